Source: an optimization exercise on an open RTL-to-GDS flow (aim: small area). Production flows keep margins and buffers that such runs may drop.
Where RTL was checked, it was by simulation tests only, not by an equivalence proof against the original.
Runs are listed by start time; runs that overlapped did not see each other's results, and the first one shown may already differ from the original design.
Some runs may be left out. An edit can pass the tests and still lose a function that they never use.
Function not checked in runs 6 to 9: the RTL went through the layout flow alone.
No activity file was given, so power comes from the tool's default toggle rates.

File: run.sh
#!/bin/bash
# synth_recipe.tcl (not shown) runs the flow's synth.tcl, then flattens the netlist and writes it again
# the make line also repeats each setting of config.mk as NAME=value (left out here)
make -C /OpenROAD-flow-scripts/flow DESIGN_CONFIG=/design/flow/config.mk WORK_HOME=/design/flow/orfs CLKGATE_MAP_FILE= SYNTH_SCRIPT=/design/flow/synth_recipe.tcl finish
File: config.mk
export PLATFORM = sky130hd
export DESIGN_NAME = miniplant_bridge
export DESIGN_NICKNAME = miniplant_bridge
export VERILOG_FILES = /design/flow/design.v
export SDC_FILE = /design/flow/constraint.sdc
export NUM_CORES = 4
export LEC_CHECK = 0
export CAP_MARGIN = 20
export CORE_MARGIN = 2
export CORE_UTILIZATION = 40
export SLEW_MARGIN = 20
File: constraint.sdc
create_clock -name core_clock -period 6.0 [get_ports {clk}]
set_input_delay 1.2000 -clock core_clock [delete_from_list [all_inputs] [get_ports {clk}]]
set_output_delay 1.2000 -clock core_clock [all_outputs]
set_load 0.01 [all_outputs]
File: design.v
module mp_rx_fifo #(
  parameter integer DEPTH     = 32,   
  parameter integer AW        = 5,    
  parameter integer FRAME_LEN = 10
) (
  input  wire                    clk,
  input  wire                    rst,
  input  wire                    push,         
  input  wire [7:0]              push_data,
  input  wire                    pop,          
  output wire [8*FRAME_LEN-1:0]  head_bytes,
  output wire [AW:0]             count,
  output wire                    overflow      
);
  reg [7:0]  mem [0:DEPTH-1];
  reg [AW-1:0] wr_ptr;
  reg [AW-1:0] rd_ptr;
  reg [AW:0]   count_q;
  wire full    = (count_q == DEPTH);
  wire do_push = push && !full;
  assign overflow = push && full;
  assign count    = count_q;
  always @(posedge clk) begin
    if (do_push)
      mem[wr_ptr] <= push_data;
  end
  always @(posedge clk) begin
    if (rst) begin
      wr_ptr  <= {AW{1'b0}};
      rd_ptr  <= {AW{1'b0}};
      count_q <= {(AW+1){1'b0}};
    end else begin
      if (do_push)
        wr_ptr <= wr_ptr + 1'b1;
      if (pop)
        rd_ptr <= rd_ptr + FRAME_LEN[AW-1:0];
      count_q <= count_q + {{AW{1'b0}}, do_push} - (pop ? FRAME_LEN[AW:0] : {(AW+1){1'b0}});
    end
  end
  genvar k;
  generate
    for (k = 0; k < FRAME_LEN; k = k + 1) begin : g_head
      wire [AW-1:0] idx = rd_ptr + k[AW-1:0];
      assign head_bytes[8*k+7:8*k] = mem[idx];
    end
  endgenerate
endmodule
module miniplant_bridge #(
  parameter [15:0]  ANALOG_BASE    = 16'd0,
  parameter [15:0]  INFLAG_BASE    = 16'd0,
  parameter [15:0]  OUTFLAG_BASE   = 16'd8,
  parameter [15:0]  OUTFLAG2_BASE  = 16'd16,
  parameter [15:0]  OVERRIDE_COIL  = 16'd100,
  parameter [15:0]  ACT_BASE       = 16'd8,
  parameter integer ACT_COUNT      = 14,    
  parameter integer RX_DEPTH       = 32,    
  parameter integer RX_AW          = 5,
  parameter integer BACKOFF_CYCLES = 16     
) (
  input  wire         clk,
  input  wire         rst,
  input  wire         rx_valid,
  input  wire [7:0]   rx_data,
  output wire         tx_valid,
  output wire [7:0]   tx_data,
  input  wire         tx_ready,
  input  wire         ser_link_ok,
  input  wire         plc_link_ok,
  output wire         plc_req_valid,
  input  wire         plc_req_ready,
  output reg  [7:0]   plc_req_fc,
  output reg  [15:0]  plc_req_addr,
  output reg  [4:0]   plc_req_cnt,
  output reg  [79:0]  plc_req_wdata,
  input  wire         plc_rsp_valid,
  input  wire         plc_rsp_ok,
  input  wire [1:0]   plc_rsp_cause,
  input  wire [15:0]  plc_rsp_rdata,
  input  wire         shutdown_req,
  input  wire [63:0]  wallclock,
  output wire         pst_valid,
  output wire [151:0] pst_data,
  output wire         log_valid,
  output wire [31:0]  log_word,
  output wire         ser_close,
  output wire         plc_close,
  output wire [3:0]   fsm_state,
  output wire         rx_overflow_o
);
  localparam [3:0] S_INIT         = 4'h0,
                   S_AWAIT        = 4'h1,
                   S_DECODE       = 4'h2,
                   S_WR_ANALOG    = 4'h3,
                   S_RD_OVERRIDE  = 4'h4,
                   S_WR_INFLAGS   = 4'h5,
                   S_WR_OUTFLAGS  = 4'h6,
                   S_WR_OUTFLAGS2 = 4'h7,
                   S_RD_ACTUATORS = 4'h8,
                   S_SEND_REPLY   = 4'h9,
                   S_PERSIST      = 4'hA,
                   S_BACKOFF      = 4'hB,
                   S_TEARDOWN     = 4'hC,
                   S_HALTED       = 4'hD,
                   S_FAILED       = 4'hE;
  localparam [3:0] L_BAD_START   = 4'h2,
                   L_CHECKSUM    = 4'h3,
                   L_GATEWAY     = 4'h4,
                   L_STARTUP     = 4'h5;
  localparam [7:0] FC_WRITE_REGS  = 8'h10,
                   FC_WRITE_COILS = 8'h0F,
                   FC_READ_COILS  = 8'h01;
  localparam [15:0] ACT_MASK = (ACT_COUNT >= 16) ? 16'hFFFF
                                                 : ((16'd1 << ACT_COUNT) - 16'd1);
  reg [3:0]  st;
  reg        pend;           
  reg        shutdown;       
  reg        rx_overflow;    
  reg [79:0] frm;            
  reg [7:0]  level1, level2, tds, flow, pressure;
  reg [7:0]  inF, outF;
  reg [5:0]  outF2;
  reg        ovr;            
  reg [15:0] act;            
  reg [23:0] txb;            
  reg [1:0]  txn;
  reg [1:0]  txi;
  reg [4:0]  backoff_cnt;
  reg          pst_valid_q;
  reg [151:0]  pst_data_q;
  reg          log_valid_q;
  reg [31:0]   log_word_q;
  wire        link_open = (st != S_HALTED) && (st != S_FAILED);
  wire        rx_push   = rx_valid && link_open;
  wire        rx_pop;
  wire [79:0] rx_head;
  wire [RX_AW:0] rx_count;
  wire        rx_ovf_evt;
  mp_rx_fifo #(
    .DEPTH     (RX_DEPTH),
    .AW        (RX_AW),
    .FRAME_LEN (10)
  ) u_rxq (
    .clk        (clk),
    .rst        (rst),
    .push       (rx_push),
    .push_data  (rx_data),
    .pop        (rx_pop),
    .head_bytes (rx_head),
    .count      (rx_count),
    .overflow   (rx_ovf_evt)
  );
  wire frame_ready = (rx_count >= 10);
  assign rx_pop = (st == S_AWAIT) && !shutdown && frame_ready;
  wire [7:0] fold = frm[7:0]   ^ frm[15:8]  ^ frm[23:16] ^ frm[31:24] ^ frm[39:32] ^
                    frm[47:40] ^ frm[55:48] ^ frm[63:56] ^ frm[71:64];
  wire       start_ok = (frm[7:0] == 8'hAA);
  wire       csum_ok  = (fold == frm[79:72]);
  wire is_plc_state = (st == S_WR_ANALOG)   || (st == S_RD_OVERRIDE)  ||
                      (st == S_WR_INFLAGS)  || (st == S_WR_OUTFLAGS)  ||
                      (st == S_WR_OUTFLAGS2)|| (st == S_RD_ACTUATORS);
  assign plc_req_valid = is_plc_state && !pend && !rst;
  wire req_fire = plc_req_valid && plc_req_ready;
  wire rsp_fire = is_plc_state && pend && plc_rsp_valid;
  reg [3:0] cur_op;   
  always @(*) begin
    plc_req_fc    = 8'h00;
    plc_req_addr  = 16'h0000;
    plc_req_cnt   = 5'd0;
    plc_req_wdata = 80'd0;
    cur_op        = 4'hF;
    case (st)
      S_WR_ANALOG: begin
        plc_req_fc    = FC_WRITE_REGS;
        plc_req_addr  = ANALOG_BASE;
        plc_req_cnt   = 5'd5;
        plc_req_wdata = {8'h00, pressure, 8'h00, flow, 8'h00, tds,
                         8'h00, level2, 8'h00, level1};
        cur_op        = 4'd0;
      end
      S_RD_OVERRIDE: begin
        plc_req_fc    = FC_READ_COILS;
        plc_req_addr  = OVERRIDE_COIL;
        plc_req_cnt   = 5'd1;
        cur_op        = 4'd4;
      end
      S_WR_INFLAGS: begin
        plc_req_fc    = FC_WRITE_COILS;
        plc_req_addr  = INFLAG_BASE;
        plc_req_cnt   = 5'd8;
        plc_req_wdata = {72'd0, inF};
        cur_op        = 4'd1;
      end
      S_WR_OUTFLAGS: begin
        plc_req_fc    = FC_WRITE_COILS;
        plc_req_addr  = OUTFLAG_BASE;
        plc_req_cnt   = 5'd8;
        plc_req_wdata = {72'd0, outF};
        cur_op        = 4'd2;
      end
      S_WR_OUTFLAGS2: begin
        plc_req_fc    = FC_WRITE_COILS;
        plc_req_addr  = OUTFLAG2_BASE;
        plc_req_cnt   = 5'd6;
        plc_req_wdata = {74'd0, outF2};
        cur_op        = 4'd3;
      end
      S_RD_ACTUATORS: begin
        plc_req_fc    = FC_READ_COILS;
        plc_req_addr  = ACT_BASE;
        plc_req_cnt   = ACT_COUNT[4:0];
        cur_op        = 4'd5;
      end
      default: ;
    endcase
  end
  reg [7:0] tx_byte;
  always @(*) begin
    case (txi)
      2'd0:    tx_byte = txb[7:0];
      2'd1:    tx_byte = txb[15:8];
      default: tx_byte = txb[23:16];
    endcase
  end
  assign tx_valid = (st == S_SEND_REPLY) && (txi != txn) && !rst;
  assign tx_data  = tx_byte;
  wire   tx_fire  = tx_valid && tx_ready;
  assign ser_close     = (st == S_TEARDOWN) && !rst;
  assign plc_close     = (st == S_TEARDOWN) && !rst;
  assign fsm_state     = st;
  assign rx_overflow_o = rx_overflow;
  assign pst_valid     = pst_valid_q && !rst;
  assign pst_data      = pst_data_q;
  assign log_valid     = log_valid_q && !rst;
  assign log_word      = log_word_q;
  wire [7:0]   applied0 = ovr ? act[7:0]  : outF;
  wire [7:0]   applied1 = ovr ? act[15:8] : {2'b00, outF2};
  wire [151:0] record   = {wallclock, applied1, applied0, {7'd0, ovr},
                           {2'b00, outF2}, outF, inF,
                           pressure, flow, tds, level2, level1};
  always @(posedge clk) begin
    if (rst) begin
      st          <= S_INIT;
      pend        <= 1'b0;
      shutdown    <= 1'b0;
      rx_overflow <= 1'b0;
      txn         <= 2'd0;
      txi         <= 2'd0;
      backoff_cnt <= 5'd0;
      pst_valid_q <= 1'b0;
      log_valid_q <= 1'b0;
    end else begin
      pst_valid_q <= 1'b0;
      log_valid_q <= 1'b0;
      if (shutdown_req)
        shutdown <= 1'b1;
      if (rx_ovf_evt)
        rx_overflow <= 1'b1;
      if (req_fire)
        pend <= 1'b1;
      case (st)
        S_INIT: begin
          if (ser_link_ok && plc_link_ok) begin
            txn <= 2'd0;
            txi <= 2'd0;
            st  <= S_AWAIT;
          end else begin
            log_valid_q <= 1'b1;
            log_word_q  <= {8'h00, 6'd0, !plc_link_ok, !ser_link_ok,
                            6'd0, 2'd0, 4'hF, L_STARTUP};
            st          <= S_FAILED;
          end
        end
        S_AWAIT: begin
          if (shutdown) begin
            st <= S_TEARDOWN;
          end else if (frame_ready) begin
            frm <= rx_head;
            st  <= S_DECODE;
          end
        end
        S_DECODE: begin
          if (!start_ok) begin
            log_valid_q <= 1'b1;
            log_word_q  <= {8'h00, frm[7:0], 6'd0, 2'd0, 4'hF, L_BAD_START};
            txn         <= 2'd0;
            txi         <= 2'd0;
            st          <= S_AWAIT;
          end else if (!csum_ok) begin
            log_valid_q <= 1'b1;
            log_word_q  <= {frm[79:72], fold, 6'd0, 2'd0, 4'hF, L_CHECKSUM};
            txn         <= 2'd0;
            txi         <= 2'd0;
            st          <= S_AWAIT;
          end else begin
            level1   <= frm[15:8];
            level2   <= frm[23:16];
            tds      <= frm[31:24];
            flow     <= frm[39:32];
            pressure <= frm[47:40];
            inF      <= frm[55:48];
            outF     <= frm[63:56];
            outF2    <= frm[69:64];
            st       <= S_WR_ANALOG;
          end
        end
        S_WR_ANALOG, S_RD_OVERRIDE, S_WR_INFLAGS,
        S_WR_OUTFLAGS, S_WR_OUTFLAGS2, S_RD_ACTUATORS: begin
          if (rsp_fire) begin
            pend <= 1'b0;
            if (!plc_rsp_ok) begin
              log_valid_q <= 1'b1;
              log_word_q  <= {8'h00, 8'h00, 6'd0, plc_rsp_cause, cur_op, L_GATEWAY};
              backoff_cnt <= 5'd0;
              st          <= S_BACKOFF;
            end else begin
              case (st)
                S_WR_ANALOG:    st <= S_RD_OVERRIDE;
                S_RD_OVERRIDE: begin
                  ovr <= plc_rsp_rdata[0];
                  st  <= plc_rsp_rdata[0] ? S_RD_ACTUATORS : S_WR_INFLAGS;
                end
                S_WR_INFLAGS:   st <= S_WR_OUTFLAGS;
                S_WR_OUTFLAGS:  st <= S_WR_OUTFLAGS2;
                S_WR_OUTFLAGS2: begin
                  txb[7:0] <= 8'hFF;             
                  txn      <= 2'd1;
                  txi      <= 2'd0;
                  st       <= S_SEND_REPLY;
                end
                default: begin                   
                  act <= plc_rsp_rdata & ACT_MASK;
                  txb <= {plc_rsp_rdata[15:8] & ACT_MASK[15:8],
                          plc_rsp_rdata[7:0]  & ACT_MASK[7:0],
                          8'hBB};                
                  txn <= 2'd3;
                  txi <= 2'd0;
                  st  <= S_SEND_REPLY;
                end
              endcase
            end
          end
        end
        S_SEND_REPLY: begin
          if (txi == txn)
            st <= S_PERSIST;
          else if (tx_fire)
            txi <= txi + 2'd1;
        end
        S_PERSIST: begin
          pst_valid_q <= 1'b1;
          pst_data_q  <= record;
          txn         <= 2'd0;
          txi         <= 2'd0;
          st          <= S_AWAIT;
        end
        S_BACKOFF: begin
          if (backoff_cnt == BACKOFF_CYCLES - 1) begin
            txn <= 2'd0;
            txi <= 2'd0;
            st  <= S_AWAIT;
          end else begin
            backoff_cnt <= backoff_cnt + 5'd1;
          end
        end
        S_TEARDOWN: st <= S_HALTED;
        default: ;   
      endcase
    end
  end
endmodule
==> results of run 1 <==
==> registers in the layout, summed over array words and instances (netlist names), 2 cells and up <==
register,cells
u_rxq.wr_ptr,5
st,4
txi,2
act,14
tds,8
pst_data_q,141
flow,8
level1,8
u_rxq.mem,256
u_rxq.rd_ptr,4
frm,80
level2,8
outF,8
pressure,8
log_word_q,25
u_rxq.count_q,6
inF,8
txn,2
outF2,6
backoff_cnt,5
==> final timing paths <==
path,start,end,depth (start not counted)
setup / recovery,st[1],plc_req_wdata[7],5
hold / removal,level2[7],pst_data_q[15],0
setup reg to reg,u_rxq.rd_ptr[1],frm[25],5
hold reg to reg,level2[7],pst_data_q[15],0
==> cells in the mapped netlist (3+ instances only) <==
cell type / n
edfxtp_1: 580
mux4_2: 304
nor2_1: 104
buf_4: 79
xnor2_1: 61
nand2_1: 60
clkbuf_1: 52
a21oi_1: 45
and2_1: 44
o21ai_0: 37
mux2i_1: 35
dfxtp_1: 33
mux2_2: 30
buf_1: 28
buf_2: 24
ha_1: 22
inv_1: 21
xor2_1: 19
a22oi_1: 14
nor2b_1: 14
nor3_1: 13
nand3_1: 9
nand2b_1: 8
nand4_1: 6
or3_1: 6
xnor3_1: 6
a211o_1: 5
and3_1: 5
a21o_1: 4
nand3b_1: 4
nor4_1: 4
o211ai_1: 4
o21a_1: 4
xnor2_2: 4
o2111ai_1: 3
or2_2: 3
==> kinds of logic after synthesis <==
family | count (synthesis) | synth area share, %
AO/OA/AOI/OAI | 135 | 2.817
XOR/XNOR | 91 | 3.057
adder cells (fa/ha/maj) | 22 | 0.9101
buffers and inverters | 207 | 3.653
flip-flops | 613 | 59.77
multiplexers | 369 | 24.91
other | 1 | 0.01240
AND/OR/NAND/NOR | 297 | 4.873
==> where the power goes <==
group          internal (uW)  switching (uW)  leakage [uW]
combinational           1200            1320       0.00500
clock                   2470            1760       0.00109
sequential              4960             173       0.00550
total                   8620            3250        0.0116
==> critical path, cell delays in order (launching register included) <==
cell and delay, ps:
dfxtp_1 730, nand2b_1 300, nor2_4 810, a222oi_1 290, inv_1 170, clkdlybuf4s50_1 580
==> layout make-up <==
class,count,area share [%]
Multi-Input combinational cell,987,31.03
Clock inverter,42,1.215
Inverter,24,0.2477
Tap cell,969,3.288
Sequential cell,613,49.05
Timing Repair Buffer,390,10.29
Clock buffer,82,4.872
Antenna cell,2,0.01357
==> through the flow <==
| step | cell area [sq um] | power, uW | setup slack (ps) | utilization [%] | hold WS, ps |
|---|---|---|---|---|---|
| 3_5_place_dp | 34640 | 7745 | 1886 | 46.38 | 426.6 |
| 4_1_cts | 36890 | 11990 | 1267 | 49.38 | 439.9 |
| 2_1_floorplan | 30530 | 6794 | 212.6 | - | 417.4 |
| 3_3_place_gp | 34640 | 7720 | 1920 | 46.38 | 427.6 |
| 6_report | 36880 | 11870 | 1287 | 49.37 | 438.4 |
| 5_1_grt | 36870 | 12360 | 1101 | 49.36 | 461.0 |
==> metal layers <==
metal | share of wire (%) | vias up | GRT usage, % | wire length (microns)
met5 | 0.015 | - | 0 | 13
met4 | 2.8 | 2 | 7.044 | 2335
met3 | 8.5 | 117 | 4.443 | 7196
met2 | 50 | 919 | 35.80 | 42000
met1 | 39 | 9157 | 27.75 | 32710
li1 | - | 7576 | - | -
==> metrics.yaml, run 1 <==
ff2ff_setup_slack_ps: 2190
cts_buffers: 70
rows: 100
cp_max_fo: 42
initial_core_util_pct: 40.49
syn_area_sq_um: 30250
drtPass1Iterations: 5
maxCapViolCount: 0
ctsHoldBuffers: 0
synth_top_area_share_pct: 57.58
critPathKind: "reg2out"
synth_area_leaders: "edfxtp_1 58%, mux4_2 23%, dfxtp_1 2.2%"
nFillCells: 6177
ys_dominant_reg_cell: "edfxtp_1"
relSlewSlack_pct: 22.75
fin_nets: 2208
wire_per_inst_microns: 27.10
clk_latency_ps: 620
grt_pass1_vias: 17190
wl_mm: 84.26
worstSetupStartpointType: "register"
worstPathRequired_ps: 4800
grt_max_degree: 126
post_cts_buffers: 0
period_minus_slack_ps: 4713
drc: 0
drt_iter0_drc: 1722
antenna_found_initial: 8
io_pins: 412
place.gp.congestion: 0.9084
power.density_nw_per_um2: 322.0
synth-seq-cells: 613
place_inst: 2983
slew_viol_final: 0
hold_viol_final: 0
clock_sinks: 613
cp-end-kind: "output port"
vias: 17770
layout-drive-gt1-share_pct: 24.93
cts_buffer_depth: 3
synth_largest_area_cell: "edfxtp_1"
numPortBuffers: 336
final_cell_mix: "580 x edfxtp_1, 331 x clkdlybuf4s50_1, 304 x mux4_2, 98 x nor2_1, 73 x conb_1"
hpwl_mm: 59.15
die_y_microns: 279.0
timing.fmax_ghz: 0.2122
yosys_warnings: 2
power.leakage_uw: 0.01159
rsz0062_at_grt: "no"
final_common_cell: "edfxtp_1"
cts_tree: "done"
die_w_microns: 279.0
htreeDepth: 3
setup_tns_ps: 0
fp.dieArea_sq_um: 77830
viasPerCell: 5.716
postSynthCellCount: 1735
outcome: "complete, no violations"
grt_pass1_wl_mm: 119.7
avgSynthCellArea_sq_um: 17.43
gr-usage-all-layers_pct: 21.32
min_period_over_period_pct: 78.54
root_buffer: "clkbuf_16"
synth_edf_count: 580
ctsResizeCount: 0
vdd_drop_max_mv: 0.1887
final_cells: 3109
ys_async_sr_fraction_pct: 0
worst_pin_slew_ps: 1155
yosysSeqAreaShare_pct: 59.77
hold_path.class: "reg2reg"
ant_nets: 0
clock_skew_ps: 18.82
synthDistinctLibCells: 69
path_clk_slew_ps: 60
multi_input_area_sq_um: 11440
regArea_sq_um: 18090
syn_to_final_growth_pct: 21.92
setup_violations: 0
cp_data_arrival_time_ps: 3510
grt.overflow.total: 0
core_sq_um: 74700
==> run 2: changes to the inputs <==
==> design.v (replaced) <==
module mp_rx_fifo (
  input  wire        clk,
  input  wire        rst,
  input  wire        push,         
  input  wire [7:0]  push_data,
  input  wire        pop,          
  output wire [72:0] head,         
  output wire        ready,        
  output wire        overflow      
);
  reg [72:0] r0, r1, r2;
  reg [8:0]  r3;
  reg [1:0]  rows;    
  reg [3:0]  col;     
  wire full    = (rows == 2'd3) && col[1];
  wire do_push = push && !full;
  assign overflow = push && full;
  assign ready    = (rows != 2'd0);
  assign head     = r0;
  wire [1:0] wrow     = rows - {1'b0, pop};
  wire       col_last = (col == 4'd9);
  wire       bad_sb   = (push_data != 8'hAA);
  always @(posedge clk) begin
    if (rst) begin
      rows <= 2'd0;
      col  <= 4'd0;
    end else begin
      if (do_push)
        col <= col_last ? 4'd0 : col + 4'd1;
      rows <= rows - {1'b0, pop} + {1'b0, do_push && col_last};
    end
  end
  wire [3:0] wr;      
  assign wr[0] = do_push && (wrow == 2'd0);
  assign wr[1] = do_push && (wrow == 2'd1);
  assign wr[2] = do_push && (wrow == 2'd2);
  assign wr[3] = do_push && (wrow == 2'd3);
  wire c0 = (col == 4'd0);
  wire c1 = (col == 4'd1);
  wire bs0_n = pop ? r1[0] : r0[0];
  wire bs1_n = pop ? r2[0] : r1[0];
  wire bs2_n = pop ? r3[0] : r2[0];
  wire bs3_n = r3[0];
  always @(posedge clk) begin
    if (wr[0] && c0) r0[0] <= bad_sb; else if (pop) r0[0] <= r1[0];
    if (wr[0] && (c0 || (c1 && !bs0_n))) r0[8:1] <= push_data;
    else if (pop) r0[8:1] <= r1[8:1];
    if (wr[1] && c0) r1[0] <= bad_sb; else if (pop) r1[0] <= r2[0];
    if (wr[1] && (c0 || (c1 && !bs1_n))) r1[8:1] <= push_data;
    else if (pop) r1[8:1] <= r2[8:1];
    if (wr[2] && c0) r2[0] <= bad_sb; else if (pop) r2[0] <= r3[0];
    if (wr[2] && (c0 || (c1 && !bs2_n))) r2[8:1] <= push_data;
    else if (pop) r2[8:1] <= r3[8:1];
    if (wr[3] && c0) r3[0] <= bad_sb;
    if (wr[3] && (c0 || (c1 && !bs3_n))) r3[8:1] <= push_data;
  end
  genvar k;
  generate
    for (k = 2; k < 10; k = k + 1) begin : g_col
      wire wc = (col == k);
      always @(posedge clk) begin
        if (wr[0] && wc)
          r0[8*k:8*k-7] <= push_data;
        else if (pop)
          r0[8*k:8*k-7] <= r1[8*k:8*k-7];
        if (wr[1] && wc)
          r1[8*k:8*k-7] <= push_data;
        else if (pop)
          r1[8*k:8*k-7] <= r2[8*k:8*k-7];
        if (wr[2] && wc)
          r2[8*k:8*k-7] <= push_data;
      end
    end
  endgenerate
endmodule
module miniplant_bridge #(
  parameter [15:0]  ANALOG_BASE    = 16'd0,
  parameter [15:0]  INFLAG_BASE    = 16'd0,
  parameter [15:0]  OUTFLAG_BASE   = 16'd8,
  parameter [15:0]  OUTFLAG2_BASE  = 16'd16,
  parameter [15:0]  OVERRIDE_COIL  = 16'd100,
  parameter [15:0]  ACT_BASE       = 16'd8,
  parameter integer ACT_COUNT      = 14,    
  parameter integer RX_DEPTH       = 32,    
  parameter integer RX_AW          = 5,
  parameter integer BACKOFF_CYCLES = 16     
) (
  input  wire         clk,
  input  wire         rst,
  input  wire         rx_valid,
  input  wire [7:0]   rx_data,
  output wire         tx_valid,
  output wire [7:0]   tx_data,
  input  wire         tx_ready,
  input  wire         ser_link_ok,
  input  wire         plc_link_ok,
  output wire         plc_req_valid,
  input  wire         plc_req_ready,
  output reg  [7:0]   plc_req_fc,
  output reg  [15:0]  plc_req_addr,
  output reg  [4:0]   plc_req_cnt,
  output reg  [79:0]  plc_req_wdata,
  input  wire         plc_rsp_valid,
  input  wire         plc_rsp_ok,
  input  wire [1:0]   plc_rsp_cause,
  input  wire [15:0]  plc_rsp_rdata,
  input  wire         shutdown_req,
  input  wire [63:0]  wallclock,
  output wire         pst_valid,
  output wire [151:0] pst_data,
  output wire         log_valid,
  output wire [31:0]  log_word,
  output wire         ser_close,
  output wire         plc_close,
  output wire [3:0]   fsm_state,
  output wire         rx_overflow_o
);
  localparam [3:0] S_INIT         = 4'h0,
                   S_AWAIT        = 4'h1,
                   S_DECODE       = 4'h2,
                   S_WR_ANALOG    = 4'h3,
                   S_RD_OVERRIDE  = 4'h4,
                   S_WR_INFLAGS   = 4'h5,
                   S_WR_OUTFLAGS  = 4'h6,
                   S_WR_OUTFLAGS2 = 4'h7,
                   S_RD_ACTUATORS = 4'h8,
                   S_SEND_REPLY   = 4'h9,
                   S_PERSIST      = 4'hA,
                   S_BACKOFF      = 4'hB,
                   S_TEARDOWN     = 4'hC,
                   S_HALTED       = 4'hD,
                   S_FAILED       = 4'hE;
  localparam [7:0] FC_WRITE_REGS  = 8'h10,
                   FC_WRITE_COILS = 8'h0F,
                   FC_READ_COILS  = 8'h01;
  localparam [15:0] ACT_MASK = (ACT_COUNT >= 16) ? 16'hFFFF
                                                 : ((16'd1 << ACT_COUNT) - 16'd1);
  reg [3:0]  st;
  reg        pend;
  reg        shutdown;
  reg        rx_overflow;
  reg [72:0] frm;
  reg        ovr;
  reg [15:0] act;
  reg [3:0]  cnt;           
  reg [63:0] wc_q;          
  reg [1:0]  lnk_q;         
  reg [1:0]  cause_q;       
  reg [2:0]  op_q;          
  reg        pst_valid_q;
  reg        log_valid_q;
  wire       bad_start = frm[0];
  wire [7:0] level1    = frm[8:1];      
  wire [7:0] level2    = frm[16:9];
  wire [7:0] tds       = frm[24:17];
  wire [7:0] flow      = frm[32:25];
  wire [7:0] pressure  = frm[40:33];
  wire [7:0] inF       = frm[48:41];
  wire [7:0] outF      = frm[56:49];
  wire [7:0] byte8     = frm[64:57];
  wire [5:0] outF2     = byte8[5:0];
  wire [7:0] rx_csum   = frm[72:65];
  wire        link_open = (st != S_HALTED) && (st != S_FAILED);
  wire        rx_push   = rx_valid && link_open;
  wire        rx_pop;
  wire [72:0] rx_head;
  wire        frame_ready;
  wire        rx_ovf_evt;
  mp_rx_fifo u_rxq (
    .clk        (clk),
    .rst        (rst),
    .push       (rx_push),
    .push_data  (rx_data),
    .pop        (rx_pop),
    .head       (rx_head),
    .ready      (frame_ready),
    .overflow   (rx_ovf_evt)
  );
  assign rx_pop = (st == S_AWAIT) && !shutdown && frame_ready;
  wire [7:0] fold = 8'hAA ^ level1 ^ level2 ^ tds ^ flow ^ pressure ^
                    inF ^ outF ^ byte8;
  wire       start_ok = !bad_start;
  wire       csum_ok  = (fold == rx_csum);
  wire is_plc_state = (st == S_WR_ANALOG)   || (st == S_RD_OVERRIDE)  ||
                      (st == S_WR_INFLAGS)  || (st == S_WR_OUTFLAGS)  ||
                      (st == S_WR_OUTFLAGS2)|| (st == S_RD_ACTUATORS);
  assign plc_req_valid = is_plc_state && !pend && !rst;
  wire req_fire = plc_req_valid && plc_req_ready;
  wire rsp_fire = is_plc_state && pend && plc_rsp_valid;
  reg [2:0] cur_op;
  always @(*) begin
    plc_req_fc    = 8'h00;
    plc_req_addr  = 16'h0000;
    plc_req_cnt   = 5'd0;
    plc_req_wdata = 80'd0;
    cur_op        = 3'd0;
    case (st)
      S_WR_ANALOG: begin
        plc_req_fc    = FC_WRITE_REGS;
        plc_req_addr  = ANALOG_BASE;
        plc_req_cnt   = 5'd5;
        plc_req_wdata = {8'h00, pressure, 8'h00, flow, 8'h00, tds,
                         8'h00, level2, 8'h00, level1};
        cur_op        = 3'd0;
      end
      S_RD_OVERRIDE: begin
        plc_req_fc    = FC_READ_COILS;
        plc_req_addr  = OVERRIDE_COIL;
        plc_req_cnt   = 5'd1;
        cur_op        = 3'd4;
      end
      S_WR_INFLAGS: begin
        plc_req_fc    = FC_WRITE_COILS;
        plc_req_addr  = INFLAG_BASE;
        plc_req_cnt   = 5'd8;
        plc_req_wdata = {72'd0, inF};
        cur_op        = 3'd1;
      end
      S_WR_OUTFLAGS: begin
        plc_req_fc    = FC_WRITE_COILS;
        plc_req_addr  = OUTFLAG_BASE;
        plc_req_cnt   = 5'd8;
        plc_req_wdata = {72'd0, outF};
        cur_op        = 3'd2;
      end
      S_WR_OUTFLAGS2: begin
        plc_req_fc    = FC_WRITE_COILS;
        plc_req_addr  = OUTFLAG2_BASE;
        plc_req_cnt   = 5'd6;
        plc_req_wdata = {74'd0, outF2};
        cur_op        = 3'd3;
      end
      S_RD_ACTUATORS: begin
        plc_req_fc    = FC_READ_COILS;
        plc_req_addr  = ACT_BASE;
        plc_req_cnt   = ACT_COUNT[4:0];
        cur_op        = 3'd5;
      end
      default: ;
    endcase
  end
  wire [1:0] txn = ovr ? 2'd3 : 2'd1;
  reg  [7:0] tx_byte;
  always @(*) begin
    if (!ovr)
      tx_byte = 8'hFF;
    else case (cnt[1:0])
      2'd0:    tx_byte = 8'hBB;
      2'd1:    tx_byte = act[7:0];
      default: tx_byte = act[15:8];
    endcase
  end
  wire   tx_more  = (cnt[1:0] != txn);
  assign tx_valid = (st == S_SEND_REPLY) && tx_more && !rst;
  assign tx_data  = tx_byte;
  wire   tx_fire  = tx_valid && tx_ready;
  assign ser_close     = (st == S_TEARDOWN) && !rst;
  assign plc_close     = (st == S_TEARDOWN) && !rst;
  assign fsm_state     = st;
  assign rx_overflow_o = rx_overflow;
  assign pst_valid     = pst_valid_q && !rst;
  assign log_valid     = log_valid_q && !rst;
  wire [7:0] applied0 = ovr ? act[7:0]  : outF;
  wire [7:0] applied1 = ovr ? act[15:8] : {2'b00, outF2};
  assign pst_data = {wc_q, applied1, applied0, {7'd0, ovr},
                     {2'b00, outF2}, outF, inF,
                     pressure, flow, tds, level2, level1};
  wire lg_start = (st == S_FAILED);
  wire lg_gw    = (st == S_BACKOFF);
  wire lg_bad   = !lg_start && !lg_gw && !start_ok;
  wire lg_csum  = !lg_start && !lg_gw && start_ok;
  assign log_word[3:0]   = lg_start ? 4'h5 : lg_gw ? 4'h4 : lg_bad ? 4'h2 : 4'h3;
  assign log_word[7:4]   = lg_gw ? {1'b0, op_q} : 4'hF;
  assign log_word[9:8]   = lg_gw ? cause_q : 2'd0;
  assign log_word[15:10] = 6'd0;
  assign log_word[23:16] = lg_start ? {6'd0, lnk_q} :
                           lg_bad   ? level1 :
                           lg_csum  ? fold : 8'h00;
  assign log_word[31:24] = lg_csum ? rx_csum : 8'h00;
  always @(posedge clk) begin
    wc_q    <= wallclock;
    lnk_q   <= {!plc_link_ok, !ser_link_ok};
    cause_q <= plc_rsp_cause;
    op_q    <= cur_op;
    if (rx_pop)
      frm <= rx_head;
    if (st == S_SEND_REPLY) begin
      if (tx_fire)
        cnt <= cnt + 4'd1;
    end else if (st == S_BACKOFF)
      cnt <= cnt + 4'd1;
    else
      cnt <= 4'd0;
    if (rst) begin
      st          <= S_INIT;
      pend        <= 1'b0;
      shutdown    <= 1'b0;
      rx_overflow <= 1'b0;
      pst_valid_q <= 1'b0;
      log_valid_q <= 1'b0;
    end else begin
      pst_valid_q <= 1'b0;
      log_valid_q <= 1'b0;
      if (shutdown_req)
        shutdown <= 1'b1;
      if (rx_ovf_evt)
        rx_overflow <= 1'b1;
      if (req_fire)
        pend <= 1'b1;
      case (st)
        S_INIT: begin
          if (ser_link_ok && plc_link_ok) begin
            st <= S_AWAIT;
          end else begin
            log_valid_q <= 1'b1;
            st          <= S_FAILED;
          end
        end
        S_AWAIT: begin
          if (shutdown)
            st <= S_TEARDOWN;
          else if (frame_ready)
            st <= S_DECODE;
        end
        S_DECODE: begin
          if (!start_ok || !csum_ok) begin
            log_valid_q <= 1'b1;
            st          <= S_AWAIT;
          end else begin
            st          <= S_WR_ANALOG;
          end
        end
        S_WR_ANALOG, S_RD_OVERRIDE, S_WR_INFLAGS,
        S_WR_OUTFLAGS, S_WR_OUTFLAGS2, S_RD_ACTUATORS: begin
          if (rsp_fire) begin
            pend <= 1'b0;
            if (!plc_rsp_ok) begin
              log_valid_q <= 1'b1;
              st          <= S_BACKOFF;
            end else begin
              case (st)
                S_WR_ANALOG:    st <= S_RD_OVERRIDE;
                S_RD_OVERRIDE: begin
                  ovr <= plc_rsp_rdata[0];
                  st  <= plc_rsp_rdata[0] ? S_RD_ACTUATORS : S_WR_INFLAGS;
                end
                S_WR_INFLAGS:   st <= S_WR_OUTFLAGS;
                S_WR_OUTFLAGS:  st <= S_WR_OUTFLAGS2;
                S_WR_OUTFLAGS2: st <= S_SEND_REPLY;
                default: begin                   
                  act <= plc_rsp_rdata & ACT_MASK;
                  st  <= S_SEND_REPLY;
                end
              endcase
            end
          end
        end
        S_SEND_REPLY: begin
          if (!tx_more)
            st <= S_PERSIST;
        end
        S_PERSIST: begin
          pst_valid_q <= 1'b1;
          st          <= S_AWAIT;
        end
        S_BACKOFF: begin
          if (cnt == BACKOFF_CYCLES - 1)
            st <= S_AWAIT;
        end
        S_TEARDOWN: st <= S_HALTED;
        default: ;
      endcase
    end
  end
endmodule
==> run 2 against run 1 <==
  * Core utilization is 2.2 points higher
  * First-iteration DRC count is 64% lower
  * Total power is 45% lower
  * Global-route usage is 2.8 points lower
  * Critical path type unchanged
  * Critical endpoint is now plc_req_wdata[3]
==> metrics.yaml, run 2 <==
outcome: "complete, no violations"
synthDistinctLibCells: 58  # -16%
final_cell_mix: "334 x clkdlybuf4s50_1, 317 x edfxtp_1, 170 x mux2_2, 89 x dfxtp_1, 73 x conb_1"
clk_latency_ps: 570  # -50 ps
pwr-share-clk_pct: 39.7  # +4.1 points
slew_viol_final: 0  # unchanged
drt_iter0_drc: 618  # -64%
synth-adder-area-share_pct: 0.3637  # -0.55 points
die_y_microns: 211.4  # -24%
post_cts_buffers: 0  # unchanged
cts_tree: "done"
clock_sinks: 406  # -34%
wire_per_inst_microns: 20.61  # -24%
cts_buffers: 44  # -37%
final_common_cell: "clkdlybuf4s50_1"
viasPerCell: 4.811  # -16%
grt_max_degree: 79  # -37%
core_sq_um: 42230  # -43%
relSlewSlack_pct: 28.35  # +5.6 points
ys_dominant_reg_cell: "edfxtp_1"
muxShareOfSynthArea_pct: 11.80  # -13 points
initial_core_util_pct: 40.73  # +0.24 points
cts_buffer_depth: 3  # unchanged
timing.fmax_ghz: 0.2217  # +4.5%
share_comb_of_total_power_pct: 11.9  # -9.3 points
cp_max_fo: 41  # -2.4%
critPathKind: "reg2out"
fp.dieArea_sq_um: 44680  # -43%
p_int_uw: 4953  # -43%
antenna_found_initial: 1  # -7
synthXorXnorAreaFrac_pct: 4.110  # +1.1 points
synth-compound-area-share_pct: 3.412  # +0.59 points
yosys-top-cells-count: "317 x edfxtp_1, 170 x mux2_2, 141 x buf_4"
hold_path_depth: 0  # unchanged
fin_nets: 1572  # -29%
ctsHoldBuffers: 0  # unchanged
yosysSeqAreaShare_pct: 65.70  # +5.9 points
drc: 0  # unchanged
gr-usage-all-layers_pct: 18.47  # -2.8 points
ctsResizeCount: 0  # unchanged
setup_violations: 0  # unchanged
root_buffer: "clkbuf_16"
min_period_over_period_pct: 75.19  # -3.3 points
numPortBuffers: 336  # unchanged
vdd_drop_max_mv: 0.2181  # +16%
syn_area_sq_um: 17200  # -43%
synth_comb_area_leader: "multiplexers"
switchingPower_uw: 1561  # -52%
maxCapViolCount: 0  # unchanged
avgSynthCellArea_sq_um: 14.49  # -17%
p_total_uw: 6513  # -45%
pre_cts_ws_ps: 1811  # -74.36 ps
rsz0062_at_grt: "no"
cp_data_arrival_time_ps: 3310  # -200 ps
grt.overflow.total: 0  # unchanged
place_inst: 1960  # -34%
die_w_microns: 211.4  # -24%
drtPass1Iterations: 7  # +2
io_pins: 412  # unchanged
worstRegToRegCells: 9  # +4
postSynthCellCount: 1187  # -32%
synth_simple_gate_area_share_pct: 6.954  # +2.1 points
wl_mm: 41.99  # -50%
synth_largest_area_cell: "edfxtp_1"
period_minus_slack_ps: 4512  # -201.0 ps
worstSetupStartpointType: "register"
syn_to_final_growth_pct: 26.58
worst_pin_slew_ps: 1075  # -79.83 ps
cp-end-kind: "output port"
power.leakage_uw: 0.007618  # -34%
power.density_nw_per_um2: 299.2  # -7.1%
grt_pass1_vias: 9751  # -43%
htreeDepth: 2  # -1
yosys_warnings: 2  # unchanged
n_antenna_cell: 0  # -2
vias: 9800  # -45%
worstPathRequired_ps: 4800  # about the same
ys_async_sr_fraction_pct: 0  # unchanged
grt_pass1_wl_mm: 61.11  # -49%
place.gp.congestion: 0.8370  # -7.9%
ant_nets: 0  # unchanged
layout-drive-gt1-share_pct: 18.09  # -6.8 points
path_clk_slew_ps: 60  # about the same
pwr-share-seq_pct: 48.3  # +5.1 points
synth-seq-cells: 406  # -34%
setup_tns_ps: 0  # unchanged
hpwl_mm: 29.28  # -50%
clock_skew_ps: 19.81  # +0.9876 ps
synth_area_leaders: "edfxtp_1 55%, mux2_2 11%, dfxtp_1 10%"
fin_util_pct: 51.56  # +2.2 points
setup_ws_ps: 1488  # +201.0 ps
rows: 75  # -25%
yosysMostFrequentCell: "edfxtp_1"
hold_path.class: "reg2reg"
switching_share_pct: 23.96  # -3.4 points
final_cells: 2037  # -34%
hold_viol_final: 0  # unchanged
synth_top_area_share_pct: 55.34  # -2.2 points
synth_edf_count: 317  # -45%
==> run 2: cell types whose count changed after synthesis, sizes merged, moves of 25 or more <==
cell    delta
a21oi     -27
dfxtp     +56
edfxtp   -263
mux2     +141
mux2i     -25
mux4     -304
nor2      -46
==> run 2: logic make-up (layout without fill, tap and decap cells) <==
| kind of cell | Yosys count | count (layout) |
|---|---|---|
| buffers and inverters | 208 | 447 |
| other | 1 | 73 |
| and+or+nand+nor | 236 | 236 |
| muxes | 181 | 181 |
| adders and majority gates | 5 | 5 |
| AOI/OAI and AO/OA | 82 | 82 |
| DFF | 406 | 406 |
| xor gates and xnor gates | 68 | 68 |
==> run 2: metrics by stage <==
stage | instance area [sq um] | hold slack (ps)
global route | 21770 | 416.6
finish | 21770 | 402.0
detailed placement | 20380 | 404.5
floorplan | 17470 | 400.3
global placement | 20380 | 400.6
CTS | 21760 | 406.3
==> run 2: final timing paths <==
kind	from	endpoint	slack (ps)
setup / recovery	st[1]	plc_req_wdata[3]	1490
hold / removal	u_rxq.r0[1]	frm[1]	400
setup reg to reg	st[1]	u_rxq.r1[36]	2170
hold reg to reg	u_rxq.r0[1]	frm[1]	400
==> run 2: worst max-delay path: stages (launching register included) <==
cell	delay [ps]
dfxtp_1	920
nand2b_1	280
nor2_2	270
buf_4	390
a222oi_1	220
nand2_1	110
clkdlybuf4s50_1	550
==> run 2: area by class of cell <==
cell class,instances,area [sq um]
fillers,3572,20460
repair buffers,352,3473
clock buffers,51,1149
well taps,539,674.4
flip-flops and latches,406,11300
clock inverters,26,230.2
inverters,18,67.56
multi-input cells,645,4877
==> run 2: power groups by stage <==
stage	sequential (uW)	combinational (uW)	clock, uW
floorplan	3180	444	0
global placement	3200	775	0
detailed placement	3210	778	0
CTS	3150	783	2640
global route	3160	844	2770
finish	3150	778	2590
==> run 2: routing by layer <==
layer / global-route usage (%) / vias up / routed length [microns]
met2: 30.94 / 457 / 20100
met5: 0 / - / 0
li1: - / 4609 / -
met4: 6.289 / 0 / 1116
met1: 23.88 / 4670 / 17980
met3: 3.872 / 64 / 2793
==> run 3: changes to the inputs <==
--- a/config.mk
+++ b/config.mk
@@ -8,4 +8,5 @@
 export CAP_MARGIN = 20
 export CORE_MARGIN = 2
 export CORE_UTILIZATION = 40
+export CTS_BUF_LIST = sky130_fd_sc_hd__clkbuf_4
 export SLEW_MARGIN = 20
==> run 3 against run 2 <==
  * Critical endpoint is now plc_req_wdata[0]
  * Final area decreased by 0.16%
  * Clock power decreased by about 10%
  * First-iteration DRC count down 0.97%
  * Routed wire length up 0.73%
  * Via count increased by 4.5%
  * Critical path depth is the same
  * Synthesized area unchanged
  * Die area did not move
  * Core utilization down 0.080 points
  * Largest cell class unchanged
  * Worst setup slack worse by 230 ps
  * Total power down 4.1%
  * Clock skew rose by 46 ps
==> metrics.yaml, run 3 <==
post_cts_buffers: 0  # unchanged
power.leakage_uw: 0.007746  # +1.7%
timing.fmax_ghz: 0.2111  # -4.8%
grt.overflow.total: 0  # unchanged
synth_area_leaders: "edfxtp_1 55%, mux2_2 11%, dfxtp_1 10%"
vdd_drop_max_mv: 0.1910  # -12%
root_buffer: "clkbuf_4"
ctsResizeCount: 0  # unchanged
fp.dieArea_sq_um: 44680  # unchanged
place_inst: 1960  # unchanged
grt_pass1_vias: 10260  # +5.2%
postSynthCellCount: 1187  # unchanged
cp-startpoint: "st[1]"
fin_nets: 1633  # +3.9%
hold_path.class: "reg2reg"
r2r_end: "u_rxq.r1[6]"
hold_viol_final: 0  # unchanged
antenna_found_initial: 2  # +1
layout-drive-gt1-share_pct: 23.15  # +5.1 points
setup_violations: 0  # unchanged
maxCapViolCount: 0  # unchanged
wire_per_inst_microns: 19.66  # -4.6%
final_cells: 2151  # +5.6%
synth_largest_area_cell: "edfxtp_1"
critPathKind: "reg2out"
outcome: "complete, no violations"
clk_latency_ps: 850  # +280 ps
synth_edf_count: 317  # unchanged
path_clk_slew_ps: 60  # about the same
hold_slack_ps: 409.1  # +7.121 ps
synth_top_area_share_pct: 55.34  # unchanged
min_period_over_period_pct: 78.94  # +3.8 points
clock_sinks: 406  # unchanged
ctsHoldBuffers: 0  # unchanged
rows: 75  # unchanged
place.gp.congestion: 0.8370  # unchanged
clock_skew_ps: 65.59  # +45.78 ps
ant_nets: 0  # unchanged
synthDistinctLibCells: 58  # unchanged
design_area_sq_um: 21740  # -0.16%
yosys_warnings: 2  # unchanged
syn_area_sq_um: 17200  # unchanged
viasPerCell: 4.760  # -1.1%
final_cell_mix: "334 x clkdlybuf4s50_1, 317 x edfxtp_1, 170 x mux2_2, 143 x clkbuf_4, 89 x dfxtp_1"
htreeDepth: 3  # +1
grt_max_degree: 79  # unchanged
yosysSeqAreaShare_pct: 65.70  # unchanged
core_sq_um: 42230  # unchanged
drt_iter0_drc: 612  # -0.97%
relSlewSlack_pct: 28.13  # -0.22 points
drtPass1Iterations: 6  # -1
final_common_cell: "clkdlybuf4s50_1"
rsz0062_at_grt: "no"
worstSetupStartpointType: "register"
endpoint: "plc_req_wdata[0]"
synth-seq-cells: 406  # unchanged
dpl-instance-area_sq_um: 20380  # unchanged
worst_pin_slew_ps: 1078  # +3.307 ps
vias: 10240  # +4.5%
yosysMostFrequentCell: "edfxtp_1"
avgSynthCellArea_sq_um: 14.49  # unchanged
hpwl_mm: 29.28  # unchanged
gr-usage-all-layers_pct: 18.78  # +0.31 points
ys_async_sr_fraction_pct: 0  # unchanged
grt_pass1_wl_mm: 61.62  # +0.82%
wl_mm: 42.30  # +0.73%
setup_tns_ps: 0  # unchanged
cts_buffer_depth: 3  # unchanged
yosys-top-cells-count: "317 x edfxtp_1, 170 x mux2_2, 141 x buf_4"
die_w_microns: 211.4  # unchanged
cts_buffers: 105  # +140%
worstRegToRegCells: 9  # unchanged
power.density_nw_per_um2: 287.5  # -3.9%
regToRegStartpoint: "st[1]"
ff2ff_setup_slack_ps: 2210  # +40 ps
worstPathRequired_ps: 4800  # about the same
cts_tree: "done"
cp-end-kind: "output port"
period_minus_slack_ps: 4737  # +225.0 ps
initial_core_util_pct: 40.73  # unchanged
numPortBuffers: 336  # unchanged
ys_dominant_reg_cell: "edfxtp_1"
io_pins: 412  # unchanged
cp_data_arrival_time_ps: 3540  # +230 ps
syn_to_final_growth_pct: 26.38
cp_max_fo: 41  # unchanged
die_y_microns: 211.4  # unchanged
slew_viol_final: 0  # unchanged
drc: 0  # unchanged
-- run 3: cell counts after synthesis --
No cell type changed its count.
-- run 3: per-stage QoR --
stage	total power [uW]	setup WS [ps]	utilization [%]
6_report	6249	1263	51.48
5_1_grt	6562	1049	51.48
4_1_cts	6345	1195	51.44
3_5_place_dp	3985	1811	48.26
3_3_place_gp	3977	1875	48.26
2_1_floorplan	3627	1562	-
-- run 3: power breakdown --
| part | internal [uW] | leakage, uW | switching [uW] |
|---|---|---|---|
| Sequential | 3080 | 0.00361 | 70.7 |
| Combinational | 372 | 0.00334 | 406 |
| Clock | 1200 | 0.000792 | 1120 |
| Total | 4650 | 0.00775 | 1600 |
-- run 3: cells by family after synthesis --
| group | after synthesis | synth area share [%] |
|---|---|---|
| flip-flops | 406 | 65.70 |
| multiplexers | 181 | 11.80 |
| XOR/XNOR | 68 | 4.110 |
| adder cells (fa/ha/maj) | 5 | 0.3637 |
| buffers and inverters | 208 | 7.638 |
| other | 1 | 0.02180 |
| AO/OA/AOI/OAI | 82 | 3.412 |
| AND/OR/NAND/NOR | 236 | 6.954 |
-- run 3: how the worst min path moves through the flow --
| stage | startpoint | to | slack (ps) | depth (start not counted) |
|---|---|---|---|---|
| finish | u_rxq.r0[66] | frm[66] | 410 | 0 |
| global route | u_rxq.r0[56] | frm[56] | 410 | 0 |
| CTS | u_rxq.r0[66] | frm[66] | 410 | 0 |
| detailed placement | u_rxq.r0[10] | frm[10] | 400 | 0 |
| global placement | u_rxq.r0[14] | frm[14] | 400 | 0 |
| floorplan | u_rxq.r0[10] | frm[10] | 400 | 0 |
-- run 3: layout make-up --
type,instances,area (sq um)
multi-input combinational,645,4877
timing repair buffer,352,3473
inverter,18,67.56
clock inverter,47,269.0
antenna,1,2.502
clock buffer,143,1074
tap,539,674.4
fill,3625,20490
sequential,406,11300
-- run 3: critical path, stage by stage (launching register included) --
cell and delay (ps):
dfxtp_1 920, nand2b_1 270, nor2_2 260, buf_4 390
a222oi_1 200, nand2_1 110, clkdlybuf4s50_1 580
-- run 3: routing by layer --
layer  GRT usage [%]  routed length (microns)
met5               0                        0
met3           5.059                     3389
met4           8.354                     1175
met2           31.17                    20200
met1           22.99                    17530
==> run 4: changes to the inputs <==
--- a/config.mk
+++ b/config.mk
@@ -8,5 +8,6 @@
 export CAP_MARGIN = 20
 export CORE_MARGIN = 2
 export CORE_UTILIZATION = 40
-export CTS_BUF_LIST = sky130_fd_sc_hd__clkbuf_4
+export CTS_CLUSTER_DIAMETER = 80
+export CTS_CLUSTER_SIZE = 40
 export SLEW_MARGIN = 20
==> run 4 against run 3 <==
  * Worst hold slack improved by 11 ps
  * Largest cell class unchanged
  * Synthesized area unchanged
  * Die area unchanged
  * Still clean on timing, DRC and antenna
  * Routed wire length decreased by 3.0%
  * Worst setup slack improved by 210 ps
  * Clock power decreased by 21%
  * Cell count decreased by 7.0%
  * Maximum frequency increased by 4.7%
==> metrics.yaml, run 4 <==
rows: 75  # unchanged
min_from: "u_rxq.r0[25]"
period_minus_slack_ps: 4526  # -210.5 ps
root_buffer: "clkbuf_16"
nFillCells: 3609  # -0.44%
outcome: "complete, no violations"
cts_tree: "done"
drtPass1Iterations: 8  # +2
hold_path_depth: 0  # unchanged
die_w_microns: 211.4  # unchanged
synth_edf_count: 317  # unchanged
cts_buffer_depth: 3  # unchanged
power.density_nw_per_um2: 271.2  # -5.7%
syn_area_sq_um: 17200  # unchanged
clock_sinks: 406  # unchanged
hold_path.class: "reg2reg"
numPortBuffers: 336  # unchanged
postSynthCellCount: 1187  # unchanged
dpl-instance-area_sq_um: 20380  # unchanged
avgSynthCellArea_sq_um: 14.49  # unchanged
hpwl_mm: 29.28  # unchanged
ys_async_sr_fraction_pct: 0  # unchanged
cp_max_fo: 41  # unchanged
drt_iter0_drc: 632  # +3.3%
rsz0062_at_grt: "no"
cts_buffers: 22  # -79%
min_to: "frm[25]"
initial_core_util_pct: 40.73  # unchanged
worstRegToRegCells: 7  # -2
n_antenna_cell: 0  # -1
antenna_found_initial: 0  # -2
cp_slowest_cell: "dfxtp_1"
final_common_cell: "clkdlybuf4s50_1"
critPathBufInv: 2  # unchanged
wl_met1_mm: 17.64  # +0.63%
met3WireLength_mm: 2.474  # -27%
grt_max_degree: 79  # unchanged
yosysMostFrequentCell: "edfxtp_1"
cp-end-kind: "output port"
setup_violations: 0  # unchanged
htreeDepth: 1  # -2
r2r_end: "u_rxq.r2[8]"
grt_pass1_wl_mm: 59.75  # -3.0%
worst_pin_slew_ps: 1046  # -32.36 ps
die_y_microns: 211.4  # unchanged
setup_tns_ps: 0  # unchanged
regToRegStartpoint: "st[1]"
layout-drive-gt1-share_pct: 17.32  # -5.8 points
dr_wl_met2_mm: 19.80  # -2.0%
synth_top_area_share_pct: 55.34  # unchanged
post_cts_buffers: 0  # unchanged
final_cell_mix: "334 x clkdlybuf4s50_1, 317 x edfxtp_1, 170 x mux2_2, 89 x dfxtp_1, 73 x conb_1"
synth_largest_area_cell: "edfxtp_1"
place.gp.congestion: 0.8370  # unchanged
power.leakage_uw: 0.007357  # -5.0%
top_layer_used: "met4"
min_period_over_period_pct: 75.44  # -3.5 points
fin_nets: 1550  # -5.1%
ctsHoldBuffers: 0  # unchanged
synth-seq-cells: 406  # unchanged
hold_viol_final: 0  # unchanged
io_pins: 412  # unchanged
yosys_warnings: 2  # unchanged
vdd_drop_max_mv: 0.2332  # +22%
yosysSeqAreaShare_pct: 65.70  # unchanged
drc: 0  # unchanged
cp-startpoint: "st[1]"
syn_to_final_growth_pct: 23.40
grt.overflow.total: 0  # unchanged
relSlewSlack_pct: 29.55  # +1.4 points
cp_cell_sequence: "nand2b_1 -> nor2_2 -> buf_4 -> a222oi_1 -> nand2_1 -> clkdlybuf4s50_1"
ant_nets: 0  # unchanged
vias: 9657  # -5.7%
ff2ff_setup_slack_ps: 2170  # -40 ps
path_clk_slew_ps: 120  # +60 ps
worstSetupStartpointType: "register"
ctsResizeCount: 0  # unchanged
timing.fmax_ghz: 0.2209  # +4.7%
critPathKind: "reg2out"
clock_skew_ps: 27.71  # -37.88 ps
yosys-top-cells-count: "317 x edfxtp_1, 170 x mux2_2, 141 x buf_4"
worstPathRequired_ps: 4800  # about the same
design_area_sq_um: 21230  # -2.4%
wl_mm: 41.02  # -3.0%
synthDistinctLibCells: 58  # unchanged
cp_data_arrival_time_ps: 3330  # -210 ps
slew_viol_final: 0  # unchanged
crit_family: "buffers and inverters"
ys_dominant_reg_cell: "edfxtp_1"
viasPerCell: 4.829  # +1.4%
clk_latency_ps: 560  # -290 ps
worst_path_largest_cell_delay_ps: 940  # +20 ps
grt_pass1_vias: 9482  # -7.5%
synth_area_leaders: "edfxtp_1 55%, mux2_2 11%, dfxtp_1 10%"
fp.dieArea_sq_um: 44680  # unchanged
core_sq_um: 42230  # unchanged
wire_per_inst_microns: 20.51  # +4.3%
gr-usage-all-layers_pct: 17.92  # -0.86 points
maxCapViolCount: 0  # unchanged
run 4: changes by cell type in the layout (fill, tap and decap cells not counted):
cell and delta:
inv_12 +2, clkinv_1 -30, clkbuf_16 +23, inv_16 +4
clkinv_16 +1, clkinv_8 +1, diode_2 -1, clkinv_2 -8
bufinv_16 -1, inv_8 +1, clkbuf_4 -143
run 4: worst reg2reg max path, cell delays in order, from the launching register on:
cell and delay [ps]:
dfxtp_1 620, nor4_4 470, o21ai_2 120, inv_2 70
buf_4 760, mux2_2 470, a2111oi_4 650, mux2_2 400
run 4: worst max-delay path by stage:
stage / to / cells past startpoint
after floorplan: u_rxq.r3[1] / 7
after global placement: u_rxq.r1[14] / 5
after detailed placement: u_rxq.r1[41] / 5
after CTS: plc_req_wdata[0] / 6
after global routing: plc_req_wdata[2] / 6
final: plc_req_wdata[0] / 6
run 4: logic make-up after synthesis:
family | after synthesis | synth area share, %
flip-flops | 406 | 65.70
AND/OR/NAND/NOR | 236 | 6.954
buffers and inverters | 208 | 7.638
multiplexers | 181 | 11.80
AO/OA/AOI/OAI | 82 | 3.412
XOR/XNOR | 68 | 4.110
adder cells (fa/ha/maj) | 5 | 0.3637
other | 1 | 0.02180
run 4: cell type report:
type                            instances  area, sq um  area share (%)
Clock buffer                           23        575.6           2.712
Clock inverter                         17        256.5           1.208
Inverter                               18        67.56          0.3183
Multi-Input combinational cell        645         4877           22.98
Sequential cell                       406        11300           53.24
Tap cell                              539        674.4           3.177
Timing Repair Buffer                  352         3473           16.36
run 4: report_power, final:
group / leakage [uW] / internal [uW] / total [uW] / switching (uW)
clock network: 0.000403 / 825 / 1840 / 1010
registers: 0.00361 / 3070 / 3140 / 71.1
logic: 0.00334 / 372 / 777 / 406
total: 0.00736 / 4270 / 5760 / 1490
run 4: routing by layer:
metal	GRT usage (%)	up-vias
met5	0	-
met4	4.662	0
met3	3.056	56
met2	30.91	429
met1	23.42	4621
li1	-	4551
run 4: per-stage QoR:
stage / instances / power [uW] / utilization (%) / hold WS, ps / worst slack [ps]
floorplan: 1259 / 3627 / - / 400.3 / 1562
global placement: 1960 / 3977 / 48.26 / 400.6 / 1875
detailed placement: 1960 / 3985 / 48.26 / 404.5 / 1811
CTS: 2000 / 5818 / 50.23 / 426.4 / 1489
global route: 2000 / 5987 / 50.26 / 436.0 / 1310
finish: 2000 / 5757 / 50.26 / 419.7 / 1474
==> run 5: changes to the inputs <==
==> flow/run.sh (new file) <==
#!/bin/bash
# Standard layout, but the port buffers use the smallest buffer cell.
cp standard.sh standard.sh.txt
export BUFFER_PORTS_ARGS="-buffer_cell sky130_fd_sc_hd__buf_1"
bash standard.sh > standard.log 2>&1
==> standard.sh (new file) <==
#!/bin/bash
# synth_recipe.tcl (not shown) runs the flow's synth.tcl, then flattens the netlist and writes it again
# the make line also repeats each setting of config.mk as NAME=value (left out here)
make -C /OpenROAD-flow-scripts/flow DESIGN_CONFIG=/design/flow/config.mk WORK_HOME=/design/flow/orfs CLKGATE_MAP_FILE= SYNTH_SCRIPT=/design/flow/synth_recipe.tcl "${@:-finish}"
--- a/config.mk
+++ b/config.mk
@@ -8,6 +8,4 @@
 export CAP_MARGIN = 20
 export CORE_MARGIN = 2
 export CORE_UTILIZATION = 40
-export CTS_CLUSTER_DIAMETER = 80
-export CTS_CLUSTER_SIZE = 40
 export SLEW_MARGIN = 20
removed: run.sh
==> run 5 against run 4 <==
  * Final area decreased by 7.4%
  * Maximum frequency increased by 12%
  * Critical path depth increased by 2
  * Still clean
  * Clock skew decreased by 10 ps
  * Critical endpoint is now u_rxq.r2[5]
  * Clock power increased by 39%
  * Routed wire length decreased by 1.8%
  * Sequential share of layout area increased by 4.3 points
  * Non-clock buffer count unchanged
  * Largest cell class unchanged
==> metrics.yaml, run 5 <==
clk_latency_ps: 570  # about the same
p_int_uw: 4763  # +12%
gr-usage-all-layers_pct: 17.79  # -0.13 points
synth_largest_area_cell: "edfxtp_1"
vias: 9850  # +2.0%
rsz0062_at_grt: "no"
clock_skew_ps: 17.44  # -10.27 ps
synth_edf_count: 317  # unchanged
cts_buffer_depth: 3  # unchanged
setup_violations: 0  # unchanged
drt_iter0_drc: 791  # +25%
pwr-share-clk_pct: 40.4  # +8.5 points
cts_tree: "done"
relSlewSlack_pct: 28.49  # -1.1 points
setup_tns_ps: 0  # unchanged
synth-seq-cells: 406  # unchanged
synthDistinctLibCells: 58  # unchanged
postSynthCellCount: 1187  # unchanged
grt_max_degree: 79  # unchanged
cp-end-kind: "register"
period_minus_slack_ps: 4051  # -474.8 ps
worst_path_largest_cell_delay_ps: 730  # -210 ps
hold_viol_final: 0  # unchanged
synth_top_area_share_pct: 55.34  # unchanged
yosys-top-cells-count: "317 x edfxtp_1, 170 x mux2_2, 141 x buf_4"
viasPerCell: 4.831  # about the same
grt_pass1_wl_mm: 58.85  # -1.5%
ys_async_sr_fraction_pct: 0  # unchanged
place.gp.congestion: 0.8786  # +5.0%
design_area_sq_um: 19650  # -7.4%
n_antenna_cell: 0  # unchanged
numPortBuffers: 336  # unchanged
ant_nets: 0  # unchanged
crit_family: "buffers and inverters"
htreeDepth: 2  # +1
dpl-instance-area_sq_um: 18290  # -10%
hold_slack_ps: 411.7  # -7.990 ps
crit_cells: 8  # +2
final_cell_mix: "334 x buf_1, 317 x edfxtp_1, 170 x mux2_2, 89 x dfxtp_1, 73 x conb_1"
antenna_found_initial: 1  # +1
ys_dominant_reg_cell: "edfxtp_1"
hpwl_mm: 27.97  # -4.5%
switchingPower_uw: 1539  # +3.4%
switching_share_pct: 24.42  # -1.4 points
grt_pass1_vias: 9605  # +1.3%
hold_path.class: "reg2reg"
pwr-share-seq_pct: 49.8  # -4.8 points
grt.overflow.total: 0  # unchanged
layout-drive-gt1-share_pct: 18.20  # +0.88 points
cp_slowest_cell: "buf_4"
initial_core_util_pct: 40.73  # unchanged
io_pins: 412  # unchanged
min_period_over_period_pct: 67.52  # -7.9 points
wire_per_inst_microns: 19.76  # -3.6%
avgSynthCellArea_sq_um: 14.49  # unchanged
ctsHoldBuffers: 0  # unchanged
cp_max_fo: 78  # +90%
path_clk_slew_ps: 60  # -60 ps
outcome: "complete, no violations"
share_comb_of_total_power_pct: 9.7  # -3.8 points
hold_path_depth: 0  # unchanged
root_buffer: "clkbuf_16"
worstSetupStartpointType: "register"
yosysSeqAreaShare_pct: 65.70  # unchanged
core_sq_um: 42230  # unchanged
worstPathRequired_ps: 6310  # +1510 ps
critPathKind: "reg2reg"
drc: 0  # unchanged
nFillCells: 3754  # +4.0%
synth_area_leaders: "edfxtp_1 55%, mux2_2 11%, dfxtp_1 10%"
drtPass1Iterations: 5  # -3
post_cts_buffers: 0  # unchanged
fp.dieArea_sq_um: 44680  # unchanged
yosys_warnings: 2  # unchanged
cp_cell_sequence: "nor4_4 -> o21ai_2 -> buf_4 -> inv_2 -> buf_4 -> mux2_2 -> a2111oi_4 -> mux2_2"
final_common_cell: "buf_1"
syn_to_final_growth_pct: 14.24
syn_area_sq_um: 17200  # unchanged
timing.fmax_ghz: 0.2468  # +12%
die_y_microns: 211.4  # unchanged
yosysMostFrequentCell: "edfxtp_1"
fin_nets: 1573  # +1.5%
die_w_microns: 211.4  # unchanged
vdd_drop_max_mv: 0.2395  # +2.7%
worst_pin_slew_ps: 1061  # +15.85 ps
rows: 75  # unchanged
worstRegToRegCells: 8  # +1
cts_buffers: 45  # +100%
clock_sinks: 406  # unchanged
cp_data_arrival_time_ps: 4360  # +1030 ps
slew_viol_final: 0  # unchanged
power.density_nw_per_um2: 320.7  # +18%
wl_mm: 40.30  # -1.8%
power.leakage_uw: 0.006727  # -8.6%
maxCapViolCount: 0  # unchanged
critPathBufInv: 3  # +1
ctsResizeCount: 0  # unchanged
-- run 5: cell counts after synthesis --
Identical to the previous run, type by type.
-- run 5: metal layers --
metal,vias up,track usage [%],part of all wire (%)
met5,-,0,0
met4,0,8.086,4.0
met3,83,3.649,7.5
met2,517,29.05,48
met1,4637,22.87,41
li1,4613,-,-
-- run 5: through the flow --
step	total power (uW)	setup slack [ps]	utilization (%)	instances
after CTS	6367	1901	46.50	2039
after global routing	6548	1684	46.53	2039
after detailed placement	3812	1937	43.32	1960
final	6302	1949	46.53	2039
after global placement	3805	2072	43.32	1960
after floorplan	3627	1562	-	1259
-- run 5: worst paths after layout --
path                from          end  slack, ps
min reg2reg  u_rxq.r0[9]       frm[9]        410
max reg2reg        st[1]  u_rxq.r2[5]       1950
min          u_rxq.r0[9]       frm[9]        410
max                st[1]  u_rxq.r2[5]       1950
-- run 5: final cells by class --
class	instances	area [sq um]	area share, %
Timing Repair Buffer	352	1384	7.042
Clock buffer	60	1187	6.043
Clock inverter	19	158.9	0.8087
Sequential cell	406	11300	57.51
Tap cell	539	674.4	3.432
Inverter	18	67.56	0.3438
Multi-Input combinational cell	645	4877	24.82
-- run 5: cells by family (layout without fill, tap and decap cells) --
logic type	Yosys count	after routing	share of synthesized area [%]
adders and majority gates	5	5	0.3637
and+or+nand+nor	236	236	6.954
muxes	181	181	11.80
buffers and inverters	208	449	7.638
DFF	406	406	65.70
other	1	73	0.02180
AOI/OAI and AO/OA	82	82	3.412
xor gates and xnor gates	68	68	4.110
-- run 5: power groups by stage --
stage / combinational [uW] / clock [uW] / sequential, uW
finish: 613 / 2550 / 3140
global route: 673 / 2720 / 3150
CTS: 615 / 2610 / 3140
detailed placement: 612 / 0 / 3200
global placement: 607 / 0 / 3200
floorplan: 444 / 0 / 3180
==> run 6: changes to the inputs <==
--- a/design.v
+++ b/design.v
@@ -35,39 +35,45 @@
   assign wr[1] = do_push && (wrow == 2'd1);
   assign wr[2] = do_push && (wrow == 2'd2);
   assign wr[3] = do_push && (wrow == 2'd3);
-  wire c0 = (col == 4'd0);
-  wire c1 = (col == 4'd1);
+  wire [9:0] wc;      
+  genvar k;
+  generate
+    for (k = 0; k < 10; k = k + 1) begin : g_wc
+      assign wc[k] = (col == k);
+    end
+  endgenerate
+  function [7:0] slot;
+    input       w;        
+    input       s;        
+    input [7:0] d, n, q;
+    slot = ({8{w}} & d) | ({8{s && !w}} & n) | ({8{!s && !w}} & q);
+  endfunction
   wire bs0_n = pop ? r1[0] : r0[0];
   wire bs1_n = pop ? r2[0] : r1[0];
   wire bs2_n = pop ? r3[0] : r2[0];
   wire bs3_n = r3[0];
+  wire w0b1 = wr[0] && (wc[0] || (wc[1] && !bs0_n));
+  wire w1b1 = wr[1] && (wc[0] || (wc[1] && !bs1_n));
+  wire w2b1 = wr[2] && (wc[0] || (wc[1] && !bs2_n));
+  wire w3b1 = wr[3] && (wc[0] || (wc[1] && !bs3_n));
   always @(posedge clk) begin
-    if (wr[0] && c0) r0[0] <= bad_sb; else if (pop) r0[0] <= r1[0];
-    if (wr[0] && (c0 || (c1 && !bs0_n))) r0[8:1] <= push_data;
-    else if (pop) r0[8:1] <= r1[8:1];
-    if (wr[1] && c0) r1[0] <= bad_sb; else if (pop) r1[0] <= r2[0];
-    if (wr[1] && (c0 || (c1 && !bs1_n))) r1[8:1] <= push_data;
-    else if (pop) r1[8:1] <= r2[8:1];
-    if (wr[2] && c0) r2[0] <= bad_sb; else if (pop) r2[0] <= r3[0];
-    if (wr[2] && (c0 || (c1 && !bs2_n))) r2[8:1] <= push_data;
-    else if (pop) r2[8:1] <= r3[8:1];
-    if (wr[3] && c0) r3[0] <= bad_sb;
-    if (wr[3] && (c0 || (c1 && !bs3_n))) r3[8:1] <= push_data;
+    if (wr[0] && wc[0]) r0[0] <= bad_sb; else if (pop) r0[0] <= r1[0];
+    if (wr[1] && wc[0]) r1[0] <= bad_sb; else if (pop) r1[0] <= r2[0];
+    if (wr[2] && wc[0]) r2[0] <= bad_sb; else if (pop) r2[0] <= r3[0];
+    if (wr[3] && wc[0]) r3[0] <= bad_sb;
+    r0[8:1] <= slot(w0b1, pop, push_data, r1[8:1], r0[8:1]);
+    r1[8:1] <= slot(w1b1, pop, push_data, r2[8:1], r1[8:1]);
+    r2[8:1] <= slot(w2b1, pop, push_data, r3[8:1], r2[8:1]);
+    if (w3b1) r3[8:1] <= push_data;
   end
-  genvar k;
   generate
     for (k = 2; k < 10; k = k + 1) begin : g_col
-      wire wc = (col == k);
       always @(posedge clk) begin
-        if (wr[0] && wc)
-          r0[8*k:8*k-7] <= push_data;
-        else if (pop)
-          r0[8*k:8*k-7] <= r1[8*k:8*k-7];
-        if (wr[1] && wc)
-          r1[8*k:8*k-7] <= push_data;
-        else if (pop)
-          r1[8*k:8*k-7] <= r2[8*k:8*k-7];
-        if (wr[2] && wc)
+        r0[8*k:8*k-7] <= slot(wr[0] && wc[k], pop, push_data,
+                              r1[8*k:8*k-7], r0[8*k:8*k-7]);
+        r1[8*k:8*k-7] <= slot(wr[1] && wc[k], pop, push_data,
+                              r2[8*k:8*k-7], r1[8*k:8*k-7]);
+        if (wr[2] && wc[k])
           r2[8*k:8*k-7] <= push_data;
       end
     end
@@ -141,7 +147,7 @@
   reg        rx_overflow;
   reg [72:0] frm;
   reg        ovr;
-  reg [15:0] act;
+  reg [2:0]  act_hi;        
   reg [3:0]  cnt;           
   reg [63:0] wc_q;          
   reg [1:0]  lnk_q;         
@@ -160,6 +166,7 @@
   wire [7:0] byte8     = frm[64:57];
   wire [5:0] outF2     = byte8[5:0];
   wire [7:0] rx_csum   = frm[72:65];
+  wire [15:0] act = {2'b00, act_hi, frm[0], frm[64:63], frm[72:65]};
   wire        link_open = (st != S_HALTED) && (st != S_FAILED);
   wire        rx_push   = rx_valid && link_open;
   wire        rx_pop;
@@ -284,6 +291,14 @@
     op_q    <= cur_op;
     if (rx_pop)
       frm <= rx_head;
+    else if (st == S_RD_ACTUATORS) begin
+      frm[72:65] <= plc_rsp_rdata[7:0];
+      frm[64:63] <= plc_rsp_rdata[9:8];
+      frm[0]     <= plc_rsp_rdata[10];
+      act_hi     <= plc_rsp_rdata[13:11];
+    end
+    if (st == S_RD_OVERRIDE)
+      ovr <= plc_rsp_rdata[0];
     if (st == S_SEND_REPLY) begin
       if (tx_fire)
         cnt <= cnt + 4'd1;
@@ -340,17 +355,12 @@
             end else begin
               case (st)
                 S_WR_ANALOG:    st <= S_RD_OVERRIDE;
-                S_RD_OVERRIDE: begin
-                  ovr <= plc_rsp_rdata[0];
-                  st  <= plc_rsp_rdata[0] ? S_RD_ACTUATORS : S_WR_INFLAGS;
-                end
+                S_RD_OVERRIDE:  st <= plc_rsp_rdata[0] ? S_RD_ACTUATORS
+                                                       : S_WR_INFLAGS;
                 S_WR_INFLAGS:   st <= S_WR_OUTFLAGS;
                 S_WR_OUTFLAGS:  st <= S_WR_OUTFLAGS2;
                 S_WR_OUTFLAGS2: st <= S_SEND_REPLY;
-                default: begin                   
-                  act <= plc_rsp_rdata & ACT_MASK;
-                  st  <= S_SEND_REPLY;
-                end
+                default:        st <= S_SEND_REPLY;   
               endcase
             end
           end
==> flow/run.sh (replaced) <==
#!/bin/bash
# The standard layout (standard.sh), with these changes to how it is made:
# the port buffers use the smallest buffer cell (every port still gets one),
# and the constant outputs share one tie cell.
export BUFFER_PORTS_ARGS="-buffer_cell sky130_fd_sc_hd__buf_1"
export SKIP_REPAIR_TIE_FANOUT=1

bash standard.sh > standard.log 2>&1
--- a/config.mk
+++ b/config.mk
@@ -8,4 +8,6 @@
 export CAP_MARGIN = 20
 export CORE_MARGIN = 2
 export CORE_UTILIZATION = 40
+export CTS_CLUSTER_DIAMETER = 50
+export CTS_CLUSTER_SIZE = 30
 export SLEW_MARGIN = 20
==> run 6 against run 5 <==
  * Worst setup slack got worse by 570 ps
  * Critical endpoint is now log_word[30]
  * Sequential share of layout area shrank 7.0 points
  * Clock skew rose by 17 ps
  * Global-route usage is 3.5 points higher
  * Via count up 15%
  * Still clean
  * Sequential cell count is 11 lower
  * Synthesized area decreased by 5.9%
  * Combinational power grew 46%
==> metrics.yaml, run 6 <==
outcome: "complete, no violations"
vias: 11330  # +15%
synthXorXnorAreaFrac_pct: 4.615  # +0.51 points
clock_sinks: 395  # -2.7%
antenna_found_initial: 1  # unchanged
grt_pass1_wl_mm: 65.81  # +12%
min_period_over_period_pct: 77.09  # +9.6 points
grt.overflow.total: 0  # unchanged
cp_common_cell: "nor2_1"
die_y_microns: 205.2  # -2.9%
n_antenna_cell: 0  # unchanged
synth_largest_area_cell: "dfxtp_1"
io_pins: 412  # unchanged
synth-seq-cells: 395  # -2.7%
hpwl_mm: 32.05  # +15%
relSlewSlack_pct: 26.71  # -1.8 points
cp-startpoint: "st[0]"
multi_input_area_sq_um: 5722  # +17%
worstPathRequired_ps: 4800  # -1510 ps
cts_tree: "done"
cp_max_fo: 21  # -73%
fp.dieArea_sq_um: 42090  # -5.8%
drt_iter0_drc: 848  # +7.2%
drtPass1Iterations: 7  # +2
core_sq_um: 39820  # -5.7%
fin_nets: 1771  # +13%
worstSetupStartpointType: "register"
htreeDepth: 2  # unchanged
endpoint: "log_word[30]"
crit_cells: 8  # unchanged
ctsResizeCount: 0  # unchanged
synth-compound-area-share_pct: 7.553  # +4.1 points
hold_slack_ps: 419.3  # +7.602 ps
numPortBuffers: 336  # unchanged
setup_tns_ps: 0  # unchanged
synth_edf_count: 154  # -51%
place_inst: 2149  # +9.6%
yosysMostFrequentCell: "dfxtp_1"
syn_area_sq_um: 16190  # -5.9%
cts_buffers: 40  # -11%
yosysSeqAreaShare_pct: 58.38  # -7.3 points
layout-drive-gt1-share_pct: 7.362  # -11 points
post_cts_buffers: 0  # unchanged
final_cells: 2223  # +9.0%
path_clk_slew_ps: 80  # +20 ps
p_total_uw: 6669  # +5.8%
gr-usage-all-layers_pct: 21.24  # +3.5 points
viasPerCell: 5.097  # +5.5%
initial_core_util_pct: 40.64  # -0.088 points
grt_pass1_vias: 10590  # +10%
place.gp.congestion: 0.9335  # +6.2%
final_cell_mix: "336 x buf_1, 241 x dfxtp_1, 165 x mux2i_1, 164 x nor2_1, 154 x edfxtp_1"
ff2ff_setup_slack_ps: 1880  # -70 ps
crit_family: "simple AND/OR/NAND/NOR gates"
synth_area_leaders: "dfxtp_1 30%, edfxtp_1 29%, mux2i_1 10%"
synth-adder-area-share_pct: 0.3865  # +0.023 points
critPathBufInv: 3  # unchanged
hold_viol_final: 0  # unchanged
power.leakage_uw: 0.006476  # -3.7%
muxShareOfSynthArea_pct: 12.08  # +0.28 points
root_buffer: "clkbuf_16"
period_minus_slack_ps: 4625  # +573.8 ps
min_from: "u_rxq.r0[20]"
timing.fmax_ghz: 0.2162  # -12%
final_common_cell: "buf_1"
fin_util_pct: 46.98  # +0.45 points
setup_violations: 0  # unchanged
postSynthCellCount: 1431  # +21%
cp_slowest_cell: "dfxtp_1"
synth_top_area_share_pct: 29.81  # -26 points
drc: 0  # unchanged
syn_to_final_growth_pct: 15.59
wl_mm: 45.56  # +13%
die_w_microns: 205.2  # -2.9%
power.density_nw_per_um2: 356.5  # +11%
clk_latency_ps: 570  # about the same
clock_skew_ps: 34.10  # +16.66 ps
synth_simple_gate_area_share_pct: 10.64  # +3.7 points
worst_path_largest_cell_delay_ps: 830  # +100 ps
yosys_warnings: 2  # unchanged
regArea_sq_um: 9449  # -16%
maxCapViolCount: 0  # unchanged
grt_max_degree: 163  # +110%
nFillCells: 3738  # -0.43%
cp_data_arrival_time_ps: 3430  # -930 ps
cp_cell_sequence: "nand2_1 -> nor2_1 -> inv_1 -> o21ai_0 -> buf_4 -> nor2_1 -> and2_1 -> buf_1"
cp-end-kind: "output port"
ant_nets: 0  # unchanged
critPathKind: "reg2out"
regToRegStartpoint: "st[0]"
rsz0062_at_grt: "no"
ctsHoldBuffers: 0  # unchanged
avgSynthCellArea_sq_um: 11.31  # -22%
wire_per_inst_microns: 20.49  # +3.7%
worstRegToRegCells: 6  # -2
ys_dominant_reg_cell: "dfxtp_1"
rows: 73  # -2.7%
vdd_drop_max_mv: 0.2605  # +8.8%
worst_pin_slew_ps: 1099  # +37.87 ps
hold_path.class: "reg2reg"
slew_viol_final: 0  # unchanged
synthDistinctLibCells: 58  # unchanged
r2r_end: "u_rxq.r2[5]"
cts_buffer_depth: 3  # unchanged
yosys-top-cells-count: "241 x dfxtp_1, 165 x mux2i_1, 165 x nor2_1"
synth_comb_area_leader: "multiplexers"
ys_async_sr_fraction_pct: 0  # unchanged
[run 6: cell count changes after synthesis, moves of 106 or more]
cell      before  now
edfxtp_1     317  154
a21oi_1       18  136
mux2_2       170   27
dfxtp_1       89  241
nor2_1        59  165
mux2i_1       10  165
[run 6: cell type report]
| cell class | instances | share of cell area [%] |
|---|---|---|
| Clock buffer | 47 | 5.999 |
| Clock inverter | 27 | 1.612 |
| Inverter | 17 | 0.3411 |
| Multi-Input combinational cell | 860 | 30.58 |
| Sequential cell | 395 | 50.50 |
| Tap cell | 525 | 3.511 |
| Timing Repair Buffer | 352 | 7.450 |
[run 6: how the worst min path moves through the flow]
| stage | endpoint | cells after the start |
|---|---|---|
| 6_report | frm[20] | 0 |
| 5_1_grt | frm[20] | 0 |
| 4_1_cts | frm[20] | 0 |
| 3_5_place_dp | frm[34] | 0 |
| 3_3_place_gp | frm[34] | 0 |
| 2_1_floorplan | frm[10] | 0 |
[run 6: through the flow]
step / area, sq um / worst slack (ps)
finish: 18710 / 1375
global route: 18710 / 1151
CTS: 18710 / 1435
detailed placement: 17290 / 1905
global placement: 17290 / 2011
floorplan: 16190 / 2111
[run 6: worst register-to-register path: stages (launching register included)]
cell      delay [ps]
dfxtp_1          830
nand2b_1         380
nor4_4           460
buf_12           720
mux2_2           540
a211oi_2         810
o21ai_0          220
[run 6: kinds of logic after synthesis]
group,after synthesis
simple gates,373
mux,192
flops,395
other cells,1
xor+xnor,72
buf+inv,176
compound gates,217
fa+ha+maj,5
[run 6: routing by layer]
metal | global-route usage (%) | wire (microns)
met2 | 34.64 | 21180
met1 | 27.61 | 18740
met4 | 6.732 | 1103
met5 | 0 | 13
met3 | 5.441 | 4520
[run 6: power breakdown]
group          total, uW  internal (uW)  switching, uW
combinational        892            347            546
sequential          3150           2970            171
clock               2630           1430           1200
total               6670           4750           1920
==> run 7: changes to the inputs <==
--- a/config.mk
+++ b/config.mk
@@ -7,7 +7,8 @@
 export LEC_CHECK = 0
 export CAP_MARGIN = 20
 export CORE_MARGIN = 2
-export CORE_UTILIZATION = 40
+export CORE_UTILIZATION = 60
 export CTS_CLUSTER_DIAMETER = 50
 export CTS_CLUSTER_SIZE = 30
+export PLACE_DENSITY = 0.7
 export SLEW_MARGIN = 20
==> run 7 against run 6 <==
  * Synthesized cell count unchanged
  * Synthesized area unchanged
  * Maximum frequency increased by 4.2%
  * Sequential cell count unchanged
  * Sequential power about the same
  * Cell count decreased by 8.8%
  * Routed wire length decreased by 11%
  * Highest routed layer is now met4
  * Critical endpoint is now log_word[17]
  * First-iteration DRC count increased by 23%
  * Largest power group unchanged
==> metrics.yaml, run 7 <==
gr-usage-all-layers_pct: 27.62  # +6.4 points
hold_path.class: "reg2reg"
ctsResizeCount: 0  # unchanged
final_cell_mix: "336 x buf_1, 241 x dfxtp_1, 165 x mux2i_1, 164 x nor2_1, 154 x edfxtp_1"
cp-end-kind: "output port"
r2r_end: "u_rxq.r1[19]"
io_pins: 412  # unchanged
fin_nets: 1766  # -0.28%
cp-startpoint: "st[0]"
synth-seq-cells: 395  # unchanged
ant_nets: 0  # unchanged
cts_buffer_depth: 3  # unchanged
min_period_over_period_pct: 74.00  # -3.1 points
regToRegStartpoint: "st[0]"
yosysMostFrequentCell: "dfxtp_1"
worst_pin_slew_ps: 1015  # -84.68 ps
post_cts_buffers: 0  # unchanged
grt_use_met2_pct: 46.25  # +12 points
busiest_layer: "met2"
grt_pass1_wl_mm: 59.53  # -9.6%
p_int_uw: 4729  # -0.45%
yosys-top-cells-count: "241 x dfxtp_1, 165 x mux2i_1, 165 x nor2_1"
drtPass1Iterations: 5  # -2
wl_mm: 40.48  # -11%
final_common_cell: "buf_1"
hpwl_mm: 27.91  # -13%
synthDistinctLibCells: 58  # unchanged
pwr-share-clk_pct: 37.6  # -1.8 points
synth_top_area_share_pct: 29.81  # unchanged
maxCapViolCount: 0  # unchanged
ys_dominant_reg_cell: "dfxtp_1"
cts_tree: "done"
worstSetupStartpointType: "register"
htreeDepth: 2  # unchanged
viasPerCell: 5.568  # +9.2%
fp.dieArea_sq_um: 28310  # -33%
syn_to_final_growth_pct: 13.18
ff2ff_setup_slack_ps: 2060  # +180 ps
avgSynthCellArea_sq_um: 11.31  # unchanged
critPathKind: "reg2out"
root_buffer: "clkbuf_16"
worstPathRequired_ps: 4800  # about the same
endpoint: "log_word[17]"
core_sq_um: 26730  # -33%
pwr-share-seq_pct: 49.0  # +1.8 points
yosys_warnings: 2  # unchanged
switching_share_pct: 26.42  # -2.4 points
postSynthCellCount: 1431  # unchanged
power.leakage_uw: 0.006395  # -1.3%
die_y_microns: 168.2  # -18%
ctsHoldBuffers: 0  # unchanged
pre_cts_ws_ps: 2088  # +183.0 ps
share_comb_of_total_power_pct: 13.4  # about the same
cp_max_fo: 21  # unchanged
cts_buffers: 34  # -15%
timing.fmax_ghz: 0.2252  # +4.2%
vdd_drop_max_mv: 0.2958  # +14%
slew_viol_final: 0  # unchanged
rows: 60  # -18%
drt_iter0_drc: 1041  # +23%
grtUsageMet3_pct: 4.114  # -1.3 points
layout-drive-gt1-share_pct: 6.580  # -0.78 points
syn_area_sq_um: 16190  # unchanged
grt_use_met1_pct: 36.35  # +8.7 points
synth_largest_area_cell: "dfxtp_1"
synth_edf_count: 154  # unchanged
clock_sinks: 395  # unchanged
antenna_found_initial: 3  # +2
power.density_nw_per_um2: 350.8  # -1.6%
initial_core_util_pct: 60.56  # +20 points
cp_data_arrival_time_ps: 3240  # -190 ps
rsz0062_at_grt: "no"
wire_per_inst_microns: 19.96  # -2.6%
hold_viol_final: 0  # unchanged
hold_slack_ps: 423.7  # +4.413 ps
drc: 0  # unchanged
synth_area_leaders: "dfxtp_1 30%, edfxtp_1 29%, mux2i_1 10%"
grt.overflow.total: 0  # unchanged
yosysSeqAreaShare_pct: 58.38  # unchanged
clock_skew_ps: 22.49  # -11.61 ps
relSlewSlack_pct: 32.23  # +5.5 points
path_clk_slew_ps: 70  # about the same
grt_max_degree: 125  # -23%
clk_latency_ps: 530  # -40 ps
n_antenna_cell: 0  # unchanged
setup_ws_ps: 1560  # +185.1 ps
vias: 11290  # -0.34%
setup_tns_ps: 0  # unchanged
numPortBuffers: 336  # unchanged
worstRegToRegCells: 8  # +2
switchingPower_uw: 1698  # -12%
setup_violations: 0  # unchanged
place.gp.congestion: 0.9310  # -0.27%
die_w_microns: 168.2  # -18%
ys_async_sr_fraction_pct: 0  # unchanged
p_total_uw: 6427  # -3.6%
period_minus_slack_ps: 4440  # -185.1 ps
grt_pass1_vias: 10340  # -2.3%
outcome: "complete, no violations"
run 7: cell counts after synthesis:
Identical to the previous run, type by type.
run 7: how the worst min path moves through the flow:
| stage | start | end | slack [ps] | depth (start not counted) |
|---|---|---|---|---|
| after floorplan | u_rxq.r0[10] | frm[10] | 410 | 0 |
| after global placement | u_rxq.r0[21] | frm[21] | 410 | 0 |
| after detailed placement | u_rxq.r0[17] | frm[17] | 410 | 0 |
| after CTS | u_rxq.r0[43] | frm[43] | 430 | 0 |
| after global routing | u_rxq.r0[59] | frm[59] | 430 | 0 |
| final | u_rxq.r0[62] | frm[62] | 420 | 0 |
run 7: cells by family after synthesis:
family | share of synthesized area (%)
adders and majority gates | 0.3865
xor gates and xnor gates | 4.615
buffers and inverters | 6.316
muxes | 12.08
AOI/OAI and AO/OA | 7.553
and+or+nand+nor | 10.64
DFF | 58.38
other | 0.02317
run 7: final cells by class:
cell class / instances / area [sq um]
Tap cell: 341 / 426.7
Timing Repair Buffer: 353 / 1401
Fill cell: 2060 / 8407
Multi-Input combinational cell: 860 / 5722
Clock buffer: 46 / 1032
Clock inverter: 16 / 224.0
Inverter: 17 / 63.81
Sequential cell: 395 / 9449
run 7: critical path, stage by stage (launching register included):
cell     delay [ps]
dfxtp_1         890
nand2_1         420
nor2_1          520
inv_1           150
o21ai_0         140
buf_4           250
o21ai_0         180
buf_1           170
run 7: metrics by stage:
| stage | cells | utilization (%) | instance area [sq um] |
|---|---|---|---|
| global placement | 1966 | 63.84 | 17060 |
| CTS | 2028 | 68.54 | 18320 |
| finish | 2028 | 68.54 | 18320 |
| global route | 2028 | 68.54 | 18320 |
| detailed placement | 1966 | 63.84 | 17060 |
| floorplan | 1431 | - | 16190 |
run 7: power groups by stage:
stage	combinational [uW]	sequential, uW	clock [uW]
after floorplan	689	3110	0
after global placement	839	3200	0
after detailed placement	851	3200	0
after CTS	855	3140	2450
after global routing	948	3170	2540
final	861	3150	2410
run 7: layer usage:
| layer | vias up | share of wire, % |
|---|---|---|
| met2 | 532 | 48 |
| met3 | 104 | 7.8 |
| li1 | 5348 | - |
| met5 | - | 0 |
| met1 | 5308 | 40 |
| met4 | 0 | 4.2 |
==> run 8: changes to the inputs <==
--- a/config.mk
+++ b/config.mk
@@ -8,7 +8,7 @@
 export CAP_MARGIN = 20
 export CORE_MARGIN = 2
 export CORE_UTILIZATION = 60
-export CTS_CLUSTER_DIAMETER = 50
-export CTS_CLUSTER_SIZE = 30
+export CTS_CLUSTER_DIAMETER = 60
+export CTS_CLUSTER_SIZE = 40
 export PLACE_DENSITY = 0.7
 export SLEW_MARGIN = 20
==> run 8 against run 7 <==
  * Maximum frequency fell by 0.95%
  * Total power fell by 6.1%
  * First-iteration DRC count increased by 1.2%
  * Final area fell by 1.4%
  * Critical path type unchanged
  * Cell count down 0.69%
==> metrics.yaml, run 8 <==
path_clk_slew_ps: 80  # about the same
wl_mm: 40.19  # -0.71%
timing.fmax_ghz: 0.2231  # -0.95%
ys_dominant_reg_cell: "dfxtp_1"
root_buffer: "clkbuf_16"
worst_pin_slew_ps: 1023  # +8.028 ps
final_common_cell: "buf_1"
gr-usage-all-layers_pct: 27.26  # -0.36 points
setup_tns_ps: 0  # unchanged
design_area_sq_um: 18060  # -1.4%
synth_area_leaders: "dfxtp_1 30%, edfxtp_1 29%, mux2i_1 10%"
post_cts_buffers: 0  # unchanged
numPortBuffers: 336  # unchanged
worstSetupStartpointType: "register"
nFillCells: 2101  # +2.0%
dpl-instance-area_sq_um: 17060  # unchanged
wire_per_inst_microns: 19.95  # about the same
setup_violations: 0  # unchanged
viasPerCell: 5.560  # -0.14%
grt_pass1_wl_mm: 58.98  # -0.92%
cts_buffers: 26  # -24%
yosys_warnings: 2  # unchanged
htreeDepth: 1  # -1
outcome: "complete, no violations"
cts_buffer_depth: 3  # unchanged
io_pins: 412  # unchanged
ant_nets: 0  # unchanged
setup_ws_ps: 1517  # -42.53 ps
cp_data_arrival_time_ps: 3280  # +40 ps
hold_slack_ps: 436.2  # +12.54 ps
ys_async_sr_fraction_pct: 0  # unchanged
n_antenna_cell: 0  # unchanged
period_minus_slack_ps: 4483  # +42.53 ps
hpwl_mm: 27.91  # unchanged
place.gp.congestion: 0.9310  # unchanged
clock_skew_ps: 39.44  # +16.95 ps
syn_to_final_growth_pct: 11.58
min_period_over_period_pct: 74.71  # +0.71 points
synth_top_area_share_pct: 29.81  # unchanged
drc: 0  # unchanged
fp.dieArea_sq_um: 28310  # unchanged
power.density_nw_per_um2: 334.3  # -4.7%
cts_tree: "done"
yosysMostFrequentCell: "dfxtp_1"
yosys-top-cells-count: "241 x dfxtp_1, 165 x mux2i_1, 165 x nor2_1"
drt_iter0_drc: 1053  # +1.2%
cp_max_fo: 21  # unchanged
final_cell_mix: "336 x buf_1, 241 x dfxtp_1, 165 x mux2i_1, 164 x nor2_1, 154 x edfxtp_1"
antenna_found_initial: 2  # -1
maxCapViolCount: 0  # unchanged
cp-end-kind: "output port"
critPathKind: "reg2out"
vdd_drop_max_mv: 0.2798  # -5.4%
clock_sinks: 395  # unchanged
worstPathRequired_ps: 4800  # about the same
fin_util_pct: 67.57  # -0.97 points
grt_max_degree: 125  # unchanged
grt.overflow.total: 0  # unchanged
syn_area_sq_um: 16190  # unchanged
relSlewSlack_pct: 31.66  # -0.57 points
clk_latency_ps: 580  # +50 ps
vias: 11200  # -0.83%
power.leakage_uw: 0.006263  # -2.1%
grt_pass1_vias: 10160  # -1.7%
synth_largest_area_cell: "dfxtp_1"
hold_viol_final: 0  # unchanged
ctsResizeCount: 0  # unchanged
hold_path.class: "reg2reg"
core_sq_um: 26730  # unchanged
fin_nets: 1758  # -0.45%
postSynthCellCount: 1431  # unchanged
synth-seq-cells: 395  # unchanged
layout-drive-gt1-share_pct: 6.097  # -0.48 points
slew_viol_final: 0  # unchanged
synthDistinctLibCells: 58  # unchanged
ctsHoldBuffers: 0  # unchanged
pre_cts_ws_ps: 2088  # unchanged
avgSynthCellArea_sq_um: 11.31  # unchanged
rsz0062_at_grt: "no"
rows: 60  # unchanged
synth_edf_count: 154  # unchanged
drtPass1Iterations: 8  # +3
initial_core_util_pct: 60.56  # unchanged
yosysSeqAreaShare_pct: 58.38  # unchanged
die_y_microns: 168.2  # unchanged
die_w_microns: 168.2  # unchanged
run 8: cell counts after synthesis:
No cell type changed its count.
run 8: layout make-up:
| cell class | instances | area, sq um | area share, % |
|---|---|---|---|
| repair buffers | 353 | 1401 | 7.759 |
| flip-flops and latches | 395 | 9449 | 52.32 |
| clock buffers | 27 | 664.4 | 3.679 |
| clock inverters | 21 | 332.8 | 1.843 |
| inverters | 17 | 63.81 | 0.3533 |
| well taps | 341 | 426.7 | 2.362 |
| multi-input cells | 860 | 5722 | 31.68 |
run 8: stage by stage:
step / instances / total power (uW)
6_report: 2014 / 6037
5_1_grt: 2014 / 6267
4_1_cts: 2014 / 6054
3_5_place_dp: 1966 / 4053
3_3_place_gp: 1966 / 4034
2_1_floorplan: 1431 / 3797
run 8: final timing paths:
check	startpoint	to	slack, ps	cells past startpoint
setup / recovery	st[0]	log_word[17]	1520	7
hold / removal	u_rxq.r0[43]	frm[43]	440	0
setup reg to reg	st[0]	u_rxq.r0[47]	2060	8
hold reg to reg	u_rxq.r0[43]	frm[43]	440	0
run 8: logic make-up (layout without fill, tap and decap cells):
group	count (synthesis)	in the layout	share of synthesized area [%]
XOR/XNOR	72	72	4.615
buffers and inverters	176	418	6.316
other	1	1	0.02317
AND/OR/NAND/NOR	373	373	10.64
AO/OA/AOI/OAI	217	217	7.553
adder cells (fa/ha/maj)	5	5	0.3865
flip-flops	395	395	58.38
multiplexers	192	192	12.08
run 8: report_power, final:
group          internal (uW)  total (uW)  switching, uW  leakage (uW)
Sequential              2970        3150            176       0.00343
Clock                    922        2030           1100      0.000482
Combinational            346         863            517       0.00236
run 8: per-layer routing:
| layer | global-route usage (%) | routed length, microns | up-vias |
|---|---|---|---|
| met3 | 3.949 | 3191 | 88 |
| met1 | 36.34 | 16110 | 5277 |
| met5 | 0 | 0 | - |
| met4 | 9.558 | 1668 | 0 |
| li1 | - | - | 5327 |
| met2 | 45.88 | 19220 | 506 |
run 8: critical path, stage by stage (launching register included):
cell     delay (ps)
dfxtp_1         890
nand2_1         420
nor2_1          520
inv_1           150
o21ai_0         150
buf_4           250
o21ai_0         180
buf_1           170
==> run 9: changes to the inputs <==
==> flow/run.sh (replaced) <==
#!/bin/bash
# The standard layout (standard.sh), with these changes to how it is made:
# the port buffers use the smallest buffer cell (every port still gets one),
# the constant outputs share one tie cell, and the clock tree is built
# from smaller clock buffers.
export BUFFER_PORTS_ARGS="-buffer_cell sky130_fd_sc_hd__buf_1"
export SKIP_REPAIR_TIE_FANOUT=1
export CTS_ARGS="-sink_clustering_enable -repair_clock_nets -sink_clustering_size 20 -sink_clustering_max_diameter 50 -buf_list sky130_fd_sc_hd__clkbuf_8 -root_buf sky130_fd_sc_hd__clkbuf_16"
bash standard.sh > standard.log 2>&1
--- a/config.mk
+++ b/config.mk
@@ -8,7 +8,5 @@
 export CAP_MARGIN = 20
 export CORE_MARGIN = 2
 export CORE_UTILIZATION = 60
-export CTS_CLUSTER_DIAMETER = 60
-export CTS_CLUSTER_SIZE = 40
 export PLACE_DENSITY = 0.7
 export SLEW_MARGIN = 20
==> run 9 against run 8 <==
  * Non-clock buffer count did not move
  * Sequential power about the same
  * Worst setup slack improved by 37 ps
  * Combinational power about the same
  * Sequential cell count did not move
  * Cell count is 0.70% higher
  * Die area stayed put
  * Total power fell by 6.0%
  * Via count rose by 0.45%
  * Critical path depth is the same
==> metrics.yaml, run 9 <==
pre_cts_ws_ps: 2088  # unchanged
vdd_drop_max_mv: 0.2731  # -2.4%
timing.fmax_ghz: 0.2249  # +0.82%
gr-usage-all-layers_pct: 27.21  # -0.057 points
io_pins: 412  # unchanged
hold_viol_final: 0  # unchanged
yosysSeqAreaShare_pct: 58.38  # unchanged
setup_violations: 0  # unchanged
cts_buffer_depth: 3  # unchanged
viasPerCell: 5.546  # -0.25%
synthDistinctLibCells: 58  # unchanged
setup_ws_ps: 1554  # +36.65 ps
outcome: "complete, no violations"
cp_max_fo: 21  # unchanged
synth_largest_area_cell: "dfxtp_1"
relSlewSlack_pct: 32.31  # +0.65 points
cp_common_cell: "o21ai_0"
fin_nets: 1766  # +0.46%
fp.dieArea_sq_um: 28310  # unchanged
grt_pass1_vias: 10270  # +1.0%
maxCapViolCount: 0  # unchanged
rows: 60  # unchanged
nFillCells: 2134  # +1.6%
layout-drive-gt1-share_pct: 6.402  # +0.31 points
cp_slowest_cell: "dfxtp_1"
multi_input_area_sq_um: 5722  # unchanged
avgSynthCellArea_sq_um: 11.31  # unchanged
cp_data_arrival_time_ps: 3250  # -30 ps
grt_pass1_wl_mm: 58.91  # -0.12%
drt_iter0_drc: 870  # -17%
synth_area_leaders: "dfxtp_1 30%, edfxtp_1 29%, mux2i_1 10%"
critPathKind: "reg2out"
hold_path.class: "reg2reg"
clock_sinks: 395  # unchanged
die_y_microns: 168.2  # unchanged
drtPass1Iterations: 5  # -3
root_buffer: "clkbuf_16"
cts_tree: "done"
final_common_cell: "buf_1"
dpl-instance-area_sq_um: 17060  # unchanged
cts_buffers: 34  # +31%
final_cell_mix: "336 x buf_1, 241 x dfxtp_1, 165 x mux2i_1, 164 x nor2_1, 154 x edfxtp_1"
wl_mm: 40.09  # -0.24%
ant_nets: 0  # unchanged
worst_path_largest_cell_delay_ps: 890  # about the same
worstSetupStartpointType: "register"
grt_max_degree: 125  # unchanged
syn_area_sq_um: 16190  # unchanged
cp-end-kind: "output port"
yosysMostFrequentCell: "dfxtp_1"
n_antenna_cell: 0  # unchanged
clock_skew_ps: 26.80  # -12.64 ps
wire_per_inst_microns: 19.77  # -0.93%
ctsResizeCount: 0  # unchanged
hold_slack_ps: 431.5  # -4.698 ps
clk_latency_ps: 510  # -70 ps
period_minus_slack_ps: 4446  # -36.65 ps
grt.overflow.total: 0  # unchanged
synth_edf_count: 154  # unchanged
synth-seq-cells: 395  # unchanged
numPortBuffers: 336  # unchanged
die_w_microns: 168.2  # unchanged
path_clk_slew_ps: 90  # about the same
antenna_found_initial: 0  # -2
power.leakage_uw: 0.006191  # -1.2%
rsz0062_at_grt: "no"
worst_pin_slew_ps: 1013  # -9.785 ps
core_sq_um: 26730  # unchanged
min_period_over_period_pct: 74.10  # -0.61 points
initial_core_util_pct: 60.56  # unchanged
cp_cell_sequence: "nand2_1 -> nor2_1 -> inv_1 -> o21ai_0 -> buf_4 -> o21ai_0 -> buf_1"
ys_dominant_reg_cell: "dfxtp_1"
hpwl_mm: 27.91  # unchanged
setup_tns_ps: 0  # unchanged
yosys_warnings: 2  # unchanged
design_area_sq_um: 17830  # -1.3%
place.gp.congestion: 0.9310  # unchanged
fin_util_pct: 66.70  # -0.88 points
ctsHoldBuffers: 0  # unchanged
power.density_nw_per_um2: 318.3  # -4.8%
postSynthCellCount: 1431  # unchanged
htreeDepth: 2  # +1
drc: 0  # unchanged
slew_viol_final: 0  # unchanged
ys_async_sr_fraction_pct: 0  # unchanged
synth_top_area_share_pct: 29.81  # unchanged
worstPathRequired_ps: 4800  # about the same
yosys-top-cells-count: "241 x dfxtp_1, 165 x mux2i_1, 165 x nor2_1"
syn_to_final_growth_pct: 10.13
vias: 11250  # +0.45%
regArea_sq_um: 9449  # unchanged
post_cts_buffers: 0  # unchanged
## run 9: logic make-up after synthesis
| family | after synthesis | synth area share, % |
|---|---|---|
| and+or+nand+nor | 373 | 10.64 |
| muxes | 192 | 12.08 |
| buffers and inverters | 176 | 6.316 |
| AOI/OAI and AO/OA | 217 | 7.553 |
| xor gates and xnor gates | 72 | 4.615 |
| DFF | 395 | 58.38 |
| other | 1 | 0.02317 |
| adders and majority gates | 5 | 0.3865 |
## run 9: power by group
group | leakage (uW) | switching (uW) | internal, uW | total, uW
combinational | 0.00236 | 515 | 346 | 861
clock | 0.000409 | 917 | 747 | 1660
sequential | 0.00343 | 175 | 2970 | 3150
total | 0.00619 | 1610 | 4070 | 5670
## run 9: per-stage QoR
stage / cells / total power [uW]
after detailed placement: 1966 / 4053
after global placement: 1966 / 4034
after global routing: 2028 / 5900
final: 2028 / 5674
after floorplan: 1431 / 3797
after CTS: 2028 / 5696
## run 9: per-layer routing
metal | track usage, % | vias up | part of all wire [%]
met5 | 0 | - | 0
met4 | 10.34 | 0 | 3.8
met3 | 3.503 | 91 | 7.4
met2 | 45.59 | 525 | 48
met1 | 36.38 | 5304 | 41
li1 | - | 5328 | -
## run 9: final cells by class
| cell class | instances | area share (%) |
|---|---|---|
| clock buffers | 39 | 3.327 |
| clock inverters | 23 | 0.9546 |
| inverters | 17 | 0.3580 |
| multi-input cells | 860 | 32.10 |
| flip-flops and latches | 395 | 53.01 |
| well taps | 341 | 2.393 |
| repair buffers | 353 | 7.861 |
## run 9: path summary, 6_finish.rpt
check | startpoint | end | slack (ps) | cells past startpoint
worst max-delay path | st[0] | log_word[17] | 1550 | 7
worst max register to register | st[0] | u_rxq.r0[47] | 2070 | 8
worst min-delay path | u_rxq.r0[62] | frm[62] | 430 | 0
worst min register to register | u_rxq.r0[62] | frm[62] | 430 | 0
## run 9: worst max-delay path, delay by kind of cell, from the launching register on
kind,cells,cell delay [ps]
flip-flops,1,890
buffers and inverters,3,560
AO/OA/AOI/OAI,2,330
AND/OR/NAND/NOR,2,960
==> run 10: changes to the inputs <==
--- a/design.v
+++ b/design.v
@@ -4,14 +4,15 @@
   input  wire        push,         
   input  wire [7:0]  push_data,
   input  wire        pop,          
-  output wire [72:0] head,         
+  output wire [63:0] head,         
   output wire        ready,        
   output wire        overflow      
 );
-  reg [72:0] r0, r1, r2;
-  reg [8:0]  r3;
+  reg [63:0] r0, r1, r2;
+  reg [8:0]  r3;      
   reg [1:0]  rows;    
   reg [3:0]  col;     
+  reg [7:0]  fold;    
   wire full    = (rows == 2'd3) && col[1];
   wire do_push = push && !full;
   assign overflow = push && full;
@@ -20,6 +21,7 @@
   wire [1:0] wrow     = rows - {1'b0, pop};
   wire       col_last = (col == 4'd9);
   wire       bad_sb   = (push_data != 8'hAA);
+  wire       bad_cs   = (push_data != fold);
   always @(posedge clk) begin
     if (rst) begin
       rows <= 2'd0;
@@ -29,6 +31,8 @@
         col <= col_last ? 4'd0 : col + 4'd1;
       rows <= rows - {1'b0, pop} + {1'b0, do_push && col_last};
     end
+    if (do_push)
+      fold <= (col == 4'd0) ? push_data : (fold ^ push_data);
   end
   wire [3:0] wr;      
   assign wr[0] = do_push && (wrow == 2'd0);
@@ -52,29 +56,43 @@
   wire bs1_n = pop ? r2[0] : r1[0];
   wire bs2_n = pop ? r3[0] : r2[0];
   wire bs3_n = r3[0];
-  wire w0b1 = wr[0] && (wc[0] || (wc[1] && !bs0_n));
-  wire w1b1 = wr[1] && (wc[0] || (wc[1] && !bs1_n));
-  wire w2b1 = wr[2] && (wc[0] || (wc[1] && !bs2_n));
-  wire w3b1 = wr[3] && (wc[0] || (wc[1] && !bs3_n));
+  wire [7:0] b1_d = wc[9] ? fold : push_data;
+  wire       b1_w = wc[1] || (wc[9] && bad_cs);
+  wire w0b1 = wr[0] && (wc[0] || (b1_w && !bs0_n));
+  wire w1b1 = wr[1] && (wc[0] || (b1_w && !bs1_n));
+  wire w2b1 = wr[2] && (wc[0] || (b1_w && !bs2_n));
+  wire w3b1 = wr[3] && (wc[0] || (b1_w && !bs3_n));
+  wire b2_w = wc[2] || (wc[9] && bad_cs);
   always @(posedge clk) begin
     if (wr[0] && wc[0]) r0[0] <= bad_sb; else if (pop) r0[0] <= r1[0];
     if (wr[1] && wc[0]) r1[0] <= bad_sb; else if (pop) r1[0] <= r2[0];
     if (wr[2] && wc[0]) r2[0] <= bad_sb; else if (pop) r2[0] <= r3[0];
     if (wr[3] && wc[0]) r3[0] <= bad_sb;
-    r0[8:1] <= slot(w0b1, pop, push_data, r1[8:1], r0[8:1]);
-    r1[8:1] <= slot(w1b1, pop, push_data, r2[8:1], r1[8:1]);
-    r2[8:1] <= slot(w2b1, pop, push_data, r3[8:1], r2[8:1]);
+    if (wr[0] && wc[9]) r0[1] <= bad_cs; else if (pop) r0[1] <= r1[1];
+    if (wr[1] && wc[9]) r1[1] <= bad_cs; else if (pop) r1[1] <= r2[1];
+    if (wr[2] && wc[9]) r2[1] <= bad_cs;
+    r0[9:2] <= slot(w0b1, pop, b1_d, r1[9:2], r0[9:2]);
+    r1[9:2] <= slot(w1b1, pop, b1_d, r2[9:2], r1[9:2]);
+    r2[9:2] <= slot(w2b1, pop, b1_d, r3[8:1], r2[9:2]);
     if (w3b1) r3[8:1] <= push_data;
+    r0[17:10] <= slot(wr[0] && b2_w, pop, push_data, r1[17:10], r0[17:10]);
+    r1[17:10] <= slot(wr[1] && b2_w, pop, push_data, r2[17:10], r1[17:10]);
+    if (wr[2] && b2_w) r2[17:10] <= push_data;
+    r0[63:58] <= slot(wr[0] && wc[8], pop, push_data, {2'b00, r1[63:58]},
+                      {2'b00, r0[63:58]});
+    r1[63:58] <= slot(wr[1] && wc[8], pop, push_data, {2'b00, r2[63:58]},
+                      {2'b00, r1[63:58]});
+    if (wr[2] && wc[8]) r2[63:58] <= push_data[5:0];
   end
   generate
-    for (k = 2; k < 10; k = k + 1) begin : g_col
+    for (k = 3; k < 8; k = k + 1) begin : g_col
       always @(posedge clk) begin
-        r0[8*k:8*k-7] <= slot(wr[0] && wc[k], pop, push_data,
-                              r1[8*k:8*k-7], r0[8*k:8*k-7]);
-        r1[8*k:8*k-7] <= slot(wr[1] && wc[k], pop, push_data,
-                              r2[8*k:8*k-7], r1[8*k:8*k-7]);
+        r0[8*k+1:8*k-6] <= slot(wr[0] && wc[k], pop, push_data,
+                                r1[8*k+1:8*k-6], r0[8*k+1:8*k-6]);
+        r1[8*k+1:8*k-6] <= slot(wr[1] && wc[k], pop, push_data,
+                                r2[8*k+1:8*k-6], r1[8*k+1:8*k-6]);
         if (wr[2] && wc[k])
-          r2[8*k:8*k-7] <= push_data;
+          r2[8*k+1:8*k-6] <= push_data;
       end
     end
   endgenerate
@@ -145,9 +163,9 @@
   reg        pend;
   reg        shutdown;
   reg        rx_overflow;
-  reg [72:0] frm;
+  reg [63:0] frm;
   reg        ovr;
-  reg [2:0]  act_hi;        
+  reg [13:0] act;           
   reg [3:0]  cnt;           
   reg [63:0] wc_q;          
   reg [1:0]  lnk_q;         
@@ -156,21 +174,19 @@
   reg        pst_valid_q;
   reg        log_valid_q;
   wire       bad_start = frm[0];
-  wire [7:0] level1    = frm[8:1];      
-  wire [7:0] level2    = frm[16:9];
-  wire [7:0] tds       = frm[24:17];
-  wire [7:0] flow      = frm[32:25];
-  wire [7:0] pressure  = frm[40:33];
-  wire [7:0] inF       = frm[48:41];
-  wire [7:0] outF      = frm[56:49];
-  wire [7:0] byte8     = frm[64:57];
-  wire [5:0] outF2     = byte8[5:0];
-  wire [7:0] rx_csum   = frm[72:65];
-  wire [15:0] act = {2'b00, act_hi, frm[0], frm[64:63], frm[72:65]};
+  wire       bad_csum  = frm[1];
+  wire [7:0] level1    = frm[9:2];      
+  wire [7:0] level2    = frm[17:10];    
+  wire [7:0] tds       = frm[25:18];
+  wire [7:0] flow      = frm[33:26];
+  wire [7:0] pressure  = frm[41:34];
+  wire [7:0] inF       = frm[49:42];
+  wire [7:0] outF      = frm[57:50];
+  wire [5:0] outF2     = frm[63:58];
   wire        link_open = (st != S_HALTED) && (st != S_FAILED);
   wire        rx_push   = rx_valid && link_open;
   wire        rx_pop;
-  wire [72:0] rx_head;
+  wire [63:0] rx_head;
   wire        frame_ready;
   wire        rx_ovf_evt;
   mp_rx_fifo u_rxq (
@@ -184,10 +200,8 @@
     .overflow   (rx_ovf_evt)
   );
   assign rx_pop = (st == S_AWAIT) && !shutdown && frame_ready;
-  wire [7:0] fold = 8'hAA ^ level1 ^ level2 ^ tds ^ flow ^ pressure ^
-                    inF ^ outF ^ byte8;
   wire       start_ok = !bad_start;
-  wire       csum_ok  = (fold == rx_csum);
+  wire       csum_ok  = !bad_csum;
   wire is_plc_state = (st == S_WR_ANALOG)   || (st == S_RD_OVERRIDE)  ||
                       (st == S_WR_INFLAGS)  || (st == S_WR_OUTFLAGS)  ||
                       (st == S_WR_OUTFLAGS2)|| (st == S_RD_ACTUATORS);
@@ -254,7 +268,7 @@
     else case (cnt[1:0])
       2'd0:    tx_byte = 8'hBB;
       2'd1:    tx_byte = act[7:0];
-      default: tx_byte = act[15:8];
+      default: tx_byte = {2'b00, act[13:8]};
     endcase
   end
   wire   tx_more  = (cnt[1:0] != txn);
@@ -268,7 +282,7 @@
   assign pst_valid     = pst_valid_q && !rst;
   assign log_valid     = log_valid_q && !rst;
   wire [7:0] applied0 = ovr ? act[7:0]  : outF;
-  wire [7:0] applied1 = ovr ? act[15:8] : {2'b00, outF2};
+  wire [7:0] applied1 = {2'b00, ovr ? act[13:8] : outF2};
   assign pst_data = {wc_q, applied1, applied0, {7'd0, ovr},
                      {2'b00, outF2}, outF, inF,
                      pressure, flow, tds, level2, level1};
@@ -281,9 +295,8 @@
   assign log_word[9:8]   = lg_gw ? cause_q : 2'd0;
   assign log_word[15:10] = 6'd0;
   assign log_word[23:16] = lg_start ? {6'd0, lnk_q} :
-                           lg_bad   ? level1 :
-                           lg_csum  ? fold : 8'h00;
-  assign log_word[31:24] = lg_csum ? rx_csum : 8'h00;
+                           lg_gw    ? 8'h00 : level1;
+  assign log_word[31:24] = lg_csum ? level2 : 8'h00;
   always @(posedge clk) begin
     wc_q    <= wallclock;
     lnk_q   <= {!plc_link_ok, !ser_link_ok};
@@ -291,12 +304,8 @@
     op_q    <= cur_op;
     if (rx_pop)
       frm <= rx_head;
-    else if (st == S_RD_ACTUATORS) begin
-      frm[72:65] <= plc_rsp_rdata[7:0];
-      frm[64:63] <= plc_rsp_rdata[9:8];
-      frm[0]     <= plc_rsp_rdata[10];
-      act_hi     <= plc_rsp_rdata[13:11];
-    end
+    if (st == S_RD_ACTUATORS)
+      act <= plc_rsp_rdata[13:0];
     if (st == S_RD_OVERRIDE)
       ovr <= plc_rsp_rdata[0];
     if (st == S_SEND_REPLY) begin
==> run 10 against run 9 <==
  * Via count decreased by 1.2%
  * Die area decreased by 5.8%
  * Clock power increased by 9.6%
  * Sequential share of layout area increased by 0.93 points
  * Core utilization increased by 0.98 points
  * Clock-buffer cell count decreased by 2
  * Non-clock buffer count increased by 4
  * Cell count decreased by 0.44%
  * Critical endpoint is now log_word[4]
  * Largest cell class unchanged
==> metrics.yaml, run 10 <==
outcome: "complete, no violations"
worstSetupStartpointType: "register"
pwr-share-seq_pct: 52.3  # -3.2 points
dpl-instance-area_sq_um: 16050  # -5.9%
fin_nets: 1768  # +0.11%
period_minus_slack_ps: 4424  # -22.18 ps
nFillCells: 1997  # -6.4%
worstPathRequired_ps: 4800  # about the same
hold_path_depth: 0  # unchanged
final_common_cell: "buf_1"
worst_path_largest_cell_delay_ps: 710  # -180 ps
wire_per_inst_microns: 18.40  # -6.9%
cp_data_arrival_time_ps: 3220  # -30 ps
fin_util_pct: 67.68  # +0.98 points
worst_pin_slew_ps: 1082  # +68.87 ps
final_cell_mix: "336 x buf_1, 295 x nand2_1, 221 x dfxtp_1, 157 x edfxtp_1, 138 x nor2_1"
place_inst: 1956  # -0.51%
synth-compound-area-share_pct: 7.193  # -0.36 points
share_comb_of_total_power_pct: 16.3  # +1.1 points
place.gp.congestion: 0.9408  # +1.1%
layout-drive-gt1-share_pct: 8.052  # +1.7 points
cp-startpoint: "st[1]"
vdd_drop_max_mv: 0.2847  # +4.2%
initial_core_util_pct: 60.79  # +0.23 points
post_cts_buffers: 0  # unchanged
drc: 0  # unchanged
p_int_uw: 4038  # -0.69%
clock_skew_ps: 23.92  # -2.882 ps
rsz0062_at_grt: "no"
yosys_warnings: 2  # unchanged
gr-usage-all-layers_pct: 27.03  # -0.17 points
synthXorXnorAreaFrac_pct: 1.439  # -3.2 points
htreeDepth: 2  # unchanged
timing.fmax_ghz: 0.2261  # +0.50%
min_period_over_period_pct: 73.73  # -0.37 points
die_y_microns: 163.3  # -3.0%
io_pins: 412  # unchanged
ctsHoldBuffers: 0  # unchanged
postSynthCellCount: 1440  # +0.63%
ff2ff_setup_slack_ps: 2180  # +110 ps
wl_mm: 37.15  # -7.3%
grt_max_degree: 99  # -21%
regArea_sq_um: 9139  # -3.3%
antenna_found_initial: 0  # unchanged
synth_comb_area_leader: "simple AND/OR/NAND/NOR gates"
switchingPower_uw: 1740  # +8.2%
ctsResizeCount: 0  # unchanged
power.density_nw_per_um2: 341.0  # +7.1%
core_sq_um: 25040  # -6.3%
synth-adder-area-share_pct: 0.4110  # +0.024 points
switching_share_pct: 30.12  # +1.8 points
cp_max_fo: 24  # +14%
n_antenna_cell: 0  # unchanged
cts_buffer_depth: 3  # unchanged
relSlewSlack_pct: 27.33  # -5.0 points
syn_to_final_growth_pct: 11.32
ant_nets: 0  # unchanged
synth_area_leaders: "edfxtp_1 31%, dfxtp_1 29%, nand2_1 7.3%"
syn_area_sq_um: 15220  # -6.0%
cp-end-kind: "output port"
setup_tns_ps: 0  # unchanged
clk_latency_ps: 510  # about the same
grt_pass1_vias: 10360  # +0.95%
power.leakage_uw: 0.007024  # +13%
critPathKind: "reg2out"
fp.dieArea_sq_um: 26660  # -5.8%
drtPass1Iterations: 7  # +2
ys_dominant_reg_cell: "dfxtp_1"
synth_edf_count: 157  # +1.9%
hold_viol_final: 0  # unchanged
slew_viol_final: 0  # unchanged
synth_largest_area_cell: "edfxtp_1"
grt_pass1_wl_mm: 55.70  # -5.4%
cts_tree: "done"
design_area_sq_um: 16940  # -4.9%
cp_slowest_cell: "dfxtp_1"
viasPerCell: 5.502  # -0.80%
synth_simple_gate_area_share_pct: 16.37  # +5.7 points
vias: 11110  # -1.2%
cts_buffers: 35  # +2.9%
regToRegStartpoint: "st[3]"
root_buffer: "clkbuf_16"
die_w_microns: 163.3  # -3.0%
grt.overflow.total: 0  # unchanged
numPortBuffers: 336  # unchanged
synth_top_area_share_pct: 30.97  # +1.2 points
min_to: "frm[42]"
cp_common_cell: "buf_4"
hold_slack_ps: 425.4  # -6.112 ps
ys_async_sr_fraction_pct: 0  # unchanged
hpwl_mm: 25.06  # -10%
multi_input_area_sq_um: 5015  # -12%
min_from: "u_rxq.r0[42]"
r2r_end: "u_rxq.r2[63]"
clock_sinks: 378  # -4.3%
worstRegToRegCells: 8  # unchanged
cp_cell_sequence: "buf_4 -> and2_1 -> buf_4 -> nand2_1 -> or2_2 -> buf_1"
avgSynthCellArea_sq_um: 10.57  # -6.5%
maxCapViolCount: 0  # unchanged
pwr-share-clk_pct: 31.4  # +2.1 points
synthDistinctLibCells: 67  # +16%
synth-seq-cells: 378  # -4.3%
drt_iter0_drc: 748  # -14%
path_clk_slew_ps: 110  # +20 ps
rows: 58  # -3.3%
setup_violations: 0  # unchanged
yosysMostFrequentCell: "nand2_1"
final_cells: 2019  # -0.44%
hold_path.class: "reg2reg"
yosys-top-cells-count: "295 x nand2_1, 221 x dfxtp_1, 157 x edfxtp_1"
yosysSeqAreaShare_pct: 60.04  # +1.7 points
muxShareOfSynthArea_pct: 7.439  # -4.6 points
[run 10: worst max-delay path: cells and delay by family, from the launching register on]
family / cells / cell delay, ps
flip-flops: 1 / 710
AND/OR/NAND/NOR: 3 / 1140
buffers and inverters: 3 / 870
[run 10: worst max path at each step]
stage | endpoint | slack, ps | cells past startpoint
after detailed placement | log_word[4] | 2170 | 6
after global placement | u_rxq.r2[60] | 2260 | 8
after CTS | log_word[4] | 1630 | 6
after global routing | log_word[4] | 1410 | 6
final | log_word[4] | 1580 | 6
after floorplan | u_rxq.r2[10] | 740 | 11
[run 10: per-stage QoR]
stage	setup WS (ps)	power (uW)
floorplan	736.8	3732
global placement	2260	3985
detailed placement	2167	4008
CTS	1632	5808
global route	1412	6022
finish	1576	5778
[run 10: logic make-up (layout without fill, tap and decap cells)]
logic type / Yosys count / in the layout
flops: 378 / 378
fa+ha+maj: 5 / 5
buf+inv: 188 / 437
other cells: 1 / 1
xor+xnor: 25 / 25
mux: 105 / 105
compound gates: 169 / 169
simple gates: 569 / 569
[run 10: final cells by class]
cell class	count	area share [%]
clock buffer	37	3.338
tap	330	2.437
multi-input combinational	874	29.60
inverter	17	0.4061
clock inverter	26	1.890
sequential	378	53.94
timing repair buffer	357	8.396
[run 10: layer usage]
layer	wire length, microns	part of all wire, %	vias up	track usage [%]
li1	-	-	5316	-
met1	15050	41	5243	33.70
met2	18090	49	458	46.53
met3	2538	6.8	92	4.749
met4	1473	4.0	0	11.26
met5	0	0	-	0
[run 10: power by group through the flow]
stage               combinational [uW]  sequential (uW)  clock, uW
floorplan                          720             3010          0
global placement                   915             3070          0
detailed placement                 931             3080          0
CTS                                935             3020       1860
global route                      1030             3040       1950
finish                             943             3020       1820
==> run 11: changes to the inputs <==
==> flow/run.sh (replaced) <==
#!/bin/bash
# The standard layout (standard.sh), with these changes to how it is made:
# the port buffers use the smallest buffer cell (every port still gets one),
# the constant outputs share one tie cell, and the clock tree is built
# from smaller clock buffers.
export BUFFER_PORTS_ARGS="-buffer_cell sky130_fd_sc_hd__buf_1"
export SKIP_REPAIR_TIE_FANOUT=1
export CTS_ARGS="-sink_clustering_enable -repair_clock_nets -sink_clustering_size 20 -sink_clustering_max_diameter 50 -buf_list sky130_fd_sc_hd__clkbuf_8 -root_buf sky130_fd_sc_hd__clkbuf_16 -dont_use_dummy_load"
bash standard.sh > standard.log 2>&1
--- a/config.mk
+++ b/config.mk
@@ -5,6 +5,7 @@
 export SDC_FILE = /design/flow/constraint.sdc
 export NUM_CORES = 4
 export LEC_CHECK = 0
+export ABC_AREA = 1
 export CAP_MARGIN = 20
 export CORE_MARGIN = 2
 export CORE_UTILIZATION = 60
==> run 11 against run 10 <==
  * Still clean
  * Worst setup slack gained 410 ps
  * Sequential share of layout area grew 1.8 points
  * Critical path depth grew 9
  * Cell count grew 6.1%
  * Sequential cell count is the same
  * First-iteration DRC count grew 21%
  * Critical path type is now reg2reg
==> metrics.yaml, run 11 <==
p_total_uw: 5262  # -8.9%
ctsHoldBuffers: 0  # unchanged
cp_common_cell: "nor2_1"
ctsResizeCount: 0  # unchanged
synth-seq-cells: 378  # unchanged
critPathKind: "reg2reg"
synth_area_leaders: "edfxtp_1 32%, dfxtp_1 30%, nand2_1 10%"
final_cell_mix: "413 x nand2_1, 336 x buf_1, 221 x dfxtp_1, 157 x edfxtp_1, 139 x nor2_1"
htreeDepth: 2  # unchanged
gr-usage-all-layers_pct: 26.90  # -0.13 points
synth_largest_area_cell: "edfxtp_1"
vias: 11310  # +1.8%
post_cts_buffers: 0  # unchanged
fp.dieArea_sq_um: 26070  # -2.2%
grt_max_degree: 74  # -25%
die_w_microns: 161.5  # -1.1%
yosys-top-cells-count: "413 x nand2_1, 221 x dfxtp_1, 157 x edfxtp_1"
wire_per_inst_microns: 16.71  # -9.2%
hpwl_mm: 24.70  # -1.4%
ant_nets: 0  # unchanged
drtPass1Iterations: 5  # -2
setup_tns_ps: 0  # unchanged
final_common_cell: "nand2_1"
worst_pin_slew_ps: 795.9  # -285.9 ps
pwr-share-clk_pct: 26.4  # -5.0 points
cp-end-kind: "register"
switching_share_pct: 27.68  # -2.4 points
die_y_microns: 161.5  # -1.1%
relSlewSlack_pct: 46.94  # +20 points
clk_latency_ps: 510  # about the same
grt.overflow.total: 0  # unchanged
avgSynthCellArea_sq_um: 9.560  # -9.6%
worstPathRequired_ps: 6110  # +1310 ps
synth_top_area_share_pct: 31.69  # +0.72 points
io_pins: 412  # unchanged
rows: 57  # -1.7%
ys_async_sr_fraction_pct: 0  # unchanged
synthDistinctLibCells: 49  # -27%
initial_core_util_pct: 61.17  # +0.37 points
cp_data_arrival_time_ps: 4130  # +910 ps
synth_edf_count: 157  # unchanged
power.leakage_uw: 0.006291  # -10%
setup_violations: 0  # unchanged
root_buffer: "clkbuf_16"
clock_skew_ps: 69.21  # +45.29 ps
p_int_uw: 3806  # -5.7%
rsz0062_at_grt: "no"
yosys_warnings: 2  # unchanged
worst_path_largest_cell_delay_ps: 580  # -130 ps
timing.fmax_ghz: 0.2490  # +10%
antenna_found_initial: 0  # unchanged
grt_pass1_wl_mm: 54.70  # -1.8%
cts_tree: "done"
cts_buffers: 36  # +2.9%
worstSetupStartpointType: "register"
viasPerCell: 5.278  # -4.1%
syn_to_final_growth_pct: 10.20
path_clk_slew_ps: 90  # -20 ps
drc: 0  # unchanged
fin_nets: 1926  # +8.9%
hold_path.class: "reg2reg"
clock_sinks: 378  # unchanged
layout-drive-gt1-share_pct: 6.377  # -1.7 points
grt_pass1_vias: 10310  # -0.51%
hold_viol_final: 0  # unchanged
cp_slowest_cell: "inv_4"
numPortBuffers: 336  # unchanged
critPathBufInv: 5  # +2
period_minus_slack_ps: 4017  # -407.0 ps
yosysMostFrequentCell: "nand2_1"
outcome: "complete, no violations"
core_sq_um: 24320  # -2.9%
switchingPower_uw: 1456  # -16%
cts_buffer_depth: 3  # unchanged
power.density_nw_per_um2: 321.0  # -5.9%
vdd_drop_max_mv: 0.2285  # -20%
ys_dominant_reg_cell: "dfxtp_1"
postSynthCellCount: 1556  # +8.1%
place.gp.congestion: 0.9422  # +0.15%
syn_area_sq_um: 14880  # -2.3%
crit_family: "simple AND/OR/NAND/NOR gates"
share_comb_of_total_power_pct: 15.6  # -0.7 points
drt_iter0_drc: 908  # +21%
cp_max_fo: 61  # +150%
yosysSeqAreaShare_pct: 61.43  # +1.4 points
slew_viol_final: 0  # unchanged
pwr-share-seq_pct: 58.1  # +5.8 points
maxCapViolCount: 0  # unchanged
wl_mm: 35.80  # -3.6%
cp_cell_sequence: "inv_2 -> nor2_1 -> nand2_1 -> nor2_1 -> nand2_2 -> buf_4 -> inv_4 -> ha_1 -> or2_1 -> nand2_2 -> inv_1 -> nand2_1 -> nor2_4 -> inv_1 -> nor2_1"
n_antenna_cell: 0  # unchanged
min_period_over_period_pct: 66.95  # -6.8 points
## run 11: changes by cell type after synthesis, moves of 21 or more
cell,before,now
inv_1,15,119
mux2i_1,67,0
clkbuf_1,46,15
nand3_1,10,118
xnor2_1,21,0
mux2_2,29,2
o211ai_1,0,54
nand4_1,2,48
and3_1,42,1
o21ai_0,17,42
nand2_1,295,413
a31oi_1,98,2
## run 11: area by class of cell
type,instances,area [sq um]
timing repair buffer,351,1374
multi-input combinational,918,4407
tap,324,405.4
clock buffer,36,551.8
fill,2080,7926
sequential,378,9139
inverter,136,516.7
## run 11: final timing paths
kind	start	to	slack (ps)	cells after the start
worst max-delay path	st[0]	u_rxq.r2[54]	1980	15
worst min-delay path	u_rxq.r0[49]	frm[49]	410	0
worst max register to register	st[0]	u_rxq.r2[54]	1980	15
worst min register to register	u_rxq.r0[49]	frm[49]	410	0
## run 11: per-layer routing
metal  up-vias  wire (microns)  track usage (%)
met2       454           16810            43.32
li1       5585               -                -
met3        62            2798            4.314
met4         0             859            8.076
met1      5210           15330            37.92
met5         -               0                0
## run 11: power by group through the flow
| stage | clock, uW | combinational [uW] | sequential [uW] |
|---|---|---|---|
| 3_5_place_dp | 0 | 814 | 3110 |
| 5_1_grt | 1500 | 920 | 3080 |
| 2_1_floorplan | 0 | 589 | 3090 |
| 6_report | 1390 | 819 | 3060 |
| 4_1_cts | 1420 | 818 | 3060 |
| 3_3_place_gp | 0 | 812 | 3110 |
## run 11: cells by family after synthesis
kind of cell / share of synthesized area, %
AO/OA/AOI/OAI: 6.325
XOR/XNOR: 0.05889
adder cells (fa/ha/maj): 0.4206
buffers and inverters: 8.941
flip-flops: 61.43
multiplexers: 0.2271
other: 0.02521
AND/OR/NAND/NOR: 22.57
## run 11: through the flow
| stage | cells | setup WS, ps | cell area (sq um) | hold slack [ps] | util, % |
|---|---|---|---|---|---|
| 2_1_floorplan | 1556 | 2218 | 14880 | 400.3 | - |
| 3_3_place_gp | 2107 | 1979 | 15840 | 412.8 | 65.14 |
| 3_5_place_dp | 2107 | 1954 | 15840 | 415.1 | 65.14 |
| 4_1_cts | 2143 | 1986 | 16390 | 405.7 | 67.41 |
| 5_1_grt | 2143 | 1682 | 16390 | 418.3 | 67.41 |
| 6_report | 2143 | 1983 | 16390 | 407.1 | 67.41 |
==> run 12: changes to the inputs <==
==> flow/run.sh (replaced) <==
#!/bin/bash
# The standard layout (standard.sh), with these changes to how it is made:
# the port buffers use the smallest buffer cell (every port still gets one),
# the constant outputs share one tie cell, and the clock tree is built
# from smaller clock buffers.
export BUFFER_PORTS_ARGS="-buffer_cell sky130_fd_sc_hd__buf_1"
export SKIP_REPAIR_TIE_FANOUT=1
export RECOVER_POWER=100
export CTS_ARGS="-sink_clustering_enable -repair_clock_nets -sink_clustering_size 20 -sink_clustering_max_diameter 50 -buf_list sky130_fd_sc_hd__clkbuf_8 -root_buf sky130_fd_sc_hd__clkbuf_16"
bash standard.sh > standard.log 2>&1
--- a/config.mk
+++ b/config.mk
@@ -5,7 +5,6 @@
 export SDC_FILE = /design/flow/constraint.sdc
 export NUM_CORES = 4
 export LEC_CHECK = 0
-export ABC_AREA = 1
 export CAP_MARGIN = 20
 export CORE_MARGIN = 2
 export CORE_UTILIZATION = 60
==> run 12 against run 11 <==
  * The layout now fails its checks (max-capacitance violations, max-slew violations)
  * Via count decreased by 2.1%
  * Clock power is about 30% higher
  * Register-to-register slack got worse by 570 ps
  * Sequential cell count unchanged
  * Total power up 9.0%
  * Clock-buffer cell count up 1
  * Maximum frequency fell by 20%
  * Core utilization fell by 0.37 points
  * Critical path type is now reg2out
==> metrics.yaml, run 12 <==
avgSynthCellArea_sq_um: 10.57  # +11%
fp.dieArea_sq_um: 26660  # +2.3%
dpl-instance-area_sq_um: 16050  # +1.3%
so_faults: "max-capacitance violations, max-slew violations"
hpwl_mm: 25.06  # +1.4%
die_w_microns: 163.3  # +1.1%
synth_edf_count: 157  # unchanged
htreeDepth: 2  # unchanged
syn_area_sq_um: 15220  # +2.3%
grt.overflow.total: 0  # unchanged
outcome: "complete, but fails checks"
cp_cell_sequence: "clkbuf_1 -> and2_0 -> buf_4 -> nand2_1 -> or2_2 -> buf_1"
fin_nets: 1768  # -8.2%
ctsHoldBuffers: 0  # unchanged
final_common_cell: "buf_1"
path_clk_slew_ps: 100  # about the same
crit_family: "simple AND/OR/NAND/NOR gates"
power.density_nw_per_um2: 341.6  # +6.4%
final_cell_mix: "335 x buf_1, 296 x nand2_1, 221 x dfxtp_1, 157 x edfxtp_1, 138 x nor2_1"
viasPerCell: 5.481  # +3.8%
synth_top_area_share_pct: 30.97  # -0.72 points
root_buffer: "clkbuf_16"
die_y_microns: 163.3  # +1.1%
ys_async_sr_fraction_pct: 0  # unchanged
cts_buffers: 35  # -2.8%
vias: 11070  # -2.1%
ant_nets: 0  # unchanged
ctsResizeCount: 0  # unchanged
worst_pin_slew_ps: 2201  # +1405 ps
cts_buffer_depth: 3  # unchanged
hold_path.class: "reg2reg"
yosysSeqAreaShare_pct: 60.04  # -1.4 points
cp_data_arrival_time_ps: 3810  # -320 ps
design_area_sq_um: 16780  # +2.4%
core_sq_um: 25040  # +2.9%
worst_path_largest_cell_delay_ps: 960  # +380 ps
setup_tns_ps: 0  # unchanged
hold_viol_final: 0  # unchanged
drtPass1Iterations: 5  # unchanged
timing.fmax_ghz: 0.1997  # -20%
cp_slowest_cell: "and2_0"
critPathKind: "reg2out"
numPortBuffers: 336  # unchanged
drc: 0  # unchanged
synth_area_leaders: "edfxtp_1 31%, dfxtp_1 29%, nand2_1 7.3%"
worstSetupStartpointType: "register"
period_minus_slack_ps: 5009  # +991.7 ps
clk_latency_ps: 510  # about the same
clock_sinks: 378  # unchanged
pwr-share-clk_pct: 31.6  # +5.2 points
pre_cts_ws_ps: 2167  # +213.1 ps
rows: 58  # +1.8%
yosys-top-cells-count: "295 x nand2_1, 221 x dfxtp_1, 157 x edfxtp_1"
worstPathRequired_ps: 4800  # -1310 ps
postSynthCellCount: 1440  # -7.5%
vdd_drop_max_mv: 0.2741  # +20%
share_comb_of_total_power_pct: 15.7  # about the same
antenna_found_initial: 0  # unchanged
gr-usage-all-layers_pct: 27.03  # +0.13 points
io_pins: 412  # unchanged
r2r_end: "u_rxq.r1[5]"
yosys_warnings: 2  # unchanged
regToRegStartpoint: "st[3]"
relSlewSlack_pct: -46.71  # -94 points
maxCapViolCount: 9  # +9
ys_dominant_reg_cell: "dfxtp_1"
drt_iter0_drc: 749  # -18%
worstRegToRegCells: 7  # -8
setup_ws_ps: 991.4  # -991.7 ps
wire_per_inst_microns: 18.37  # +10%
place.gp.congestion: 0.9408  # -0.15%
wl_mm: 37.11  # +3.7%
pwr-share-seq_pct: 52.6  # -5.5 points
yosysMostFrequentCell: "nand2_1"
min_period_over_period_pct: 83.48  # +17 points
cts_tree: "done"
post_cts_buffers: 0  # unchanged
syn_to_final_growth_pct: 10.27  # about the same
initial_core_util_pct: 60.79  # -0.37 points
cp_max_fo: 24  # -61%
min_from: "u_rxq.r0[42]"
critPathBufInv: 3  # -2
grt_max_degree: 99  # +34%
min_to: "frm[42]"
layout-drive-gt1-share_pct: 5.743  # -0.63 points
hold_path_depth: 0  # unchanged
ff2ff_setup_slack_ps: 1410  # -570 ps
slew_viol_final: 365  # +365
synth_largest_area_cell: "edfxtp_1"
switchingPower_uw: 1729  # +19%
clock_skew_ps: 23.57  # -45.64 ps
grt_pass1_wl_mm: 55.70  # +1.8%
power.leakage_uw: 0.006897  # +9.6%
grt_pass1_vias: 10360  # +0.51%
rsz0062_at_grt: "no"
setup_violations: 0  # unchanged
synthDistinctLibCells: 67  # +37%
p_int_uw: 4005  # +5.2%
switching_share_pct: 30.16  # +2.5 points
synth-seq-cells: 378  # unchanged
cp-end-kind: "output port"
==> run 12: kinds of logic (layout without fill, tap and decap cells) <==
group / after synthesis / after routing / share of synthesized area (%)
flip-flops: 378 / 378 / 60.04
buffers and inverters: 188 / 437 / 7.086
other: 1 / 2 / 0.02464
multiplexers: 105 / 105 / 7.439
XOR/XNOR: 25 / 25 / 1.439
AND/OR/NAND/NOR: 569 / 569 / 16.37
adder cells (fa/ha/maj): 5 / 5 / 0.4110
AO/OA/AOI/OAI: 169 / 169 / 7.193
==> run 12: how the worst max path moves through the flow <==
stage	from	end	slack, ps	cells after the start
2_1_floorplan	st[0]	u_rxq.r2[10]	740	11
3_3_place_gp	st[3]	u_rxq.r2[60]	2260	8
3_5_place_dp	st[1]	log_word[4]	2170	6
4_1_cts	st[1]	log_word[4]	1630	6
5_1_grt	st[1]	log_word[4]	780	6
6_report	st[1]	log_word[4]	990	6
==> run 12: power by group through the flow <==
| stage | combinational, uW | clock (uW) | sequential, uW |
|---|---|---|---|
| 6_report | 902 | 1810 | 3020 |
| 5_1_grt | 993 | 1950 | 3040 |
| 4_1_cts | 935 | 1860 | 3020 |
| 3_5_place_dp | 931 | 0 | 3080 |
| 3_3_place_gp | 915 | 0 | 3070 |
| 2_1_floorplan | 720 | 0 | 3010 |
==> run 12: final cells by class <==
| class | count | area [sq um] |
|---|---|---|
| sequential | 378 | 9139 |
| fill | 2038 | 8253 |
| multi-input combinational | 874 | 4921 |
| timing repair buffer | 357 | 1355 |
| clock buffer | 37 | 565.5 |
| tap | 330 | 412.9 |
| clock inverter | 26 | 320.3 |
| inverter | 17 | 67.56 |
| antenna | 1 | 2.502 |
==> run 12: metrics by stage <==
stage          hold slack (ps)  instances  utilization (%)  total power [uW]
2_1_floorplan            400.3       1440                -              3732
3_3_place_gp             411.0       1956            64.09              3985
3_5_place_dp             414.6       1956            64.10              4008
4_1_cts                  432.5       2019            67.64              5808
5_1_grt                  447.5       2019            67.03              5979
6_report                 426.6       2020            67.04              5733
==> run 12: metal layers <==
| layer | wire length, microns | vias up | track usage (%) |
|---|---|---|---|
| met4 | 1450 | 0 | 11.26 |
| li1 | - | 5323 | - |
| met2 | 18080 | 445 | 46.53 |
| met5 | 0 | - | 0 |
| met3 | 2328 | 89 | 4.749 |
| met1 | 15250 | 5215 | 33.70 |
==> run 12: worst register-to-register path, cell delays in order, from the launching register on <==
cell	delay, ps
dfxtp_1	940
nor3_1	150
nand3b_1	260
clkbuf_2	1170
mux2_1	370
o41ai_1	90
o21ai_0	1260
mux2i_1	280
==> run 13: changes to the inputs <==
--- a/design.v
+++ b/design.v
@@ -168,11 +168,8 @@
   reg [13:0] act;           
   reg [3:0]  cnt;           
   reg [63:0] wc_q;          
-  reg [1:0]  lnk_q;         
-  reg [1:0]  cause_q;       
-  reg [2:0]  op_q;          
-  reg        pst_valid_q;
-  reg        log_valid_q;
+  reg [1:0]  aux_q;         
+  reg [3:0]  prv;           
   wire       bad_start = frm[0];
   wire       bad_csum  = frm[1];
   wire [7:0] level1    = frm[9:2];      
@@ -208,13 +205,11 @@
   assign plc_req_valid = is_plc_state && !pend && !rst;
   wire req_fire = plc_req_valid && plc_req_ready;
   wire rsp_fire = is_plc_state && pend && plc_rsp_valid;
-  reg [2:0] cur_op;
   always @(*) begin
     plc_req_fc    = 8'h00;
     plc_req_addr  = 16'h0000;
     plc_req_cnt   = 5'd0;
     plc_req_wdata = 80'd0;
-    cur_op        = 3'd0;
     case (st)
       S_WR_ANALOG: begin
         plc_req_fc    = FC_WRITE_REGS;
@@ -222,40 +217,34 @@
         plc_req_cnt   = 5'd5;
         plc_req_wdata = {8'h00, pressure, 8'h00, flow, 8'h00, tds,
                          8'h00, level2, 8'h00, level1};
-        cur_op        = 3'd0;
       end
       S_RD_OVERRIDE: begin
         plc_req_fc    = FC_READ_COILS;
         plc_req_addr  = OVERRIDE_COIL;
         plc_req_cnt   = 5'd1;
-        cur_op        = 3'd4;
       end
       S_WR_INFLAGS: begin
         plc_req_fc    = FC_WRITE_COILS;
         plc_req_addr  = INFLAG_BASE;
         plc_req_cnt   = 5'd8;
         plc_req_wdata = {72'd0, inF};
-        cur_op        = 3'd1;
       end
       S_WR_OUTFLAGS: begin
         plc_req_fc    = FC_WRITE_COILS;
         plc_req_addr  = OUTFLAG_BASE;
         plc_req_cnt   = 5'd8;
         plc_req_wdata = {72'd0, outF};
-        cur_op        = 3'd2;
       end
       S_WR_OUTFLAGS2: begin
         plc_req_fc    = FC_WRITE_COILS;
         plc_req_addr  = OUTFLAG2_BASE;
         plc_req_cnt   = 5'd6;
         plc_req_wdata = {74'd0, outF2};
-        cur_op        = 3'd3;
       end
       S_RD_ACTUATORS: begin
         plc_req_fc    = FC_READ_COILS;
         plc_req_addr  = ACT_BASE;
         plc_req_cnt   = ACT_COUNT[4:0];
-        cur_op        = 3'd5;
       end
       default: ;
     endcase
@@ -279,8 +268,22 @@
   assign plc_close     = (st == S_TEARDOWN) && !rst;
   assign fsm_state     = st;
   assign rx_overflow_o = rx_overflow;
-  assign pst_valid     = pst_valid_q && !rst;
-  assign log_valid     = log_valid_q && !rst;
+  wire   log_evt = ((st == S_FAILED)  && (prv == S_INIT))   ||   
+                   ((st == S_AWAIT)   && (prv == S_DECODE)) ||   
+                   ((st == S_BACKOFF) && (prv != S_BACKOFF));    
+  assign pst_valid     = (st == S_AWAIT) && (prv == S_PERSIST) && !rst;
+  assign log_valid     = log_evt && !rst;
+  reg [2:0] gw_op;
+  always @(*) begin
+    case (prv)
+      S_RD_OVERRIDE:  gw_op = 3'd4;
+      S_WR_INFLAGS:   gw_op = 3'd1;
+      S_WR_OUTFLAGS:  gw_op = 3'd2;
+      S_WR_OUTFLAGS2: gw_op = 3'd3;
+      S_RD_ACTUATORS: gw_op = 3'd5;
+      default:        gw_op = 3'd0;    
+    endcase
+  end
   wire [7:0] applied0 = ovr ? act[7:0]  : outF;
   wire [7:0] applied1 = {2'b00, ovr ? act[13:8] : outF2};
   assign pst_data = {wc_q, applied1, applied0, {7'd0, ovr},
@@ -291,17 +294,16 @@
   wire lg_bad   = !lg_start && !lg_gw && !start_ok;
   wire lg_csum  = !lg_start && !lg_gw && start_ok;
   assign log_word[3:0]   = lg_start ? 4'h5 : lg_gw ? 4'h4 : lg_bad ? 4'h2 : 4'h3;
-  assign log_word[7:4]   = lg_gw ? {1'b0, op_q} : 4'hF;
-  assign log_word[9:8]   = lg_gw ? cause_q : 2'd0;
+  assign log_word[7:4]   = lg_gw ? {1'b0, gw_op} : 4'hF;
+  assign log_word[9:8]   = lg_gw ? aux_q : 2'd0;
   assign log_word[15:10] = 6'd0;
-  assign log_word[23:16] = lg_start ? {6'd0, lnk_q} :
+  assign log_word[23:16] = lg_start ? {6'd0, aux_q} :
                            lg_gw    ? 8'h00 : level1;
   assign log_word[31:24] = lg_csum ? level2 : 8'h00;
   always @(posedge clk) begin
     wc_q    <= wallclock;
-    lnk_q   <= {!plc_link_ok, !ser_link_ok};
-    cause_q <= plc_rsp_cause;
-    op_q    <= cur_op;
+    aux_q   <= (st == S_INIT) ? {!plc_link_ok, !ser_link_ok} : plc_rsp_cause;
+    prv     <= st;
     if (rx_pop)
       frm <= rx_head;
     if (st == S_RD_ACTUATORS)
@@ -320,11 +322,7 @@
       pend        <= 1'b0;
       shutdown    <= 1'b0;
       rx_overflow <= 1'b0;
-      pst_valid_q <= 1'b0;
-      log_valid_q <= 1'b0;
     end else begin
-      pst_valid_q <= 1'b0;
-      log_valid_q <= 1'b0;
       if (shutdown_req)
         shutdown <= 1'b1;
       if (rx_ovf_evt)
@@ -336,7 +334,6 @@
           if (ser_link_ok && plc_link_ok) begin
             st <= S_AWAIT;
           end else begin
-            log_valid_q <= 1'b1;
             st          <= S_FAILED;
           end
         end
@@ -348,7 +345,6 @@
         end
         S_DECODE: begin
           if (!start_ok || !csum_ok) begin
-            log_valid_q <= 1'b1;
             st          <= S_AWAIT;
           end else begin
             st          <= S_WR_ANALOG;
@@ -359,7 +355,6 @@
           if (rsp_fire) begin
             pend <= 1'b0;
             if (!plc_rsp_ok) begin
-              log_valid_q <= 1'b1;
               st          <= S_BACKOFF;
             end else begin
               case (st)
@@ -379,7 +374,6 @@
             st <= S_PERSIST;
         end
         S_PERSIST: begin
-          pst_valid_q <= 1'b1;
           st          <= S_AWAIT;
         end
         S_BACKOFF: begin
==> flow/run.sh (replaced) <==
#!/bin/bash
# The standard layout (standard.sh), with these changes to how it is made:
# the port buffers use the smallest buffer cell (every port still gets one),
# the constant outputs share one tie cell, and the clock tree is built
# from smaller clock buffers.
export BUFFER_PORTS_ARGS="-buffer_cell sky130_fd_sc_hd__buf_1"
export SKIP_REPAIR_TIE_FANOUT=1
export CTS_ARGS="-sink_clustering_enable -repair_clock_nets -sink_clustering_size 20 -sink_clustering_max_diameter 50 -buf_list sky130_fd_sc_hd__clkbuf_8 -root_buf sky130_fd_sc_hd__clkbuf_16 -dont_use_dummy_load"
bash standard.sh > standard.log 2>&1
--- a/config.mk
+++ b/config.mk
@@ -5,6 +5,7 @@
 export SDC_FILE = /design/flow/constraint.sdc
 export NUM_CORES = 4
 export LEC_CHECK = 0
+export ABC_AREA = 1
 export CAP_MARGIN = 20
 export CORE_MARGIN = 2
 export CORE_UTILIZATION = 60
==> run 13 against run 12 <==
  * Final area shrank 2.8%
  * Total power decreased by 7.6%
  * Largest cell class unchanged
  * Cell count grew 6.3%
  * Combinational power shrank 4.5%
  * The run now finishes clean
  * Critical endpoint is now tx_data[3]
==> metrics.yaml, run 13 <==
critPathKind: "reg2out"
cts_buffers: 35  # unchanged
clock_skew_ps: 49.23  # +25.66 ps
post_cts_buffers: 0  # unchanged
cp_slowest_cell: "edfxtp_1"
place.gp.congestion: 1.050  # +12%
fp.dieArea_sq_um: 25960  # -2.6%
worst_pin_slew_ps: 1050  # -1150 ps
min_from: "u_rxq.r0[12]"
synthXorXnorAreaFrac_pct: 0.1774  # -1.3 points
pre_cts_ws_ps: 2215  # +48.13 ps
nFillCells: 1987  # -2.5%
initial_core_util_pct: 61.08  # +0.29 points
drt_iter0_drc: 1080  # +44%
ctsResizeCount: 0  # unchanged
postSynthCellCount: 1569  # +9.0%
synth_comb_area_leader: "simple AND/OR/NAND/NOR gates"
worstPathRequired_ps: 4800  # about the same
synth_area_leaders: "edfxtp_1 32%, dfxtp_1 29%, nand2_1 11%"
regArea_sq_um: 9079  # -0.66%
ant_nets: 0  # unchanged
gr-usage-all-layers_pct: 27.60  # +0.57 points
hold_viol_final: 0  # unchanged
drtPass1Iterations: 5  # unchanged
cp_max_fo: 25  # +4.2%
min_period_over_period_pct: 66.69  # -17 points
numPortBuffers: 336  # unchanged
cp-end-kind: "output port"
viasPerCell: 5.423  # -1.1%
power.density_nw_per_um2: 325.0  # -4.9%
outcome: "complete, no violations"
core_sq_um: 24250  # -3.1%
cp-startpoint: "ovr"
syn_to_final_growth_pct: 10.09
setup_tns_ps: 0  # unchanged
n_antenna_cell: 0  # -1
grt.overflow.total: 0  # unchanged
grt_pass1_vias: 10810  # +4.3%
wire_per_inst_microns: 17.23  # -6.2%
layout-drive-gt1-share_pct: 5.154  # -0.59 points
synth-seq-cells: 375  # -0.79%
wl_mm: 37.01  # -0.27%
setup_ws_ps: 1998  # +1007 ps
cts_tree: "done"
synth_top_area_share_pct: 31.83  # +0.86 points
drc: 0  # unchanged
synth_largest_area_cell: "edfxtp_1"
fin_nets: 1929  # +9.1%
ys_dominant_reg_cell: "dfxtp_1"
dpl-instance-area_sq_um: 15750  # -1.8%
worst_path_largest_cell_delay_ps: 840  # -120 ps
rsz0062_at_grt: "no"
synthDistinctLibCells: 43  # -36%
worstSetupStartpointType: "register"
die_w_microns: 161.1  # -1.3%
timing.fmax_ghz: 0.2499  # +25%
syn_area_sq_um: 14810  # -2.7%
avgSynthCellArea_sq_um: 9.440  # -11%
synth_simple_gate_area_share_pct: 22.65  # +6.3 points
hold_path.class: "reg2reg"
ff2ff_setup_slack_ps: 2200  # +790 ps
grt_pass1_wl_mm: 56.30  # +1.1%
slew_viol_final: 0  # -100%
maxCapViolCount: 0  # -9
design_area_sq_um: 16310  # -2.8%
synth-compound-area-share_pct: 6.200  # -0.99 points
yosysSeqAreaShare_pct: 61.29  # +1.3 points
cp_data_arrival_time_ps: 2800  # -1010 ps
antenna_found_initial: 0  # unchanged
vias: 11650  # +5.2%
yosysMostFrequentCell: "nand2_1"
yosys_warnings: 2  # unchanged
final_common_cell: "nand2_1"
muxShareOfSynthArea_pct: 0.07603  # -7.4 points
io_pins: 412  # unchanged
synth-adder-area-share_pct: 0.2534  # -0.16 points
clk_latency_ps: 510  # about the same
synth_edf_count: 157  # unchanged
regToRegStartpoint: "st[0]"
cts_buffer_depth: 3  # unchanged
relSlewSlack_pct: 29.44  # +76 points
path_clk_slew_ps: 80  # -20 ps
period_minus_slack_ps: 4002  # -1007 ps
ys_async_sr_fraction_pct: 0  # unchanged
setup_violations: 0  # unchanged
fin_util_pct: 67.25  # +0.21 points
power.leakage_uw: 0.006378  # -7.5%
htreeDepth: 2  # unchanged
final_cell_mix: "429 x nand2_1, 336 x buf_1, 218 x dfxtp_1, 157 x edfxtp_1, 144 x nand3_1"
vdd_drop_max_mv: 0.2875  # +4.9%
clock_sinks: 375  # -0.79%
rows: 57  # -1.7%
root_buffer: "clkbuf_16"
ctsHoldBuffers: 0  # unchanged
grt_max_degree: 77  # -22%
multi_input_area_sq_um: 4367  # -11%
die_y_microns: 161.1  # -1.3%
cp_cell_sequence: "clkinv_1 -> nor2_1 -> nand3_1 -> buf_1"
hpwl_mm: 25.88  # +3.3%
yosys-top-cells-count: "429 x nand2_1, 218 x dfxtp_1, 157 x edfxtp_1"
run 13: cell types whose count changed after synthesis, moves of 42 or more:
cell / delta
a31oi_1: -97
and3_1: -42
inv_1: +111
mux2i_1: -67
nand2_1: +134
nand3_1: +134
nand4_1: +52
o211ai_1: +63
run 13: per-layer routing:
metal | vias to the layer above | GRT usage (%) | routed length, microns | part of all wire (%)
met2 | 464 | 45.51 | 17660 | 48
met4 | 0 | 7.873 | 828 | 2.2
met5 | - | 0 | 0 | 0
met1 | 5473 | 37.64 | 15630 | 42
li1 | 5649 | - | - | -
met3 | 63 | 5.290 | 2895 | 7.8
run 13: worst max-delay path: cells and delay by family (launching register included):
kind | cells | cell delay [ps]
flip-flops | 1 | 840
buffers and inverters | 2 | 720
AND/OR/NAND/NOR | 2 | 770
run 13: final timing paths:
path / endpoint / cells past startpoint
hold reg to reg: frm[12] / 0
hold / removal: frm[12] / 0
setup / recovery: tx_data[3] / 4
setup reg to reg: u_rxq.r1[34] / 9
run 13: layout make-up:
class	instances	area share (%)
Sequential cell	375	55.67
Multi-Input combinational cell	921	26.78
Timing Repair Buffer	352	8.471
Clock buffer	35	3.299
Inverter	141	3.292
Tap cell	324	2.486
run 13: power by group:
| part | internal (uW) | total [uW] | switching, uW |
|---|---|---|---|
| clock network | 599 | 1360 | 765 |
| logic | 278 | 861 | 583 |
| registers | 2930 | 3070 | 146 |
run 13: logic make-up after synthesis:
logic type | count (synthesis)
simple gates | 774
fa+ha+maj | 3
xor+xnor | 3
compound gates | 139
other cells | 1
mux | 1
buf+inv | 273
flops | 375
run 13: metrics by stage:
stage / hold slack, ps / instances / total power (uW)
after floorplan: 400.3 / 1569 / 3714
after global placement: 413.8 / 2113 / 3962
after detailed placement: 416.1 / 2113 / 3984
after CTS: 415.3 / 2148 / 5328
after global routing: 418.6 / 2148 / 5551
final: 418.7 / 2148 / 5299
==> run 14: changes to the inputs <==
--- a/config.mk
+++ b/config.mk
@@ -8,6 +8,6 @@
 export ABC_AREA = 1
 export CAP_MARGIN = 20
 export CORE_MARGIN = 2
-export CORE_UTILIZATION = 60
-export PLACE_DENSITY = 0.7
+export CORE_UTILIZATION = 75
+export PLACE_DENSITY = 0.85
 export SLEW_MARGIN = 20
==> run 14 against run 13 <==
  * Now fails the layout checks on antenna violations
  * Largest power group unchanged
  * Core utilization up 16 points
  * First-iteration DRC count grew 13%
  * Non-clock buffer count decreased by 3
  * Worst hold slack got worse by 9.1 ps
  * Combinational power up 2%
==> metrics.yaml, run 14 <==
outcome: "complete, but fails checks"
so_faults: "antenna violations"
rows: 51  # -11%
clk_latency_ps: 510  # about the same
worst_path_largest_cell_delay_ps: 540  # -300 ps
period_minus_slack_ps: 3895  # -106.6 ps
initial_core_util_pct: 76.35  # +15 points
critPathBufInv: 3  # +1
numPortBuffers: 336  # unchanged
ctsResizeCount: 0  # unchanged
synth_edf_count: 157  # unchanged
ys_dominant_reg_cell: "dfxtp_1"
cp_common_cell: "nor2_1"
timing.fmax_ghz: 0.2567  # +2.7%
place.gp.congestion: 1.042  # -0.70%
cp_cell_sequence: "inv_1 -> nand2_1 -> nor2_1 -> nor2_1 -> inv_1 -> or2_2 -> nor2_1 -> buf_1"
clock_skew_ps: 63.24  # +14.01 ps
synth_largest_area_cell: "edfxtp_1"
io_pins: 412  # unchanged
drc: 0  # unchanged
htreeDepth: 2  # unchanged
cts_buffers: 34  # -2.9%
die_y_microns: 144.5  # -10%
cp_max_fo: 8  # -68%
hold_path.class: "reg2reg"
synth-seq-cells: 375  # unchanged
vdd_drop_max_mv: 0.3335  # +16%
setup_tns_ps: 0  # unchanged
yosys_warnings: 2  # unchanged
cp-end-kind: "output port"
yosysMostFrequentCell: "nand2_1"
post_cts_buffers: 0  # unchanged
yosys-top-cells-count: "429 x nand2_1, 218 x dfxtp_1, 157 x edfxtp_1"
cp_data_arrival_time_ps: 2700  # -100 ps
min_period_over_period_pct: 64.92  # -1.8 points
setup_violations: 0  # unchanged
crit_family: "simple AND/OR/NAND/NOR gates"
hold_viol_final: 0  # unchanged
dpl-instance-area_sq_um: 15660  # -0.58%
syn_to_final_growth_pct: 9.436
ys_async_sr_fraction_pct: 0  # unchanged
worstSetupStartpointType: "register"
synthDistinctLibCells: 43  # unchanged
cp_slowest_cell: "dfxtp_1"
die_w_microns: 144.5  # -10%
grt_max_degree: 80  # +3.9%
viasPerCell: 5.924  # +9.2%
antenna_found_initial: 2  # +2
layout-drive-gt1-share_pct: 4.945  # -0.21 points
worst_pin_slew_ps: 1097  # +46.89 ps
relSlewSlack_pct: 26.29  # -3.1 points
synth_area_leaders: "edfxtp_1 32%, dfxtp_1 29%, nand2_1 11%"
slew_viol_final: 0  # unchanged
cp-startpoint: "st[0]"
maxCapViolCount: 0  # unchanged
cts_tree: "done"
wire_per_inst_microns: 19.37  # +12%
hold_slack_ps: 409.6  # -9.064 ps
root_buffer: "clkbuf_16"
cts_buffer_depth: 3  # unchanged
critPathKind: "reg2out"
power.density_nw_per_um2: 328.3  # +1.0%
synth_top_area_share_pct: 31.83  # unchanged
vias: 12380  # +6.3%
power.leakage_uw: 0.006355  # -0.35%
worstPathRequired_ps: 4800  # about the same
final_common_cell: "nand2_1"
grt_pass1_wl_mm: 59.57  # +5.8%
wl_mm: 40.49  # +9.4%
fin_nets: 1925  # -0.21%
hpwl_mm: 28.01  # +8.2%
yosysSeqAreaShare_pct: 61.29  # unchanged
core_sq_um: 19400  # -20%
drt_iter0_drc: 1225  # +13%
clock_sinks: 375  # unchanged
min_from: "u_rxq.r0[52]"
place_inst: 2051  # -2.9%
regToRegStartpoint: "st[0]"
ant_nets: 1  # +1
grt_pass1_vias: 11400  # +5.5%
design_area_sq_um: 16210  # -0.60%
fp.dieArea_sq_um: 20890  # -20%
drtPass1Iterations: 6  # +1
final_cells: 2090  # -2.7%
gr-usage-all-layers_pct: 37.67  # +10 points
path_clk_slew_ps: 110  # +30 ps
final_cell_mix: "429 x nand2_1, 336 x buf_1, 218 x dfxtp_1, 157 x edfxtp_1, 144 x nand3_1"
ctsHoldBuffers: 0  # unchanged
syn_area_sq_um: 14810  # unchanged
grt.overflow.total: 0  # unchanged
rsz0062_at_grt: "no"
avgSynthCellArea_sq_um: 9.440  # unchanged
postSynthCellCount: 1569  # unchanged
==> run 14: cell counts after synthesis <==
Identical to the previous run, type by type.
==> run 14: cells by family after synthesis <==
logic type / synth area share, %
AOI/OAI and AO/OA: 6.201
xor gates and xnor gates: 0.1774
adders and majority gates: 0.2534
buffers and inverters: 9.326
DFF: 61.29
muxes: 0.07602
other: 0.02532
and+or+nand+nor: 22.65
==> run 14: layer usage <==
metal / GRT usage [%] / share of wire, % / vias up
li1: - / - / 5636
met1: 49.14 / 37 / 5825
met2: 60.21 / 48 / 786
met3: 9.934 / 11 / 135
met4: 15.99 / 4.1 / 0
met5: 0 / 0 / -
==> run 14: path summary, 6_finish.rpt <==
kind,endpoint,slack [ps],cells after the start
worst max register to register,u_rxq.r0[30],2480,10
worst max-delay path,log_word[28],2100,8
worst min register to register,frm[52],410,0
worst min-delay path,frm[52],410,0
==> run 14: stage by stage <==
step	power [uW]	worst slack [ps]	util (%)
3_3_place_gp	3952	2339	80.71
5_1_grt	5515	1945	83.49
2_1_floorplan	3714	2971	-
3_5_place_dp	3987	2261	80.74
6_report	5322	2105	83.56
4_1_cts	5292	2178	83.44
==> run 14: cell type report <==
cell class / instances / area (sq um)
Clock buffer: 34 / 524.3
Sequential cell: 375 / 9079
Fill cell: 1147 / 3189
Antenna cell: 5 / 12.51
Tap cell: 265 / 331.6
Multi-Input combinational cell: 921 / 4367
Inverter: 141 / 536.8
Timing Repair Buffer: 349 / 1359
==> run 14: report_power, final <==
| group | switching [uW] | internal (uW) | leakage (uW) |
|---|---|---|---|
| Clock | 773 | 585 | 0.000270 |
| Sequential | 157 | 2930 | 0.00325 |
| Combinational | 602 | 276 | 0.00284 |
==> run 15: changes to the inputs <==
==> flow/run.sh (replaced) <==
#!/bin/bash
# The standard layout (standard.sh), with these changes to how it is made:
# the port buffers use the smallest buffer cell (every port still gets one),
# the constant outputs share one tie cell, and the clock tree is built from
# clusters of up to 18 flip-flops, each driven by a clkbuf_8, without dummy
# loads.  standard.sh's own output goes to standard.log.
export BUFFER_PORTS_ARGS="-buffer_cell sky130_fd_sc_hd__buf_1"
export SKIP_REPAIR_TIE_FANOUT=1
export CTS_ARGS="-sink_clustering_enable -repair_clock_nets -sink_clustering_size 18 -sink_clustering_max_diameter 60 -buf_list sky130_fd_sc_hd__clkbuf_8 -root_buf sky130_fd_sc_hd__clkbuf_16 -dont_use_dummy_load"
bash standard.sh > standard.log 2>&1
--- a/config.mk
+++ b/config.mk
@@ -8,6 +8,6 @@
 export ABC_AREA = 1
 export CAP_MARGIN = 20
 export CORE_MARGIN = 2
-export CORE_UTILIZATION = 75
-export PLACE_DENSITY = 0.85
+export CORE_UTILIZATION = 60
+export PLACE_DENSITY = 0.7
 export SLEW_MARGIN = 20
==> run 15 against run 14 <==
  * Critical path depth decreased by 4
  * Critical path type unchanged
  * Combinational power decreased by 2%
  * Die area increased by 24%
  * Clock power decreased by about 10%
  * Worst setup slack got worse by 61 ps
  * Non-clock buffer count increased by 3
  * Clock skew decreased by 14 ps
  * Synthesized cell count unchanged
  * Sequential power about the same
  * Synthesized area unchanged
  * The run now finishes clean
  * Largest cell class unchanged
  * Routed wire length decreased by 8.5%
==> metrics.yaml, run 15 <==
outcome: "complete, no violations"
vias: 11640  # -6.0%
muxShareOfSynthArea_pct: 0.07603  # unchanged
cts_tree: "done"
cts_buffer_depth: 3  # unchanged
synthXorXnorAreaFrac_pct: 0.1774  # unchanged
antenna_found_initial: 0  # -2
grt_max_degree: 77  # -3.8%
core_sq_um: 24250  # +25%
cp_max_fo: 25  # +17
period_minus_slack_ps: 3956  # +61.42 ps
clock_sinks: 375  # unchanged
power.leakage_uw: 0.006317  # -0.60%
yosys_warnings: 2  # unchanged
htreeDepth: 1  # -1
drt_iter0_drc: 1048  # -14%
switchingPower_uw: 1479  # -3.5%
pwr-share-seq_pct: 59.7  # +1.7 points
clk_latency_ps: 530  # +20 ps
power.density_nw_per_um2: 318.1  # -3.1%
cp-end-kind: "output port"
pwr-share-clk_pct: 23.6  # -1.9 points
cts_buffers: 28  # -18%
timing.fmax_ghz: 0.2528  # -1.6%
final_common_cell: "nand2_1"
yosysMostFrequentCell: "nand2_1"
vdd_drop_max_mv: 0.2928  # -12%
path_clk_slew_ps: 100  # about the same
viasPerCell: 5.436  # -8.2%
clock_skew_ps: 48.81  # -14.43 ps
postSynthCellCount: 1569  # unchanged
gr-usage-all-layers_pct: 27.37  # -10 points
wl_mm: 37.07  # -8.5%
place.gp.congestion: 1.050  # +0.71%
synth_edf_count: 157  # unchanged
ys_dominant_reg_cell: "dfxtp_1"
initial_core_util_pct: 61.08  # -15 points
synth_simple_gate_area_share_pct: 22.65  # unchanged
regArea_sq_um: 9079  # unchanged
synth_largest_area_cell: "edfxtp_1"
drc: 0  # unchanged
layout-drive-gt1-share_pct: 4.788  # -0.16 points
wire_per_inst_microns: 17.31  # -11%
worstPathRequired_ps: 4800  # about the same
synth-compound-area-share_pct: 6.200  # unchanged
synthDistinctLibCells: 43  # unchanged
maxCapViolCount: 0  # unchanged
ys_async_sr_fraction_pct: 0  # unchanged
synth_comb_area_leader: "simple AND/OR/NAND/NOR gates"
nFillCells: 2002  # +75%
synth_area_leaders: "edfxtp_1 32%, dfxtp_1 29%, nand2_1 11%"
hold_path.class: "reg2reg"
n_antenna_cell: 0  # -5
synth-seq-cells: 375  # unchanged
cp_data_arrival_time_ps: 2760  # +60 ps
syn_area_sq_um: 14810  # unchanged
multi_input_area_sq_um: 4367  # unchanged
relSlewSlack_pct: 28.94  # +2.7 points
fp.dieArea_sq_um: 25960  # +24%
yosysSeqAreaShare_pct: 61.29  # unchanged
setup_tns_ps: 0  # unchanged
worstSetupStartpointType: "register"
synth_top_area_share_pct: 31.83  # unchanged
hpwl_mm: 25.88  # -7.6%
ctsResizeCount: 0  # unchanged
rsz0062_at_grt: "no"
rows: 57  # +12%
post_cts_buffers: 0  # unchanged
slew_viol_final: 0  # unchanged
root_buffer: "clkbuf_16"
die_w_microns: 161.1  # +11%
grt_pass1_wl_mm: 56.15  # -5.7%
yosys-top-cells-count: "429 x nand2_1, 218 x dfxtp_1, 157 x edfxtp_1"
syn_to_final_growth_pct: 9.292
critPathKind: "reg2out"
setup_ws_ps: 2044  # -61.42 ps
fin_util_pct: 66.76  # -17 points
min_period_over_period_pct: 65.94  # +1.0 points
io_pins: 412  # unchanged
synth-adder-area-share_pct: 0.2534  # unchanged
ctsHoldBuffers: 0  # unchanged
die_y_microns: 161.1  # +11%
setup_violations: 0  # unchanged
final_cell_mix: "429 x nand2_1, 336 x buf_1, 218 x dfxtp_1, 157 x edfxtp_1, 144 x nand3_1"
ant_nets: 0  # -1
worst_pin_slew_ps: 1058  # -39.45 ps
grt_pass1_vias: 10770  # -5.5%
switching_share_pct: 28.72  # -0.070 points
grt.overflow.total: 0  # unchanged
drtPass1Iterations: 5  # -1
p_int_uw: 3671  # -3.1%
avgSynthCellArea_sq_um: 9.440  # unchanged
share_comb_of_total_power_pct: 16.7  # +0.2 points
numPortBuffers: 336  # unchanged
hold_viol_final: 0  # unchanged
pre_cts_ws_ps: 2215  # -46.24 ps
fin_nets: 1922  # -0.16%
-- run 15: changes by cell type in the layout (fill, tap and decap cells not counted) --
cell / delta
clkbuf_16: -2
buf_4: +3
diode_2: -5
clkbuf_8: -4
-- run 15: worst paths after layout --
path	startpoint	endpoint	slack, ps	cells after the start
worst max register to register	st[0]	u_rxq.r1[31]	2200	9
worst min register to register	st[3]	prv[3]	390	0
worst max-delay path	ovr	tx_data[3]	2040	4
worst min-delay path	st[3]	prv[3]	390	0
-- run 15: metrics by stage --
stage               instances  hold WS, ps  area [sq um]  total power [uW]
finish                   2141        392.4         16190              5150
global route             2141        402.4         16190              5378
floorplan                1569        400.3         14810              3714
detailed placement       2113        416.1         15750              3984
CTS                      2141        394.8         16170              5165
global placement         2113        413.8         15750              3962
-- run 15: cell type report --
type / count / share of cell area (%)
clock buffers: 28 / 2.589
inverters: 141 / 3.316
flip-flops and latches: 375 / 56.08
well taps: 324 / 2.504
repair buffers: 352 / 8.533
multi-input cells: 921 / 26.97
-- run 15: cell families (layout without fill, tap and decap cells) --
family,after synthesis,after routing
other cells,1,1
compound gates,139,139
flops,375,375
buf+inv,273,521
xor+xnor,3,3
mux,1,1
simple gates,774,774
fa+ha+maj,3,3
-- run 15: routing by layer --
metal | GRT usage, % | up-vias | share of wire (%)
met4 | 7.386 | 0 | 2.7
met5 | 0 | - | 0
li1 | - | 5637 | -
met3 | 4.956 | 70 | 7.0
met2 | 45.51 | 439 | 48
met1 | 37.37 | 5493 | 42
-- run 15: critical path: stages, from the launching register on --
cell,delay [ps]
edfxtp_1,830
clkinv_1,480
nor2_1,480
nand3_1,260
buf_1,210
-- run 15: power by group through the flow --
stage          Clock (uW)  Sequential [uW]  Combinational [uW]
2_1_floorplan           0             3100                 618
3_3_place_gp            0             3120                 837
3_5_place_dp            0             3130                 853
4_1_cts              1240             3070                 856
5_1_grt              1310             3100                 962
6_report             1220             3070                 862
==> run 16: changes to the inputs <==
==> flow/run.sh (replaced) <==
#!/bin/bash
# The standard layout (standard.sh), with these changes to how it is made:
# the port buffers use the smallest buffer cell (every port still gets one),
# the constant outputs share one tie cell, the clock tree is built from
# clusters of up to 18 flip-flops, each driven by a clkbuf_8, without dummy
# loads, and before the placement's repair_design every combinational cell
# is given its smallest drive strength (flow/downsize.tcl).  standard.sh's
# own output goes to standard.log; each ORFS step logs under orfs/logs.
export BUFFER_PORTS_ARGS="-buffer_cell sky130_fd_sc_hd__buf_1"
export SKIP_REPAIR_TIE_FANOUT=1
export CTS_ARGS="-sink_clustering_enable -repair_clock_nets -sink_clustering_size 18 -sink_clustering_max_diameter 60 -buf_list sky130_fd_sc_hd__clkbuf_8 -root_buf sky130_fd_sc_hd__clkbuf_16 -dont_use_dummy_load"
export PRE_RESIZE_TCL="$PWD/flow/downsize.tcl"
bash standard.sh > standard.log 2>&1
==> flow/downsize.tcl (new file) <==
# Run before the placement's repair_design (ORFS's PRE_RESIZE hook): give
# every combinational cell the smallest drive strength of its function.
# repair_design, which runs right after, fixes any slew or load this breaks,
# and the later steps repair timing as usual.
set n_down 0
foreach inst [get_cells *] {
  set m [get_property $inst ref_name]
  if {![regexp {^sky130_fd_sc_hd__([a-z0-9]+)_([0-9]+)$} $m -> base sz]} { continue }
  if {[regexp {^(df|edf|sdf|sedf|dl|clk|tap|conb|fill|decap|diode|lpflow|probe)} $base]} { continue }
  foreach s {0 1 2} {
    if {$s >= $sz} { break }
    set cand [get_lib_cells -quiet */sky130_fd_sc_hd__${base}_${s}]
    if {[llength $cand] > 0} {
      replace_cell $inst [lindex $cand 0]
      incr n_down
      break
    }
  }
}
puts "downsize.tcl: downsized $n_down cells"
==> run 16 against run 15 <==
  * Still clean
  * Global-route usage is 0.37 points higher
  * First-iteration DRC count up 0.76%
  * Sequential power is essentially flat
  * Routed wire length rose by 0.11%
  * Core utilization decreased by 0.50 points
  * Worst setup slack worse by 300 ps
  * Via count fell by 0.21%
  * Combinational power decreased by 2.4%
  * Critical path depth grew 10
  * Die area unchanged
  * Clock skew is 9.4 ps lower
==> metrics.yaml, run 16 <==
power.density_nw_per_um2: 319.4  # +0.41%
critPathKind: "in2reg"
cp_common_cell: "nand2_1"
antenna_found_initial: 0  # unchanged
io_pins: 412  # unchanged
vias: 11620  # -0.21%
setup_ws_ps: 1743  # -300.4 ps
synth_area_leaders: "edfxtp_1 32%, dfxtp_1 29%, nand2_1 11%"
period_minus_slack_ps: 4257  # +300.4 ps
hpwl_mm: 26.04  # +0.63%
crit_family: "simple AND/OR/NAND/NOR gates"
htreeDepth: 1  # unchanged
place_inst: 2115  # +0.095%
core_sq_um: 24250  # unchanged
slew_viol_final: 0  # unchanged
die_w_microns: 161.1  # unchanged
cts_buffer_depth: 3  # unchanged
fp.dieArea_sq_um: 25960  # unchanged
ant_nets: 0  # unchanged
post_cts_buffers: 0  # unchanged
wire_per_inst_microns: 17.31  # about the same
rows: 57  # unchanged
drtPass1Iterations: 5  # unchanged
drc: 0  # unchanged
clock_sinks: 375  # unchanged
initial_core_util_pct: 61.08  # unchanged
cp_data_arrival_time_ps: 4700  # +1940 ps
hold_path.class: "reg2reg"
layout-drive-gt1-share_pct: 2.198  # -2.6 points
cp_max_fo: 18  # -28%
final_common_cell: "nand2_1"
setup_violations: 0  # unchanged
worst_pin_slew_ps: 1126  # +68.26 ps
yosys_warnings: 2  # unchanged
timing.fmax_ghz: 0.2349  # -7.1%
clock_skew_ps: 39.37  # -9.443 ps
min_period_over_period_pct: 70.95  # +5.0 points
synth-compound-area-share_pct: 6.200  # unchanged
n_antenna_cell: 0  # unchanged
die_y_microns: 161.1  # unchanged
wl_mm: 37.11  # +0.11%
ys_dominant_reg_cell: "dfxtp_1"
yosysSeqAreaShare_pct: 61.29  # unchanged
fin_nets: 1925  # +0.16%
cts_buffers: 28  # unchanged
ctsResizeCount: 0  # unchanged
worst_path_largest_cell_delay_ps: 820  # about the same
root_buffer: "clkbuf_16"
final_cells: 2144  # +0.14%
synthXorXnorAreaFrac_pct: 0.1774  # unchanged
vdd_drop_max_mv: 0.2594  # -11%
syn_area_sq_um: 14810  # unchanged
synth_simple_gate_area_share_pct: 22.65  # unchanged
pre_cts_ws_ps: 1172  # -1043 ps
setup_tns_ps: 0  # unchanged
clk_latency_ps: 520  # about the same
viasPerCell: 5.417  # -0.35%
rsz0062_at_grt: "no"
p_total_uw: 5132  # -0.35%
synth-adder-area-share_pct: 0.2534  # unchanged
muxShareOfSynthArea_pct: 0.07603  # unchanged
gr-usage-all-layers_pct: 27.74  # +0.37 points
worstPathRequired_ps: 6450  # +1650 ps
outcome: "complete, no violations"
relSlewSlack_pct: 24.93  # -4.0 points
hold_viol_final: 0  # unchanged
grt_max_degree: 74  # -3.9%
yosysMostFrequentCell: "nand2_1"
final_cell_mix: "442 x nand2_1, 349 x buf_1, 218 x dfxtp_1, 157 x edfxtp_1, 150 x nand3_1"
synth_top_area_share_pct: 31.83  # unchanged
critPathBufInv: 3  # +1
postSynthCellCount: 1569  # unchanged
cp_cell_sequence: "buf_1 -> buf_1 -> inv_1 -> nand2_1 -> nand2_1 -> nand2_1 -> nor2_1 -> nand2_1 -> nand2_1 -> nand2_1 -> nand3_1 -> nand2_1 -> nand2_1 -> nand3_1"
yosys-top-cells-count: "429 x nand2_1, 218 x dfxtp_1, 157 x edfxtp_1"
synth_edf_count: 157  # unchanged
grt_pass1_vias: 10930  # +1.4%
worstSetupStartpointType: "input pin"
power.leakage_uw: 0.006277  # -0.64%
numPortBuffers: 336  # unchanged
cts_tree: "done"
synth_largest_area_cell: "edfxtp_1"
syn_to_final_growth_pct: 8.473
cp_slowest_cell: "buf_1"
path_clk_slew_ps: 100  # about the same
drt_iter0_drc: 1056  # +0.76%
place.gp.congestion: 1.050  # unchanged
synthDistinctLibCells: 43  # unchanged
synth_comb_area_leader: "simple AND/OR/NAND/NOR gates"
ys_async_sr_fraction_pct: 0  # unchanged
cp-end-kind: "register"
ctsHoldBuffers: 0  # unchanged
grt_pass1_wl_mm: 56.65  # +0.90%
grt.overflow.total: 0  # unchanged
synth-seq-cells: 375  # unchanged
avgSynthCellArea_sq_um: 9.440  # unchanged
maxCapViolCount: 0  # unchanged
## run 16: cell counts after synthesis
Identical to the previous run, type by type.
## run 16: worst paths after layout
check / end / from / cells past startpoint / slack [ps]
setup / recovery: u_rxq.r1[5] / rx_data[1] / 14 / 1740
hold / removal: frm[18] / u_rxq.r0[18] / 0 / 400
setup reg to reg: u_rxq.r1[5] / st[0] / 11 / 1880
hold reg to reg: frm[18] / u_rxq.r0[18] / 0 / 400
## run 16: kinds of logic after synthesis
kind of cell / after synthesis
other: 1
flip-flops: 375
buffers and inverters: 273
multiplexers: 1
AND/OR/NAND/NOR: 774
XOR/XNOR: 3
adder cells (fa/ha/maj): 3
AO/OA/AOI/OAI: 139
## run 16: cell type report
class / count / area, sq um
timing repair buffer: 355 / 1378
inverter: 141 / 531.8
fill: 2030 / 8182
clock buffer: 28 / 419.2
tap: 324 / 405.4
sequential: 375 / 9079
multi-input combinational: 921 / 4254
## run 16: routing by layer
layer | routed length (microns) | GRT usage (%)
met4 | 846 | 6.534
met1 | 15540 | 37.65
met5 | 0 | 0
met2 | 17920 | 46.84
met3 | 2800 | 5.033
## run 16: per-stage QoR
step           area [sq um]  hold slack [ps]  util [%]
2_1_floorplan         14810            400.3         -
3_3_place_gp          15750            413.8     64.97
3_5_place_dp          15630            416.1     64.44
4_1_cts               16050            404.5     66.17
5_1_grt               16070            407.6     66.26
6_report              16070            402.3     66.26
## run 16: where the power goes
group,switching (uW),internal [uW],leakage [uW],total [uW]
Combinational,572,269,0.00281,841
Sequential,146,2930,0.00325,3070
Clock,751,466,0.000217,1220
Total,1470,3660,0.00628,5130
==> run 17: changes to the inputs <==
--- a/config.mk
+++ b/config.mk
@@ -5,7 +5,6 @@
 export SDC_FILE = /design/flow/constraint.sdc
 export NUM_CORES = 4
 export LEC_CHECK = 0
-export ABC_AREA = 1
 export CAP_MARGIN = 20
 export CORE_MARGIN = 2
 export CORE_UTILIZATION = 60
==> run 17 against run 16 <==
  * Still clean on timing, DRC and antenna
  * Synthesized area increased by 1.3%
  * Highest routed layer unchanged
  * Critical path type is now reg2out
  * Critical path depth decreased by 8
  * Largest power group unchanged
  * Core utilization increased by 0.66 points
==> metrics.yaml, run 17 <==
outcome: "complete, no violations"
final_common_cell: "buf_1"
postSynthCellCount: 1372  # -13%
min_period_over_period_pct: 78.55  # +7.6 points
yosysMostFrequentCell: "nand2_1"
setup_tns_ps: 0  # unchanged
synth_top_area_share_pct: 31.41  # -0.42 points
hpwl_mm: 24.49  # -6.0%
numPortBuffers: 336  # unchanged
setup_violations: 0  # unchanged
clock_skew_ps: 40.45  # +1.086 ps
htreeDepth: 1  # unchanged
rows: 57  # unchanged
cp_max_fo: 26  # +8
maxCapViolCount: 0  # unchanged
ant_nets: 0  # unchanged
cts_tree: "done"
ys_async_sr_fraction_pct: 0  # unchanged
rsz0062_at_grt: "no"
worstRegToRegCells: 10  # -1
period_minus_slack_ps: 4713  # +456.0 ps
hold_path.class: "reg2reg"
endpoint: "log_word[27]"
cp-startpoint: "st[0]"
core_sq_um: 24460  # +0.88%
yosys_warnings: 2  # unchanged
initial_core_util_pct: 61.35  # +0.27 points
cp_data_arrival_time_ps: 3510  # -1190 ps
drtPass1Iterations: 7  # +2
synth_edf_count: 157  # unchanged
hold_viol_final: 0  # unchanged
path_clk_slew_ps: 90  # about the same
layout-drive-gt1-share_pct: 3.248  # +1.1 points
ctsResizeCount: 0  # unchanged
avgSynthCellArea_sq_um: 10.94  # +16%
synth_area_leaders: "edfxtp_1 31%, dfxtp_1 29%, mux2i_1 7.2%"
worstPathRequired_ps: 4800  # -1650 ps
slew_viol_final: 0  # unchanged
viasPerCell: 5.501  # +1.5%
die_w_microns: 162.2  # +0.64%
synthDistinctLibCells: 59  # +37%
vdd_drop_max_mv: 0.2517  # -3.0%
power.density_nw_per_um2: 316.0  # -1.1%
vias: 10590  # -8.8%
fp.dieArea_sq_um: 26290  # +1.3%
grt.overflow.total: 0  # unchanged
antenna_found_initial: 1  # +1
wire_per_inst_microns: 18.08  # +4.5%
fin_nets: 1706  # -11%
place.gp.congestion: 0.9339  # -11%
grt_pass1_vias: 9695  # -11%
r2r_end: "u_rxq.r1[57]"
clk_latency_ps: 530  # about the same
critPathKind: "reg2out"
ff2ff_setup_slack_ps: 1860  # -20 ps
cts_buffers: 29  # +3.6%
timing.fmax_ghz: 0.2122  # -9.7%
worst_pin_slew_ps: 1161  # +34.78 ps
gr-usage-all-layers_pct: 25.75  # -2.0 points
worstSetupStartpointType: "register"
power.leakage_uw: 0.006040  # -3.8%
root_buffer: "clkbuf_16"
ys_dominant_reg_cell: "dfxtp_1"
n_antenna_cell: 0  # unchanged
ctsHoldBuffers: 0  # unchanged
relSlewSlack_pct: 22.45  # -2.5 points
clock_sinks: 375  # unchanged
grt_pass1_wl_mm: 53.23  # -6.0%
drt_iter0_drc: 855  # -19%
drc: 0  # unchanged
syn_area_sq_um: 15010  # +1.3%
die_y_microns: 162.2  # +0.64%
cp-end-kind: "output port"
post_cts_buffers: 0  # unchanged
syn_to_final_growth_pct: 9.079
grt_max_degree: 74  # unchanged
io_pins: 412  # unchanged
yosys-top-cells-count: "247 x nand2_1, 218 x dfxtp_1, 157 x edfxtp_1"
cts_buffer_depth: 3  # unchanged
yosysSeqAreaShare_pct: 60.49  # -0.80 points
final_cell_mix: "339 x buf_1, 247 x nand2_1, 218 x dfxtp_1, 157 x edfxtp_1, 108 x mux2i_1"
regToRegStartpoint: "st[0]"
wl_mm: 34.80  # -6.2%
synth-seq-cells: 375  # unchanged
fin_util_pct: 66.92  # +0.66 points
synth_largest_area_cell: "edfxtp_1"
min_from: "u_rxq.r0[48]"
-- run 17: cell types whose count changed after synthesis, moves of 18 or more --
cell      previous run  this run
a31oi_1              1        49
and2_1               0        45
clkbuf_1            17        49
inv_1              126        16
mux2_2               1        32
mux2i_1              0       108
nand2_1            429       247
nand3_1            144        11
nand4_1             54         5
o211ai_1            63         0
o21ai_0             41        64
xnor2_1              2        20
-- run 17: cell families (layout without fill, tap and decap cells) --
logic type	Yosys count	count (layout)	synth area share, %
AND/OR/NAND/NOR	470	470	13.98
other	1	1	0.02499
XOR/XNOR	25	25	1.459
AO/OA/AOI/OAI	179	179	7.328
flip-flops	375	375	60.49
multiplexers	142	142	9.804
adder cells (fa/ha/maj)	3	3	0.2501
buffers and inverters	177	406	6.661
-- run 17: how the worst min path moves through the flow --
stage | endpoint | slack (ps) | cells after the start
2_1_floorplan | frm[1] | 400 | 0
3_3_place_gp | frm[1] | 400 | 0
3_5_place_dp | frm[31] | 410 | 0
4_1_cts | frm[48] | 430 | 0
5_1_grt | frm[61] | 430 | 0
6_report | frm[48] | 420 | 0
-- run 17: area by class of cell --
type	count	area, sq um
sequential	375	9079
fill	1962	8092
tap	324	405.4
clock buffer	29	432.9
timing repair buffer	360	1490
multi-input combinational	820	4900
inverter	17	63.81
-- run 17: critical path, stage by stage, from the launching register on --
cell and delay (ps):
dfxtp_1 320, buf_1 810, xor2_1 240, nor2b_1 770, nor2_1 450, and2_0 290, buf_1 130
-- run 17: per-stage QoR --
| step | power, uW | cell area [sq um] | instances | hold slack (ps) | setup WS (ps) |
|---|---|---|---|---|---|
| after global placement | 3993 | 15870 | 1886 | 404.2 | 2138 |
| after floorplan | 3761 | 15010 | 1372 | 400.3 | 1903 |
| after global routing | 5421 | 16370 | 1925 | 428.6 | 1155 |
| final | 5173 | 16370 | 1925 | 422.1 | 1287 |
| after CTS | 5202 | 16370 | 1925 | 426.5 | 1372 |
| after detailed placement | 3993 | 15930 | 1896 | 414.8 | 1915 |
-- run 17: report_power, final --
part           total (uW)  internal, uW  switching (uW)  leakage, uW
sequential           3110          2910             196      0.00324
combinational         840           324             516      0.00257
clock                1230           480             746     0.000224
-- run 17: layer usage --
layer  track usage, %  wire length, microns
met1            35.13                 14850
met2            42.80                 16590
met3            3.575                  2214
met4            8.447                  1141
met5                0                     0
==> run 18: changes to the inputs <==
==> flow/run.sh (replaced) <==
#!/bin/bash
# The standard layout (standard.sh), with these changes to how it is made:
# - the port buffers use the smallest buffer cell (every port still gets one);
# - the constant outputs share one tie cell;
# - at the end of the floorplan step the combinational logic is remapped for
#   area by OpenROAD's restructure and its setup timing repaired
#   (flow/restructure.tcl; ABC's own log goes to rmp/abc.log);
# - before the placement's repair_design every combinational cell is given
#   its smallest drive strength (flow/downsize.tcl);
# - the clock tree is built from clusters of up to 18 flip-flops, each driven
#   by a clkbuf_8, without dummy loads.
# standard.sh's own output goes to standard.log; each ORFS step logs under
# orfs/logs.
export BUFFER_PORTS_ARGS="-buffer_cell sky130_fd_sc_hd__buf_1"
export SKIP_REPAIR_TIE_FANOUT=1
export CTS_ARGS="-sink_clustering_enable -repair_clock_nets -sink_clustering_size 18 -sink_clustering_max_diameter 60 -buf_list sky130_fd_sc_hd__clkbuf_8 -root_buf sky130_fd_sc_hd__clkbuf_16 -dont_use_dummy_load"
export RMP_DIR="$PWD/rmp"
export POST_FLOORPLAN_TCL="$PWD/flow/restructure.tcl"
export PRE_RESIZE_TCL="$PWD/flow/downsize.tcl"
bash standard.sh > standard.log 2>&1
==> flow/restructure.tcl (new file) <==
# Run at the end of the floorplan step (ORFS's POST_FLOORPLAN hook): remap
# the combinational logic between the registers for area with OpenROAD's
# restructure (registers are untouched), then repair the setup timing it
# breaks.  The later steps repair timing as usual.
set rmp_lib [lindex $::env(LIB_FILES) 0]
file mkdir $::env(RMP_DIR)
restructure -liberty_file $rmp_lib -target area \
  -tielo_port sky130_fd_sc_hd__conb_1/LO -tiehi_port sky130_fd_sc_hd__conb_1/HI \
  -work_dir $::env(RMP_DIR) -abc_logfile $::env(RMP_DIR)/abc.log
repair_timing -setup -setup_margin 0
report_worst_slack
--- a/config.mk
+++ b/config.mk
@@ -5,6 +5,7 @@
 export SDC_FILE = /design/flow/constraint.sdc
 export NUM_CORES = 4
 export LEC_CHECK = 0
+export ABC_AREA = 1
 export CAP_MARGIN = 20
 export CORE_MARGIN = 2
 export CORE_UTILIZATION = 60
==> run 18 against run 17 <==
  * Worst hold slack worse by 37 ps
  * Clock-buffer cell count is 3 lower
  * Still clean on timing, DRC and antenna
  * Clock skew is 15 ps higher
  * Global-route usage is 0.46 points higher
  * Highest routed layer unchanged
  * Sequential cell count stayed put
  * Sequential share of layout area is 3.1 points higher
  * Die area is 1.3% lower
  * Maximum frequency is 7.0% higher
  * Cell count is 4.4% lower
  * Clock power is 6% lower
  * Core utilization is 3.0 points lower
  * Largest power group unchanged
==> metrics.yaml, run 18 <==
outcome: "complete, no violations"
regArea_sq_um: 9079  # unchanged
avgSynthCellArea_sq_um: 9.440  # -14%
yosysMostFrequentCell: "nand2_1"
vdd_drop_max_mv: 0.2777  # +10%
final_common_cell: "buf_1"
synth_top_area_share_pct: 31.83  # +0.42 points
cts_buffers: 26  # -10%
cp_max_fo: 12  # -54%
hold_path.class: "reg2reg"
cp_data_arrival_time_ps: 4750  # +1240 ps
muxShareOfSynthArea_pct: 0.07603  # -9.7 points
synth_edf_count: 157  # unchanged
gr-usage-all-layers_pct: 26.21  # +0.46 points
drc: 0  # unchanged
fin_util_pct: 63.89  # -3.0 points
clk_latency_ps: 520  # about the same
synthDistinctLibCells: 43  # -27%
power.density_nw_per_um2: 329.4  # +4.2%
ctsHoldBuffers: 0  # unchanged
yosys_warnings: 2  # unchanged
yosysSeqAreaShare_pct: 61.29  # +0.80 points
synth_largest_area_cell: "edfxtp_1"
wl_mm: 35.61  # +2.3%
hpwl_mm: 25.39  # +3.7%
p_total_uw: 5103  # -1.4%
multi_input_area_sq_um: 3513  # -28%
viasPerCell: 5.682  # +3.3%
cp-end-kind: "register"
nFillCells: 1972  # +0.51%
die_w_microns: 161.1  # -0.64%
syn_to_final_growth_pct: 4.596
drt_iter0_drc: 1333  # +56%
drtPass1Iterations: 12  # +5
worstPathRequired_ps: 6350  # +1550 ps
maxCapViolCount: 0  # unchanged
synth-seq-cells: 375  # unchanged
path_clk_slew_ps: 100  # about the same
worst_pin_slew_ps: 1094  # -66.82 ps
final_cell_mix: "343 x buf_1, 218 x dfxtp_1, 176 x clkinv_1, 157 x edfxtp_1, 108 x nor2_1"
setup_tns_ps: 0  # unchanged
wire_per_inst_microns: 19.34  # +7.0%
syn_area_sq_um: 14810  # -1.3%
grt.overflow.total: 0  # unchanged
grt_max_degree: 32  # -57%
post_cts_buffers: 0  # unchanged
vias: 10460  # -1.2%
synth-adder-area-share_pct: 0.2534  # +0.0033 points
power.leakage_uw: 0.005362  # -11%
rows: 57  # unchanged
initial_core_util_pct: 61.08  # -0.27 points
period_minus_slack_ps: 4406  # -307.3 ps
worstSetupStartpointType: "register"
relSlewSlack_pct: 26.98  # +4.5 points
synth-compound-area-share_pct: 6.200  # -1.1 points
die_y_microns: 161.1  # -0.64%
ant_nets: 0  # unchanged
ys_dominant_reg_cell: "dfxtp_1"
clock_sinks: 375  # unchanged
grt_pass1_vias: 9539  # -1.6%
cts_buffer_depth: 3  # unchanged
ctsResizeCount: 0  # unchanged
cts_tree: "done"
place.gp.congestion: 0.9395  # +0.60%
grt_pass1_wl_mm: 52.87  # -0.69%
yosys-top-cells-count: "429 x nand2_1, 218 x dfxtp_1, 157 x edfxtp_1"
hold_viol_final: 0  # unchanged
ys_async_sr_fraction_pct: 0  # unchanged
synth_simple_gate_area_share_pct: 22.65  # +8.7 points
clock_skew_ps: 55.83  # +15.37 ps
fin_nets: 1618  # -5.2%
slew_viol_final: 0  # unchanged
setup_violations: 0  # unchanged
fp.dieArea_sq_um: 25960  # -1.3%
synth_area_leaders: "edfxtp_1 32%, dfxtp_1 29%, nand2_1 11%"
htreeDepth: 1  # unchanged
min_period_over_period_pct: 73.43  # -5.1 points
synthXorXnorAreaFrac_pct: 0.1774  # -1.3 points
antenna_found_initial: 1  # unchanged
synth_comb_area_leader: "simple AND/OR/NAND/NOR gates"
core_sq_um: 24250  # -0.87%
io_pins: 412  # unchanged
critPathKind: "reg2reg"
postSynthCellCount: 1569  # +14%
layout-drive-gt1-share_pct: 2.836  # -0.41 points
numPortBuffers: 336  # unchanged
root_buffer: "clkbuf_16"
timing.fmax_ghz: 0.2270  # +7.0%
rsz0062_at_grt: "no"
## run 18: layer usage
metal / share of wire (%) / vias to the layer above / GRT usage [%]
met3: 7.4 / 74 / 4.006
met1: 40 / 4962 / 33.44
met4: 3.5 / 0 / 10.75
met2: 49 / 554 / 45.01
met5: 0 / - / 0
li1: - / 4871 / -
## run 18: final cells by class
type | instances | area share, %
timing repair inverter | 1 | 0.04846
inverter | 177 | 4.288
clock buffer | 26 | 2.528
sequential | 375 | 58.60
tap | 324 | 2.617
antenna | 1 | 0.01615
multi-input combinational | 579 | 22.68
timing repair buffer | 358 | 9.223
## run 18: power breakdown
part / total (uW) / internal, uW / leakage [uW] / switching (uW)
clock network: 1160 / 437 / 0.000202 / 723
registers: 3090 / 2930 / 0.00324 / 155
logic: 858 / 297 / 0.00192 / 560
total: 5100 / 3670 / 0.00536 / 1440
## run 18: worst paths after layout
| check | endpoint | slack, ps | depth (start not counted) | from |
|---|---|---|---|---|
| max | u_rxq.r0[20] | 1590 | 13 | st[0] |
| min | frm[20] | 380 | 0 | u_rxq.r0[20] |
| max reg2reg | u_rxq.r0[20] | 1590 | 13 | st[0] |
| min reg2reg | frm[20] | 380 | 0 | u_rxq.r0[20] |
## run 18: stage by stage
step / cell area, sq um / std cells / hold slack (ps) / setup slack, ps
after global routing: 15490 / 1841 / 396.5 / 1224
after floorplan: 14810 / 1569 / 400.3 / 2971
after global placement: 15070 / 1810 / 410.0 / 1924
final: 15490 / 1841 / 384.9 / 1594
after CTS: 15490 / 1840 / 388.6 / 1659
after detailed placement: 15100 / 1814 / 399.8 / 1295
## run 18: critical path, stage by stage, from the launching register on
cell and delay, ps:
dfxtp_1 420, nor2_1 340, clkinv_1 280, nand3_1 270, nand2_1 80, nor2_1 80
buf_1 530, nand2_1 140, nor2_1 300, clkinv_1 390, nor2_1 630, nor2_1 290
a222oi_1 380, clkinv_1 100
## run 18: cells by family (layout without fill, tap and decap cells)
family,after synthesis,after routing
AO/OA/AOI/OAI,139,302
XOR/XNOR,3,0
adder cells (fa/ha/maj),3,0
buffers and inverters,273,562
flip-flops,375,375
multiplexers,1,0
other,1,75
AND/OR/NAND/NOR,774,203
==> run 19: changes to the inputs <==
--- a/flow/run.sh
+++ b/flow/run.sh
@@ -1,7 +1,7 @@
 #!/bin/bash
 # The standard layout (standard.sh), with these changes to how it is made:
 # - the port buffers use the smallest buffer cell (every port still gets one);
-# - the constant outputs share one tie cell;
+# - the constant outputs share one tie cell (also after the restructure);
 # - at the end of the floorplan step the combinational logic is remapped for
 #   area by OpenROAD's restructure and its setup timing repaired
 #   (flow/restructure.tcl; ABC's own log goes to rmp/abc.log);
==> flow/restructure.tcl (replaced) <==
# Run at the end of the floorplan step (ORFS's POST_FLOORPLAN hook): remap
# the combinational logic between the registers for area with OpenROAD's
# restructure (registers are untouched), repair the setup timing it breaks,
# and drive all constant loads from one tie cell per value (restructure
# makes one tie cell per constant).  The later steps repair timing as usual.
set rmp_lib [lindex $::env(LIB_FILES) 0]
file mkdir $::env(RMP_DIR)
restructure -liberty_file $rmp_lib -target area \
  -tielo_port sky130_fd_sc_hd__conb_1/LO -tiehi_port sky130_fd_sc_hd__conb_1/HI \
  -work_dir $::env(RMP_DIR) -abc_logfile $::env(RMP_DIR)/abc.log
repair_timing -setup -setup_margin 0
report_worst_slack

# Drive every constant-0 (and every constant-1) load from a single tie cell.
proc merge_ties {} {
  set block [ord::get_db_block]
  foreach pin {LO HI} {
    set keep ""
    foreach inst [$block getInsts] {
      if {[[$inst getMaster] getName] ne "sky130_fd_sc_hd__conb_1"} { continue }
      set net [[$inst findITerm $pin] getNet]
      if {$net eq "NULL"} { continue }
      if {$keep eq ""} { set keep $net; continue }
      foreach it [$net getITerms] {
        if {[$it getInst] eq $inst} { continue }
        $it disconnect
        $it connect $keep
      }
      foreach bt [$net getBTerms] {
        $bt disconnect
        $bt connect $keep
      }
    }
  }
  # remove the tie cells left with no load
  set n 0
  foreach inst [$block getInsts] {
    if {[[$inst getMaster] getName] ne "sky130_fd_sc_hd__conb_1"} { continue }
    set used 0
    foreach pin {LO HI} {
      set net [[$inst findITerm $pin] getNet]
      if {$net ne "NULL" && ([llength [$net getITerms]] > 1 || [llength [$net getBTerms]] > 0)} { set used 1 }
    }
    if {!$used} {
      foreach pin {LO HI} {
        set net [[$inst findITerm $pin] getNet]
        if {$net ne "NULL"} { [$inst findITerm $pin] disconnect; odb::dbNet_destroy $net }
      }
      odb::dbInst_destroy $inst
      incr n
    }
  }
  puts "merge_ties: removed $n tie cells"
}
merge_ties
==> run 19 against run 18 <==
  * Final area is 1.7% lower
  * Sequential cell count stayed put
  * Sequential power hardly changed
  * Synthesized cell count stayed put
  * Core utilization is 1.1 points lower
  * Routed wire length is 0.12% higher
  * Clock skew is 17 ps higher
  * Clock power hardly changed
  * Register-to-register slack hardly changed
  * Cell count is 3.9% lower
  * Critical path type is now reg2out
  * Largest cell class unchanged
==> metrics.yaml, run 19 <==
grt_max_degree: 74  # +130%
synth_top_area_share_pct: 31.83  # unchanged
period_minus_slack_ps: 4722  # +316.5 ps
ff2ff_setup_slack_ps: 1590  # about the same
yosys-top-cells-count: "429 x nand2_1, 218 x dfxtp_1, 157 x edfxtp_1"
hold_path_depth: 0  # unchanged
slew_viol_final: 0  # unchanged
cp_slowest_cell: "clkinv_1"
final_cell_mix: "343 x buf_1, 218 x dfxtp_1, 176 x clkinv_1, 157 x edfxtp_1, 109 x nor2_1"
ctsResizeCount: 0  # unchanged
avgSynthCellArea_sq_um: 9.440  # unchanged
post_cts_buffers: 0  # unchanged
cp-end-kind: "output port"
synth_comb_area_leader: "simple AND/OR/NAND/NOR gates"
path_clk_slew_ps: 100  # about the same
core_sq_um: 24250  # unchanged
setup_ws_ps: 1278  # -316.5 ps
maxCapViolCount: 0  # unchanged
synth_edf_count: 157  # unchanged
worstSetupStartpointType: "register"
cts_tree: "done"
yosysMostFrequentCell: "nand2_1"
root_buffer: "clkbuf_16"
regToRegStartpoint: "st[0]"
cp_data_arrival_time_ps: 3520  # -1230 ps
place.gp.congestion: 0.9462  # +0.71%
initial_core_util_pct: 61.08  # unchanged
synthDistinctLibCells: 43  # unchanged
hpwl_mm: 25.52  # +0.52%
fin_nets: 1547  # -4.4%
worstRegToRegCells: 13  # unchanged
min_from: "st[2]"
vias: 10230  # -2.2%
cp_max_fo: 20  # +8
muxShareOfSynthArea_pct: 0.07603  # unchanged
yosys_warnings: 2  # unchanged
vdd_drop_max_mv: 0.2662  # -4.1%
wl_mm: 35.65  # +0.12%
gr-usage-all-layers_pct: 26.86  # +0.65 points
numPortBuffers: 336  # unchanged
die_y_microns: 161.1  # unchanged
worst_path_largest_cell_delay_ps: 710  # +80 ps
grt.overflow.total: 0  # unchanged
yosysSeqAreaShare_pct: 61.29  # unchanged
drtPass1Iterations: 11  # -1
syn_area_sq_um: 14810  # unchanged
cts_buffer_depth: 3  # unchanged
setup_violations: 0  # unchanged
postSynthCellCount: 1569  # unchanged
pre_cts_ws_ps: 761.7  # -533.4 ps
io_pins: 412  # unchanged
antenna_found_initial: 0  # -1
ys_dominant_reg_cell: "dfxtp_1"
syn_to_final_growth_pct: 2.855
hold_viol_final: 0  # unchanged
ctsHoldBuffers: 0  # unchanged
power.density_nw_per_um2: 336.2  # +2.1%
timing.fmax_ghz: 0.2118  # -6.7%
min_to: "prv[2]"
clock_skew_ps: 72.92  # +17.10 ps
drc: 0  # unchanged
worstPathRequired_ps: 4800  # -1550 ps
drt_iter0_drc: 1421  # +6.6%
synth_area_leaders: "edfxtp_1 32%, dfxtp_1 29%, nand2_1 11%"
rsz0062_at_grt: "no"
outcome: "complete, no violations"
synth_simple_gate_area_share_pct: 22.65  # unchanged
clock_sinks: 375  # unchanged
viasPerCell: 5.783  # +1.8%
fp.dieArea_sq_um: 25960  # unchanged
cp_cell_sequence: "nand2_1 -> nor2_1 -> clkinv_1 -> buf_2 -> o221ai_1 -> buf_1"
final_common_cell: "buf_1"
grt_pass1_wl_mm: 54.34  # +2.8%
r2r_end: "u_rxq.r0[22]"
power.leakage_uw: 0.005136  # -4.2%
n_antenna_cell: 0  # -1
htreeDepth: 1  # unchanged
layout-drive-gt1-share_pct: 3.114  # +0.28 points
critPathKind: "reg2out"
setup_tns_ps: 0  # unchanged
grt_pass1_vias: 9749  # +2.2%
synthXorXnorAreaFrac_pct: 0.1774  # unchanged
wire_per_inst_microns: 20.15  # +4.2%
relSlewSlack_pct: 33.29  # +6.3 points
synth-compound-area-share_pct: 6.200  # unchanged
ys_async_sr_fraction_pct: 0  # unchanged
synth_largest_area_cell: "edfxtp_1"
clk_latency_ps: 530  # about the same
worst_pin_slew_ps: 993.0  # -101.0 ps
hold_path.class: "reg2reg"
p_total_uw: 5121  # +0.36%
ant_nets: 0  # unchanged
synth-adder-area-share_pct: 0.2534  # unchanged
min_period_over_period_pct: 78.70  # +5.3 points
cts_buffers: 28  # +7.7%
rows: 57  # unchanged
die_w_microns: 161.1  # unchanged
synth-seq-cells: 375  # unchanged
-- run 19: cell counts after synthesis --
No cell type changed its count.
-- run 19: through the flow --
step                      hold WS, ps  utilization (%)  area (sq um)  instances
after floorplan                 400.3                -         14810       1569
after global placement          401.7            61.07         14810       1738
after detailed placement        406.3            61.09         14810       1741
after CTS                       373.8            62.82         15230       1769
after global routing            383.6            62.83         15230       1769
final                           375.5            62.83         15230       1769
-- run 19: power breakdown --
group	internal [uW]	switching (uW)	leakage, uW
Combinational	294	553	0.00168
Clock	466	726	0.000217
Sequential	2930	151	0.00324
Total	3690	1430	0.00514
-- run 19: logic make-up (layout without fill, tap and decap cells) --
family	count (synthesis)	in the layout
other	1	1
DFF	375	375
muxes	1	0
adders and majority gates	3	0
and+or+nand+nor	774	203
buffers and inverters	273	564
xor gates and xnor gates	3	0
AOI/OAI and AO/OA	139	302
-- run 19: worst max-delay path by stage --
| stage | startpoint | end | slack [ps] | depth (start not counted) |
|---|---|---|---|---|
| after floorplan | rst | pst_valid | 2970 | 4 |
| after global placement | rx_data[4] | u_rxq.r0[5] | 1820 | 13 |
| after detailed placement | rx_data[7] | u_rxq.r0[6] | 760 | 13 |
| after CTS | rx_data[7] | u_rxq.r0[6] | 1280 | 13 |
| after global routing | st[0] | plc_req_wdata[4] | 1040 | 6 |
| final | st[0] | plc_req_wdata[2] | 1280 | 6 |
-- run 19: critical path, delay by kind of cell (launching register included) --
| kind | cells | cell delay, ps |
|---|---|---|
| flip-flops | 1 | 540 |
| AO/OA/AOI/OAI | 1 | 310 |
| buffers and inverters | 3 | 1410 |
| AND/OR/NAND/NOR | 2 | 750 |
-- run 19: per-layer routing --
| metal | GRT usage (%) | vias up | part of all wire [%] |
|---|---|---|---|
| met2 | 46.96 | 522 | 50 |
| li1 | - | 4804 | - |
| met4 | 9.943 | 0 | 3.4 |
| met3 | 4.597 | 65 | 7.1 |
| met5 | 0 | - | 0 |
| met1 | 33.65 | 4839 | 40 |
-- run 19: layout make-up --
cell class	instances	area, sq um
multi-input cells	506	3237
repair inverters	1	7.507
clock buffers	28	419.2
flip-flops and latches	375	9079
inverters	177	664.4
repair buffers	358	1423
fillers	1980	9014
well taps	324	405.4
==> run 20: changes to the inputs <==
--- a/flow/run.sh
+++ b/flow/run.sh
@@ -7,13 +7,13 @@
 #   (flow/restructure.tcl; ABC's own log goes to rmp/abc.log);
 # - before the placement's repair_design every combinational cell is given
 #   its smallest drive strength (flow/downsize.tcl);
-# - the clock tree is built from clusters of up to 18 flip-flops, each driven
+# - the clock tree is built from clusters of up to 19 flip-flops, each driven
 #   by a clkbuf_8, without dummy loads.
 # standard.sh's own output goes to standard.log; each ORFS step logs under
 # orfs/logs.
 export BUFFER_PORTS_ARGS="-buffer_cell sky130_fd_sc_hd__buf_1"
 export SKIP_REPAIR_TIE_FANOUT=1
-export CTS_ARGS="-sink_clustering_enable -repair_clock_nets -sink_clustering_size 18 -sink_clustering_max_diameter 60 -buf_list sky130_fd_sc_hd__clkbuf_8 -root_buf sky130_fd_sc_hd__clkbuf_16 -dont_use_dummy_load"
+export CTS_ARGS="-sink_clustering_enable -repair_clock_nets -sink_clustering_size 19 -sink_clustering_max_diameter 65 -buf_list sky130_fd_sc_hd__clkbuf_8 -root_buf sky130_fd_sc_hd__clkbuf_16 -dont_use_dummy_load"
 export RMP_DIR="$PWD/rmp"
 export POST_FLOORPLAN_TCL="$PWD/flow/restructure.tcl"
 export PRE_RESIZE_TCL="$PWD/flow/downsize.tcl"
==> run 20 against run 19 <==
  * Synthesized cell count is the same
  * Core utilization down 0.23 points
  * Final area fell by 0.36%
  * Non-clock buffer count unchanged
  * Register-to-register slack gained 40 ps
  * Total power down 1.3%
  * Sequential share of layout area grew 0.22 points
  * First-iteration DRC count decreased by 0.49%
  * Die area is the same
  * Worst setup slack worse by 40 ps
==> metrics.yaml, run 20 <==
critPathKind: "reg2out"
relSlewSlack_pct: 32.54  # -0.75 points
die_w_microns: 161.1  # unchanged
cts_buffer_depth: 3  # unchanged
drt_iter0_drc: 1414  # -0.49%
grt.overflow.total: 0  # unchanged
min_period_over_period_pct: 79.37  # +0.67 points
rows: 57  # unchanged
syn_area_sq_um: 14810  # unchanged
final_cell_mix: "343 x buf_1, 218 x dfxtp_1, 176 x clkinv_1, 157 x edfxtp_1, 109 x nor2_1"
synthDistinctLibCells: 43  # unchanged
cp_data_arrival_time_ps: 3560  # +40 ps
rsz0062_at_grt: "no"
layout-drive-gt1-share_pct: 2.845  # -0.27 points
period_minus_slack_ps: 4762  # +40.07 ps
synth_top_area_share_pct: 31.83  # unchanged
ctsHoldBuffers: 0  # unchanged
hold_path_depth: 0  # unchanged
gr-usage-all-layers_pct: 26.83  # -0.034 points
core_sq_um: 24250  # unchanged
postSynthCellCount: 1569  # unchanged
setup_tns_ps: 0  # unchanged
slew_viol_final: 0  # unchanged
ctsResizeCount: 0  # unchanged
yosys-top-cells-count: "429 x nand2_1, 218 x dfxtp_1, 157 x edfxtp_1"
hold_viol_final: 0  # unchanged
viasPerCell: 5.790  # +0.12%
cp-end-kind: "output port"
wl_mm: 35.68  # about the same
final_cells: 1765  # -0.23%
outcome: "complete, no violations"
vias: 10220  # -0.11%
htreeDepth: 1  # unchanged
drtPass1Iterations: 10  # -1
yosysMostFrequentCell: "nand2_1"
wire_per_inst_microns: 20.22  # +0.32%
place_inst: 1741  # unchanged
path_clk_slew_ps: 110  # about the same
synth_edf_count: 157  # unchanged
fp.dieArea_sq_um: 25960  # unchanged
grt_pass1_vias: 9756  # +0.072%
yosysSeqAreaShare_pct: 61.29  # unchanged
numPortBuffers: 336  # unchanged
clock_sinks: 375  # unchanged
maxCapViolCount: 0  # unchanged
final_common_cell: "buf_1"
io_pins: 412  # unchanged
synth-seq-cells: 375  # unchanged
worstSetupStartpointType: "register"
cp_max_fo: 20  # unchanged
ys_async_sr_fraction_pct: 0  # unchanged
worstRegToRegCells: 13  # unchanged
n_antenna_cell: 0  # unchanged
cts_tree: "done"
hold_path.class: "reg2reg"
syn_to_final_growth_pct: 2.484
setup_violations: 0  # unchanged
power.density_nw_per_um2: 332.9  # -0.96%
ant_nets: 0  # unchanged
avgSynthCellArea_sq_um: 9.440  # unchanged
grt_max_degree: 74  # unchanged
post_cts_buffers: 0  # unchanged
clock_skew_ps: 43.47  # -29.46 ps
yosys_warnings: 2  # unchanged
place.gp.congestion: 0.9462  # unchanged
worst_pin_slew_ps: 1012  # +18.83 ps
vdd_drop_max_mv: 0.2732  # +2.6%
ys_dominant_reg_cell: "dfxtp_1"
clk_latency_ps: 520  # about the same
antenna_found_initial: 0  # unchanged
root_buffer: "clkbuf_16"
drc: 0  # unchanged
power.leakage_uw: 0.005107  # -0.56%
grt_pass1_wl_mm: 54.34  # unchanged
die_y_microns: 161.1  # unchanged
hpwl_mm: 25.52  # unchanged
fin_nets: 1543  # -0.26%
cts_buffers: 24  # -14%
synth_area_leaders: "edfxtp_1 32%, dfxtp_1 29%, nand2_1 11%"
initial_core_util_pct: 61.08  # unchanged
timing.fmax_ghz: 0.2100  # -0.84%
synth_largest_area_cell: "edfxtp_1"
worstPathRequired_ps: 4800  # about the same
==> run 20: cell counts after synthesis <==
No cell type changed its count.
==> run 20: per-layer routing <==
layer	part of all wire, %	vias up	global-route usage (%)	wire [microns]
li1	-	4799	-	-
met1	39	4785	33.79	14040
met2	49	565	46.88	17610
met3	7.8	70	4.366	2782
met4	3.5	0	9.903	1252
met5	0	-	0	0
==> run 20: logic make-up (layout without fill, tap and decap cells) <==
logic type | count (synthesis) | in the layout | share of synthesized area, %
flops | 375 | 375 | 61.29
xor+xnor | 3 | 0 | 0.1774
buf+inv | 273 | 560 | 9.326
fa+ha+maj | 3 | 0 | 0.2534
simple gates | 774 | 203 | 22.65
other cells | 1 | 1 | 0.02532
mux | 1 | 0 | 0.07602
compound gates | 139 | 302 | 6.201
==> run 20: through the flow <==
stage          hold slack (ps)  setup WS [ps]  utilization (%)  instance area, sq um  total power (uW)
5_1_grt                  433.2           1048            62.60                 15180              5296
3_5_place_dp             406.3          761.7            61.09                 14810              3972
2_1_floorplan            400.3           2971                -                 14810              3714
6_report                 427.6           1238            62.60                 15180              5054
4_1_cts                  429.3           1271            62.60                 15180              5082
3_3_place_gp             401.7           1824            61.07                 14810              3965
==> run 20: cell type report <==
type	count	area (sq um)
fillers	1989	9069
clock buffers	24	364.1
multi-input cells	506	3237
flip-flops and latches	375	9079
repair inverters	1	7.507
inverters	177	664.4
well taps	324	405.4
repair buffers	358	1423
==> run 20: worst paths after layout <==
path | start | endpoint | slack (ps)
max | st[0] | plc_req_wdata[51] | 1240
min | u_rxq.r0[1] | frm[1] | 430
max reg2reg | st[0] | u_rxq.r0[23] | 1630
min reg2reg | u_rxq.r0[1] | frm[1] | 430
==> run 20: power breakdown <==
group	internal [uW]	switching [uW]	total, uW
Combinational	294	554	847
Sequential	2930	151	3080
Clock	409	715	1120
Total	3630	1420	5050
==> run 20: critical path: stages (launching register included) <==
cell and delay [ps]:
dfxtp_1 560, nand2_1 190, nor2_1 560, clkinv_1 710
buf_2 520, nor2b_1 330, buf_1 190
==> run 21: changes to the inputs <==
==> flow/run.sh (replaced) <==
#!/bin/bash
# The standard layout (standard.sh), with these changes to how it is made:
# - the port buffers use the smallest buffer cell (every port still gets one);
# - the constant outputs share a few tie cells (also after the restructure);
# - at the end of the floorplan step the combinational logic is remapped for
#   area by OpenROAD's restructure and its setup timing repaired
#   (flow/restructure.tcl; ABC's own log goes to rmp/abc.log);
# - before the placement's repair_design every combinational cell is given
#   its smallest drive strength (flow/downsize.tcl);
# - the clock tree is built from clusters of up to 16 flip-flops, each driven
#   by a clkbuf_8, without dummy loads.
# standard.sh's own output goes to standard.log; each ORFS step logs under
# orfs/logs.
export BUFFER_PORTS_ARGS="-buffer_cell sky130_fd_sc_hd__buf_1"
export SKIP_REPAIR_TIE_FANOUT=1
export CTS_ARGS="-sink_clustering_enable -repair_clock_nets -sink_clustering_size 16 -sink_clustering_max_diameter 70 -buf_list sky130_fd_sc_hd__clkbuf_8 -root_buf sky130_fd_sc_hd__clkbuf_16 -dont_use_dummy_load"
export RMP_DIR="$PWD/rmp"
export POST_FLOORPLAN_TCL="$PWD/flow/restructure.tcl"
export PRE_RESIZE_TCL="$PWD/flow/downsize.tcl"
bash standard.sh > standard.log 2>&1
--- a/flow/restructure.tcl
+++ b/flow/restructure.tcl
@@ -1,8 +1,8 @@
 # Run at the end of the floorplan step (ORFS's POST_FLOORPLAN hook): remap
 # the combinational logic between the registers for area with OpenROAD's
 # restructure (registers are untouched), repair the setup timing it breaks,
-# and drive all constant loads from one tie cell per value (restructure
-# makes one tie cell per constant).  The later steps repair timing as usual.
+# and drive the constant loads from a few tie cells of up to 24 loads each
+# (restructure makes one tie cell per constant).  The later steps repair timing as usual.
 set rmp_lib [lindex $::env(LIB_FILES) 0]
 file mkdir $::env(RMP_DIR)
 restructure -liberty_file $rmp_lib -target area \
@@ -11,7 +11,11 @@
 repair_timing -setup -setup_margin 0
 report_worst_slack
 
-# Drive every constant-0 (and every constant-1) load from a single tie cell.
+# Drive the constant-0 (and constant-1) loads from as few tie cells as
+# possible, each with at most 24 loads.
+proc tie_loads {net} {
+  return [expr {[llength [$net getITerms]] - 1 + [llength [$net getBTerms]]}]
+}
 proc merge_ties {} {
   set block [ord::get_db_block]
   foreach pin {LO HI} {
@@ -20,7 +24,10 @@
       if {[[$inst getMaster] getName] ne "sky130_fd_sc_hd__conb_1"} { continue }
       set net [[$inst findITerm $pin] getNet]
       if {$net eq "NULL"} { continue }
-      if {$keep eq ""} { set keep $net; continue }
+      if {$keep eq "" || [tie_loads $keep] + [tie_loads $net] > 24} {
+        set keep $net
+        continue
+      }
       foreach it [$net getITerms] {
         if {[$it getInst] eq $inst} { continue }
         $it disconnect
==> run 21 against run 20 <==
  * Final area increased by 0.58%
  * Clock skew up 18 ps
  * Worst setup slack better by 350 ps
  * Critical endpoint is now u_rxq.r0[22]
==> metrics.yaml, run 21 <==
outcome: "complete, no violations"
worst_pin_slew_ps: 1033  # +20.68 ps
io_pins: 412  # unchanged
syn_to_final_growth_pct: 3.083
hold_path.class: "reg2reg"
yosysSeqAreaShare_pct: 61.29  # unchanged
core_sq_um: 24250  # unchanged
regToRegStartpoint: "st[0]"
ys_dominant_reg_cell: "dfxtp_1"
wire_per_inst_microns: 19.74  # -2.3%
hpwl_mm: 24.92  # -2.4%
path_clk_slew_ps: 90  # -20 ps
worstSetupStartpointType: "register"
vdd_drop_max_mv: 0.2159  # -21%
clock_sinks: 375  # unchanged
nFillCells: 2040  # +2.6%
clock_skew_ps: 61.92  # +18.45 ps
rsz0062_at_grt: "no"
layout-drive-gt1-share_pct: 3.177  # +0.33 points
fin_nets: 1550  # +0.45%
fp.dieArea_sq_um: 25960  # unchanged
dpl-instance-area_sq_um: 14860  # +0.30%
power.density_nw_per_um2: 334.9  # +0.58%
cp_slowest_cell: "nor2_1"
cts_tree: "done"
grt_pass1_vias: 9659  # -0.99%
cp-startpoint: "st[0]"
wl_mm: 34.98  # -2.0%
min_from: "u_rxq.r0[22]"
worst_path_largest_cell_delay_ps: 630  # -80 ps
power.leakage_uw: 0.005154  # +0.91%
antenna_found_initial: 0  # unchanged
synth_edf_count: 157  # unchanged
cp_data_arrival_time_ps: 4760  # +1200 ps
cp_common_cell: "nor2_1"
yosys-top-cells-count: "429 x nand2_1, 218 x dfxtp_1, 157 x edfxtp_1"
min_period_over_period_pct: 73.60  # -5.8 points
busiest_layer: "met2"
yosys_warnings: 2  # unchanged
relSlewSlack_pct: 31.16  # -1.4 points
postSynthCellCount: 1569  # unchanged
synthDistinctLibCells: 43  # unchanged
ctsHoldBuffers: 0  # unchanged
die_w_microns: 161.1  # unchanged
viasPerCell: 5.799  # +0.15%
critPathKind: "reg2reg"
maxCapViolCount: 0  # unchanged
grtUsageMet3_pct: 3.878  # -0.49 points
htreeDepth: 1  # unchanged
gr-usage-all-layers_pct: 25.68  # -1.1 points
cp_max_fo: 12  # -40%
n_antenna_cell: 0  # unchanged
drtPass1Iterations: 10  # unchanged
synth_largest_area_cell: "edfxtp_1"
grt.overflow.total: 0  # unchanged
root_buffer: "clkbuf_16"
cp-end-kind: "register"
timing.fmax_ghz: 0.2264  # +7.8%
grt_pass1_wl_mm: 52.48  # -3.4%
regArea_sq_um: 9079  # unchanged
cp_cell_sequence: "nor2_1 -> clkinv_1 -> nand3_1 -> nand2_1 -> nor2_1 -> buf_1 -> nand2_1 -> nor2_1 -> clkinv_1 -> nor2_1 -> nor2_1 -> a222oi_1 -> clkinv_1"
slew_viol_final: 0  # unchanged
synth_top_area_share_pct: 31.83  # unchanged
initial_core_util_pct: 61.08  # unchanged
setup_tns_ps: 0  # unchanged
ctsResizeCount: 0  # unchanged
critPathBufInv: 4  # +1
grt_max_degree: 31  # -58%
setup_violations: 0  # unchanged
ys_async_sr_fraction_pct: 0  # unchanged
rows: 57  # unchanged
multi_input_area_sq_um: 3257  # +0.62%
cts_buffer_depth: 3  # unchanged
ant_nets: 0  # unchanged
worstPathRequired_ps: 6340  # +1540 ps
clk_latency_ps: 520  # about the same
place.gp.congestion: 0.9035  # -4.5%
synth_area_leaders: "edfxtp_1 32%, dfxtp_1 29%, nand2_1 11%"
syn_area_sq_um: 14810  # unchanged
final_cell_mix: "343 x buf_1, 218 x dfxtp_1, 176 x clkinv_1, 157 x edfxtp_1, 108 x nor2_1"
cts_buffers: 27  # +13%
drt_iter0_drc: 1474  # +4.2%
numPortBuffers: 336  # unchanged
yosysMostFrequentCell: "nand2_1"
vias: 10280  # +0.55%
hold_viol_final: 0  # unchanged
grt_use_met1_pct: 32.80  # -0.99 points
final_common_cell: "buf_1"
period_minus_slack_ps: 4416  # -345.9 ps
ff2ff_setup_slack_ps: 1580  # -50 ps
synth-seq-cells: 375  # unchanged
avgSynthCellArea_sq_um: 9.440  # unchanged
crit_family: "simple AND/OR/NAND/NOR gates"
p_total_uw: 5113  # +1.2%
design_area_sq_um: 15270  # +0.58%
die_y_microns: 161.1  # unchanged
grt_use_met2_pct: 44.81  # -2.1 points
drc: 0  # unchanged
post_cts_buffers: 0  # unchanged
[run 21: cell counts after synthesis]
Identical to the previous run, type by type.
[run 21: cells by family (layout without fill, tap and decap cells)]
group / after synthesis / in the layout / synth area share, %
muxes: 1 / 0 / 0.07602
AOI/OAI and AO/OA: 139 / 302 / 6.201
buffers and inverters: 273 / 564 / 9.326
and+or+nand+nor: 774 / 203 / 22.65
adders and majority gates: 3 / 0 / 0.2534
other: 1 / 4 / 0.02532
xor gates and xnor gates: 3 / 0 / 0.1774
DFF: 375 / 375 / 61.29
[run 21: path summary, 6_finish.rpt]
check | end | depth (start not counted)
setup / recovery | u_rxq.r0[22] | 13
hold / removal | frm[22] | 0
setup reg to reg | u_rxq.r0[22] | 13
hold reg to reg | frm[22] | 0
[run 21: per-stage QoR]
stage,util (%),setup slack (ps),std cells,hold WS [ps]
floorplan,-,2971,1569,400.3
finish,62.97,1584,1772,398.4
global placement,61.11,1792,1740,400.8
detailed placement,61.28,756.1,1745,415.6
CTS,62.95,1262,1772,403.7
global route,62.97,1180,1772,412.5
[run 21: area by class of cell]
cell class / instances / area share [%]
tap: 324 / 2.655
clock buffer: 27 / 2.655
timing repair inverter: 1 / 0.04917
inverter: 177 / 4.351
timing repair buffer: 359 / 9.498
sequential: 375 / 59.46
multi-input combinational: 509 / 21.33
[run 21: power by group]
group	internal [uW]	switching, uW
clock network	451	734
logic	297	546
registers	2930	154
total	3680	1430
[run 21: metal layers]
layer  wire length [microns]  vias to the layer above
li1                        -                     4795
met1                   14040                     4883
met2                   17270                      528
met5                       0                        -
met3                    2602                       69
met4                    1071                        0
==> run 22: changes to the inputs <==
--- a/design.v
+++ b/design.v
@@ -164,8 +164,7 @@
   reg        shutdown;
   reg        rx_overflow;
   reg [63:0] frm;
-  reg        ovr;
-  reg [13:0] act;           
+  reg [13:1] act_hi;        
   reg [3:0]  cnt;           
   reg [63:0] wc_q;          
   reg [1:0]  aux_q;         
@@ -180,6 +179,8 @@
   wire [7:0] inF       = frm[49:42];
   wire [7:0] outF      = frm[57:50];
   wire [5:0] outF2     = frm[63:58];
+  wire        ovr = frm[0];
+  wire [13:0] act = {act_hi, frm[1]};
   wire        link_open = (st != S_HALTED) && (st != S_FAILED);
   wire        rx_push   = rx_valid && link_open;
   wire        rx_pop;
@@ -306,10 +307,12 @@
     prv     <= st;
     if (rx_pop)
       frm <= rx_head;
+    else if (st == S_RD_OVERRIDE)
+      frm[0] <= plc_rsp_rdata[0];
+    else if (st == S_RD_ACTUATORS)
+      frm[1] <= plc_rsp_rdata[0];
     if (st == S_RD_ACTUATORS)
-      act <= plc_rsp_rdata[13:0];
-    if (st == S_RD_OVERRIDE)
-      ovr <= plc_rsp_rdata[0];
+      act_hi <= plc_rsp_rdata[13:1];
     if (st == S_SEND_REPLY) begin
       if (tx_fire)
         cnt <= cnt + 4'd1;
==> run 22 against run 21 <==
  * Still clean
  * Combinational power is 0.7% higher
  * Clock skew fell by 45 ps
  * Sequential power about the same
  * Sequential share of layout area decreased by 0.21 points
  * Register-to-register slack lost 590 ps
  * Non-clock buffer count grew 2
  * Largest power group unchanged
  * Highest routed layer unchanged
==> metrics.yaml, run 22 <==
outcome: "complete, no violations"
synth_largest_area_cell: "edfxtp_1"
die_w_microns: 161.4  # +0.14%
worstSetupStartpointType: "register"
ys_async_sr_fraction_pct: 0  # unchanged
yosys_warnings: 2  # unchanged
vias: 10470  # +1.9%
slew_viol_final: 0  # unchanged
grt_pass1_wl_mm: 53.28  # +1.5%
hpwl_mm: 25.20  # +1.2%
yosys-top-cells-count: "412 x nand2_1, 218 x dfxtp_1, 155 x edfxtp_1"
ctsHoldBuffers: 0  # unchanged
worstPathRequired_ps: 6390  # +50 ps
cp-end-kind: "register"
maxCapViolCount: 0  # unchanged
min_period_over_period_pct: 83.48  # +9.9 points
yosysSeqAreaShare_pct: 60.71  # -0.58 points
clock_sinks: 373  # -0.53%
initial_core_util_pct: 61.08  # about the same
ctsResizeCount: 0  # unchanged
drt_iter0_drc: 1278  # -13%
setup_violations: 0  # unchanged
grt_pass1_vias: 9585  # -0.77%
place.gp.congestion: 0.9315  # +3.1%
cts_buffers: 27  # unchanged
clock_skew_ps: 16.85  # -45.07 ps
wire_per_inst_microns: 20.00  # +1.3%
setup_tns_ps: 0  # unchanged
relSlewSlack_pct: 39.50  # +8.3 points
final_common_cell: "buf_1"
hold_path.class: "reg2reg"
synth_area_leaders: "edfxtp_1 31%, dfxtp_1 29%, nand2_1 10%"
synthDistinctLibCells: 44  # +2.3%
cp_data_arrival_time_ps: 5400  # +640 ps
cts_buffer_depth: 3  # unchanged
p_total_uw: 5102  # -0.21%
path_clk_slew_ps: 90  # about the same
vdd_drop_max_mv: 0.2151  # -0.40%
wl_mm: 35.47  # +1.4%
multi_input_area_sq_um: 3272  # +0.46%
syn_to_final_growth_pct: 2.468
die_y_microns: 161.4  # +0.14%
final_cell_mix: "346 x buf_1, 218 x dfxtp_1, 178 x clkinv_1, 155 x edfxtp_1, 104 x nor2_1"
avgSynthCellArea_sq_um: 9.444  # about the same
hold_slack_ps: 442.9  # +44.51 ps
drc: 0  # unchanged
gr-usage-all-layers_pct: 26.11  # +0.43 points
power.density_nw_per_um2: 335.2  # about the same
viasPerCell: 5.900  # +1.7%
rsz0062_at_grt: "no"
critPathKind: "reg2reg"
worst_pin_slew_ps: 906.4  # -126.1 ps
period_minus_slack_ps: 5009  # +592.7 ps
syn_area_sq_um: 14860  # +0.30%
drtPass1Iterations: 9  # -1
hold_viol_final: 0  # unchanged
core_sq_um: 24320  # +0.29%
post_cts_buffers: 0  # unchanged
synth_top_area_share_pct: 31.33  # -0.50 points
synth-seq-cells: 373  # -0.53%
ant_nets: 0  # unchanged
fin_nets: 1551  # +0.065%
place_inst: 1745  # unchanged
htreeDepth: 1  # unchanged
grt_max_degree: 43  # +39%
timing.fmax_ghz: 0.1996  # -12%
numPortBuffers: 336  # unchanged
final_cells: 1774  # +0.11%
grt.overflow.total: 0  # unchanged
layout-drive-gt1-share_pct: 3.106  # -0.071 points
antenna_found_initial: 1  # +1
cts_tree: "done"
ys_dominant_reg_cell: "dfxtp_1"
nFillCells: 2004  # -1.8%
root_buffer: "clkbuf_16"
yosysMostFrequentCell: "nand2_1"
rows: 57  # unchanged
power.leakage_uw: 0.005144  # -0.18%
synth_edf_count: 155  # -1.3%
regArea_sq_um: 9019  # -0.66%
postSynthCellCount: 1573  # +0.25%
clk_latency_ps: 520  # about the same
io_pins: 412  # unchanged
fp.dieArea_sq_um: 26030  # +0.29%
cp_max_fo: 12  # unchanged
-- run 22: cell count changes in the layout (fill, tap and decap cells not counted), sizes merged, moves of 2 or more --
cell	delta
nor3	+4
clkinv	+2
a222oi	+2
a211oi	-4
nor2	-4
a22o	+5
a22oi	-2
nand2	-5
a221oi	-2
edfxtp	-2
-- run 22: cell families (layout without fill, tap and decap cells) --
kind of cell | after synthesis | after routing | share of synthesized area (%)
and+or+nand+nor | 759 | 201 | 22.61
DFF | 373 | 373 | 60.71
buffers and inverters | 286 | 568 | 9.694
AOI/OAI and AO/OA | 148 | 303 | 6.519
adders and majority gates | 3 | 0 | 0.2527
xor gates and xnor gates | 2 | 0 | 0.1179
other | 1 | 5 | 0.02524
muxes | 1 | 0 | 0.07580
-- run 22: worst paths after layout --
kind	start	end	slack (ps)	cells after the start
worst min-delay path	u_rxq.r0[23]	frm[23]	440	0
worst min register to register	u_rxq.r0[23]	frm[23]	440	0
worst max-delay path	st[0]	u_rxq.r0[18]	990	13
worst max register to register	st[0]	u_rxq.r0[18]	990	13
-- run 22: critical path: stages (launching register included) --
cell	delay (ps)
dfxtp_1	410
nor2_1	270
clkinv_1	290
nand3_1	190
o21ai_0	160
nor2_1	140
buf_1	560
clkinv_1	440
nor3_1	490
clkinv_1	450
nor2_1	640
nor2_1	290
a222oi_1	410
clkinv_1	130
-- run 22: metrics by stage --
stage	utilization (%)	area (sq um)	worst slack [ps]
final	62.59	15220	991.0
after global routing	62.59	15220	597.2
after CTS	62.48	15190	882.3
after detailed placement	60.81	14790	955.5
after global placement	60.82	14790	1512
after floorplan	-	14860	2999
-- run 22: layout make-up --
| type | instances | share of cell area (%) |
|---|---|---|
| well taps | 324 | 2.663 |
| clock buffers | 27 | 2.663 |
| flip-flops and latches | 373 | 59.25 |
| inverters | 179 | 4.414 |
| multi-input cells | 508 | 21.49 |
| repair inverters | 1 | 0.04932 |
| diodes | 1 | 0.01644 |
| repair buffers | 361 | 9.453 |
-- run 22: power by group --
| group | internal, uW | switching (uW) |
|---|---|---|
| logic | 295 | 554 |
| registers | 2910 | 160 |
| clock network | 451 | 731 |
-- run 22: per-layer routing --
layer | GRT usage, % | wire length, microns | vias up
met4 | 8.523 | 922 | 0
met5 | 0 | 0 | -
met1 | 34.81 | 14700 | 5020
met3 | 4.083 | 2816 | 54
li1 | - | - | 4817
met2 | 44.08 | 17030 | 575
==> run 23: changes to the inputs <==
==> flow/run.sh (replaced) <==
#!/bin/bash
# The standard layout (standard.sh), with these changes to how it is made:
# - the port buffers use the smallest buffer cell (every port still gets one);
# - the constant outputs share one tie cell (also after the restructure);
# - at the end of the floorplan step the combinational logic is remapped for
#   area by OpenROAD's restructure and its setup timing repaired
#   (flow/restructure.tcl; ABC's own log goes to rmp/abc.log);
# - before the placement's repair_design every combinational cell is given
#   its smallest drive strength (flow/downsize.tcl);
# - the clock tree is built from clusters of up to 19 flip-flops, each driven
#   by a clkbuf_8, without dummy loads.
# standard.sh's own output goes to standard.log; each ORFS step logs under
# orfs/logs.
export BUFFER_PORTS_ARGS="-buffer_cell sky130_fd_sc_hd__buf_1"
export SKIP_REPAIR_TIE_FANOUT=1
export CTS_ARGS="-sink_clustering_enable -repair_clock_nets -sink_clustering_size 19 -sink_clustering_max_diameter 65 -buf_list sky130_fd_sc_hd__clkbuf_8 -root_buf sky130_fd_sc_hd__clkbuf_16 -dont_use_dummy_load"
export RMP_DIR="$PWD/rmp"
export POST_FLOORPLAN_TCL="$PWD/flow/restructure.tcl"
export PRE_RESIZE_TCL="$PWD/flow/downsize.tcl"
bash standard.sh > standard.log 2>&1
--- a/flow/restructure.tcl
+++ b/flow/restructure.tcl
@@ -1,8 +1,8 @@
 # Run at the end of the floorplan step (ORFS's POST_FLOORPLAN hook): remap
 # the combinational logic between the registers for area with OpenROAD's
 # restructure (registers are untouched), repair the setup timing it breaks,
-# and drive the constant loads from a few tie cells of up to 24 loads each
-# (restructure makes one tie cell per constant).  The later steps repair timing as usual.
+# and drive all constant loads from one tie cell per value (restructure
+# makes one tie cell per constant).  The later steps repair timing as usual.
 set rmp_lib [lindex $::env(LIB_FILES) 0]
 file mkdir $::env(RMP_DIR)
 restructure -liberty_file $rmp_lib -target area \
@@ -11,11 +11,7 @@
 repair_timing -setup -setup_margin 0
 report_worst_slack
 
-# Drive the constant-0 (and constant-1) loads from as few tie cells as
-# possible, each with at most 24 loads.
-proc tie_loads {net} {
-  return [expr {[llength [$net getITerms]] - 1 + [llength [$net getBTerms]]}]
-}
+# Drive every constant-0 (and every constant-1) load from a single tie cell.
 proc merge_ties {} {
   set block [ord::get_db_block]
   foreach pin {LO HI} {
@@ -24,10 +20,7 @@
       if {[[$inst getMaster] getName] ne "sky130_fd_sc_hd__conb_1"} { continue }
       set net [[$inst findITerm $pin] getNet]
       if {$net eq "NULL"} { continue }
-      if {$keep eq "" || [tie_loads $keep] + [tie_loads $net] > 24} {
-        set keep $net
-        continue
-      }
+      if {$keep eq ""} { set keep $net; continue }
       foreach it [$net getITerms] {
         if {[$it getInst] eq $inst} { continue }
         $it disconnect
==> run 23 against run 22 <==
  * Sequential cell count unchanged
  * Die area unchanged
  * Worst setup slack better by 200 ps
  * Sequential power about the same
  * Total power down 0.59%
  * Non-clock buffer count up 3
  * Combinational power up 1%
  * Register-to-register slack better by 200 ps
  * Core utilization down 0.077 points
  * Maximum frequency up 4.3%
  * Critical path type unchanged
  * Highest routed layer unchanged
==> metrics.yaml, run 23 <==
outcome: "complete, no violations"
ctsResizeCount: 0  # unchanged
worst_pin_slew_ps: 898.3  # -8.144 ps
power.leakage_uw: 0.005133  # -0.22%
hpwl_mm: 25.42  # +0.85%
layout-drive-gt1-share_pct: 3.041  # -0.065 points
setup_violations: 0  # unchanged
io_pins: 412  # unchanged
synth_largest_area_cell: "edfxtp_1"
power.density_nw_per_um2: 333.6  # -0.47%
period_minus_slack_ps: 4805  # -204.4 ps
worst_path_largest_cell_delay_ps: 540  # -100 ps
switching_share_pct: 28.40  # +0.083 points
n_antenna_cell: 0  # -1
p_int_uw: 3631  # -0.71%
drtPass1Iterations: 9  # unchanged
critPathKind: "reg2reg"
numPortBuffers: 336  # unchanged
ctsHoldBuffers: 0  # unchanged
clock_skew_ps: 37.46  # +20.61 ps
hold_viol_final: 0  # unchanged
post_cts_buffers: 0  # unchanged
cts_buffer_depth: 3  # unchanged
pwr-share-seq_pct: 60.4  # +0.2 points
muxShareOfSynthArea_pct: 0.07580  # unchanged
synthXorXnorAreaFrac_pct: 0.1179  # unchanged
final_common_cell: "buf_1"
min_period_over_period_pct: 80.08  # -3.4 points
fin_nets: 1549  # -0.13%
path_clk_slew_ps: 120  # +30 ps
die_w_microns: 161.4  # unchanged
synth-compound-area-share_pct: 6.519  # unchanged
relSlewSlack_pct: 39.89  # +0.39 points
cp-end-kind: "register"
antenna_found_initial: 0  # -1
place.gp.congestion: 0.9207  # -1.2%
synth_area_leaders: "edfxtp_1 31%, dfxtp_1 29%, nand2_1 10%"
worstPathRequired_ps: 6400  # about the same
final_cell_mix: "348 x buf_1, 218 x dfxtp_1, 178 x clkinv_1, 155 x edfxtp_1, 104 x nor2_1"
wire_per_inst_microns: 20.42  # +2.1%
synth_edf_count: 155  # unchanged
slew_viol_final: 0  # unchanged
synthDistinctLibCells: 44  # unchanged
cp_data_arrival_time_ps: 5200  # -200 ps
yosysSeqAreaShare_pct: 60.71  # unchanged
dr_wl_met2_mm: 17.60  # +3.3%
postSynthCellCount: 1573  # unchanged
ys_async_sr_fraction_pct: 0  # unchanged
ys_dominant_reg_cell: "dfxtp_1"
root_buffer: "clkbuf_16"
fp.dieArea_sq_um: 26030  # unchanged
setup_tns_ps: 0  # unchanged
die_y_microns: 161.4  # unchanged
synth_simple_gate_area_share_pct: 22.61  # unchanged
worstSetupStartpointType: "register"
syn_area_sq_um: 14860  # unchanged
viasPerCell: 5.890  # -0.17%
synth-seq-cells: 373  # unchanged
synth_comb_area_leader: "simple AND/OR/NAND/NOR gates"
cp_slowest_cell: "buf_1"
clk_latency_ps: 520  # about the same
maxCapViolCount: 0  # unchanged
synth_top_area_share_pct: 31.33  # unchanged
wl_mm: 36.16  # +1.9%
htreeDepth: 1  # unchanged
grt.overflow.total: 0  # unchanged
switchingPower_uw: 1440  # -0.30%
synth-adder-area-share_pct: 0.2527  # unchanged
cp_cell_sequence: "nor2_1 -> clkinv_1 -> nand3_1 -> o21ai_0 -> nor2_1 -> buf_1 -> clkinv_1 -> nor3_1 -> clkinv_1 -> nor2_1 -> buf_1 -> nor2_1 -> a222oi_1 -> clkinv_1"
rows: 57  # unchanged
met3WireLength_mm: 3.444  # +22%
vias: 10430  # -0.33%
timing.fmax_ghz: 0.2081  # +4.3%
pwr-share-clk_pct: 22.6  # -0.6 points
clock_sinks: 373  # unchanged
initial_core_util_pct: 61.08  # unchanged
cts_tree: "done"
syn_to_final_growth_pct: 2.341
yosys_warnings: 2  # unchanged
yosysMostFrequentCell: "nand2_1"
hold_path.class: "reg2reg"
critPathBufInv: 6  # +1
drt_iter0_drc: 1349  # +5.6%
avgSynthCellArea_sq_um: 9.444  # unchanged
yosys-top-cells-count: "412 x nand2_1, 218 x dfxtp_1, 155 x edfxtp_1"
p_total_uw: 5071  # -0.59%
gr-usage-all-layers_pct: 26.60  # +0.49 points
cp_max_fo: 12  # unchanged
ant_nets: 0  # unchanged
ff2ff_setup_slack_ps: 1200  # +200 ps
top_layer_used: "met4"
share_comb_of_total_power_pct: 17.0  # +0.4 points
vdd_drop_max_mv: 0.2734  # +27%
grt_pass1_vias: 9661  # +0.79%
crit_family: "buffers and inverters"
drc: 0  # unchanged
cts_buffers: 25  # -7.4%
core_sq_um: 24320  # unchanged
wl_met1_mm: 14.10  # -4.1%
grt_pass1_wl_mm: 54.05  # +1.5%
grt_max_degree: 74  # +72%
rsz0062_at_grt: "no"
run 23: cell counts after synthesis:
No cell type changed its count.
run 23: cells by family after synthesis:
kind of cell,count (synthesis)
and+or+nand+nor,759
adders and majority gates,3
xor gates and xnor gates,2
AOI/OAI and AO/OA,148
buffers and inverters,286
muxes,1
other,1
DFF,373
run 23: worst register-to-register path, cell delays in order, from the launching register on:
cell,delay (ps)
dfxtp_1,410
nor2_1,250
clkinv_1,290
nand3_1,190
o21ai_0,200
nor2_1,150
buf_1,540
clkinv_1,190
nor3_1,500
clkinv_1,530
nor2_1,210
buf_1,380
nor2_1,260
a222oi_1,440
clkinv_1,130
run 23: cell type report:
| type | count | area, sq um |
|---|---|---|
| Clock buffer | 25 | 377.9 |
| Fill cell | 1994 | 9116 |
| Inverter | 179 | 671.9 |
| Multi-Input combinational cell | 505 | 3261 |
| Sequential cell | 373 | 9019 |
| Tap cell | 324 | 405.4 |
| Timing Repair Buffer | 364 | 1461 |
| Timing Repair inverter | 1 | 7.507 |
run 23: stage by stage:
stage          instance area (sq um)  worst slack (ps)  std cells  hold slack, ps  util [%]
2_1_floorplan                  14860              2999       1573           408.6         -
3_3_place_gp                   14810              1683       1742           418.0     60.89
3_5_place_dp                   14820             672.4       1746           414.5     60.93
4_1_cts                        15190              1168       1771           444.2     62.48
5_1_grt                        15200             709.7       1771           446.7     62.51
6_report                       15200              1195       1771           440.8     62.51
run 23: power by group through the flow:
stage                     Clock [uW]  Combinational (uW)  Sequential, uW
after floorplan                    0                 609            3040
after global placement             0                 826            3110
after detailed placement           0                 841            3120
after CTS                       1180                 845            3060
after global routing            1270                 940            3090
final                           1150                 860            3060
run 23: per-layer routing:
| metal | track usage [%] | vias to the layer above |
|---|---|---|
| li1 | - | 4816 |
| met1 | 34.54 | 4963 |
| met2 | 45.03 | 586 |
| met3 | 5.290 | 66 |
| met4 | 8.726 | 0 |
| met5 | 0 | - |
run 23: worst paths after layout:
kind                      from      endpoint  cells after the start
hold / removal    u_rxq.r0[18]       frm[18]                      0
hold reg to reg   u_rxq.r0[18]       frm[18]                      0
setup / recovery         st[0]  u_rxq.r0[26]                     14
setup reg to reg         st[0]  u_rxq.r0[26]                     14

## port drivers added, routing unchanged
No port has a modelled driver above. Below, the same layouts with a new extraction and two added sets of constraints. Step 1, drivers: a clkbuf_16 drives clk and a buf_2 each remaining input, both assumed. Step 2 also shifts input and output timing later by t, the mid clock arrival at the registers, as if the neighbouring blocks saw the same clock. Three values: ideal ports, drivers, drivers and shift; two values: the first two.
run | t, ns | slack for setup (ns) | hold WS [ns] | clock arrival spread, ns
run 1 | 0.675 | 1.287 / 1.223 / 1.806 | 0.438 / 0.438 / 0.438 | 0.020 / 0.019
run 2 | 0.605 | 1.488 / 1.439 / 1.848 | 0.402 / 0.402 / 0.402 | 0.020 / 0.020
run 3 | 0.861 | 1.263 / 1.214 / 1.850 | 0.409 / 0.409 / 0.409 | 0.073 / 0.073
run 4 | 0.597 | 1.474 / 1.424 / 1.900 | 0.420 / 0.420 / 0.420 | 0.030 / 0.030
run 5 | 0.615 | 1.949 / 1.896 / 1.949 | 0.412 / 0.412 / 0.412 | 0.020 / 0.021
run 6 | 0.608 | 1.375 / 1.324 / 1.880 | 0.419 / 0.419 / 0.419 | 0.035 / 0.034
run 7 | 0.559 | 1.560 / 1.520 / 2.065 | 0.424 / 0.424 / 0.424 | 0.022 / 0.022
run 8 | 0.601 | 1.517 / 1.480 / 2.064 | 0.436 / 0.436 / 0.436 | 0.042 / 0.041
run 9 | 0.538 | 1.554 / 1.516 / 2.054 | 0.432 / 0.432 / 0.432 | 0.028 / 0.028
run 10 | 0.546 | 1.576 / 1.527 / 2.074 | 0.425 / 0.425 / 0.425 | 0.031 / 0.031
run 11 | 0.522 | 1.983 / 1.983 / 1.983 | 0.407 / 0.407 / 0.407 | 0.069 / 0.069
run 12 | 0.546 | 0.991 / 0.942 / 1.056 | 0.427 / 0.427 / 0.427 | 0.031 / 0.031
run 13 | 0.536 | 1.998 / 1.948 / 2.197 | 0.419 / 0.419 / 0.419 | 0.056 / 0.056
run 14 | 0.522 | 2.105 / 2.059 / 2.188 | 0.410 / 0.410 / 0.410 | 0.063 / 0.063
run 15 | 0.549 | 2.044 / 1.996 / 2.182 | 0.392 / 0.392 / 0.392 | 0.049 / 0.049
run 16 | 0.555 | 1.743 / 1.758 / 1.212 | 0.402 / 0.402 / 0.402 | 0.043 / 0.042
run 17 | 0.553 | 1.287 / 1.239 / 1.792 | 0.422 / 0.422 / 0.422 | 0.045 / 0.044
run 18 | 0.544 | 1.594 / 1.592 / 1.082 | 0.385 / 0.385 / 0.385 | 0.057 / 0.057
run 19 | 0.543 | 1.278 / 1.226 / 1.182 | 0.375 / 0.375 / 0.375 | 0.073 / 0.073
run 20 | 0.545 | 1.238 / 1.189 / 1.111 | 0.428 / 0.428 / 0.428 | 0.049 / 0.049
run 21 | 0.540 | 1.584 / 1.584 / 1.098 | 0.398 / 0.398 / 0.398 | 0.062 / 0.063
run 22 | 0.536 | 0.991 / 0.991 / 0.857 | 0.443 / 0.443 / 0.443 | 0.055 / 0.055
run 23 | 0.545 | 1.195 / 1.195 / 1.043 | 0.441 / 0.441 / 0.441 | 0.039 / 0.038
For run 16, which loses most, drivers alone change the setup slack by +0.015 ns; drivers and shift together by -0.531 ns.
